Source: an optimization exercise on an open RTL-to-GDS flow (aim: small area, a short achievable clock period and few clock cycles). Production flows keep margins and buffers that such runs may drop.
At most, simulation tests tie the RTL to the original design; equivalence was not proved.
Runs are listed by start time; runs that overlapped did not see each other's results, and the first one shown may already differ from the original design.
The series may have gaps, and a smaller design here may also do less where the tests do not look.
Only the layout flow was run in runs 1, 3 to 5, 9 to 12 and 15 to 25; the RTL was not checked for function there.
Power and IR drop assume default switching activity.

`design.v`:
```
module sbtp_crc8_step (
    input  wire [7:0] crc_in,
    input  wire [7:0] data,
    output wire [7:0] crc_out
);
    wire [7:0] s0 = crc_in ^ data;
    wire [7:0] s1 = s0[7] ? ({s0[6:0], 1'b0} ^ 8'hD5) : {s0[6:0], 1'b0};
    wire [7:0] s2 = s1[7] ? ({s1[6:0], 1'b0} ^ 8'hD5) : {s1[6:0], 1'b0};
    wire [7:0] s3 = s2[7] ? ({s2[6:0], 1'b0} ^ 8'hD5) : {s2[6:0], 1'b0};
    wire [7:0] s4 = s3[7] ? ({s3[6:0], 1'b0} ^ 8'hD5) : {s3[6:0], 1'b0};
    wire [7:0] s5 = s4[7] ? ({s4[6:0], 1'b0} ^ 8'hD5) : {s4[6:0], 1'b0};
    wire [7:0] s6 = s5[7] ? ({s5[6:0], 1'b0} ^ 8'hD5) : {s5[6:0], 1'b0};
    wire [7:0] s7 = s6[7] ? ({s6[6:0], 1'b0} ^ 8'hD5) : {s6[6:0], 1'b0};
    wire [7:0] s8 = s7[7] ? ({s7[6:0], 1'b0} ^ 8'hD5) : {s7[6:0], 1'b0};
    assign crc_out = s8;
endmodule
module sbtp_tx (
    input  wire       clk,
    input  wire       rst,
    input  wire       in_valid,
    output wire       in_ready,
    input  wire [7:0] in_data,
    input  wire       in_last,
    input  wire       in_empty,
    output reg        out_valid,
    input  wire       out_ready,
    input  wire       out_err,
    output reg  [7:0] out_data,
    output reg        done,
    output reg  [1:0] status
);
    localparam [1:0] ST_OK = 2'd0, ST_OVF = 2'd1, ST_TERR = 2'd2;
    localparam [2:0] T_LOAD  = 3'd0,
                     T_START = 3'd1,
                     T_LEN   = 3'd2,
                     T_DATA  = 3'd3,
                     T_ESC2  = 3'd4,
                     T_CRC   = 3'd5,
                     T_END   = 3'd6;
    reg [2:0] state;
    reg [7:0] buffer [0:254];
    reg [8:0] cnt;        
    reg [9:0] elen;       
    reg       ovf;        
    reg [7:0] crc;
    reg [7:0] idx;
    wire [7:0] crc_next;
    sbtp_crc8_step u_crc (.crc_in(crc), .data(in_data), .crc_out(crc_next));
    wire       in_fire  = in_valid && in_ready;
    wire       has_byte = in_fire && !in_empty;
    wire       store    = has_byte && (cnt != 9'd255);
    wire       ovf_nxt  = ovf || (has_byte && (cnt == 9'd255));
    wire       in_ctrl  = (in_data == 8'h55) || (in_data == 8'hAA) || (in_data == 8'h5A);
    wire [9:0] elen_nxt = store ? elen + (in_ctrl ? 10'd2 : 10'd1) : elen;
    wire [7:0] cur      = buffer[idx];
    wire       cur_ctrl = (cur == 8'h55) || (cur == 8'hAA) || (cur == 8'h5A);
    wire       out_fire = out_valid && out_ready;
    wire       last_idx = ({1'b0, idx} == cnt - 9'd1);
    assign in_ready = (state == T_LOAD);
    always @(*) begin
        out_valid = (state != T_LOAD);
        case (state)
            T_START: out_data = 8'h55;
            T_LEN:   out_data = elen[7:0];
            T_DATA:  out_data = cur_ctrl ? 8'h5A : cur;
            T_ESC2:  out_data = cur ^ 8'h42;
            T_CRC:   out_data = ~crc;
            T_END:   out_data = 8'hAA;
            default: out_data = 8'h00;
        endcase
    end
    always @(posedge clk) begin
        if (store)
            buffer[cnt[7:0]] <= in_data;
    end
    always @(posedge clk) begin
        if (rst) begin
            state  <= T_LOAD;
            cnt    <= 9'd0;
            elen   <= 10'd0;
            ovf    <= 1'b0;
            crc    <= 8'hFF;
            idx    <= 8'd0;
            done   <= 1'b0;
            status <= ST_OK;
        end else begin
            done <= 1'b0;
            case (state)
                T_LOAD: begin
                    if (in_fire) begin
                        if (store) begin
                            cnt  <= cnt + 9'd1;
                            crc  <= crc_next;
                        end
                        elen <= elen_nxt;
                        ovf  <= ovf_nxt;
                        if (in_last) begin
                            if (ovf_nxt || elen_nxt > 10'd255) begin
                                done   <= 1'b1;
                                status <= ST_OVF;
                                cnt    <= 9'd0;
                                elen   <= 10'd0;
                                ovf    <= 1'b0;
                                crc    <= 8'hFF;
                            end else begin
                                state <= T_START;
                            end
                        end
                    end
                end
                default: begin
                    if (out_fire) begin
                        if (out_err) begin
                            done   <= 1'b1;
                            status <= ST_TERR;
                            state  <= T_LOAD;
                        end else begin
                            case (state)
                                T_START: state <= T_LEN;
                                T_LEN:   state <= (cnt == 9'd0) ? T_CRC : T_DATA;
                                T_DATA: begin
                                    if (cur_ctrl) begin
                                        state <= T_ESC2;
                                    end else begin
                                        idx   <= idx + 8'd1;
                                        state <= last_idx ? T_CRC : T_DATA;
                                    end
                                end
                                T_ESC2: begin
                                    idx   <= idx + 8'd1;
                                    state <= last_idx ? T_CRC : T_DATA;
                                end
                                T_CRC:   state <= T_END;
                                T_END: begin
                                    done   <= 1'b1;
                                    status <= ST_OK;
                                    state  <= T_LOAD;
                                end
                                default: state <= T_LOAD;
                            endcase
                        end
                        if (out_err || state == T_END) begin
                            cnt  <= 9'd0;
                            elen <= 10'd0;
                            ovf  <= 1'b0;
                            crc  <= 8'hFF;
                            idx  <= 8'd0;
                        end
                    end
                end
            endcase
        end
    end
endmodule
module sbtp_rx (
    input  wire       clk,
    input  wire       rst,
    input  wire       in_valid,
    output wire       in_ready,
    input  wire [7:0] in_data,
    input  wire       in_err,
    output reg        res_valid,
    output reg  [1:0] res_status,
    output reg  [7:0] res_len,
    output wire       out_valid,
    input  wire       out_ready,
    output wire [7:0] out_data,
    output wire       out_last
);
    localparam [1:0] ST_OK = 2'd0, ST_FMT = 2'd1, ST_CRC = 2'd2, ST_TERR = 2'd3;
    localparam [2:0] R_HUNT = 3'd0,
                     R_LEN  = 3'd1,
                     R_DATA = 3'd2,
                     R_ESC  = 3'd3,
                     R_CRC  = 3'd4,
                     R_END  = 3'd5,
                     R_OUT  = 3'd6;
    reg [2:0] state;
    reg [7:0] buffer [0:254];
    reg [7:0] rcnt;       
    reg [7:0] plen;       
    reg [7:0] crc;
    reg [7:0] csum;
    reg [7:0] oidx;
    wire       in_fire = in_valid && in_ready;
    wire       ok_byte = in_fire && !in_err;
    wire       app_data = ok_byte && (state == R_DATA) && (in_data != 8'h5A);
    wire       app_esc  = ok_byte && (state == R_ESC);
    wire       append   = app_data || app_esc;
    wire [7:0] app_byte = app_esc ? (in_data ^ 8'h42) : in_data;
    wire [7:0] crc_next;
    sbtp_crc8_step u_crc (.crc_in(crc), .data(app_byte), .crc_out(crc_next));
    assign in_ready  = (state != R_OUT);
    assign out_valid = (state == R_OUT);
    assign out_data  = buffer[oidx];
    assign out_last  = (oidx == plen - 8'd1);
    always @(posedge clk) begin
        if (append)
            buffer[plen] <= app_byte;
    end
    always @(posedge clk) begin
        if (rst) begin
            state      <= R_HUNT;
            rcnt       <= 8'd0;
            plen       <= 8'd0;
            crc        <= 8'hFF;
            csum       <= 8'd0;
            oidx       <= 8'd0;
            res_valid  <= 1'b0;
            res_status <= ST_OK;
            res_len    <= 8'd0;
        end else begin
            res_valid <= 1'b0;
            if (append) begin
                plen <= plen + 8'd1;
                crc  <= crc_next;
            end
            if (state == R_OUT) begin
                if (out_ready) begin
                    oidx <= oidx + 8'd1;
                    if (out_last) begin
                        state <= R_HUNT;
                        plen  <= 8'd0;
                        crc   <= 8'hFF;
                        oidx  <= 8'd0;
                    end
                end
            end else if (in_fire && in_err) begin
                res_valid  <= 1'b1;
                res_status <= ST_TERR;
                res_len    <= 8'd0;
                state      <= R_HUNT;
                plen       <= 8'd0;
                crc        <= 8'hFF;
            end else if (in_fire) begin
                case (state)
                    R_HUNT: begin
                        if (in_data == 8'h55)
                            state <= R_LEN;
                    end
                    R_LEN: begin
                        rcnt  <= in_data;
                        state <= (in_data == 8'd0) ? R_CRC : R_DATA;
                    end
                    R_DATA: begin
                        rcnt <= rcnt - 8'd1;
                        if (in_data == 8'h5A) begin
                            if (rcnt == 8'd1) begin
                                res_valid  <= 1'b1;
                                res_status <= ST_FMT;
                                res_len    <= 8'd0;
                                state      <= R_HUNT;
                                plen       <= 8'd0;
                                crc        <= 8'hFF;
                            end else begin
                                state <= R_ESC;
                            end
                        end else begin
                            state <= (rcnt == 8'd1) ? R_CRC : R_DATA;
                        end
                    end
                    R_ESC: begin
                        rcnt  <= rcnt - 8'd1;
                        state <= (rcnt == 8'd1) ? R_CRC : R_DATA;
                    end
                    R_CRC: begin
                        csum  <= in_data;
                        state <= R_END;
                    end
                    R_END: begin
                        res_valid <= 1'b1;
                        res_len   <= 8'd0;
                        plen      <= 8'd0;
                        crc       <= 8'hFF;
                        state     <= R_HUNT;
                        if (in_data != 8'hAA) begin
                            res_status <= ST_FMT;
                        end else if ((~crc) != csum) begin
                            res_status <= ST_CRC;
                        end else begin
                            res_status <= ST_OK;
                            res_len    <= plen;
                            if (plen != 8'd0) begin
                                state <= R_OUT;
                                plen  <= plen;
                            end
                        end
                    end
                    default: state <= R_HUNT;
                endcase
            end
        end
    end
endmodule
module sbtp_framer (
    input  wire       clk,
    input  wire       rst,
    input  wire       tx_in_valid,
    output wire       tx_in_ready,
    input  wire [7:0] tx_in_data,
    input  wire       tx_in_last,
    input  wire       tx_in_empty,
    output wire       tx_out_valid,
    input  wire       tx_out_ready,
    input  wire       tx_out_err,
    output wire [7:0] tx_out_data,
    output wire       tx_done,
    output wire [1:0] tx_status,
    input  wire       rx_in_valid,
    output wire       rx_in_ready,
    input  wire [7:0] rx_in_data,
    input  wire       rx_in_err,
    output wire       rx_res_valid,
    output wire [1:0] rx_res_status,
    output wire [7:0] rx_res_len,
    output wire       rx_out_valid,
    input  wire       rx_out_ready,
    output wire [7:0] rx_out_data,
    output wire       rx_out_last
);
    sbtp_tx u_tx (
        .clk       (clk),
        .rst       (rst),
        .in_valid  (tx_in_valid),
        .in_ready  (tx_in_ready),
        .in_data   (tx_in_data),
        .in_last   (tx_in_last),
        .in_empty  (tx_in_empty),
        .out_valid (tx_out_valid),
        .out_ready (tx_out_ready),
        .out_err   (tx_out_err),
        .out_data  (tx_out_data),
        .done      (tx_done),
        .status    (tx_status)
    );
    sbtp_rx u_rx (
        .clk        (clk),
        .rst        (rst),
        .in_valid   (rx_in_valid),
        .in_ready   (rx_in_ready),
        .in_data    (rx_in_data),
        .in_err     (rx_in_err),
        .res_valid  (rx_res_valid),
        .res_status (rx_res_status),
        .res_len    (rx_res_len),
        .out_valid  (rx_out_valid),
        .out_ready  (rx_out_ready),
        .out_data   (rx_out_data),
        .out_last   (rx_out_last)
    );
endmodule
```
`run.sh`:
```
#!/bin/bash
# synth_recipe.tcl (not shown) runs the flow's synth.tcl, then flattens the netlist and writes it again
# the make line also repeats each setting of config.mk as NAME=value (left out here)
make -C /OpenROAD-flow-scripts/flow DESIGN_CONFIG=/design/flow/config.mk WORK_HOME=/design/flow/orfs CLKGATE_MAP_FILE= SYNTH_SCRIPT=/design/flow/synth_recipe.tcl finish
```
`config.mk`:
```
export PLATFORM = sky130hd
export DESIGN_NAME = sbtp_framer
export DESIGN_NICKNAME = sbtp_framer
export VERILOG_FILES = /design/flow/design.v
export SDC_FILE = /design/flow/constraint.sdc
export NUM_CORES = 4
export LEC_CHECK = 0
export CAP_MARGIN = 20
export CORE_MARGIN = 2
export CORE_UTILIZATION = 40
export PLACE_DENSITY = 0.6
export SETUP_SLACK_MARGIN = 0.3
export SLEW_MARGIN = 20
```
`constraint.sdc`:
```
create_clock -name core_clock -period 8.0 [get_ports {clk}]
set_input_delay 1.6000 -clock core_clock [delete_from_list [all_inputs] [get_ports {clk}]]
set_output_delay 1.6000 -clock core_clock [all_outputs]
set_load 0.01 [all_outputs]
```
==> results of run 1 <==
## power groups by stage
stage               clock network [uW]  logic, uW  registers (uW)
floorplan                            0        613           24600
global placement                     0       1100           24600
detailed placement                   0       1130           24600
CTS                              19700       1150           24100
global route                     20500       1230           24100
finish                           19500       1140           24100
## flip-flops by register name, summed over array words and instances, names as in the netlist, 8 cells and up, named ones only
register and count:
u_rx.buffer 2040, u_tx.buffer 2040, u_tx.elen 10, u_tx.cnt 9, u_rx.crc 8, u_rx.csum 8
u_rx.oidx 8, u_rx.plen 8, u_rx.rcnt 8, u_rx.res_len 8, u_tx.crc 8, u_tx.idx 8
## through the flow
stage	cell area, sq um	hold WS (ns)	power, uW	worst slack [ns]
2_1_floorplan	165000	0.445	25200	1.53
3_3_place_gp	172000	0.446	25700	0.201
3_5_place_dp	172000	0.458	25700	0.863
4_1_cts	186000	0.465	45000	0.345
5_1_grt	186000	0.477	45800	0.299
6_report	186000	0.461	44700	0.331
## worst max path at each step
stage                           start        endpoint  slack, ns  cells after the start
after global placement      flip-flop  tx_out_data[7]       0.20                     12
after detailed placement    flip-flop  tx_out_data[7]       0.86                     12
after global routing        flip-flop  tx_out_data[6]       0.30                     13
after CTS                   flip-flop  tx_out_data[7]       0.35                     14
after floorplan           rx_in_valid     u_rx.crc[6]       1.53                     11
final                       flip-flop  tx_out_data[7]       0.33                     11
## cells by family after synthesis
family | count (synthesis)
xor+xnor | 94
mux | 1427
simple gates | 1251
compound gates | 546
flops | 4192
buf+inv | 498
fa+ha+maj | 18
## cell type report
| class | count | area, sq um |
|---|---|---|
| Clock buffer | 493 | 10700 |
| Antenna cell | 8 | 20.0 |
| Inverter | 32 | 120 |
| Clock inverter | 272 | 2790 |
| Fill cell | 34300 | 226000 |
| Sequential cell | 4192 | 125000 |
| Timing Repair Buffer | 284 | 2940 |
| Multi-Input combinational cell | 3336 | 37900 |
| Tap cell | 5474 | 6850 |
## worst max-delay path: cells and delay by family (launching register included)
| kind | cells | cell delay [ns] |
|---|---|---|
| buffers and inverters | 2 | 0.74 |
| flip-flops | 1 | 0.78 |
| AND/OR/NAND/NOR | 4 | 1.70 |
| AO/OA/AOI/OAI | 5 | 1.81 |
## layer usage
| metal | share of wire, % | vias up | global-route usage (%) | wire, um |
|---|---|---|---|---|
| met5 | 0.0028 | - | 0 | 12 |
| met4 | 4.1 | 2 | 7.67 | 17500 |
| met3 | 7.5 | 721 | 3.21 | 32100 |
| met1 | 40 | 43700 | 27.4 | 172000 |
| li1 | - | 33700 | - | - |
| met2 | 48 | 3596 | 32.8 | 207000 |
## what timing repair did
item / CTS / global route
setup endpoints to repair: 8 / 4
gates resized for setup: 6 / 3
setup buffers: 11 / 0
gates cloned: 1 / 0
## layout by cell type, fill, tap and decap left out, types with 84 or more instances in the layout
master	netlist	layout
a21oi_1	127	127
buf_4	52	176
clkbuf_16	0	414
clkinv_2	0	107
dfxtp_1	112	101
edfxtp_1	4080	4080
mux2i_1	365	365
mux4_2	993	993
nand2_1	260	247
nand3_1	105	98
nor2_1	637	633
o21ai_0	84	84
==> flow_summary.yaml, run 1 <==
outcome:
  status: "finished clean"
pwr:
  p_int_uw: 35500
  swShare_pct: 20.6
  comb_power_share_pct: 2.6
  power_switching_uw: 9200
  power.density_nw_per_um2: 240
  p_leak_uw: 0.0551
  ir_drop_uv: 209
  seq_power_share_pct: 53.9
  clkPwrFrac_pct: 43.5
die:
  start_util_pct: 40.1
  die_h_um: 647
  core_sq_um: 413000
  core.rowCount: 236
  io_pins: 61
  fp.dieW_um: 647
  dieArea_sq_um: 419000
synth:
  yosys.area.top_type_share_pct: 74.1
  synth.mux.area_fraction_pct: 16.6
  synth_xor_area_share_pct: 0.498
  ys_async_sr_fraction_pct: 0
  synth_most_common_cell: "edfxtp_1"
  synth-seq-cells: 4192
  yosys_most_used_dff: "edfxtp_1"
  synth_top_area_cell: "edfxtp_1"
  synth_fp_nets: 8070
  synth.area.top_cells: "edfxtp_1 (74%), mux4_2 (14%), mux2i_1 (2.2%), nor2_1 (1.4%), dfxtp_1 (1.4%)"
  synth_area_sq_um: 165000
  synth_comb_area_leader: "multiplexers"
  synth_edf_count: 4080
  synth_warnings: 2
  synth_fa_ha_area_share_pct: 0.141
  ys_types: 105
  syn_area_per_cell_sq_um: 20.6
  netlist_instances: 8026
  synth_compound_area_share_pct: 2.24
  ys_seq_area_share_pct: 75.4
  yosys.area_share.simple_pct: 3.36
  synth_commonest_cells: "edfxtp_1 (4080), mux4_2 (993), nor2_1 (637)"
timing:
  grt_setup_unrepaired: "no"
  slew_viol_final: 0
  relSlewSlack_pct: 20.0
  layout_min_cycle_time_ns: 7.67
  setup_violations: 0
  worst_pin_slew_ns: 1.20
  hold_violations: 0
  finalCritPeriodShare_pct: 95.9
  setup_tns_ns: 0
  fmax_mhz: 130
  fin_skew_ns: 0.0878
worst_setup_path:
  critPathArrivalTime_ns: 6.07
  crit_path_end_kind: "primary output"
  worst_path_most_repeated_cell: "a21oi_1"
  cp.required_ns: 6.40
  crit_chain: "nand2_1 > a21oi_1 > o22ai_1 > and4b_1 > nor4_2 > buf_4 > nand4_1 > a21oi_1 > o32a_1 > o221ai_1 > clkdlybuf4s50_1"
  worstRegToRegCells: 13
  cp_max_fo: 23
  critPathKind: "reg -> out"
  reg2reg_setup_slack_ns: 2.55
  r2r-end: "u_tx.idx[6]"
  slowest_delay_ns: 0.78
  crit_slowest_cell: "dfxtp_2"
  cp-start-kind: "flip-flop"
grt:
  grt_pass1_vias: 81800
  grt-ovfl-total: 0
  grt_max_degree: 205
  antenna_found_initial: 10
  grt_pass1_wl_um: 610000
  grt_usage_pct: 20.2
placement:
  dp_cells: 13300
  dp_hpwl_um: 259000
  io_buffers: 60
  routabilityCongestion: 0.871
finish:
  fin_cells: 14100
  layout-drive-gt1-share_pct: 22.9
  area.growth.synth_to_final_pct: 12.5
  final_core_util_pct: 45.1
  nNetsFinal: 8300
cts:
  cts.sinks: 4192
  max-clock-path-buffers: 4
  cts_hold_buf: 0
  cts_buffers: 410
  cts_tree: "built"
  root_buffer: "clkbuf_16"
  path_clk_slew_ns: 0.06
  htreeDepth: 5
  worstSkewPairLatency_ns: 1.00
routing:
  wirelength_um: 429000
  vias_per_cell: 5.80
  via_count: 81700
  drt_iter0_markers: 10100
  dr.pass1.iters: 6
  antenna_left: 0
  drc: 0
  post_drt_wl_per_cell_um: 30.5
flow_run:
  drv_cap: 0
worst_hold_path:
  hp-start: "u_rx.res_len[3]"
  hold_path_end: "u_rx.res_len[3]"
  hold_path_depth: 2
  hp-class: "reg -> reg"
==> inputs of run 2 (changes only) <==
==> design.v (replaced) <==
module sbtp_crc8_step (
    input  wire [7:0] crc_in,
    input  wire [7:0] data,
    output wire [7:0] crc_out
);
    wire [7:0] s0 = crc_in ^ data;
    wire [7:0] s1 = s0[7] ? ({s0[6:0], 1'b0} ^ 8'hD5) : {s0[6:0], 1'b0};
    wire [7:0] s2 = s1[7] ? ({s1[6:0], 1'b0} ^ 8'hD5) : {s1[6:0], 1'b0};
    wire [7:0] s3 = s2[7] ? ({s2[6:0], 1'b0} ^ 8'hD5) : {s2[6:0], 1'b0};
    wire [7:0] s4 = s3[7] ? ({s3[6:0], 1'b0} ^ 8'hD5) : {s3[6:0], 1'b0};
    wire [7:0] s5 = s4[7] ? ({s4[6:0], 1'b0} ^ 8'hD5) : {s4[6:0], 1'b0};
    wire [7:0] s6 = s5[7] ? ({s5[6:0], 1'b0} ^ 8'hD5) : {s5[6:0], 1'b0};
    wire [7:0] s7 = s6[7] ? ({s6[6:0], 1'b0} ^ 8'hD5) : {s6[6:0], 1'b0};
    wire [7:0] s8 = s7[7] ? ({s7[6:0], 1'b0} ^ 8'hD5) : {s7[6:0], 1'b0};
    assign crc_out = s8;
endmodule
module sbtp_tx (
    input  wire       clk,
    input  wire       rst,
    input  wire       in_valid,
    output reg        in_ready,
    input  wire [7:0] in_data,
    input  wire       in_last,
    input  wire       in_empty,
    output reg        out_valid,
    input  wire       out_ready,
    input  wire       out_err,
    output reg  [7:0] out_data,
    output reg        done,
    output reg  [1:0] status
);
    localparam [1:0] ST_OK = 2'd0, ST_OVF = 2'd1, ST_TERR = 2'd2;
    localparam QB = 2;               
    localparam FB = 3;               
    reg       hv, sv;
    reg [7:0] hd, sd;
    reg       hl, sl, he, se;
    wire      in_fire = in_valid && in_ready;
    wire      pop;                   
    always @(posedge clk) begin
        if (rst) begin
            hv <= 1'b0;
            sv <= 1'b0;
            in_ready <= 1'b1;
        end else begin
            if (!hv || pop) begin
                if (sv) begin
                    hd <= sd; hl <= sl; he <= se; hv <= 1'b1;
                    if (in_fire) begin
                        sd <= in_data; sl <= in_last; se <= in_empty;
                    end else begin
                        sv <= 1'b0;
                    end
                end else if (in_fire) begin
                    hd <= in_data; hl <= in_last; he <= in_empty; hv <= 1'b1;
                end else begin
                    hv <= 1'b0;
                end
                in_ready <= 1'b1;
                if (sv && in_fire) in_ready <= 1'b0;
            end else if (in_fire) begin
                sd <= in_data; sl <= in_last; se <= in_empty; sv <= 1'b1;
                in_ready <= 1'b0;
            end
        end
    end
    localparam PB = 4;               
    reg  [7:0] wph;
    reg  [8:0] wr9;                  
    reg  [8:0] rd9;                  
    reg  [8:0] cur_start9;           
    reg  [7:0] wdist;                
    reg  [7:0] cdist;                
    wire       wen;
    reg  [4:0] tap;
    wire [7:0] tap_data;
    sbtp_ring #(.PB(PB)) u_ring (.clk(clk), .we(wen), .wdata(hd), .wport(wdist[7:PB]),
                                 .tap(tap), .rdata(tap_data));
    wire [8:0] arc     = wr9 - rd9;
    wire       can_adv = (wdist[PB-1:0] == 0) && !arc[8];
    reg  [7:0] q_len   [0:(1<<QB)-1];    
    reg  [7:0] q_cnt   [0:(1<<QB)-1];    
    reg  [7:0] q_crc   [0:(1<<QB)-1];
    reg        q_ovf   [0:(1<<QB)-1];
    reg  [QB:0] q_wp, q_rp, q_sp;    
    wire [QB:0] q_used  = q_wp - q_sp;
    wire        q_space = !q_used[QB];
    wire        r_avail = (q_rp != q_wp);
    wire        s_avail = (q_sp != q_wp);
    reg  [7:0] elen;
    reg  [7:0] wcnt;                 
    reg  [7:0] crc;
    reg        in_frame;
    reg        drain;
    wire       h_ctrl   = (hd == 8'h55) || (hd == 8'hAA) || (hd == 8'h5A);
    wire [8:0] elen_inc = {1'b0, elen} + (h_ctrl ? 9'd2 : 9'd1);
    wire [7:0] crc_next;
    sbtp_crc8_step u_crc (.crc_in(crc), .data(hd), .crc_out(crc_next));
    reg        w_we, w_pop, w_push, w_pov, w_rew;
    reg  [7:0] w_plen, w_pcnt, w_pcrc;
    always @(*) begin
        w_we = 1'b0; w_pop = 1'b0; w_push = 1'b0; w_pov = 1'b0; w_rew = 1'b0;
        w_plen = elen_inc[7:0];
        w_pcnt = wcnt + 8'd1;
        w_pcrc = ~crc_next;
        if (hv) begin
            if (drain) begin
                w_pop = 1'b1;
                w_push = hl; w_pov = 1'b1;
            end else if (he) begin
                if (q_space) begin
                    w_pop = 1'b1; w_push = 1'b1;
                    w_plen = 8'd0; w_pcnt = 8'd0; w_pcrc = 8'h00;
                end
            end else if (elen_inc[8]) begin
                w_pop = 1'b1; w_rew = 1'b1;
                w_push = hl; w_pov = 1'b1;
            end else if (can_adv && (in_frame || q_space)) begin
                w_we = 1'b1; w_pop = 1'b1;
                w_push = hl;
            end
        end
    end
    assign pop = w_pop;
    assign wen = w_we;
    always @(posedge clk) begin
        if (rst) begin
            wph <= 8'd0;
            wr9 <= 9'd0;
            wdist <= 8'd0;
            cur_start9 <= 9'd0;
            cdist <= 8'd0;
            elen <= 8'd0;
            wcnt <= 8'd0;
            crc <= 8'hFF;
            in_frame <= 1'b0;
            drain <= 1'b0;
            q_wp <= 0;
        end else begin
            wph <= wph + 8'd1;
            cdist <= cdist + 8'd1;
            if (w_rew) begin
                wr9 <= cur_start9;
                wdist <= cdist + 8'd1;
            end else if (w_we) begin
                wr9 <= wr9 + 9'd1;
            end else begin
                wdist <= wdist + 8'd1;
            end
            if (hv) begin
                if (drain) begin
                    if (hl) drain <= 1'b0;
                end else if (he) begin
                end else if (elen_inc[8]) begin
                    in_frame <= 1'b0; elen <= 8'd0; wcnt <= 8'd0; crc <= 8'hFF;
                    drain <= !hl;
                end else if (w_we) begin
                    if (!in_frame) begin
                        cur_start9 <= wr9;
                        cdist <= wdist + 8'd1;
                    end
                    in_frame <= !hl;
                    elen <= hl ? 8'd0 : elen_inc[7:0];
                    wcnt <= hl ? 8'd0 : wcnt + 8'd1;
                    crc  <= hl ? 8'hFF : crc_next;
                end
            end
            if (w_push) begin
                q_len[q_wp[QB-1:0]]   <= w_plen;
                q_cnt[q_wp[QB-1:0]]   <= w_pcnt;
                q_crc[q_wp[QB-1:0]]   <= w_pcrc;
                q_ovf[q_wp[QB-1:0]]   <= w_pov;
                q_wp <= q_wp + 1'b1;
            end
        end
    end
    reg        ractive;
    reg  [7:0] rstage;               
    reg  [7:0] rrem;                 
    reg  [FB:0] f_cnt;
    wire       f_space = (f_cnt < (1 << FB));
    wire       at_tap  = (rstage[2:0] == 3'd0);
    wire       r_take  = ractive && at_tap && f_space;
    wire       r_fin   = r_take && (rrem == 8'd1);
    wire [QB-1:0] rpi    = q_rp[QB-1:0];
    wire          r_skip = q_ovf[rpi] || (q_cnt[rpi] == 8'd0);
    wire          r_load = r_avail && (!ractive || r_fin);
    always @(*) tap = rstage[7:3];
    always @(posedge clk) begin
        if (rst) begin
            ractive <= 1'b0;
            rd9 <= 9'd0;
            rstage <= 8'd255;
            rrem <= 8'd0;
            q_rp <= 0;
        end else begin
            if (r_take) rd9 <= rd9 + 9'd1;
            else rstage <= rstage + 8'd1;
            if (r_load) begin
                q_rp <= q_rp + 1'b1;
                ractive <= !r_skip;
                rrem <= q_cnt[rpi];
            end else if (r_take) begin
                rrem <= rrem - 8'd1;
                if (r_fin) ractive <= 1'b0;
            end
        end
    end
    reg  [7:0] f_mem [0:(1<<FB)-1];
    reg  [FB-1:0] f_wp, f_rp;
    wire       f_pop;
    always @(posedge clk) begin
        if (r_take) f_mem[f_wp] <= tap_data;
    end
    always @(posedge clk) begin
        if (rst) begin
            f_wp <= 0; f_rp <= 0; f_cnt <= 0;
        end else begin
            if (r_take) f_wp <= f_wp + 1'b1;
            if (f_pop) f_rp <= f_rp + 1'b1;
            f_cnt <= f_cnt + (r_take ? 1'b1 : 1'b0) - (f_pop ? 1'b1 : 1'b0);
        end
    end
    wire       f_ne = (f_cnt != 0);
    localparam [2:0] S_IDLE = 3'd0, S_LEN = 3'd1, S_DATA = 3'd2,
                     S_CRC = 3'd3, S_AA = 3'd4, S_FLUSH = 3'd5;
    reg  [2:0] sst;
    reg  [7:0] srem;
    reg        dpend;                
    reg        sesc;                 
    wire [7:0] f_head = f_mem[f_rp];
    wire       f_ctrl = (f_head == 8'h55) || (f_head == 8'hAA) || (f_head == 8'h5A);
    wire [QB-1:0] spi   = q_sp[QB-1:0];
    wire       out_fire = out_valid && out_ready;
    wire       o_free   = !out_valid || out_fire;
    wire       abort    = out_fire && out_err && !dpend;
    reg        s_pop_q;              
    reg        s_fpop;
    always @(*) begin
        s_pop_q = 1'b0;
        s_fpop = 1'b0;
        if (sst == S_FLUSH) begin
            if (srem == 8'd0) s_pop_q = 1'b1;
            else s_fpop = f_ne;
        end else if (abort) begin
            s_pop_q = 1'b0;
        end else if (o_free) begin
            case (sst)
                S_IDLE: s_pop_q = s_avail && q_ovf[spi] && !dpend;
                S_DATA: s_fpop = f_ne && (sesc || !f_ctrl);
                S_AA:   s_pop_q = 1'b1;
                default: ;
            endcase
        end
    end
    assign f_pop = s_fpop;
    always @(posedge clk) begin
        if (rst) begin
            out_valid <= 1'b0;
            out_data <= 8'h00;
            sst <= S_IDLE;
            srem <= 8'd0;
            dpend <= 1'b0;
            sesc <= 1'b0;
            done <= 1'b0;
            status <= ST_OK;
            q_sp <= 0;
        end else begin
            done <= 1'b0;
            if (s_pop_q) q_sp <= q_sp + 1'b1;
            if (out_fire && dpend) begin
                done <= 1'b1;
                status <= out_err ? ST_TERR : ST_OK;
                dpend <= 1'b0;
            end
            if (sst == S_FLUSH) begin
                if (srem == 8'd0) begin
                    done <= 1'b1;
                    status <= ST_TERR;
                    sst <= S_IDLE;
                end else if (f_ne) begin
                    srem <= srem - 8'd1;
                end
            end else if (abort) begin
                out_valid <= 1'b0;
                sst <= S_FLUSH;
                sesc <= 1'b0;
                if (sst == S_LEN) srem <= q_cnt[spi];
            end else if (o_free) begin
                out_valid <= 1'b0;
                case (sst)
                    S_IDLE: begin
                        if (s_avail && !q_ovf[spi]) begin
                            out_valid <= 1'b1;
                            out_data <= 8'h55;
                            sst <= S_LEN;
                        end else if (s_avail && !dpend) begin
                            done <= 1'b1;
                            status <= ST_OVF;
                        end
                    end
                    S_LEN: begin
                        out_valid <= 1'b1;
                        out_data <= q_len[spi];
                        srem <= q_cnt[spi];
                        sst <= (q_cnt[spi] == 8'd0) ? S_CRC : S_DATA;
                    end
                    S_DATA: begin
                        if (f_ne) begin
                            out_valid <= 1'b1;
                            if (f_ctrl && !sesc) begin
                                out_data <= 8'h5A;
                                sesc <= 1'b1;
                            end else begin
                                out_data <= sesc ? (f_head ^ 8'h42) : f_head;
                                sesc <= 1'b0;
                                srem <= srem - 8'd1;
                                if (srem == 8'd1) sst <= S_CRC;
                            end
                        end
                    end
                    S_CRC: begin
                        out_valid <= 1'b1;
                        out_data <= q_crc[spi];
                        sst <= S_AA;
                    end
                    S_AA: begin
                        out_valid <= 1'b1;
                        out_data <= 8'hAA;
                        dpend <= 1'b1;
                        sst <= S_IDLE;
                    end
                    default: sst <= S_IDLE;
                endcase
            end
        end
    end
endmodule
module sbtp_rx (
    input  wire       clk,
    input  wire       rst,
    input  wire       in_valid,
    output reg        in_ready,
    input  wire [7:0] in_data,
    input  wire       in_err,
    output reg        res_valid,
    output reg  [1:0] res_status,
    output reg  [7:0] res_len,
    output reg        out_valid,
    input  wire       out_ready,
    output reg  [7:0] out_data,
    output reg        out_last
);
    localparam [1:0] ST_OK = 2'd0, ST_FMT = 2'd1, ST_CRC = 2'd2, ST_TERR = 2'd3;
    localparam QB = 2;               
    localparam [2:0] R_HUNT = 3'd0,
                     R_LEN  = 3'd1,
                     R_DATA = 3'd2,
                     R_ESC  = 3'd3,
                     R_CRC  = 3'd4,
                     R_END  = 3'd5;
    reg       hv, sv;
    reg [7:0] hd, sd;
    reg       he, se;
    wire      in_fire = in_valid && in_ready;
    wire      pop;
    always @(posedge clk) begin
        if (rst) begin
            hv <= 1'b0;
            sv <= 1'b0;
            in_ready <= 1'b1;
        end else begin
            if (!hv || pop) begin
                if (sv) begin
                    hd <= sd; he <= se; hv <= 1'b1;
                    if (in_fire) begin
                        sd <= in_data; se <= in_err;
                    end else begin
                        sv <= 1'b0;
                    end
                end else if (in_fire) begin
                    hd <= in_data; he <= in_err; hv <= 1'b1;
                end else begin
                    hv <= 1'b0;
                end
                in_ready <= !(sv && in_fire);
            end else if (in_fire) begin
                sd <= in_data; se <= in_err; sv <= 1'b1;
                in_ready <= 1'b0;
            end
        end
    end
    reg  [7:0] wph;
    reg  [8:0] wr9;
    reg  [8:0] rd9;
    reg  [8:0] cur_start9;
    localparam PB = 4;               
    reg  [7:0] wdist;                
    wire       wen;
    reg  [4:0] tap;
    wire [7:0] tap_data;
    sbtp_ring #(.PB(PB)) u_ring (.clk(clk), .we(wen), .wdata(hd), .wport(wdist[7:PB]),
                                 .tap(tap), .rdata(tap_data));
    wire [8:0] arc     = wr9 - rd9;
    wire       can_adv = (wdist[PB-1:0] == 0) && !arc[8];
    reg  [8:0] q_start [0:(1<<QB)-1];
    reg  [7:0] q_len   [0:(1<<QB)-1];
    reg  [QB:0] q_wp, q_rp;
    wire [QB:0] q_used  = q_wp - q_rp;
    wire        q_space = !q_used[QB];
    wire        r_avail = (q_rp != q_wp);
    reg  [2:0] pst;
    reg  [7:0] rcnt;
    reg  [7:0] flen;
    reg  [7:0] plen;
    reg  [7:0] crc;
    reg  [7:0] csum;
    wire       counted  = (pst == R_DATA) || (pst == R_ESC);
    wire       h_esc    = (hd == 8'h5A);
    wire [7:0] app_byte = (pst == R_ESC) ? (hd ^ 8'h42) : hd;
    wire [7:0] crc_next;
    sbtp_crc8_step u_crc (.crc_in(crc), .data(app_byte), .crc_out(crc_next));
    wire       p_take = hv && (he || (counted ? can_adv : ((pst != R_LEN) || q_space)));
    wire       p_wr   = p_take && !he && counted;
    assign pop = p_take;
    assign wen = p_wr;
    wire       q_push = p_take && !he && (pst == R_END) && (hd == 8'hAA) &&
                        ((~crc) == csum) && (plen != 8'd0);
    wire       w_adv  = counted ? p_wr : can_adv;
    wire [8:0] wr9_next = wr9 + (w_adv ? 9'd1 : 9'd0);
    always @(posedge clk) begin
        if (rst) begin
            pst <= R_HUNT;
            wph <= 8'd0;
            wr9 <= 9'd0;
            wdist <= 8'd0;
            cur_start9 <= 9'd0;
            rcnt <= 8'd0;
            flen <= 8'd0;
            plen <= 8'd0;
            crc <= 8'hFF;
            csum <= 8'd0;
            res_valid <= 1'b0;
            res_status <= ST_OK;
            res_len <= 8'd0;
            q_wp <= 0;
        end else begin
            wph <= wph + 8'd1;
            wr9 <= wr9_next;
            if (!w_adv) wdist <= wdist + 8'd1;
            if (pst == R_HUNT || pst == R_LEN)
                cur_start9 <= wr9_next;
            res_valid <= 1'b0;
            if (p_take && he) begin
                res_valid  <= 1'b1;
                res_status <= ST_TERR;
                res_len    <= 8'd0;
                pst        <= R_HUNT;
            end else if (p_take) begin
                case (pst)
                    R_HUNT: begin
                        if (hd == 8'h55) pst <= R_LEN;
                    end
                    R_LEN: begin
                        rcnt <= hd;
                        flen <= hd;
                        plen <= 8'd0;
                        crc  <= 8'hFF;
                        pst  <= (hd == 8'd0) ? R_CRC : R_DATA;
                    end
                    R_DATA: begin
                        rcnt <= rcnt - 8'd1;
                        if (h_esc) begin
                            if (rcnt == 8'd1) begin
                                res_valid  <= 1'b1;
                                res_status <= ST_FMT;
                                res_len    <= 8'd0;
                                pst        <= R_HUNT;
                            end else begin
                                pst <= R_ESC;
                            end
                        end else begin
                            plen <= plen + 8'd1;
                            crc  <= crc_next;
                            pst  <= (rcnt == 8'd1) ? R_CRC : R_DATA;
                        end
                    end
                    R_ESC: begin
                        rcnt <= rcnt - 8'd1;
                        plen <= plen + 8'd1;
                        crc  <= crc_next;
                        pst  <= (rcnt == 8'd1) ? R_CRC : R_DATA;
                    end
                    R_CRC: begin
                        csum <= hd;
                        pst  <= R_END;
                    end
                    R_END: begin
                        res_valid <= 1'b1;
                        res_len   <= 8'd0;
                        pst       <= R_HUNT;
                        if (hd != 8'hAA) begin
                            res_status <= ST_FMT;
                        end else if ((~crc) != csum) begin
                            res_status <= ST_CRC;
                        end else begin
                            res_status <= ST_OK;
                            res_len    <= plen;
                        end
                    end
                    default: pst <= R_HUNT;
                endcase
            end
            if (q_push) begin
                q_start[q_wp[QB-1:0]] <= cur_start9;
                q_len[q_wp[QB-1:0]]   <= flen;
                q_wp <= q_wp + 1'b1;
            end
        end
    end
    reg        ractive;
    reg  [7:0] rstage;
    reg  [7:0] rrem;
    reg        resc;                 
    reg        ov_sk;                
    wire       at_tap  = (rstage[2:0] == 3'd0);
    wire       r_pref  = !resc && (tap_data == 8'h5A);
    wire       r_take  = ractive && at_tap && (r_pref || !ov_sk);
    wire       r_push  = r_take && !r_pref;
    wire       r_fin   = r_take && (rrem == 8'd1);
    wire [7:0] r_byte  = resc ? (tap_data ^ 8'h42) : tap_data;
    wire       r_load  = r_avail && (!ractive || r_fin);
    wire [QB-1:0] rpi  = q_rp[QB-1:0];
    always @(*) tap = rstage[7:3];
    always @(posedge clk) begin
        if (rst) begin
            ractive <= 1'b0;
            rd9 <= 9'd0;
            rstage <= 8'd0;
            rrem <= 8'd0;
            resc <= 1'b0;
            q_rp <= 0;
        end else begin
            if (r_take) resc <= r_pref;
            if (r_load) begin
                q_rp <= q_rp + 1'b1;
                ractive <= 1'b1;
                rd9 <= q_start[rpi];
                rstage <= wph - q_start[rpi][7:0];
                rrem <= q_len[rpi];
                resc <= 1'b0;
            end else if (r_take) begin
                rd9 <= rd9 + 9'd1;
                rrem <= rrem - 8'd1;
                if (r_fin) ractive <= 1'b0;
            end else if (ractive) begin
                rstage <= rstage + 8'd1;
            end else begin
                rd9 <= cur_start9;
            end
        end
    end
    reg  [7:0] sk_d;
    reg        sk_l;
    wire       o_fire = out_valid && out_ready;
    always @(posedge clk) begin
        if (rst) begin
            out_valid <= 1'b0;
            ov_sk <= 1'b0;
        end else begin
            if (!out_valid || o_fire) begin
                if (ov_sk) begin
                    out_data <= sk_d; out_last <= sk_l; out_valid <= 1'b1;
                    if (r_push) begin
                        sk_d <= r_byte; sk_l <= (rrem == 8'd1);
                    end else begin
                        ov_sk <= 1'b0;
                    end
                end else if (r_push) begin
                    out_data <= r_byte; out_last <= (rrem == 8'd1); out_valid <= 1'b1;
                end else begin
                    out_valid <= 1'b0;
                end
            end else if (r_push) begin
                sk_d <= r_byte; sk_l <= (rrem == 8'd1); ov_sk <= 1'b1;
            end
        end
    end
endmodule
module sbtp_framer (
    input  wire       clk,
    input  wire       rst,
    input  wire       tx_in_valid,
    output wire       tx_in_ready,
    input  wire [7:0] tx_in_data,
    input  wire       tx_in_last,
    input  wire       tx_in_empty,
    output wire       tx_out_valid,
    input  wire       tx_out_ready,
    input  wire       tx_out_err,
    output wire [7:0] tx_out_data,
    output wire       tx_done,
    output wire [1:0] tx_status,
    input  wire       rx_in_valid,
    output wire       rx_in_ready,
    input  wire [7:0] rx_in_data,
    input  wire       rx_in_err,
    output wire       rx_res_valid,
    output wire [1:0] rx_res_status,
    output wire [7:0] rx_res_len,
    output wire       rx_out_valid,
    input  wire       rx_out_ready,
    output wire [7:0] rx_out_data,
    output wire       rx_out_last
);
    sbtp_tx u_tx (
        .clk       (clk),
        .rst       (rst),
        .in_valid  (tx_in_valid),
        .in_ready  (tx_in_ready),
        .in_data   (tx_in_data),
        .in_last   (tx_in_last),
        .in_empty  (tx_in_empty),
        .out_valid (tx_out_valid),
        .out_ready (tx_out_ready),
        .out_err   (tx_out_err),
        .out_data  (tx_out_data),
        .done      (tx_done),
        .status    (tx_status)
    );
    sbtp_rx u_rx (
        .clk        (clk),
        .rst        (rst),
        .in_valid   (rx_in_valid),
        .in_ready   (rx_in_ready),
        .in_data    (rx_in_data),
        .in_err     (rx_in_err),
        .res_valid  (rx_res_valid),
        .res_status (rx_res_status),
        .res_len    (rx_res_len),
        .out_valid  (rx_out_valid),
        .out_ready  (rx_out_ready),
        .out_data   (rx_out_data),
        .out_last   (rx_out_last)
    );
endmodule
module sbtp_ring #(
    parameter PB = 4
) (
    input  wire        clk,
    input  wire        we,
    input  wire [7:0]  wdata,
    input  wire [7-PB:0] wport,   
    input  wire [4:0]  tap,       
    output wire [7:0]  rdata
);
    reg  [2047:0] r;
    wire [2047:0] prev = {r[2039:0], r[2047:2040]};
    genvar s;
    generate
        for (s = 0; s < 256; s = s + 1) begin : g_stage
            if ((s % (1 << PB)) == 0) begin : g_port
                always @(posedge clk)
                    r[s*8 +: 8] <= (we && (wport == (s >> PB))) ? wdata : prev[s*8 +: 8];
            end else begin : g_shift
                always @(posedge clk)
                    r[s*8 +: 8] <= prev[s*8 +: 8];
            end
        end
    endgenerate
    assign rdata = r[{tap, 6'd0} +: 8];
endmodule
==> run 2 against run 1 <==
Net effect:
- via count fell by 39%
- synthesized cell count fell by 13%
- worst hold slack got worse by 0.21 ns
- global-route usage fell by 6.8 points
- clock power rose by 5%
- sequential power barely moved
- sequential share of layout area rose by 4.5 points
- cell area fell by 28%
- combinational power rose by 83%
- non-clock buffer count fell by 168
- final cell count fell by 19%
- critical path type is now reg -> reg
- largest cell class unchanged
- largest power group unchanged
==> flow_summary.yaml, run 2 <==
worst_setup_path:
  worstRegToRegCells: 12
  critPathKind: "reg -> reg"
  cp.required_ns: 8.72
  critPathArrivalTime_ns: 6.10
  cp_max_fo: 19
  crit_path_end_kind: "flip-flop"
  cp-start-kind: "flip-flop"
  rr_startpoint: "u_tx.hd[7]"
  r2r-end: "u_tx.u_ring.r[131]"
  reg2reg_setup_slack_ns: 2.62
cts:
  cts_tree: "built"
  htreeDepth: 5
  ctsResizeCount: 0
  worstSkewPairLatency_ns: 0.90
  path_clk_slew_ns: 0.07
  cts.sinks: 4652
  post_cts_buffers: 0
  cts_hold_buf: 0
  max-clock-path-buffers: 4
  cts_buffers: 412
  root_buffer: "clkbuf_16"
timing:
  slew_viol_final: 0
  finalCritPeriodShare_pct: 67.2
  fmax_mhz: 186
  setup_tns_ns: 0
  setup_violations: 0
  fin_skew_ns: 0.0803
  layout_min_cycle_time_ns: 5.38
  worst_pin_slew_ns: 1.12
  relSlewSlack_pct: 25.3
  hold_violations: 0
  grt_setup_unrepaired: "no"
finish:
  final_common_cell: "dfxtp_1"
  finalInstanceArea_sq_um: 134000
  layout_common_cells: "dfxtp_1 (4357), clkbuf_16 (425), mux2_2 (294), edfxtp_1 (288), nor2_1 (248)"
  nNetsFinal: 7412
  layout-drive-gt1-share_pct: 16.6
  area.growth.synth_to_final_pct: 16.9
  top_regs: "u_rx.u_ring.r x2048, u_tx.u_ring.r x2048, u_tx.f_mem x64"
routing:
  drt_iter0_markers: 2674
  via_count: 49900
  vias_per_cell: 4.37
  wirelength_um: 198000
  dr.pass1.iters: 7
  drc: 0
  antenna_left: 0
  post_drt_wl_per_cell_um: 17.3
synth:
  synth_warnings: 3
  yosys_most_used_dff: "dfxtp_1"
  synth_edf_count: 288
  netlist_instances: 6976
  synth_top_area_cell: "dfxtp_1"
  ys_types: 91
  ys_seq_area_share_pct: 83.7
  synth-seq-cells: 4652
  synth.area.top_cells: "dfxtp_1 (76%), edfxtp_1 (7.5%), mux4_2 (3.6%), mux2_2 (2.9%), xnor2_1 (0.83%)"
  synth_most_common_cell: "dfxtp_1"
  yosys.area.top_type_share_pct: 76.1
  syn_area_per_cell_sq_um: 16.4
  ys_async_sr_fraction_pct: 0
  synth_area_sq_um: 115000
  synth_fp_nets: 7076
  synth_commonest_cells: "dfxtp_1 (4364), mux2_2 (294), edfxtp_1 (288)"
placement:
  io_buffers: 60
  routabilityCongestion: 0.800
  dp_hpwl_um: 123000
  postPlaceCellArea_sq_um: 120000
die:
  core_sq_um: 285000
  io_pins: 61
  core.rowCount: 196
  dieArea_sq_um: 291000
  die_h_um: 540
  fp.dieW_um: 540
  start_util_pct: 40.2
worst_hold_path:
  hold_path_depth: 0
  hp-class: "reg -> reg"
  hold_path_end: "u_rx.u_ring.r[211]"
  hp-start: "u_rx.u_ring.r[203]"
grt:
  grt-ovfl-total: 0
  grt_usage_pct: 13.4
  grt_pass1_wl_um: 302000
  antenna_found_initial: 7
  grt_max_degree: 101
  grt_pass1_vias: 50700
pwr:
  ir_drop_uv: 214
  p_leak_uw: 0.0518
  power.density_nw_per_um2: 347
flow_run:
  drv_cap: 0
outcome:
  status: "finished clean"
==> run 2: changes by cell type in the layout (fill, tap and decap cells not counted), moves of 122 or more <==
cell	before	now
mux4_2	993	185
edfxtp_1	4080	288
buf_4	176	54
mux2_2	25	294
mux2i_1	365	82
dfxtp_1	101	4357
nor2_1	633	248
==> run 2: cell type report <==
| type | instances | area, sq um |
|---|---|---|
| diodes | 5 | 12.5 |
| clock buffers | 582 | 12100 |
| clock inverters | 172 | 2330 |
| fillers | 23900 | 151000 |
| inverters | 79 | 297 |
| multi-input cells | 2051 | 17600 |
| flip-flops and latches | 4652 | 96000 |
| well taps | 3762 | 4710 |
| repair buffers | 116 | 1050 |
==> run 2: where the power goes <==
group          internal (uW)  total (uW)  switching [uW]  leakage, uW
combinational            865        2090            1220      0.00701
clock                  12100       20400            8310      0.00709
sequential             23700       24100             366       0.0377
total                  36600       46500            9900       0.0518
==> run 2: how the worst max path moves through the flow <==
stage                       startpoint                   to  slack [ns]  cells past startpoint
after floorplan             u_tx.hd[3]           u_tx.sd[0]        3.65                     17
after global placement      u_tx.hd[4]  u_tx.u_ring.r[1154]        2.66                     12
after detailed placement  tx_out_ready         u_tx.srem[4]        2.44                     10
after CTS                   u_tx.hd[0]  u_tx.u_ring.r[1159]        2.57                     12
after global routing        u_tx.hd[0]  u_tx.u_ring.r[1159]        2.38                     12
final                       u_tx.hd[7]   u_tx.u_ring.r[131]        2.62                     12
==> run 2: kinds of logic after synthesis <==
family | count (synthesis) | synth area share (%)
mux | 563 | 7.28
buf+inv | 273 | 1.02
flops | 4652 | 83.7
xor+xnor | 175 | 1.34
simple gates | 808 | 3.39
compound gates | 430 | 2.46
fa+ha+maj | 75 | 0.835
==> run 2: per-layer routing <==
layer,GRT usage [%],part of all wire (%),vias to the layer above
met2,21.6,46,865
li1,-,-,24200
met4,4.69,3.0,0
met3,2.20,3.4,393
met1,18.2,48,24400
met5,0,0,-
==> run 2: worst max-delay path: stages (launching register included) <==
cell and delay (ns):
edfxtp_1 0.91, nor4bb_1 0.40, nor2_1 0.09, nor2_1 0.30, inv_1 0.08, ha_1 0.25
fa_1 0.48, and3_1 0.24, and3_1 0.23, and3_1 0.22, nor2_2 0.69, nand3_1 0.81
mux2_2 0.51
==> run 2: stage by stage <==
step	utilization, %	setup WS (ns)	power [uW]	hold slack [ns]	std cells
3_5_place_dp	42.0	2.44	26700	0.312	10700
4_1_cts	47.0	2.57	47000	0.250	11400
5_1_grt	47.0	2.38	48200	0.261	11400
3_3_place_gp	42.0	2.66	26600	0.310	10700
6_report	47.0	2.62	46500	0.254	11400
2_1_floorplan	-	3.65	26000	0.310	6976
Testbench counts for the RTL of run 2, summed over its fixed seeds: cycles 17,957.
==> inputs of run 3 (changes only) <==
--- a/design.v
+++ b/design.v
@@ -31,5 +31,5 @@
 );
     localparam [1:0] ST_OK = 2'd0, ST_OVF = 2'd1, ST_TERR = 2'd2;
-    localparam QB = 2;               
+    localparam QB = 3;               
     localparam FB = 3;               
     reg       hv, sv;
@@ -80,14 +80,11 @@
     wire       can_adv = (wdist[PB-1:0] == 0) && !arc[8];
     reg  [7:0] q_len   [0:(1<<QB)-1];    
-    reg  [7:0] q_cnt   [0:(1<<QB)-1];    
     reg  [7:0] q_crc   [0:(1<<QB)-1];
     reg        q_ovf   [0:(1<<QB)-1];
-    reg  [QB:0] q_wp, q_rp, q_sp;    
+    reg  [QB:0] q_wp, q_sp;          
     wire [QB:0] q_used  = q_wp - q_sp;
     wire        q_space = !q_used[QB];
-    wire        r_avail = (q_rp != q_wp);
     wire        s_avail = (q_sp != q_wp);
     reg  [7:0] elen;
-    reg  [7:0] wcnt;                 
     reg  [7:0] crc;
     reg        in_frame;
@@ -98,9 +95,8 @@
     sbtp_crc8_step u_crc (.crc_in(crc), .data(hd), .crc_out(crc_next));
     reg        w_we, w_pop, w_push, w_pov, w_rew;
-    reg  [7:0] w_plen, w_pcnt, w_pcrc;
+    reg  [7:0] w_plen, w_pcrc;
     always @(*) begin
         w_we = 1'b0; w_pop = 1'b0; w_push = 1'b0; w_pov = 1'b0; w_rew = 1'b0;
         w_plen = elen_inc[7:0];
-        w_pcnt = wcnt + 8'd1;
         w_pcrc = ~crc_next;
         if (hv) begin
@@ -111,5 +107,5 @@
                 if (q_space) begin
                     w_pop = 1'b1; w_push = 1'b1;
-                    w_plen = 8'd0; w_pcnt = 8'd0; w_pcrc = 8'h00;
+                    w_plen = 8'd0; w_pcrc = 8'h00;
                 end
             end else if (elen_inc[8]) begin
@@ -132,5 +128,4 @@
             cdist <= 8'd0;
             elen <= 8'd0;
-            wcnt <= 8'd0;
             crc <= 8'hFF;
             in_frame <= 1'b0;
@@ -153,5 +148,5 @@
                 end else if (he) begin
                 end else if (elen_inc[8]) begin
-                    in_frame <= 1'b0; elen <= 8'd0; wcnt <= 8'd0; crc <= 8'hFF;
+                    in_frame <= 1'b0; elen <= 8'd0; crc <= 8'hFF;
                     drain <= !hl;
                 end else if (w_we) begin
@@ -162,5 +157,4 @@
                     in_frame <= !hl;
                     elen <= hl ? 8'd0 : elen_inc[7:0];
-                    wcnt <= hl ? 8'd0 : wcnt + 8'd1;
                     crc  <= hl ? 8'hFF : crc_next;
                 end
@@ -168,5 +162,4 @@
             if (w_push) begin
                 q_len[q_wp[QB-1:0]]   <= w_plen;
-                q_cnt[q_wp[QB-1:0]]   <= w_pcnt;
                 q_crc[q_wp[QB-1:0]]   <= w_pcrc;
                 q_ovf[q_wp[QB-1:0]]   <= w_pov;
@@ -175,34 +168,18 @@
         end
     end
-    reg        ractive;
     reg  [7:0] rstage;               
-    reg  [7:0] rrem;                 
     reg  [FB:0] f_cnt;
+    wire [8:0] lim9    = in_frame ? cur_start9 : wr9;
     wire       f_space = (f_cnt < (1 << FB));
     wire       at_tap  = (rstage[2:0] == 3'd0);
-    wire       r_take  = ractive && at_tap && f_space;
-    wire       r_fin   = r_take && (rrem == 8'd1);
-    wire [QB-1:0] rpi    = q_rp[QB-1:0];
-    wire          r_skip = q_ovf[rpi] || (q_cnt[rpi] == 8'd0);
-    wire          r_load = r_avail && (!ractive || r_fin);
+    wire       r_take  = at_tap && f_space && (rd9 != lim9);
     always @(*) tap = rstage[7:3];
     always @(posedge clk) begin
         if (rst) begin
-            ractive <= 1'b0;
             rd9 <= 9'd0;
             rstage <= 8'd255;
-            rrem <= 8'd0;
-            q_rp <= 0;
         end else begin
             if (r_take) rd9 <= rd9 + 9'd1;
             else rstage <= rstage + 8'd1;
-            if (r_load) begin
-                q_rp <= q_rp + 1'b1;
-                ractive <= !r_skip;
-                rrem <= q_cnt[rpi];
-            end else if (r_take) begin
-                rrem <= rrem - 8'd1;
-                if (r_fin) ractive <= 1'b0;
-            end
         end
     end
@@ -226,5 +203,5 @@
                      S_CRC = 3'd3, S_AA = 3'd4, S_FLUSH = 3'd5;
     reg  [2:0] sst;
-    reg  [7:0] srem;
+    reg  [7:0] srem;                 
     reg        dpend;                
     reg        sesc;                 
@@ -280,11 +257,11 @@
                     sst <= S_IDLE;
                 end else if (f_ne) begin
-                    srem <= srem - 8'd1;
+                    srem <= srem - ((sesc || !f_ctrl) ? 8'd1 : 8'd2);
+                    sesc <= 1'b0;
                 end
             end else if (abort) begin
                 out_valid <= 1'b0;
                 sst <= S_FLUSH;
-                sesc <= 1'b0;
-                if (sst == S_LEN) srem <= q_cnt[spi];
+                if (sst == S_LEN) srem <= q_len[spi];
             end else if (o_free) begin
                 out_valid <= 1'b0;
@@ -303,10 +280,12 @@
                         out_valid <= 1'b1;
                         out_data <= q_len[spi];
-                        srem <= q_cnt[spi];
-                        sst <= (q_cnt[spi] == 8'd0) ? S_CRC : S_DATA;
+                        srem <= q_len[spi];
+                        sst <= (q_len[spi] == 8'd0) ? S_CRC : S_DATA;
                     end
                     S_DATA: begin
                         if (f_ne) begin
                             out_valid <= 1'b1;
+                            srem <= srem - 8'd1;
+                            if (srem == 8'd1) sst <= S_CRC;
                             if (f_ctrl && !sesc) begin
                                 out_data <= 8'h5A;
@@ -315,6 +294,4 @@
                                 out_data <= sesc ? (f_head ^ 8'h42) : f_head;
                                 sesc <= 1'b0;
-                                srem <= srem - 8'd1;
-                                if (srem == 8'd1) sst <= S_CRC;
                             end
                         end
==> run 3 against run 2 <==
Net effect:
- sequential power about the same
- die area increased by 1.0%
- count of clock-buffer cells in the layout decreased by 3
- sequential share of layout area decreased by 0.16 points
- critical path depth increased by 1
- combinational power increased by 22%
- global-route usage rose by 0.59 points
- cell area up 0.96%
- largest cell class unchanged
- fmax fell by 9.1%
- power grew 1.2%
- non-clock buffer count increased by 8
==> flow_summary.yaml, run 3 <==
worst_hold_path:
  hp-class: "reg -> reg"
timing:
  grt_setup_unrepaired: "no"
  fin_skew_ns: 0.0698
  setup_violations: 0
  slew_viol_final: 0
  finalCritPeriodShare_pct: 73.9
  hold_violations: 0
  setup_ws_ns: 2.08
  fmax_mhz: 169
  setup_tns_ns: 0
  layout_min_cycle_time_ns: 5.92
  worst_pin_slew_ns: 1.14
  relSlewSlack_pct: 24.2
finish:
  final_core_util_pct: 47.0
  layout_common_cells: "dfxtp_1 (4337), clkbuf_16 (418), edfxtp_1 (324), mux2_2 (310), nor2_1 (233)"
  final_common_cell: "dfxtp_1"
  nNetsFinal: 7477
  area.growth.synth_to_final_pct: 16.9
  layout-drive-gt1-share_pct: 16.9
  finalInstanceArea_sq_um: 135000
  fillCellCount: 24100
  top_regs: "u_rx.u_ring.r x2048, u_tx.u_ring.r x2048"
worst_setup_path:
  cp.required_ns: 8.74
  slowest_delay_ns: 0.87
  reg2reg_setup_slack_ns: 2.08
  path_buf_inv: 1
  crit_slowest_cell: "edfxtp_1"
  critPathArrivalTime_ns: 6.66
  crit_family: "simple AND/OR/NAND/NOR gates"
  worst_path_most_repeated_cell: "nor2_1"
  cp_max_fo: 19
  critPathKind: "reg -> reg"
  cp-start-kind: "flip-flop"
  crit_chain: "nor4bb_1 > nor2_1 > nor2_1 > inv_1 > ha_1 > fa_1 > nand3_1 > nor2_1 > nand3_1 > nand2_1 > a21oi_2 > nand4_1 > mux2_2"
  crit_path_end_kind: "flip-flop"
synth:
  syn_area_per_cell_sq_um: 16.4
  synth_warnings: 3
  ys_types: 92
  synth_fa_ha_area_share_pct: 0.792
  synth_compound_area_share_pct: 2.86
  yosys.area_share.simple_pct: 3.28
  synth_comb_area_leader: "multiplexers"
  synth_edf_count: 324
  synth_fp_nets: 7149
  ys_seq_area_share_pct: 83.4
  ys_async_sr_fraction_pct: 0
  synth.mux.area_fraction_pct: 7.47
  yosys.area.top_type_share_pct: 75.0
  synth_xor_area_share_pct: 1.16
  synth.area.top_cells: "dfxtp_1 (75%), edfxtp_1 (8.4%), mux4_2 (3.6%), mux2_2 (3.0%), mux2i_1 (0.90%)"
  synth_commonest_cells: "dfxtp_1 (4345), edfxtp_1 (324), mux2_2 (310)"
  synth_area_sq_um: 116000
  synth_top_area_cell: "dfxtp_1"
  synth-seq-cells: 4669
  netlist_instances: 7052
  yosys_most_used_dff: "dfxtp_1"
  synth_most_common_cell: "dfxtp_1"
cts:
  cts_tree: "built"
  htreeDepth: 5
  cts_buffers: 412
  post_cts_buffers: 0
  cts.sinks: 4669
  path_clk_slew_ns: 0.07
  cts_hold_buf: 0
  root_buffer: "clkbuf_16"
  worstSkewPairLatency_ns: 0.90
  ctsResizeCount: 0
  max-clock-path-buffers: 4
die:
  start_util_pct: 40.2
  dieArea_sq_um: 294000
  io_pins: 61
  die_h_um: 542
  fp.dieW_um: 542
  core.rowCount: 197
  core_sq_um: 288000
grt:
  grt_usage_pct: 14.0
  grt_pass1_wl_um: 315000
  grt_max_degree: 125
  grt-ovfl-total: 0
  grt_pass1_vias: 51700
  antenna_found_initial: 13
placement:
  io_buffers: 60
  postPlaceCellArea_sq_um: 121000
  routabilityCongestion: 0.839
  dp_slack_ns: 2.15
  dp_hpwl_um: 130000
pwr:
  p_leak_uw: 0.0520
  ir_drop_uv: 245
  power.density_nw_per_um2: 348
routing:
  antenna_left: 0
  via_count: 51300
  post_drt_wl_per_cell_um: 18.0
  drc: 0
  vias_per_cell: 4.45
  dr.pass1.iters: 6
  drt_iter0_markers: 3187
  wirelength_um: 207000
outcome:
  status: "finished clean"
flow_run:
  drv_cap: 0
[run 3: power by group]
part / total, uW / internal [uW] / switching, uW / leakage, uW
logic: 2550 / 954 / 1590 / 0.00708
registers: 24300 / 23900 / 382 / 0.0378
clock network: 20300 / 11900 / 8400 / 0.00705
[run 3: logic make-up (layout without fill, tap and decap cells)]
group	count (synthesis)	after routing
compound gates	493	493
other cells	0	8
flops	4669	4669
fa+ha+maj	71	71
xor+xnor	154	154
simple gates	777	777
buf+inv	290	966
mux	598	598
[run 3: stage by stage]
stage          hold slack, ns  power, uW  cells
6_report                0.257      47100  11500
5_1_grt                 0.264      48800  11500
4_1_cts                 0.234      47600  11500
3_5_place_dp            0.312      27300  10700
3_3_place_gp            0.310      27200  10700
2_1_floorplan           0.310      26400   7052
[run 3: worst paths after layout]
check                     start                   to  cells after the start
min          u_rx.u_ring.r[292]   u_rx.u_ring.r[300]                      0
max reg2reg          u_tx.hd[6]  u_tx.u_ring.r[1671]                     13
max                  u_tx.hd[6]  u_tx.u_ring.r[1671]                     13
min reg2reg  u_rx.u_ring.r[292]   u_rx.u_ring.r[300]                      0
[run 3: final cells by class]
class                      instances  area, sq um  share of cell area, %
multi-input combinational       2093        18200                   13.4
antenna                            8         20.0                 0.0148
sequential                      4669        96700                   71.4
inverter                          80          300                  0.222
tap                             3781         4730                   3.49
clock buffer                     579        12000                   8.88
clock inverter                   183         2380                   1.76
timing repair buffer             124         1090                  0.808
[run 3: layer usage]
metal / track usage (%) / up-vias / wire length (um)
met5: 0 / - / 0
met4: 4.61 / 0 / 5660
met3: 2.35 / 396 / 8360
met2: 21.9 / 1042 / 93100
met1: 19.6 / 25200 / 100000
li1: - / 24700 / -
==> inputs of run 4 (changes only) <==
--- a/design.v
+++ b/design.v
@@ -36,5 +36,7 @@
     reg [7:0] hd, sd;
     reg       hl, sl, he, se;
+    reg       hc, sc;                
     wire      in_fire = in_valid && in_ready;
+    wire      in_ctrl = (in_data == 8'h55) || (in_data == 8'hAA) || (in_data == 8'h5A);
     wire      pop;                   
     always @(posedge clk) begin
@@ -46,12 +48,12 @@
             if (!hv || pop) begin
                 if (sv) begin
-                    hd <= sd; hl <= sl; he <= se; hv <= 1'b1;
+                    hd <= sd; hl <= sl; he <= se; hc <= sc; hv <= 1'b1;
                     if (in_fire) begin
-                        sd <= in_data; sl <= in_last; se <= in_empty;
+                        sd <= in_data; sl <= in_last; se <= in_empty; sc <= in_ctrl;
                     end else begin
                         sv <= 1'b0;
                     end
                 end else if (in_fire) begin
-                    hd <= in_data; hl <= in_last; he <= in_empty; hv <= 1'b1;
+                    hd <= in_data; hl <= in_last; he <= in_empty; hc <= in_ctrl; hv <= 1'b1;
                 end else begin
                     hv <= 1'b0;
@@ -60,5 +62,5 @@
                 if (sv && in_fire) in_ready <= 1'b0;
             end else if (in_fire) begin
-                sd <= in_data; sl <= in_last; se <= in_empty; sv <= 1'b1;
+                sd <= in_data; sl <= in_last; se <= in_empty; sc <= in_ctrl; sv <= 1'b1;
                 in_ready <= 1'b0;
             end
@@ -78,5 +80,6 @@
                                  .tap(tap), .rdata(tap_data));
     wire [8:0] arc     = wr9 - rd9;
-    wire       can_adv = (wdist[PB-1:0] == 0) && !arc[8];
+    reg        afree;
+    wire       can_adv = (wdist[PB-1:0] == 0) && afree;
     reg  [7:0] q_len   [0:(1<<QB)-1];    
     reg  [7:0] q_crc   [0:(1<<QB)-1];
@@ -84,5 +87,5 @@
     reg  [QB:0] q_wp, q_sp;          
     wire [QB:0] q_used  = q_wp - q_sp;
-    wire        q_space = !q_used[QB];
+    reg         q_space;
     wire        s_avail = (q_sp != q_wp);
     reg  [7:0] elen;
@@ -90,6 +93,7 @@
     reg        in_frame;
     reg        drain;
-    wire       h_ctrl   = (hd == 8'h55) || (hd == 8'hAA) || (hd == 8'h5A);
-    wire [8:0] elen_inc = {1'b0, elen} + (h_ctrl ? 9'd2 : 9'd1);
+    reg        e254, e255;           
+    wire       h_ovf    = e255 || (e254 && hc);    
+    wire [7:0] elen_inc = elen + (hc ? 8'd2 : 8'd1);
     wire [7:0] crc_next;
     sbtp_crc8_step u_crc (.crc_in(crc), .data(hd), .crc_out(crc_next));
@@ -98,5 +102,5 @@
     always @(*) begin
         w_we = 1'b0; w_pop = 1'b0; w_push = 1'b0; w_pov = 1'b0; w_rew = 1'b0;
-        w_plen = elen_inc[7:0];
+        w_plen = elen_inc;
         w_pcrc = ~crc_next;
         if (hv) begin
@@ -109,5 +113,5 @@
                     w_plen = 8'd0; w_pcrc = 8'h00;
                 end
-            end else if (elen_inc[8]) begin
+            end else if (h_ovf) begin
                 w_pop = 1'b1; w_rew = 1'b1;
                 w_push = hl; w_pov = 1'b1;
@@ -128,4 +132,8 @@
             cdist <= 8'd0;
             elen <= 8'd0;
+            e254 <= 1'b0;
+            e255 <= 1'b0;
+            afree <= 1'b1;
+            q_space <= 1'b1;
             crc <= 8'hFF;
             in_frame <= 1'b0;
@@ -135,4 +143,6 @@
             wph <= wph + 8'd1;
             cdist <= cdist + 8'd1;
+            afree <= (arc < 9'd255);
+            q_space <= (q_used < (1 << QB) - 1);
             if (w_rew) begin
                 wr9 <= cur_start9;
@@ -147,6 +157,7 @@
                     if (hl) drain <= 1'b0;
                 end else if (he) begin
-                end else if (elen_inc[8]) begin
+                end else if (h_ovf) begin
                     in_frame <= 1'b0; elen <= 8'd0; crc <= 8'hFF;
+                    e254 <= 1'b0; e255 <= 1'b0;
                     drain <= !hl;
                 end else if (w_we) begin
@@ -156,5 +167,7 @@
                     end
                     in_frame <= !hl;
-                    elen <= hl ? 8'd0 : elen_inc[7:0];
+                    elen <= hl ? 8'd0 : elen_inc;
+                    e254 <= !hl && (elen_inc == 8'd254);
+                    e255 <= !hl && (elen_inc == 8'd255);
                     crc  <= hl ? 8'hFF : crc_next;
                 end
@@ -340,5 +353,7 @@
     reg [7:0] hd, sd;
     reg       he, se;
+    reg [2:0] hf, sf;                
     wire      in_fire = in_valid && in_ready;
+    wire [2:0] in_f   = {in_data == 8'hAA, in_data == 8'h5A, in_data == 8'h55};
     wire      pop;
     always @(posedge clk) begin
@@ -350,12 +365,12 @@
             if (!hv || pop) begin
                 if (sv) begin
-                    hd <= sd; he <= se; hv <= 1'b1;
+                    hd <= sd; he <= se; hf <= sf; hv <= 1'b1;
                     if (in_fire) begin
-                        sd <= in_data; se <= in_err;
+                        sd <= in_data; se <= in_err; sf <= in_f;
                     end else begin
                         sv <= 1'b0;
                     end
                 end else if (in_fire) begin
-                    hd <= in_data; he <= in_err; hv <= 1'b1;
+                    hd <= in_data; he <= in_err; hf <= in_f; hv <= 1'b1;
                 end else begin
                     hv <= 1'b0;
@@ -363,5 +378,5 @@
                 in_ready <= !(sv && in_fire);
             end else if (in_fire) begin
-                sd <= in_data; se <= in_err; sv <= 1'b1;
+                sd <= in_data; se <= in_err; sf <= in_f; sv <= 1'b1;
                 in_ready <= 1'b0;
             end
@@ -380,5 +395,6 @@
                                  .tap(tap), .rdata(tap_data));
     wire [8:0] arc     = wr9 - rd9;
-    wire       can_adv = (wdist[PB-1:0] == 0) && !arc[8];
+    reg        afree;
+    wire       can_adv = (wdist[PB-1:0] == 0) && afree;
     reg  [8:0] q_start [0:(1<<QB)-1];
     reg  [7:0] q_len   [0:(1<<QB)-1];
@@ -392,7 +408,9 @@
     reg  [7:0] plen;
     reg  [7:0] crc;
-    reg  [7:0] csum;
+    reg        r1;                   
+    reg        cmatch;               
+    reg        pnz;                  
     wire       counted  = (pst == R_DATA) || (pst == R_ESC);
-    wire       h_esc    = (hd == 8'h5A);
+    wire       h_esc    = hf[1];
     wire [7:0] app_byte = (pst == R_ESC) ? (hd ^ 8'h42) : hd;
     wire [7:0] crc_next;
@@ -402,6 +420,5 @@
     assign pop = p_take;
     assign wen = p_wr;
-    wire       q_push = p_take && !he && (pst == R_END) && (hd == 8'hAA) &&
-                        ((~crc) == csum) && (plen != 8'd0);
+    wire       q_push = p_take && !he && (pst == R_END) && hf[2] && cmatch && pnz;
     wire       w_adv  = counted ? p_wr : can_adv;
     wire [8:0] wr9_next = wr9 + (w_adv ? 9'd1 : 9'd0);
@@ -417,5 +434,8 @@
             plen <= 8'd0;
             crc <= 8'hFF;
-            csum <= 8'd0;
+            r1 <= 1'b0;
+            cmatch <= 1'b0;
+            pnz <= 1'b0;
+            afree <= 1'b1;
             res_valid <= 1'b0;
             res_status <= ST_OK;
@@ -425,4 +445,5 @@
             wph <= wph + 8'd1;
             wr9 <= wr9_next;
+            afree <= (arc < 9'd255);
             if (!w_adv) wdist <= wdist + 8'd1;
             if (pst == R_HUNT || pst == R_LEN)
@@ -437,10 +458,12 @@
                 case (pst)
                     R_HUNT: begin
-                        if (hd == 8'h55) pst <= R_LEN;
+                        if (hf[0]) pst <= R_LEN;
                     end
                     R_LEN: begin
                         rcnt <= hd;
+                        r1   <= (hd == 8'd1);
                         flen <= hd;
                         plen <= 8'd0;
+                        pnz  <= 1'b0;
                         crc  <= 8'hFF;
                         pst  <= (hd == 8'd0) ? R_CRC : R_DATA;
@@ -448,6 +471,7 @@
                     R_DATA: begin
                         rcnt <= rcnt - 8'd1;
+                        r1   <= (rcnt == 8'd2);
                         if (h_esc) begin
-                            if (rcnt == 8'd1) begin
+                            if (r1) begin
                                 res_valid  <= 1'b1;
                                 res_status <= ST_FMT;
@@ -459,16 +483,19 @@
                         end else begin
                             plen <= plen + 8'd1;
+                            pnz  <= 1'b1;
                             crc  <= crc_next;
-                            pst  <= (rcnt == 8'd1) ? R_CRC : R_DATA;
+                            pst  <= r1 ? R_CRC : R_DATA;
                         end
                     end
                     R_ESC: begin
                         rcnt <= rcnt - 8'd1;
+                        r1   <= (rcnt == 8'd2);
                         plen <= plen + 8'd1;
+                        pnz  <= 1'b1;
                         crc  <= crc_next;
-                        pst  <= (rcnt == 8'd1) ? R_CRC : R_DATA;
+                        pst  <= r1 ? R_CRC : R_DATA;
                     end
                     R_CRC: begin
-                        csum <= hd;
+                        cmatch <= ((~crc) == hd);
                         pst  <= R_END;
                     end
@@ -477,7 +504,7 @@
                         res_len   <= 8'd0;
                         pst       <= R_HUNT;
-                        if (hd != 8'hAA) begin
+                        if (!hf[2]) begin
                             res_status <= ST_FMT;
-                        end else if ((~crc) != csum) begin
+                        end else if (!cmatch) begin
                             res_status <= ST_CRC;
                         end else begin
--- a/config.mk
+++ b/config.mk
@@ -10,4 +10,4 @@
 export CORE_UTILIZATION = 40
 export PLACE_DENSITY = 0.6
-export SETUP_SLACK_MARGIN = 0.3
+export SETUP_SLACK_MARGIN = 4.5
 export SLEW_MARGIN = 20
==> run 4 against run 3 <==
Net effect:
- global-route usage is 0.37 points higher
- register-to-register slack better by 2.2 ns
- highest routed layer is now met5
- critical endpoint is now u_tx.srem[4]
- critical path depth is 2 higher
- via count is 0.73% higher
- first-iteration DRC count is 4.5% higher
- combinational power is 15% lower
- largest cell class unchanged
- sequential cell count is 8 higher
- die area hardly changed
- critical path type unchanged
- worst hold slack worse by 0.0058 ns
- still clean on timing, DRC and antenna
==> flow_summary.yaml, run 4 <==
cts:
  cts_tree: "built"
  root_buffer: "clkbuf_16"
  cts_hold_buf: 0
  max-clock-path-buffers: 4
  htreeDepth: 5
  cts_buffers: 418
  worstSkewPairLatency_ns: 0.95
  path_clk_slew_ns: 0.06
  cts.sinks: 4677
worst_setup_path:
  crit_slowest_cell: "mux4_2"
  crit_path_end_kind: "flip-flop"
  crit_path_end: "u_tx.srem[4]"
  crit_chain: "buf_12 > mux4_2 > mux2_4 > nor4_4 > a41oi_2 > nor3_4 > inv_4 > buf_4 > fa_2 > or3_4 > a221oi_2 > a21oi_1 > nor2_1 > mux2i_1 > nor2_1"
  path_buf_inv: 3
  cp_max_fo: 5
  worst_path_most_repeated_cell: "nor2_1"
  critPathKind: "reg -> reg"
  crit_family: "simple AND/OR/NAND/NOR gates"
  r2r-end: "u_tx.srem[4]"
  worstRegToRegCells: 15
  critPathArrivalTime_ns: 4.64
  slowest_delay_ns: 0.50
  cp.required_ns: 8.89
  reg2reg_setup_slack_ns: 4.25
  cp-start-kind: "flip-flop"
  cp.depth: 15
finish:
  area.growth.synth_to_final_pct: 18.6
  multi_input_area_sq_um: 18700
  layout.area.seq_sq_um: 97000
  fillCellCount: 23900
  layout_common_cells: "dfxtp_1 (4321), clkbuf_16 (422), edfxtp_1 (332), mux2_2 (291), nor2_1 (233)"
  nNetsFinal: 7579
  final_core_util_pct: 47.7
  final_common_cell: "dfxtp_1"
  layout-drive-gt1-share_pct: 19.0
  top_regs: "u_rx.u_ring.r x2048, u_tx.u_ring.r x2048"
synth:
  synth-seq-cells: 4677
  synth_top_area_cell: "dfxtp_1"
  yosys_most_used_dff: "dfxtp_1"
  synth_area_sq_um: 116000
  synth.area.top_cells: "dfxtp_1 (75%), edfxtp_1 (8.6%), mux4_2 (3.3%), mux2_2 (2.9%), mux2i_1 (0.98%)"
  syn_area_per_cell_sq_um: 16.4
  synth_fp_nets: 7156
  ys_seq_area_share_pct: 83.6
  synth_commonest_cells: "dfxtp_1 (4345), edfxtp_1 (332), mux2_2 (294)"
  yosys.area.top_type_share_pct: 75.0
  synth_warnings: 3
  synth_most_common_cell: "dfxtp_1"
  synth_edf_count: 332
  ys_async_sr_fraction_pct: 0
  netlist_instances: 7055
  ys_types: 90
timing:
  relSlewSlack_pct: 30.7
  setup_tns_ns: 0
  fin_skew_ns: 0.109
  layout_min_cycle_time_ns: 3.75
  finalCritPeriodShare_pct: 46.9
  grt_setup_unrepaired: "yes"
  setup_violations: 0
  fmax_mhz: 267
  slew_viol_final: 0
  worst_pin_slew_ns: 1.04
  hold_violations: 0
grt:
  grt_pass1_wl_um: 323000
  grt-ovfl-total: 0
  grt_pass1_vias: 52800
  antenna_found_initial: 14
  grt_usage_pct: 14.3
  grt_max_degree: 70
routing:
  wirelength_um: 213000
  drc: 0
  vias_per_cell: 4.44
  dr.pass1.iters: 5
  antenna_left: 0
  drt_iter0_markers: 3329
  via_count: 51600
  post_drt_wl_per_cell_um: 18.3
placement:
  io_buffers: 60
  routabilityCongestion: 0.816
  dp_hpwl_um: 129000
die:
  dieArea_sq_um: 294000
  core.rowCount: 197
  core_sq_um: 288000
  fp.dieW_um: 542
  start_util_pct: 40.2
  io_pins: 61
  die_h_um: 542
pwr:
  power.density_nw_per_um2: 341
  p_leak_uw: 0.0529
  ir_drop_uv: 226
worst_hold_path:
  hp-class: "reg -> reg"
flow_run:
  drv_cap: 0
outcome:
  status: "finished clean"
==> run 4: cell types whose count changed in the layout (fill, tap and decap cells not counted), sizes merged, moves of 14 or more <==
cell / before / now
nor3: 43 / 59
a22oi: 25 / 39
nand2: 163 / 205
buf: 65 / 138
clkdlybuf4s50: 59 / 36
nor3b: 8 / 25
xnor2: 91 / 115
mux2: 311 / 294
nor2: 234 / 255
nand3: 114 / 67
o31ai: 19 / 5
clkinv: 95 / 124
dlygate4sd2: 0 / 23
==> run 4: how the worst min path moves through the flow <==
| stage | from | cells after the start | slack (ns) | end |
|---|---|---|---|---|
| after floorplan | u_rx.u_ring.r[992] | 0 | 0.31 | u_rx.u_ring.r[1000] |
| after global placement | u_tx.u_ring.r[316] | 0 | 0.31 | u_tx.u_ring.r[324] |
| after detailed placement | u_rx.u_ring.r[1619] | 0 | 0.31 | u_rx.u_ring.r[1627] |
| after CTS | u_rx.u_ring.r[1312] | 0 | 0.23 | u_rx.u_ring.r[1320] |
| after global routing | u_rx.u_ring.r[1312] | 0 | 0.24 | u_rx.u_ring.r[1320] |
| final | u_rx.u_ring.r[1312] | 0 | 0.25 | u_rx.u_ring.r[1320] |
==> run 4: layout make-up <==
cell class / count / area share [%]
antenna: 10 / 0.0182
clock buffer: 587 / 8.79
clock inverter: 190 / 1.91
inverter: 82 / 0.228
multi-input combinational: 2097 / 13.6
sequential: 4677 / 70.5
tap: 3781 / 3.44
timing repair buffer: 202 / 1.53
==> run 4: stage by stage <==
stage	setup WS [ns]	hold slack [ns]	instance area, sq um	power [uW]	cells
floorplan	4.42	0.310	116000	26000	7055
global placement	2.99	0.310	121000	26700	10700
detailed placement	2.99	0.312	121000	26700	10700
CTS	4.32	0.227	137000	47300	11600
global route	4.12	0.238	138000	48500	11600
finish	4.25	0.251	138000	46900	11600
==> run 4: metal layers <==
layer  up-vias  routed length (um)  track usage, %  share of wire (%)
met3       383                9610            2.39                4.5
met2      1068               97000            23.0                 46
li1      24700                   -               -                  -
met5         -                   9               0             0.0042
met1     25500              101000            19.9                 47
met4         2                5420            4.10                2.5
==> run 4: logic make-up (layout without fill, tap and decap cells) <==
logic type | after synthesis | in the layout | share of synthesized area (%)
AO/OA/AOI/OAI | 455 | 455 | 2.58
XOR/XNOR | 170 | 170 | 1.30
adder cells (fa/ha/maj) | 76 | 76 | 0.863
buffers and inverters | 282 | 1061 | 1.02
flip-flops | 4677 | 4677 | 83.6
multiplexers | 584 | 584 | 7.28
other | 0 | 10 | 0
AND/OR/NAND/NOR | 811 | 812 | 3.36
==> run 4: power breakdown <==
group,switching (uW),internal (uW)
Sequential,325,23900
Clock,8600,11900
Combinational,1290,892
Total,10200,36700
==> run 4: timing repair <==
action	4_1_cts	5_1_grt
gates cloned	3	2
resized for setup	153	58
setup buffers	64	26
setup endpoints to repair	591	270
endpoints found under the hold margin	0	0
pin swaps	33	17
==> inputs of run 5 (changes only) <==
--- a/config.mk
+++ b/config.mk
@@ -10,4 +10,4 @@
 export CORE_UTILIZATION = 40
 export PLACE_DENSITY = 0.6
-export SETUP_SLACK_MARGIN = 4.5
+export SETUP_SLACK_MARGIN = 0.3
 export SLEW_MARGIN = 20
==> run 5 against run 4 <==
Net effect:
- still clean on timing, DRC and antenna
- power decreased by 1.1%
- count of clock-buffer cells in the layout up 19
- via count fell by 0.70%
- first-iteration DRC count is 4.1% lower
- worst hold slack better by 0.015 ns
- fmax shrank 25%
- clock skew fell by 0.035 ns
- non-clock buffer count fell by 80
==> flow_summary.yaml, run 5 <==
worst_hold_path:
  hold_path_depth: 0
  hp-start: "u_rx.u_ring.r[1565]"
  hp-class: "reg -> reg"
synth:
  synth_edf_count: 332
  synth.area.top_cells: "dfxtp_1 (75%), edfxtp_1 (8.6%), mux4_2 (3.3%), mux2_2 (2.9%), mux2i_1 (0.98%)"
  synth.mux.area_fraction_pct: 7.28
  ys_async_sr_fraction_pct: 0
  synth-seq-cells: 4677
  synth_comb_area_leader: "multiplexers"
  synth_compound_area_share_pct: 2.58
  synth_commonest_cells: "dfxtp_1 (4345), edfxtp_1 (332), mux2_2 (294)"
  synth_fa_ha_area_share_pct: 0.863
  ys_types: 90
  netlist_instances: 7055
  synth_most_common_cell: "dfxtp_1"
  synth_fp_nets: 7156
  yosys.area.top_type_share_pct: 75.0
  yosys_most_used_dff: "dfxtp_1"
  syn_area_per_cell_sq_um: 16.4
  synth_area_sq_um: 116000
  synth_xor_area_share_pct: 1.30
  synth_warnings: 3
  ys_seq_area_share_pct: 83.6
  yosys.area_share.simple_pct: 3.36
  synth_top_area_cell: "dfxtp_1"
cts:
  max-clock-path-buffers: 4
  cts_hold_buf: 0
  htreeDepth: 5
  root_buffer: "clkbuf_16"
  ctsResizeCount: 0
  cts.sinks: 4677
  worstSkewPairLatency_ns: 0.91
  cts_buffers: 418
  post_cts_buffers: 0
  path_clk_slew_ns: 0.06
  cts_tree: "built"
worst_setup_path:
  rr_startpoint: "u_rx.rstage[4]"
  critPathKind: "reg -> reg"
  cp_max_fo: 40
  worstRegToRegCells: 9
  crit_path_end_kind: "flip-flop"
  cp-start-kind: "flip-flop"
  cp.required_ns: 8.79
  crit_path_start: "u_rx.rstage[4]"
  critPathArrivalTime_ns: 5.81
timing:
  whs_ns: 0.265
  finalCritPeriodShare_pct: 62.7
  grt_setup_unrepaired: "no"
  worst_pin_slew_ns: 1.18
  setup_tns_ns: 0
  fin_skew_ns: 0.0744
  layout_min_cycle_time_ns: 5.01
  setup_violations: 0
  setup_ws_ns: 2.99
  hold_violations: 0
  slew_viol_final: 0
  relSlewSlack_pct: 21.5
  fmax_mhz: 199
routing:
  drc: 0
  via_count: 51300
  wirelength_um: 211000
  vias_per_cell: 4.45
  antenna_left: 0
  post_drt_wl_per_cell_um: 18.3
  dr.pass1.iters: 6
  drt_iter0_markers: 3193
pwr:
  p_leak_uw: 0.0519
  ir_drop_uv: 213
  power.density_nw_per_um2: 343
placement:
  dp_cells: 10800
  routabilityCongestion: 0.818
  io_buffers: 60
  dp_slack_ns: 3.05
  dp_hpwl_um: 131000
finish:
  final_common_cell: "dfxtp_1"
  area.growth.synth_to_final_pct: 16.7
  layout_common_cells: "dfxtp_1 (4337), clkbuf_16 (424), edfxtp_1 (332), mux2_2 (294), nor2_1 (246)"
  top_regs: "u_rx.u_ring.r x2048, u_tx.u_ring.r x2048"
  fin_cells: 11500
  nNetsFinal: 7498
  layout-drive-gt1-share_pct: 16.1
grt:
  antenna_found_initial: 11
  grt_usage_pct: 14.2
  grt-ovfl-total: 0
  grt_pass1_vias: 52000
  grt_max_degree: 70
  grt_pass1_wl_um: 319000
die:
  io_pins: 61
  die_h_um: 542
  core_sq_um: 288000
  dieArea_sq_um: 294000
  core.rowCount: 197
  fp.dieW_um: 542
  start_util_pct: 40.2
flow_run:
  drv_cap: 0
outcome:
  status: "finished clean"
-- run 5: cell counts after synthesis --
No cell type changed its count.
-- run 5: report_power, final --
group | internal (uW) | switching [uW]
combinational | 803 | 1190
clock | 11600 | 8510
sequential | 23900 | 344
total | 36300 | 10000
-- run 5: critical path, cell delays in order, from the launching register on --
cell	delay, ns
dfxtp_4	0.89
nand3_1	0.64
o221ai_1	0.39
a211oi_1	0.09
a41o_1	0.30
nor4b_1	0.83
and4_4	0.41
or2_1	0.80
o21ai_0	0.18
a221o_1	0.35
-- run 5: path summary, 6_finish.rpt --
check | to | slack (ns)
worst max-delay path | u_rx.rstage[2] | 2.99
worst max register to register | u_rx.rstage[2] | 2.99
worst min-delay path | u_rx.u_ring.r[1573] | 0.27
worst min register to register | u_rx.u_ring.r[1573] | 0.27
-- run 5: cell families after synthesis --
| family | count (synthesis) |
|---|---|
| AOI/OAI and AO/OA | 455 |
| adders and majority gates | 76 |
| buffers and inverters | 282 |
| and+or+nand+nor | 811 |
| xor gates and xnor gates | 170 |
| muxes | 584 |
| DFF | 4677 |
-- run 5: per-layer routing --
layer  vias to the layer above  GRT usage [%]  share of wire (%)
li1                      24600              -                  -
met1                     25400           20.0                 48
met5                         -              0              0.015
met3                       340           2.52                4.3
met4                         4           4.40                2.6
met2                      1012           22.1                 45
-- run 5: layout make-up --
cell class	count	area, sq um
Antenna cell	6	15.0
Clock buffer	606	12200
Inverter	82	308
Timing Repair Buffer	122	1070
Fill cell	24200	153000
Multi-Input combinational cell	2096	17900
Sequential cell	4677	97000
Tap cell	3781	4730
Clock inverter	164	2100
-- run 5: stage by stage --
| step | util (%) | power (uW) | area (sq um) |
|---|---|---|---|
| 3_5_place_dp | 42.0 | 26700 | 121000 |
| 2_1_floorplan | - | 26000 | 116000 |
| 3_3_place_gp | 42.0 | 26700 | 121000 |
| 6_report | 47.0 | 46400 | 135000 |
| 5_1_grt | 47.0 | 48000 | 135000 |
| 4_1_cts | 46.9 | 46800 | 135000 |
==> inputs of run 6 (changes only) <==
--- a/design.v
+++ b/design.v
@@ -197,9 +197,10 @@
         end
     end
-    reg  [7:0] f_mem [0:(1<<FB)-1];
+    reg  [8:0] f_mem [0:(1<<FB)-1];
     reg  [FB-1:0] f_wp, f_rp;
     wire       f_pop;
+    wire       tap_ctrl = (tap_data == 8'h55) || (tap_data == 8'hAA) || (tap_data == 8'h5A);
     always @(posedge clk) begin
-        if (r_take) f_mem[f_wp] <= tap_data;
+        if (r_take) f_mem[f_wp] <= {tap_ctrl, tap_data};
     end
     always @(posedge clk) begin
@@ -209,34 +210,35 @@
             if (r_take) f_wp <= f_wp + 1'b1;
             if (f_pop) f_rp <= f_rp + 1'b1;
-            f_cnt <= f_cnt + (r_take ? 1'b1 : 1'b0) - (f_pop ? 1'b1 : 1'b0);
+            case ({r_take, f_pop})
+                2'b10:   f_cnt <= f_cnt + 1'b1;
+                2'b01:   f_cnt <= f_cnt - 1'b1;
+                default: ;
+            endcase
         end
     end
-    wire       f_ne = (f_cnt != 0);
+    wire       f_ne   = (f_cnt != 0);
+    wire [7:0] f_head = f_mem[f_rp][7:0];
+    wire       f_ctrl = f_mem[f_rp][8];
     localparam [2:0] S_IDLE = 3'd0, S_LEN = 3'd1, S_DATA = 3'd2,
                      S_CRC = 3'd3, S_AA = 3'd4, S_FLUSH = 3'd5;
     reg  [2:0] sst;
-    reg  [7:0] srem;                 
+    reg  [7:0] srem;
+    reg        s1;                   
     reg        dpend;                
     reg        sesc;                 
-    wire [7:0] f_head = f_mem[f_rp];
-    wire       f_ctrl = (f_head == 8'h55) || (f_head == 8'hAA) || (f_head == 8'h5A);
     wire [QB-1:0] spi   = q_sp[QB-1:0];
     wire       out_fire = out_valid && out_ready;
     wire       o_free   = !out_valid || out_fire;
     wire       abort    = out_fire && out_err && !dpend;
+    wire       s_byte   = f_ne && ((sst == S_FLUSH) ? (srem != 8'd0) :
+                                   (sst == S_DATA) && !abort && o_free);
     reg        s_pop_q;              
-    reg        s_fpop;
     always @(*) begin
         s_pop_q = 1'b0;
-        s_fpop = 1'b0;
         if (sst == S_FLUSH) begin
-            if (srem == 8'd0) s_pop_q = 1'b1;
-            else s_fpop = f_ne;
-        end else if (abort) begin
-            s_pop_q = 1'b0;
-        end else if (o_free) begin
+            s_pop_q = (srem == 8'd0);
+        end else if (!abort && o_free) begin
             case (sst)
                 S_IDLE: s_pop_q = s_avail && q_ovf[spi] && !dpend;
-                S_DATA: s_fpop = f_ne && (sesc || !f_ctrl);
                 S_AA:   s_pop_q = 1'b1;
                 default: ;
@@ -244,5 +246,5 @@
         end
     end
-    assign f_pop = s_fpop;
+    assign f_pop = s_byte && (sesc || !f_ctrl);
     always @(posedge clk) begin
         if (rst) begin
@@ -251,4 +253,5 @@
             sst <= S_IDLE;
             srem <= 8'd0;
+            s1 <= 1'b0;
             dpend <= 1'b0;
             sesc <= 1'b0;
@@ -264,4 +267,9 @@
                 dpend <= 1'b0;
             end
+            if (s_byte) begin
+                srem <= srem - 8'd1;
+                s1 <= (srem == 8'd2);
+                sesc <= f_ctrl && !sesc;
+            end
             if (sst == S_FLUSH) begin
                 if (srem == 8'd0) begin
@@ -269,12 +277,14 @@
                     status <= ST_TERR;
                     sst <= S_IDLE;
-                end else if (f_ne) begin
-                    srem <= srem - ((sesc || !f_ctrl) ? 8'd1 : 8'd2);
-                    sesc <= 1'b0;
                 end
             end else if (abort) begin
                 out_valid <= 1'b0;
                 sst <= S_FLUSH;
-                if (sst == S_LEN) srem <= q_len[spi];
+                if (sst == S_LEN) begin
+                    srem <= q_len[spi];
+                    s1 <= (q_len[spi] == 8'd1);
+                end else if (sst != S_DATA) begin
+                    srem <= 8'd0;
+                end
             end else if (o_free) begin
                 out_valid <= 1'b0;
@@ -294,4 +304,5 @@
                         out_data <= q_len[spi];
                         srem <= q_len[spi];
+                        s1 <= (q_len[spi] == 8'd1);
                         sst <= (q_len[spi] == 8'd0) ? S_CRC : S_DATA;
                     end
@@ -299,13 +310,6 @@
                         if (f_ne) begin
                             out_valid <= 1'b1;
-                            srem <= srem - 8'd1;
-                            if (srem == 8'd1) sst <= S_CRC;
-                            if (f_ctrl && !sesc) begin
-                                out_data <= 8'h5A;
-                                sesc <= 1'b1;
-                            end else begin
-                                out_data <= sesc ? (f_head ^ 8'h42) : f_head;
-                                sesc <= 1'b0;
-                            end
+                            out_data <= sesc ? (f_head ^ 8'h42) : (f_ctrl ? 8'h5A : f_head);
+                            if (s1) sst <= S_CRC;
                         end
                     end
@@ -416,6 +420,6 @@
     wire [7:0] crc_next;
     sbtp_crc8_step u_crc (.crc_in(crc), .data(app_byte), .crc_out(crc_next));
-    wire       p_take = hv && (he || (counted ? can_adv : ((pst != R_LEN) || q_space)));
-    wire       p_wr   = p_take && !he && counted;
+    wire       p_take = hv && (he || (counted ? can_adv : ((pst != R_END) || q_space)));
+    wire       p_wr   = hv && !he && counted && can_adv;
     assign pop = p_take;
     assign wen = p_wr;
@@ -526,12 +530,15 @@
     reg  [7:0] rstage;
     reg  [7:0] rrem;
-    reg        resc;                 
+    reg        rr1;                  
+    reg        u_v, u_l, u_5a, uesc;
+    reg  [7:0] u_d;
     reg        ov_sk;                
+    wire       u_pref  = !uesc && u_5a;
+    wire       u_push  = u_v && !u_pref && !ov_sk;
+    wire       u_move  = u_v && (u_pref || !ov_sk);
+    wire [7:0] u_byte  = uesc ? (u_d ^ 8'h42) : u_d;
     wire       at_tap  = (rstage[2:0] == 3'd0);
-    wire       r_pref  = !resc && (tap_data == 8'h5A);
-    wire       r_take  = ractive && at_tap && (r_pref || !ov_sk);
-    wire       r_push  = r_take && !r_pref;
-    wire       r_fin   = r_take && (rrem == 8'd1);
-    wire [7:0] r_byte  = resc ? (tap_data ^ 8'h42) : tap_data;
+    wire       r_take  = ractive && at_tap && (!u_v || u_move);
+    wire       r_fin   = r_take && rr1;
     wire       r_load  = r_avail && (!ractive || r_fin);
     wire [QB-1:0] rpi  = q_rp[QB-1:0];
@@ -543,8 +550,18 @@
             rstage <= 8'd0;
             rrem <= 8'd0;
-            resc <= 1'b0;
+            rr1 <= 1'b0;
             q_rp <= 0;
+            u_v <= 1'b0;
+            uesc <= 1'b0;
         end else begin
-            if (r_take) resc <= r_pref;
+            if (u_move) uesc <= u_pref;
+            if (r_take) begin
+                u_v <= 1'b1;
+                u_d <= tap_data;
+                u_5a <= (tap_data == 8'h5A);
+                u_l <= rr1;
+            end else if (u_move) begin
+                u_v <= 1'b0;
+            end
             if (r_load) begin
                 q_rp <= q_rp + 1'b1;
@@ -553,8 +570,9 @@
                 rstage <= wph - q_start[rpi][7:0];
                 rrem <= q_len[rpi];
-                resc <= 1'b0;
+                rr1 <= (q_len[rpi] == 8'd1);
             end else if (r_take) begin
                 rd9 <= rd9 + 9'd1;
                 rrem <= rrem - 8'd1;
+                rr1 <= (rrem == 8'd2);
                 if (r_fin) ractive <= 1'b0;
             end else if (ractive) begin
@@ -576,16 +594,12 @@
                 if (ov_sk) begin
                     out_data <= sk_d; out_last <= sk_l; out_valid <= 1'b1;
-                    if (r_push) begin
-                        sk_d <= r_byte; sk_l <= (rrem == 8'd1);
-                    end else begin
-                        ov_sk <= 1'b0;
-                    end
-                end else if (r_push) begin
-                    out_data <= r_byte; out_last <= (rrem == 8'd1); out_valid <= 1'b1;
+                    ov_sk <= 1'b0;
+                end else if (u_push) begin
+                    out_data <= u_byte; out_last <= u_l; out_valid <= 1'b1;
                 end else begin
                     out_valid <= 1'b0;
                 end
-            end else if (r_push) begin
-                sk_d <= r_byte; sk_l <= (rrem == 8'd1); ov_sk <= 1'b1;
+            end else if (u_push) begin
+                sk_d <= u_byte; sk_l <= u_l; ov_sk <= 1'b1;
             end
         end
--- a/config.mk
+++ b/config.mk
@@ -10,4 +10,4 @@
 export CORE_UTILIZATION = 40
 export PLACE_DENSITY = 0.6
-export SETUP_SLACK_MARGIN = 0.3
+export SETUP_SLACK_MARGIN = 4.6
 export SLEW_MARGIN = 20
==> run 6 against run 5 <==
Net effect:
- final cell count increased by 0.38%
- critical endpoint is now u_tx.f_cnt[2]
- still clean on timing, DRC and antenna
- clock power increased by 4%
- critical path depth increased by 3
- synthesized cell count decreased by 1.4%
- clock skew increased by 0.030 ns
- sequential cell count increased by 21
- utilization increased by 0.59 points
- highest routed layer is now met4
- largest cell class unchanged
- combinational power decreased by 4%
- count of clock-buffer cells in the layout decreased by 19
==> flow_summary.yaml, run 6 <==
cts:
  cts_tree: "built"
  root_buffer: "clkbuf_16"
  path_clk_slew_ns: 0.06
  cts_buffers: 415
  max-clock-path-buffers: 4
  htreeDepth: 5
  cts.sinks: 4698
  cts_hold_buf: 0
  worstSkewPairLatency_ns: 0.97
finish:
  multi_input_area_sq_um: 18000
  area.growth.synth_to_final_pct: 18.0
  layout.area.seq_sq_um: 97600
  layout_common_cells: "dfxtp_1 (4325), clkbuf_16 (427), edfxtp_1 (350), mux2_2 (305), nor2_1 (265)"
  top_regs: "u_rx.u_ring.r x2048, u_tx.u_ring.r x2048, u_tx.f_mem x72"
  final_core_util_pct: 47.5
  fillCellCount: 24000
  nNetsFinal: 7434
  final_common_cell: "dfxtp_1"
  layout-drive-gt1-share_pct: 18.4
synth:
  yosys_most_used_dff: "dfxtp_1"
  synth_fp_nets: 7051
  synth.area.top_cells: "dfxtp_1 (75%), edfxtp_1 (9.0%), mux4_2 (4.2%), mux2_2 (3.0%), nor2_1 (0.89%)"
  synth_area_sq_um: 116000
  ys_async_sr_fraction_pct: 0
  yosys.area.top_type_share_pct: 74.9
  synth-seq-cells: 4698
  syn_area_per_cell_sq_um: 16.7
  ys_types: 81
  synth_edf_count: 350
  ys_seq_area_share_pct: 83.9
  synth_commonest_cells: "dfxtp_1 (4348), edfxtp_1 (350), mux2_2 (305)"
  netlist_instances: 6956
  synth_most_common_cell: "dfxtp_1"
  synth_top_area_cell: "dfxtp_1"
  synth_warnings: 3
grt:
  grt_pass1_wl_um: 304000
  grt_pass1_vias: 51400
  grt_usage_pct: 13.3
  grt_max_degree: 118
  antenna_found_initial: 10
  grt-ovfl-total: 0
timing:
  fin_skew_ns: 0.104
  setup_violations: 0
  layout_min_cycle_time_ns: 3.31
  grt_setup_unrepaired: "yes"
  worst_pin_slew_ns: 1.05
  setup_tns_ns: 0
  hold_violations: 0
  relSlewSlack_pct: 29.6
  finalCritPeriodShare_pct: 41.3
  fmax_mhz: 302
  slew_viol_final: 0
die:
  die_h_um: 543
  io_pins: 61
  fp.dieW_um: 543
  start_util_pct: 40.3
  core_sq_um: 289000
  dieArea_sq_um: 295000
  core.rowCount: 197
routing:
  drc: 0
  vias_per_cell: 4.34
  via_count: 50300
  dr.pass1.iters: 5
  wirelength_um: 198000
  post_drt_wl_per_cell_um: 17.1
  antenna_left: 0
  drt_iter0_markers: 2901
worst_setup_path:
  worstRegToRegCells: 6
  crit_family: "compound AO/OA/AOI/OAI gates"
  crit_chain: "clkdlybuf4s50_1 > nor2b_4 > o21ai_4 > a22oi_2 > nor3_4 > ha_4 > xor2_1 > ha_1 > a21oi_1 > xor2_1 > or3_1 > a21oi_1"
  crit_path_end_kind: "flip-flop"
  slowest_delay_ns: 0.53
  reg2reg_setup_slack_ns: 4.73
  crit_slowest_cell: "clkdlybuf4s50_1"
  cp-start-kind: "input pin"
  cp.required_ns: 8.83
  path_buf_inv: 1
  critPathArrivalTime_ns: 4.14
  cp_max_fo: 6
  cp.depth: 12
  critPathKind: "in -> reg"
pwr:
  power_switching_uw: 10000
  ir_drop_uv: 220
  p_int_uw: 37200
  swShare_pct: 21.2
  power.density_nw_per_um2: 344
  seq_power_share_pct: 51.4
  p_leak_uw: 0.0528
  clkPwrFrac_pct: 44.5
  comb_power_share_pct: 4.1
placement:
  routabilityCongestion: 0.798
  dp_hpwl_um: 119000
  io_buffers: 60
outcome:
  status: "finished clean"
worst_hold_path:
  hold_path_depth: 0
  hp-class: "reg -> reg"
flow_run:
  drv_cap: 0
-- run 6: changes by cell type after synthesis, sizes merged, moves of 18 or more --
| cell | before | now |
|---|---|---|
| mux2i | 114 | 47 |
| nand2 | 205 | 140 |
| mux4 | 176 | 217 |
| clkbuf | 155 | 126 |
| a22oi | 39 | 13 |
| nor2 | 255 | 279 |
| mux2 | 294 | 313 |
| nand2b | 23 | 42 |
| edfxtp | 332 | 350 |
-- run 6: power by group through the flow --
stage | Sequential, uW | Combinational (uW) | Clock (uW)
after floorplan | 24600 | 1280 | 0
after global placement | 24800 | 1810 | 0
after detailed placement | 24800 | 1860 | 0
after CTS | 24200 | 1910 | 21500
after global routing | 24300 | 2080 | 22400
final | 24200 | 1920 | 21000
-- run 6: logic make-up (layout without fill, tap and decap cells) --
group | Yosys count | in the layout | synth area share (%)
compound gates | 417 | 417 | 2.22
xor+xnor | 165 | 165 | 1.30
fa+ha+maj | 71 | 71 | 0.792
buf+inv | 267 | 1004 | 0.945
flops | 4698 | 4698 | 83.9
mux | 577 | 577 | 7.64
other cells | 0 | 5 | 0
simple gates | 761 | 761 | 3.21
-- run 6: final timing paths --
kind / start / endpoint
worst max-delay path: tx_out_err / u_tx.f_cnt[2]
worst min-delay path: u_rx.u_ring.r[584] / u_rx.u_ring.r[592]
worst max register to register: u_rx.rstage[4] / u_rx.u_5a
worst min register to register: u_rx.u_ring.r[584] / u_rx.u_ring.r[592]
-- run 6: layer usage --
metal  global-route usage (%)  vias to the layer above  part of all wire, %
met1                     18.8                    24700                   49
li1                         -                    24300                    -
met5                        0                        -                    0
met3                     2.32                      338                  4.0
met4                     4.49                        0                  2.8
met2                     20.6                      913                   44
-- run 6: metrics by stage --
| stage | cell area (sq um) | instances | power (uW) | setup WS (ns) | hold slack, ns |
|---|---|---|---|---|---|
| after floorplan | 116000 | 6956 | 25900 | 4.38 | 0.310 |
| after global placement | 122000 | 10800 | 26600 | 3.40 | 0.310 |
| final | 137000 | 11600 | 47200 | 4.69 | 0.227 |
| after detailed placement | 122000 | 10800 | 26700 | 3.48 | 0.312 |
| after global routing | 137000 | 11600 | 48800 | 4.59 | 0.223 |
| after CTS | 137000 | 11600 | 47600 | 4.51 | 0.207 |
-- run 6: layout make-up --
class | count | share of cell area, %
Clock inverter | 184 | 2.05
Timing Repair Buffer | 152 | 1.02
Tap cell | 3880 | 3.54
Sequential cell | 4698 | 71.1
Antenna cell | 5 | 0.00912
Clock buffer | 587 | 8.95
Multi-Input combinational cell | 1991 | 13.1
Inverter | 81 | 0.222
-- run 6: worst register-to-register path, cell delays in order, from the launching register on --
cell and delay [ns]:
dfxtp_4 0.81, buf_6 0.54, mux4_2 0.40, mux4_2 0.55
mux2_2 0.33, nand4bb_1 0.20, nor4b_2 0.29
-- run 6: repair_timing --
item                       in CTS  in global routing
setup buffers                   9                 16
resized for setup              88                 23
pin swaps                       2                  3
setup endpoints to repair     312                243
Testbench counts for the RTL of run 6, summed over its fixed seeds: cycles 17,389.
==> inputs of run 7 (changes only) <==
--- a/config.mk
+++ b/config.mk
@@ -9,5 +9,7 @@
 export CORE_MARGIN = 2
 export CORE_UTILIZATION = 40
+export CTS_CLUSTER_DIAMETER = 80
+export CTS_CLUSTER_SIZE = 30
 export PLACE_DENSITY = 0.6
-export SETUP_SLACK_MARGIN = 4.6
+export SETUP_SLACK_MARGIN = 5.0
 export SLEW_MARGIN = 20
==> run 7 against run 6 <==
Net effect:
- die area is the same
- largest power group unchanged
- count of clock-buffer cells in the layout shrank 367
- clock skew shrank 0.038 ns
- area after synthesis is the same
- combinational power grew 6%
- highest routed layer unchanged
- sequential power is essentially flat
- critical endpoint is now rx_res_status[0]
- utilization shrank 2.9 points
==> flow_summary.yaml, run 7 <==
timing:
  relSlewSlack_pct: 31.0
  fmax_mhz: 331
  fin_skew_ns: 0.0663
  grt_setup_unrepaired: "yes"
  setup_tns_ns: 0
  setup_violations: 0
  worst_pin_slew_ns: 1.03
  hold_violations: 0
  setup_ws_ns: 4.98
  finalCritPeriodShare_pct: 37.8
  layout_min_cycle_time_ns: 3.02
  slew_viol_final: 0
grt:
  grt_max_degree: 88
  antenna_found_initial: 7
  grt_pass1_vias: 48600
  grt_usage_pct: 12.9
  grt_pass1_wl_um: 294000
  grt-ovfl-total: 0
synth:
  ys_types: 81
  netlist_instances: 6956
  synth_fp_nets: 7051
  ys_seq_area_share_pct: 83.9
  synth_edf_count: 350
  ys_async_sr_fraction_pct: 0
  yosys_most_used_dff: "dfxtp_1"
  synth_top_area_cell: "dfxtp_1"
  synth_most_common_cell: "dfxtp_1"
  syn_area_per_cell_sq_um: 16.7
  synth_area_sq_um: 116000
  synth-seq-cells: 4698
  synth_warnings: 3
  synth.area.top_cells: "dfxtp_1 (75%), edfxtp_1 (9.0%), mux4_2 (4.2%), mux2_2 (3.0%), nor2_1 (0.89%)"
  yosys.area.top_type_share_pct: 74.9
  synth_commonest_cells: "dfxtp_1 (4348), edfxtp_1 (350), mux2_2 (305)"
worst_setup_path:
  crit_path_end_kind: "primary output"
  reg2reg_setup_slack_ns: 5.05
  critPathKind: "reg -> out"
  slowest_delay_ns: 0.43
  critPathArrivalTime_ns: 1.42
  cp-start-kind: "flip-flop"
  crit_family: "flip-flops"
  crit_slowest_cell: "dfxtp_4"
  path_buf_inv: 1
  cp.required_ns: 6.40
  cp_max_fo: 2
  crit_chain: "buf_6"
routing:
  wirelength_um: 195000
  drt_iter0_markers: 3170
  dr.pass1.iters: 8
  antenna_left: 0
  vias_per_cell: 4.38
  drc: 0
  post_drt_wl_per_cell_um: 17.5
  via_count: 48600
die:
  core.rowCount: 197
  io_pins: 61
  dieArea_sq_um: 295000
  fp.dieW_um: 543
  core_sq_um: 289000
  die_h_um: 543
  start_util_pct: 40.3
pwr:
  p_leak_uw: 0.0485
  power.density_nw_per_um2: 292
  ir_drop_uv: 209
flow_run:
  drv_cap: 0
cts:
  path_clk_slew_ns: 0.10
  root_buffer: "clkbuf_16"
  cts_tree: "built"
  worstSkewPairLatency_ns: 0.88
  htreeDepth: 4
  cts_hold_buf: 0
  cts_buffers: 191
  max-clock-path-buffers: 4
  cts.sinks: 4698
finish:
  final_common_cell: "dfxtp_1"
  nNetsFinal: 7258
  area.growth.synth_to_final_pct: 10.7
  layout_common_cells: "dfxtp_1 (4309), edfxtp_1 (350), mux2_2 (305), nor2_1 (259), mux4_2 (217)"
  final_core_util_pct: 44.6
  finalInstanceArea_sq_um: 129000
  layout-drive-gt1-share_pct: 14.9
  fillCellCount: 24900
  top_regs: "u_rx.u_ring.r x2048, u_tx.u_ring.r x2048, u_tx.f_mem x72"
placement:
  postPlaceCellArea_sq_um: 122000
  dp_slack_ns: 3.57
  dp_hpwl_um: 119000
  routabilityCongestion: 0.774
  io_buffers: 60
worst_hold_path:
  hp-class: "reg -> reg"
outcome:
  status: "finished clean"
run 7: cell count changes in the layout (fill, tap and decap cells not counted), moves of 16 or more:
cell	before	now
clkbuf_16	427	197
clkbuf_8	102	3
clkinv_2	70	4
bufinv_16	50	4
clkbuf_1	60	23
dlygate4sd2_1	32	1
buf_6	6	31
buf_4	75	97
buf_12	7	28
dfxtp_4	9	27
dfxtp_1	4325	4309
run 7: power by group:
| part | internal [uW] | switching, uW |
|---|---|---|
| clock | 4670 | 6730 |
| sequential | 24000 | 211 |
| combinational | 817 | 1220 |
run 7: per-stage QoR:
| step | std cells | power (uW) | hold slack [ns] |
|---|---|---|---|
| floorplan | 6956 | 25900 | 0.310 |
| global placement | 10800 | 26600 | 0.310 |
| global route | 11100 | 39000 | 0.286 |
| CTS | 11100 | 38000 | 0.277 |
| finish | 11100 | 37700 | 0.285 |
| detailed placement | 10800 | 26600 | 0.312 |
run 7: path summary, 6_finish.rpt:
| kind | end | start | depth (start not counted) |
|---|---|---|---|
| max | rx_res_status[0] | u_rx.res_status[0] | 1 |
| max reg2reg | u_tx.sst[0] | flip-flop | 8 |
| min | u_rx.u_ring.r[965] | u_rx.u_ring.r[957] | 0 |
| min reg2reg | u_rx.u_ring.r[965] | u_rx.u_ring.r[957] | 0 |
run 7: area by class of cell:
type | instances | area, sq um | area share (%)
diodes | 4 | 10.0 | 0.00777
inverters | 81 | 307 | 0.238
well taps | 3880 | 4850 | 3.77
repair buffers | 200 | 2150 | 1.67
multi-input cells | 1991 | 18300 | 14.2
flip-flops and latches | 4698 | 97700 | 75.8
clock inverters | 29 | 505 | 0.393
clock buffers | 220 | 4970 | 3.86
run 7: layer usage:
metal / share of wire (%) / wire length (um) / track usage [%] / vias to the layer above
li1: - / - / - / 23700
met1: 49 / 96000 / 18.6 / 24000
met2: 45 / 87100 / 20.5 / 694
met3: 3.5 / 6720 / 1.72 / 270
met4: 2.5 / 4860 / 3.55 / 0
met5: 0 / 0 / 0 / -
run 7: cells by family (layout without fill, tap and decap cells):
group / after synthesis / in the layout / share of synthesized area, %
compound gates: 417 / 417 / 2.22
xor+xnor: 165 / 165 / 1.30
fa+ha+maj: 71 / 71 / 0.792
buf+inv: 267 / 530 / 0.945
flops: 4698 / 4698 / 83.9
mux: 577 / 577 / 7.64
other cells: 0 / 4 / 0
simple gates: 761 / 761 / 3.21
run 7: timing repair:
action | in CTS | in global routing
cloned | 0 | 3
pin swaps | 19 | 15
resized for setup | 331 | 40
setup buffers | 52 | 28
setup endpoints to repair | 793 | 397
==> inputs of run 8 (changes only) <==
--- a/config.mk
+++ b/config.mk
@@ -9,6 +9,4 @@
 export CORE_MARGIN = 2
 export CORE_UTILIZATION = 40
-export CTS_CLUSTER_DIAMETER = 80
-export CTS_CLUSTER_SIZE = 30
 export PLACE_DENSITY = 0.6
 export SETUP_SLACK_MARGIN = 5.0
==> run 8 against run 7 <==
Net effect:
- sequential power is essentially flat
- combinational power about the same
- still clean on timing, DRC and antenna
- area after synthesis is the same
- sequential cell count is the same
- setup slack worse by 0.039 ns
- final cell count is 4.6% higher
- utilization increased by 3.0 points
- power is 23% higher
- critical path type unchanged
- global-route usage is 0.54 points higher
==> flow_summary.yaml, run 8 <==
outcome:
  status: "finished clean"
synth:
  synth_area_sq_um: 116000
  yosys_most_used_dff: "dfxtp_1"
  synth_top_area_cell: "dfxtp_1"
  synth.area.top_cells: "dfxtp_1 (75%), edfxtp_1 (9.0%), mux4_2 (4.2%), mux2_2 (3.0%), nor2_1 (0.89%)"
  ys_types: 81
  ys_seq_area_share_pct: 83.9
  synth_edf_count: 350
  synth_warnings: 3
  synth-seq-cells: 4698
  ys_async_sr_fraction_pct: 0
  syn_area_per_cell_sq_um: 16.7
  synth_commonest_cells: "dfxtp_1 (4348), edfxtp_1 (350), mux2_2 (305)"
  netlist_instances: 6956
  synth_fp_nets: 7051
  synth_most_common_cell: "dfxtp_1"
  yosys.area.top_type_share_pct: 74.9
worst_setup_path:
  cp-start-kind: "flip-flop"
  cp_max_fo: 2
  crit_slowest_cell: "dfxtp_4"
  path_buf_inv: 1
  critPathArrivalTime_ns: 1.46
  cp.required_ns: 6.40
  crit_chain: "buf_6"
  crit_path_end_kind: "primary output"
  critPathKind: "reg -> out"
  slowest_delay_ns: 0.42
  crit_family: "flip-flops"
grt:
  grt-ovfl-total: 0
  grt_pass1_wl_um: 307000
  grt_max_degree: 88
  antenna_found_initial: 8
  grt_usage_pct: 13.5
  grt_pass1_vias: 51600
finish:
  final_common_cell: "dfxtp_1"
  final_core_util_pct: 47.6
  multi_input_area_sq_um: 18300
  layout_common_cells: "dfxtp_1 (4310), clkbuf_16 (421), edfxtp_1 (350), mux2_2 (305), nor2_1 (260)"
  top_regs: "u_rx.u_ring.r x2048, u_tx.u_ring.r x2048, u_tx.f_mem x72"
  area.growth.synth_to_final_pct: 18.2
  finalInstanceArea_sq_um: 138000
  nNetsFinal: 7469
  layout-drive-gt1-share_pct: 19.7
  layout.area.seq_sq_um: 97700
  fillCellCount: 24100
routing:
  drt_iter0_markers: 3032
  wirelength_um: 201000
  vias_per_cell: 4.35
  antenna_left: 0
  via_count: 50500
  dr.pass1.iters: 8
  drc: 0
  post_drt_wl_per_cell_um: 17.3
placement:
  postPlaceCellArea_sq_um: 122000
  io_buffers: 60
  routabilityCongestion: 0.774
  dp_slack_ns: 3.57
  dp_hpwl_um: 119000
timing:
  hold_violations: 0
  slew_viol_final: 0
  fmax_mhz: 327
  finalCritPeriodShare_pct: 38.3
  setup_tns_ns: 0
  grt_setup_unrepaired: "yes"
  worst_pin_slew_ns: 1.01
  layout_min_cycle_time_ns: 3.06
  relSlewSlack_pct: 32.6
  setup_ws_ns: 4.94
  setup_violations: 0
  fin_skew_ns: 0.104
cts:
  htreeDepth: 5
  cts_tree: "built"
  path_clk_slew_ns: 0.06
  root_buffer: "clkbuf_16"
  max-clock-path-buffers: 4
  worstSkewPairLatency_ns: 0.96
  cts_hold_buf: 0
  cts_buffers: 416
  cts.sinks: 4698
pwr:
  clkPwrFrac_pct: 43.5
  power_switching_uw: 9970
  p_int_uw: 36500
  total_power_uw: 46400
  power.density_nw_per_um2: 338
  ir_drop_uv: 217
  seq_power_share_pct: 52.2
  swShare_pct: 21.5
  p_leak_uw: 0.0528
  comb_power_share_pct: 4.3
die:
  die_h_um: 543
  start_util_pct: 40.3
  core.rowCount: 197
  fp.dieW_um: 543
  core_sq_um: 289000
  dieArea_sq_um: 295000
  io_pins: 61
worst_hold_path:
  hp-class: "reg -> reg"
flow_run:
  drv_cap: 0
-- run 8: cell counts after synthesis --
Identical to the previous run, type by type.
-- run 8: worst reg2reg max path: cells and delay by family, from the launching register on --
kind | cells | cell delay (ns)
multiplexers | 2 | 1.07
flip-flops | 1 | 0.42
buffers and inverters | 1 | 0.17
AO/OA/AOI/OAI | 3 | 0.73
AND/OR/NAND/NOR | 1 | 0.31
-- run 8: kinds of logic (layout without fill, tap and decap cells) --
logic type | count (synthesis) | in the layout | share of synthesized area, %
compound gates | 417 | 417 | 2.22
xor+xnor | 165 | 165 | 1.30
fa+ha+maj | 71 | 71 | 0.792
buf+inv | 267 | 1043 | 0.945
flops | 4698 | 4698 | 83.9
mux | 577 | 577 | 7.64
other cells | 0 | 4 | 0
simple gates | 761 | 762 | 3.21
-- run 8: cell type report --
type                    instances  share of cell area, %
clock inverters               165                   1.60
inverters                      81                  0.223
diodes                          4                0.00728
well taps                    3880                   3.53
flip-flops and latches       4698                   71.0
clock buffers                 612                   8.88
multi-input cells            1992                   13.3
repair buffers                185                   1.43
-- run 8: through the flow --
step | hold WS (ns) | cells
finish | 0.244 | 11600
global route | 0.248 | 11600
CTS | 0.232 | 11600
detailed placement | 0.312 | 10800
global placement | 0.310 | 10800
floorplan | 0.310 | 6956
-- run 8: worst paths after layout --
kind | depth (start not counted) | slack, ns | endpoint | startpoint
worst min register to register | 0 | 0.24 | u_rx.u_ring.r[289] | u_rx.u_ring.r[281]
worst max-delay path | 1 | 4.94 | rx_res_status[0] | u_rx.res_status[0]
worst min-delay path | 0 | 0.24 | u_rx.u_ring.r[289] | u_rx.u_ring.r[281]
worst max register to register | 7 | 5.06 | u_tx.f_mem[1][8] | u_tx.rstage[3]
-- run 8: power by group through the flow --
stage          sequential [uW]  clock (uW)  combinational [uW]
2_1_floorplan            24600           0                1280
3_3_place_gp             24800           0                1740
3_5_place_dp             24800           0                1800
4_1_cts                  24200       20700                1990
5_1_grt                  24300       21700                2180
6_report                 24200       20200                2000
-- run 8: layer usage --
metal	part of all wire [%]	up-vias	GRT usage (%)
met2	45	873	21.3
li1	-	24400	-
met4	2.6	0	4.22
met1	48	24900	18.8
met5	0	-	0
met3	4.0	326	2.43
-- run 8: what timing repair did --
item | in CTS | in global routing
resized for setup | 327 | 37
cloned | 0 | 2
endpoints found under the setup margin | 783 | 396
pin swaps | 15 | 13
setup buffers | 45 | 22
==> inputs of run 9 (changes only) <==
--- a/design.v
+++ b/design.v
@@ -83,5 +83,4 @@
     wire       can_adv = (wdist[PB-1:0] == 0) && afree;
     reg  [7:0] q_len   [0:(1<<QB)-1];    
-    reg  [7:0] q_crc   [0:(1<<QB)-1];
     reg        q_ovf   [0:(1<<QB)-1];
     reg  [QB:0] q_wp, q_sp;          
@@ -90,5 +89,4 @@
     wire        s_avail = (q_sp != q_wp);
     reg  [7:0] elen;
-    reg  [7:0] crc;
     reg        in_frame;
     reg        drain;
@@ -96,12 +94,9 @@
     wire       h_ovf    = e255 || (e254 && hc);    
     wire [7:0] elen_inc = elen + (hc ? 8'd2 : 8'd1);
-    wire [7:0] crc_next;
-    sbtp_crc8_step u_crc (.crc_in(crc), .data(hd), .crc_out(crc_next));
     reg        w_we, w_pop, w_push, w_pov, w_rew;
-    reg  [7:0] w_plen, w_pcrc;
+    reg  [7:0] w_plen;
     always @(*) begin
         w_we = 1'b0; w_pop = 1'b0; w_push = 1'b0; w_pov = 1'b0; w_rew = 1'b0;
         w_plen = elen_inc;
-        w_pcrc = ~crc_next;
         if (hv) begin
             if (drain) begin
@@ -111,5 +106,5 @@
                 if (q_space) begin
                     w_pop = 1'b1; w_push = 1'b1;
-                    w_plen = 8'd0; w_pcrc = 8'h00;
+                    w_plen = 8'd0;
                 end
             end else if (h_ovf) begin
@@ -136,5 +131,4 @@
             afree <= 1'b1;
             q_space <= 1'b1;
-            crc <= 8'hFF;
             in_frame <= 1'b0;
             drain <= 1'b0;
@@ -158,5 +152,5 @@
                 end else if (he) begin
                 end else if (h_ovf) begin
-                    in_frame <= 1'b0; elen <= 8'd0; crc <= 8'hFF;
+                    in_frame <= 1'b0; elen <= 8'd0;
                     e254 <= 1'b0; e255 <= 1'b0;
                     drain <= !hl;
@@ -170,10 +164,8 @@
                     e254 <= !hl && (elen_inc == 8'd254);
                     e255 <= !hl && (elen_inc == 8'd255);
-                    crc  <= hl ? 8'hFF : crc_next;
                 end
             end
             if (w_push) begin
                 q_len[q_wp[QB-1:0]]   <= w_plen;
-                q_crc[q_wp[QB-1:0]]   <= w_pcrc;
                 q_ovf[q_wp[QB-1:0]]   <= w_pov;
                 q_wp <= q_wp + 1'b1;
@@ -227,4 +219,7 @@
     reg        dpend;                
     reg        sesc;                 
+    reg  [7:0] scrc;                 
+    wire [7:0] scrc_next;
+    sbtp_crc8_step u_crc (.crc_in(scrc), .data(f_head), .crc_out(scrc_next));
     wire [QB-1:0] spi   = q_sp[QB-1:0];
     wire       out_fire = out_valid && out_ready;
@@ -256,4 +251,5 @@
             dpend <= 1'b0;
             sesc <= 1'b0;
+            scrc <= 8'hFF;
             done <= 1'b0;
             status <= ST_OK;
@@ -267,4 +263,5 @@
                 dpend <= 1'b0;
             end
+            if (s_byte && !sesc) scrc <= scrc_next;
             if (s_byte) begin
                 srem <= srem - 8'd1;
@@ -305,4 +302,5 @@
                         srem <= q_len[spi];
                         s1 <= (q_len[spi] == 8'd1);
+                        scrc <= 8'hFF;
                         sst <= (q_len[spi] == 8'd0) ? S_CRC : S_DATA;
                     end
@@ -316,5 +314,5 @@
                     S_CRC: begin
                         out_valid <= 1'b1;
-                        out_data <= q_crc[spi];
+                        out_data <= ~scrc;
                         sst <= S_AA;
                     end
--- a/config.mk
+++ b/config.mk
@@ -8,6 +8,8 @@
 export CAP_MARGIN = 20
 export CORE_MARGIN = 2
-export CORE_UTILIZATION = 40
-export PLACE_DENSITY = 0.6
+export CORE_UTILIZATION = 55
+export CTS_CLUSTER_DIAMETER = 80
+export CTS_CLUSTER_SIZE = 30
+export PLACE_DENSITY = 0.7
 export SETUP_SLACK_MARGIN = 5.0
 export SLEW_MARGIN = 20
==> run 9 against run 8 <==
Net effect:
- still clean on timing, DRC and antenna
- utilization increased by 13 points
- sequential share of layout area up 6.1 points
- non-clock buffer count up 2
- first-iteration DRC count is 1.1% higher
- area after synthesis fell by 2.4%
- die area fell by 29%
- clock skew fell by 0.068 ns
- global-route usage grew 3.9 points
- sequential cell count is 64 lower
- cell area down 9.7%
- via count fell by 6.4%
- highest routed layer unchanged
==> flow_summary.yaml, run 9 <==
synth:
  yosys.area.top_type_share_pct: 76.7
  synth_area_sq_um: 114000
  synth_fp_nets: 6867
  synth-seq-cells: 4634
  yosys_most_used_dff: "dfxtp_1"
  synth_commonest_cells: "dfxtp_1 (4348), mux2_2 (311), edfxtp_1 (286)"
  synth.area.top_cells: "dfxtp_1 (77%), edfxtp_1 (7.6%), mux4_2 (4.2%), mux2_2 (3.1%), nor2_1 (0.79%)"
  synth_top_area_cell: "dfxtp_1"
  netlist_instances: 6771
  synth_most_common_cell: "dfxtp_1"
  ys_seq_area_share_pct: 84.2
  ys_types: 81
  syn_area_per_cell_sq_um: 16.8
  ys_async_sr_fraction_pct: 0
  synth_edf_count: 286
  synth_warnings: 3
grt:
  antenna_found_initial: 8
  grt_max_degree: 83
  grt_usage_pct: 17.3
  grt_pass1_wl_um: 279000
  grt_pass1_vias: 47400
  grt-ovfl-total: 0
timing:
  whs_ns: 0.312
  setup_tns_ns: 0
  layout_min_cycle_time_ns: 3.16
  setup_violations: 0
  relSlewSlack_pct: 30.5
  fmax_mhz: 316
  finalCritPeriodShare_pct: 39.5
  grt_setup_unrepaired: "yes"
  hold_violations: 0
  slew_viol_final: 0
  worst_pin_slew_ns: 1.04
  fin_skew_ns: 0.0362
pwr:
  p_leak_uw: 0.0474
  comb_power_share_pct: 4.5
  clkPwrFrac_pct: 29.8
  power_switching_uw: 7650
  seq_power_share_pct: 65.7
  p_int_uw: 28400
  power.density_nw_per_um2: 291
  ir_drop_uv: 213
  swShare_pct: 21.2
routing:
  drc: 0
  dr.pass1.iters: 6
  via_count: 47300
  antenna_left: 0
  wirelength_um: 184000
  drt_iter0_markers: 3064
  vias_per_cell: 4.87
  post_drt_wl_per_cell_um: 18.9
worst_setup_path:
  crit_path_end: "u_tx.f_mem[4][8]"
  critPathKind: "reg -> reg"
  crit_path_start: "u_tx.rstage[3]"
  cp-start-kind: "flip-flop"
  critPathArrivalTime_ns: 3.85
  worstRegToRegCells: 8
  crit_path_end_kind: "flip-flop"
  reg2reg_setup_slack_ns: 4.84
  cp.required_ns: 8.69
  r2r-end: "u_tx.f_mem[4][8]"
  rr_startpoint: "u_tx.rstage[3]"
  cp_max_fo: 8
finish:
  layout_common_cells: "dfxtp_1 (4304), mux2_2 (306), edfxtp_1 (286), nor2_1 (223), mux4_2 (213)"
  final_core_util_pct: 60.6
  fillCellCount: 14500
  top_regs: "u_rx.u_ring.r x2048, u_tx.u_ring.r x2048, u_tx.f_mem x72"
  layout-drive-gt1-share_pct: 15.3
  fin_cells: 9710
  nNetsFinal: 7063
  finalInstanceArea_sq_um: 124000
  area.growth.synth_to_final_pct: 9.35
  final_common_cell: "dfxtp_1"
die:
  start_util_pct: 55.4
  dieArea_sq_um: 210000
  core_sq_um: 205000
  io_pins: 61
  die_h_um: 458
  core.rowCount: 166
  fp.dieW_um: 458
cts:
  worstSkewPairLatency_ns: 0.86
  path_clk_slew_ns: 0.11
  cts_tree: "built"
  htreeDepth: 4
  cts_hold_buf: 0
  root_buffer: "clkbuf_16"
  cts_buffers: 177
  max-clock-path-buffers: 3
  cts.sinks: 4634
placement:
  postPlaceCellArea_sq_um: 117000
  io_buffers: 60
  dp_hpwl_um: 112000
  routabilityCongestion: 0.808
  dp_cells: 9384
worst_hold_path:
  hp-start: "u_rx.u_ring.r[1778]"
  hp-class: "reg -> reg"
flow_run:
  drv_cap: 0
outcome:
  status: "finished clean"
[run 9: cell count changes after synthesis, sizes merged, moves of 9 or more]
cell    delta
mux2i     -10
a211oi    -13
buf       -25
o21ai     -27
nand2     +32
nor2      -39
o22ai     -20
nand2b    -16
edfxtp    -64
clkbuf    +12
nand3      -9
[run 9: worst min path at each step]
stage	to	slack (ns)	cells past startpoint
floorplan	u_rx.u_ring.r[1000]	0.31	0
global placement	u_tx.u_ring.r[720]	0.31	0
detailed placement	u_rx.u_ring.r[1272]	0.31	0
CTS	u_tx.u_ring.r[939]	0.31	0
global route	u_rx.u_ring.r[1906]	0.31	0
finish	u_rx.u_ring.r[1786]	0.31	0
[run 9: critical path, cell delays in order, from the launching register on]
cell     delay [ns]
dfxtp_4        0.47
buf_6          0.15
buf_12         0.16
mux4_2         0.53
mux4_2         0.51
mux2_4         0.31
or4b_4         0.48
o31a_1         0.15
a21oi_4        0.22
[run 9: repair_timing]
| item | 4_1_cts | 5_1_grt |
|---|---|---|
| setup buffers | 51 | 34 |
| pin swaps | 17 | 16 |
| cloned | 5 | 2 |
| resized for setup | 349 | 47 |
| endpoints found under the hold margin | 0 | 0 |
| endpoints found under the setup margin | 653 | 344 |
[run 9: metal layers]
metal  share of wire, %  vias to the layer above  wire (um)  global-route usage, %
met2                 45                      757      81900                   27.0
li1                   -                    22900          -                      -
met3                3.3                      257       6080                   2.29
met5                  0                        -          0                      0
met1                 50                    23400      91400                   25.6
met4                2.4                        0       4330                   5.06
[run 9: kinds of logic (layout without fill, tap and decap cells)]
kind of cell,Yosys count,count (layout),share of synthesized area [%]
adders and majority gates,72,72,0.829
other,0,3,0
DFF,4634,4634,84.2
muxes,561,561,7.64
and+or+nand+nor,708,711,2.98
AOI/OAI and AO/OA,373,373,2.07
buffers and inverters,254,499,0.891
xor gates and xnor gates,169,169,1.37
[run 9: metrics by stage]
| stage | total power, uW | setup slack [ns] |
|---|---|---|
| 6_report | 36100 | 4.84 |
| 4_1_cts | 36300 | 4.90 |
| 5_1_grt | 37300 | 4.79 |
| 3_3_place_gp | 25600 | 3.47 |
| 3_5_place_dp | 25700 | 3.50 |
| 2_1_floorplan | 25100 | 4.42 |
[run 9: power by group through the flow]
stage	Sequential (uW)	Clock [uW]	Combinational, uW
floorplan	24100	0	1010
CTS	23700	11000	1570
global route	23800	11800	1740
finish	23700	10800	1610
global placement	24300	0	1330
detailed placement	24300	0	1360
[run 9: final cells by class]
type | instances | area [sq um] | share of cell area [%]
multi-input combinational | 1886 | 17700 | 14.3
sequential | 4634 | 95700 | 77.1
antenna | 3 | 7.51 | 0.00605
timing repair buffer | 187 | 1990 | 1.61
clock inverter | 29 | 474 | 0.382
tap | 2688 | 3360 | 2.71
inverter | 81 | 308 | 0.248
clock buffer | 202 | 4540 | 3.66
==> inputs of run 10 (changes only) <==
--- a/config.mk
+++ b/config.mk
@@ -8,8 +8,8 @@
 export CAP_MARGIN = 20
 export CORE_MARGIN = 2
-export CORE_UTILIZATION = 55
+export CORE_UTILIZATION = 40
 export CTS_CLUSTER_DIAMETER = 80
 export CTS_CLUSTER_SIZE = 30
-export PLACE_DENSITY = 0.7
+export PLACE_DENSITY = 0.6
 export SETUP_SLACK_MARGIN = 5.0
 export SLEW_MARGIN = 20
==> run 10 against run 9 <==
Net effect:
- still clean on timing, DRC and antenna
- combinational power increased by 3%
- fmax grew 0.79%
- final cell count increased by 11%
- via count rose by 0.22%
- sequential share of layout area is 0.98 points lower
- setup slack improved by 0.025 ns
- count of clock-buffer cells in the layout up 12
- routed wire length grew 3.8%
- non-clock buffer count grew 17
- critical path depth unchanged
- area after synthesis unchanged
- global-route usage is 4.3 points lower
- highest routed layer unchanged
==> flow_summary.yaml, run 10 <==
outcome:
  status: "finished clean"
timing:
  setup_violations: 0
  grt_setup_unrepaired: "yes"
  setup_tns_ns: 0
  worst_pin_slew_ns: 1.10
  relSlewSlack_pct: 26.6
  layout_min_cycle_time_ns: 3.14
  fin_skew_ns: 0.0663
  slew_viol_final: 0
  fmax_mhz: 319
  finalCritPeriodShare_pct: 39.2
  hold_violations: 0
worst_setup_path:
  cp_max_fo: 8
  critPathKind: "reg -> reg"
  worstRegToRegCells: 8
  slowest_delay_ns: 0.54
  critPathArrivalTime_ns: 3.83
  r2r-end: "u_tx.f_mem[4][8]"
  cp.required_ns: 8.70
  crit_path_end_kind: "flip-flop"
  rr_startpoint: "u_tx.rstage[3]"
  cp-start-kind: "flip-flop"
  crit_chain: "buf_12 > buf_12 > mux4_2 > mux4_2 > mux2_4 > or4b_4 > o31a_1 > a21oi_4"
  crit_slowest_cell: "mux4_2"
  reg2reg_setup_slack_ns: 4.86
worst_hold_path:
  hp-start: "u_tx.u_ring.r[283]"
  hold_path_end: "u_tx.u_ring.r[291]"
  hp-class: "reg -> reg"
  hold_path_depth: 0
cts:
  cts.sinks: 4634
  cts_buffers: 187
  worstSkewPairLatency_ns: 0.89
  cts_tree: "built"
  max-clock-path-buffers: 4
  root_buffer: "clkbuf_16"
  cts_hold_buf: 0
  path_clk_slew_ns: 0.11
  htreeDepth: 4
pwr:
  power_switching_uw: 7770
  swShare_pct: 21.3
  p_leak_uw: 0.0477
  seq_power_share_pct: 65.1
  p_int_uw: 28600
  power.density_nw_per_um2: 290
  comb_power_share_pct: 4.6
  ir_drop_uv: 201
  clkPwrFrac_pct: 30.3
flow_run:
  drv_cap: 0
synth:
  ys_async_sr_fraction_pct: 0
  synth.area.top_cells: "dfxtp_1 (77%), edfxtp_1 (7.6%), mux4_2 (4.2%), mux2_2 (3.1%), nor2_1 (0.79%)"
  synth.mux.area_fraction_pct: 7.64
  synth_commonest_cells: "dfxtp_1 (4348), mux2_2 (311), edfxtp_1 (286)"
  synth_compound_area_share_pct: 2.07
  synth_top_area_cell: "dfxtp_1"
  yosys_most_used_dff: "dfxtp_1"
  yosys.area.top_type_share_pct: 76.7
  synth_most_common_cell: "dfxtp_1"
  yosys.area_share.simple_pct: 2.98
  syn_area_per_cell_sq_um: 16.8
  synth_warnings: 3
  netlist_instances: 6771
  synth-seq-cells: 4634
  synth_area_sq_um: 114000
  ys_seq_area_share_pct: 84.2
  synth_xor_area_share_pct: 1.37
  ys_types: 81
  synth_fp_nets: 6867
  synth_comb_area_leader: "multiplexers"
  synth_fa_ha_area_share_pct: 0.829
  synth_edf_count: 286
placement:
  routabilityCongestion: 0.785
  dp_hpwl_um: 115000
  io_buffers: 60
routing:
  via_count: 47400
  wirelength_um: 191000
  dr.pass1.iters: 6
  drc: 0
  drt_iter0_markers: 2994
  vias_per_cell: 4.39
  post_drt_wl_per_cell_um: 17.7
  antenna_left: 0
grt:
  grt_usage_pct: 13.0
  grt_max_degree: 74
  grt_pass1_vias: 47600
  antenna_found_initial: 3
  grt_pass1_wl_um: 289000
  grt-ovfl-total: 0
finish:
  area.growth.synth_to_final_pct: 10.7
  final_common_cell: "dfxtp_1"
  layout-drive-gt1-share_pct: 15.5
  fillCellCount: 24300
  layout_common_cells: "dfxtp_1 (4305), mux2_2 (305), edfxtp_1 (286), nor2_1 (223), mux4_2 (213)"
  top_regs: "u_rx.u_ring.r x2048, u_tx.u_ring.r x2048, u_tx.f_mem x72"
  final_core_util_pct: 44.5
  nNetsFinal: 7089
die:
  core_sq_um: 282000
  io_pins: 61
  core.rowCount: 195
  start_util_pct: 40.2
  die_h_um: 537
  fp.dieW_um: 537
  dieArea_sq_um: 288000
[run 10: cell counts after synthesis]
Identical to the previous run, type by type.
[run 10: how the worst max path moves through the flow]
stage	startpoint	endpoint	slack (ns)	depth (start not counted)
6_report	u_tx.rstage[3]	u_tx.f_mem[4][8]	4.86	8
5_1_grt	u_tx.rstage[3]	u_tx.f_mem[4][8]	4.79	8
4_1_cts	u_rx.out_data[4]	rx_out_data[4]	4.85	1
3_5_place_dp	tx_out_err	u_tx.f_cnt[3]	3.54	11
3_3_place_gp	tx_out_err	u_tx.f_cnt[3]	3.49	12
2_1_floorplan	tx_out_err	u_tx.f_cnt[3]	4.42	12
[run 10: power by group through the flow]
stage | Combinational (uW) | Clock [uW] | Sequential (uW)
finish | 1660 | 11000 | 23700
global route | 1810 | 12200 | 23800
CTS | 1630 | 11400 | 23700
detailed placement | 1430 | 0 | 24300
global placement | 1390 | 0 | 24300
floorplan | 1010 | 0 | 24100
[run 10: layout make-up]
class | instances | area [sq um] | share of cell area [%]
Antenna cell | 3 | 7.51 | 0.00597
Tap cell | 3743 | 4680 | 3.72
Clock inverter | 24 | 347 | 0.276
Clock buffer | 214 | 4820 | 3.83
Multi-Input combinational cell | 1885 | 17700 | 14.1
Timing Repair Buffer | 204 | 2130 | 1.69
Sequential cell | 4634 | 95700 | 76.1
Inverter | 81 | 308 | 0.245
[run 10: worst max-delay path, delay by kind of cell (launching register included)]
kind | cells | cell delay, ns
flip-flops | 1 | 0.42
multiplexers | 3 | 1.36
buffers and inverters | 2 | 0.30
AND/OR/NAND/NOR | 1 | 0.52
AO/OA/AOI/OAI | 2 | 0.35
[run 10: through the flow]
stage	power [uW]	area, sq um	std cells	setup slack [ns]	hold slack, ns
finish	36400	126000	10800	4.86	0.280
global route	37800	126000	10800	4.79	0.292
CTS	36700	125000	10700	4.85	0.287
detailed placement	25700	119000	10400	3.54	0.312
global placement	25700	119000	10400	3.49	0.310
floorplan	25100	114000	6771	4.42	0.310
[run 10: timing repair]
action | CTS | global route
pin swaps | 19 | 19
gates resized for setup | 353 | 38
setup buffers | 62 | 35
setup endpoints to repair | 706 | 412
gates cloned | 4 | 3
[run 10: cell families after synthesis]
group,Yosys count
AOI/OAI and AO/OA,373
DFF,4634
and+or+nand+nor,708
xor gates and xnor gates,169
muxes,561
buffers and inverters,254
adders and majority gates,72
[run 10: metal layers]
| metal | track usage, % | wire length, um | vias up |
|---|---|---|---|
| met3 | 1.83 | 6070 | 264 |
| li1 | - | - | 23000 |
| met4 | 3.68 | 4900 | 0 |
| met2 | 20.8 | 86100 | 630 |
| met5 | 0 | 0 | - |
| met1 | 18.5 | 93600 | 23500 |
==> inputs of run 11 (changes only) <==
--- a/design.v
+++ b/design.v
@@ -175,8 +175,11 @@
     reg  [7:0] rstage;               
     reg  [FB:0] f_cnt;
+    reg        t_v;                  
+    reg  [7:0] t_d;
     wire [8:0] lim9    = in_frame ? cur_start9 : wr9;
     wire       f_space = (f_cnt < (1 << FB));
+    wire       t_move  = t_v && f_space;
     wire       at_tap  = (rstage[2:0] == 3'd0);
-    wire       r_take  = at_tap && f_space && (rd9 != lim9);
+    wire       r_take  = at_tap && (!t_v || f_space) && (rd9 != lim9);
     always @(*) tap = rstage[7:3];
     always @(posedge clk) begin
@@ -184,15 +187,21 @@
             rd9 <= 9'd0;
             rstage <= 8'd255;
+            t_v <= 1'b0;
         end else begin
             if (r_take) rd9 <= rd9 + 9'd1;
             else rstage <= rstage + 8'd1;
+            if (r_take) t_v <= 1'b1;
+            else if (t_move) t_v <= 1'b0;
         end
     end
+    always @(posedge clk) begin
+        if (r_take) t_d <= tap_data;
+    end
     reg  [8:0] f_mem [0:(1<<FB)-1];
     reg  [FB-1:0] f_wp, f_rp;
     wire       f_pop;
-    wire       tap_ctrl = (tap_data == 8'h55) || (tap_data == 8'hAA) || (tap_data == 8'h5A);
+    wire       t_ctrl = (t_d == 8'h55) || (t_d == 8'hAA) || (t_d == 8'h5A);
     always @(posedge clk) begin
-        if (r_take) f_mem[f_wp] <= {tap_ctrl, tap_data};
+        if (t_move) f_mem[f_wp] <= {t_ctrl, t_d};
     end
     always @(posedge clk) begin
@@ -200,7 +209,7 @@
             f_wp <= 0; f_rp <= 0; f_cnt <= 0;
         end else begin
-            if (r_take) f_wp <= f_wp + 1'b1;
+            if (t_move) f_wp <= f_wp + 1'b1;
             if (f_pop) f_rp <= f_rp + 1'b1;
-            case ({r_take, f_pop})
+            case ({t_move, f_pop})
                 2'b10:   f_cnt <= f_cnt + 1'b1;
                 2'b01:   f_cnt <= f_cnt - 1'b1;
@@ -392,7 +401,8 @@
     reg  [7:0] wdist;                
     wire       wen;
-    reg  [4:0] tap;
+    localparam TB = 4;               
+    reg  [7-TB:0] tap;
     wire [7:0] tap_data;
-    sbtp_ring #(.PB(PB)) u_ring (.clk(clk), .we(wen), .wdata(hd), .wport(wdist[7:PB]),
+    sbtp_ring #(.PB(PB), .TB(TB)) u_ring (.clk(clk), .we(wen), .wdata(hd), .wport(wdist[7:PB]),
                                  .tap(tap), .rdata(tap_data));
     wire [8:0] arc     = wr9 - rd9;
@@ -536,10 +546,10 @@
     wire       u_move  = u_v && (u_pref || !ov_sk);
     wire [7:0] u_byte  = uesc ? (u_d ^ 8'h42) : u_d;
-    wire       at_tap  = (rstage[2:0] == 3'd0);
+    wire       at_tap  = (rstage[TB-1:0] == 0);
     wire       r_take  = ractive && at_tap && (!u_v || u_move);
     wire       r_fin   = r_take && rr1;
     wire       r_load  = r_avail && (!ractive || r_fin);
     wire [QB-1:0] rpi  = q_rp[QB-1:0];
-    always @(*) tap = rstage[7:3];
+    always @(*) tap = rstage[7:TB];
     always @(posedge clk) begin
         if (rst) begin
@@ -662,5 +672,6 @@
 endmodule
 module sbtp_ring #(
-    parameter PB = 4
+    parameter PB = 4,
+    parameter TB = 3
 ) (
     input  wire        clk,
@@ -668,5 +679,5 @@
     input  wire [7:0]  wdata,
     input  wire [7-PB:0] wport,   
-    input  wire [4:0]  tap,       
+    input  wire [7-TB:0] tap,     
     output wire [7:0]  rdata
 );
@@ -685,4 +696,4 @@
         end
     endgenerate
-    assign rdata = r[{tap, 6'd0} +: 8];
+    assign rdata = r[{tap, {TB{1'b0}}, 3'd0} +: 8];
 endmodule
==> run 11 against run 10 <==
Net effect:
- sequential share of layout area grew 1.3 points
- clock skew down 0.022 ns
- count of clock-buffer cells in the layout up 3
- still clean on timing, DRC and antenna
- register-to-register slack better by 0.05 ns
- setup slack worse by 0.050 ns
- routed wire length fell by 7.0%
- largest cell class unchanged
- first-iteration DRC count decreased by 7.1%
- via count decreased by 2.4%
- fmax shrank 1.6%
- sequential cell count is 9 higher
- utilization shrank 0.51 points
- area after synthesis shrank 0.48%
==> flow_summary.yaml, run 11 <==
finish:
  final_common_cell: "dfxtp_1"
  layout-drive-gt1-share_pct: 12.8
  nNetsFinal: 7011
  layout_common_cells: "dfxtp_1 (4311), edfxtp_1 (294), mux2_2 (275), nor2_1 (228), clkbuf_16 (192)"
  area.growth.synth_to_final_pct: 9.71
  top_regs: "u_rx.u_ring.r x2048, u_tx.u_ring.r x2048, u_tx.f_mem x72"
  finalInstanceArea_sq_um: 124000
  fillCellCount: 24500
pwr:
  p_int_uw: 28800
  clkPwrFrac_pct: 30.5
  total_power_uw: 36600
  swShare_pct: 21.3
  power.density_nw_per_um2: 295
  ir_drop_uv: 204
  seq_power_share_pct: 65.3
  p_leak_uw: 0.0469
  comb_power_share_pct: 4.3
  power_switching_uw: 7780
grt:
  grt_max_degree: 76
  antenna_found_initial: 10
  grt_pass1_vias: 46100
  grt_usage_pct: 12.1
  grt_pass1_wl_um: 271000
  grt-ovfl-total: 0
cts:
  cts.sinks: 4643
  cts_buffers: 189
  max-clock-path-buffers: 4
  root_buffer: "clkbuf_16"
  cts_hold_buf: 0
  worstSkewPairLatency_ns: 0.88
  cts_tree: "built"
  path_clk_slew_ns: 0.11
  htreeDepth: 4
timing:
  slew_viol_final: 0
  hold_violations: 0
  worst_pin_slew_ns: 1.05
  layout_min_cycle_time_ns: 3.19
  relSlewSlack_pct: 29.6
  fmax_mhz: 314
  grt_setup_unrepaired: "yes"
  setup_tns_ns: 0
  setup_violations: 0
  finalCritPeriodShare_pct: 39.8
  fin_skew_ns: 0.0439
die:
  start_util_pct: 40.1
  io_pins: 61
  fp.dieW_um: 536
  die_h_um: 536
  core_sq_um: 282000
  dieArea_sq_um: 287000
  core.rowCount: 195
worst_setup_path:
  critPathArrivalTime_ns: 1.59
  critPathKind: "reg -> out"
  crit_path_end_kind: "primary output"
  crit_chain: "clkdlybuf4s15_1"
  cp_max_fo: 5
  slowest_delay_ns: 0.41
  crit_family: "flip-flops"
  crit_slowest_cell: "dfxtp_2"
  path_buf_inv: 1
  cp-start-kind: "flip-flop"
  cp.required_ns: 6.40
synth:
  syn_area_per_cell_sq_um: 16.7
  ys_async_sr_fraction_pct: 0
  yosys.area.top_type_share_pct: 77.0
  synth.area.top_cells: "dfxtp_1 (77%), edfxtp_1 (7.8%), mux4_2 (3.4%), mux2_2 (2.7%), xnor2_1 (0.80%)"
  synth_most_common_cell: "dfxtp_1"
  synth_area_sq_um: 113000
  synth-seq-cells: 4643
  synth_edf_count: 294
  synth_top_area_cell: "dfxtp_1"
  synth_warnings: 4
  netlist_instances: 6766
  yosys_most_used_dff: "dfxtp_1"
  ys_seq_area_share_pct: 84.9
  ys_types: 86
  synth_commonest_cells: "dfxtp_1 (4349), edfxtp_1 (294), mux2_2 (275)"
  synth_fp_nets: 6862
routing:
  antenna_left: 0
  vias_per_cell: 4.32
  drt_iter0_markers: 2780
  via_count: 46200
  drc: 0
  wirelength_um: 177000
  post_drt_wl_per_cell_um: 16.6
  dr.pass1.iters: 5
flow_run:
  drv_cap: 0
placement:
  routabilityCongestion: 0.774
  io_buffers: 60
  dp_hpwl_um: 109000
  postPlaceCellArea_sq_um: 118000
outcome:
  status: "finished clean"
worst_hold_path:
  hp-class: "reg -> reg"
-- run 11: cell types whose count changed after synthesis, moves of 8 or more --
| cell | change |
|---|---|
| a211oi_1 | +19 |
| a21oi_1 | +22 |
| clkbuf_1 | -10 |
| edfxtp_1 | +8 |
| mux2_1 | +31 |
| mux2_2 | -36 |
| mux2i_1 | -11 |
| mux4_2 | -40 |
| nand2_1 | +33 |
| nand3_1 | -11 |
-- run 11: final timing paths --
kind / from / to / slack, ns / cells after the start
setup / recovery: u_tx.in_ready / tx_in_ready / 4.81 / 1
hold / removal: u_tx.u_ring.r[458] / u_tx.u_ring.r[466] / 0.30 / 0
setup reg to reg: u_rx.pst[1] / u_rx.u_ring.r[4] / 4.91 / 6
hold reg to reg: u_tx.u_ring.r[458] / u_tx.u_ring.r[466] / 0.30 / 0
-- run 11: power groups by stage --
stage	Clock [uW]	Combinational, uW	Sequential [uW]
final	11200	1560	23900
after floorplan	0	1190	24200
after CTS	11500	1560	23900
after global placement	0	1480	24400
after global routing	12300	1720	23900
after detailed placement	0	1510	24400
-- run 11: cell type report --
class / count / area [sq um] / area share [%]
sequential: 4643 / 96000 / 77.4
multi-input combinational: 1889 / 16600 / 13.4
clock buffer: 217 / 4910 / 3.96
tap: 3743 / 4680 / 3.78
timing repair buffer: 118 / 1180 / 0.951
clock inverter: 26 / 389 / 0.314
inverter: 74 / 278 / 0.224
antenna: 2 / 5.00 / 0.00404
-- run 11: logic make-up (layout without fill, tap and decap cells) --
kind of cell | count (synthesis) | count (layout) | share of synthesized area, %
AOI/OAI and AO/OA | 392 | 392 | 2.14
xor gates and xnor gates | 175 | 175 | 1.40
adders and majority gates | 72 | 72 | 0.833
buffers and inverters | 234 | 435 | 0.816
DFF | 4643 | 4643 | 84.9
muxes | 508 | 508 | 6.79
other | 0 | 2 | 0
and+or+nand+nor | 742 | 742 | 3.16
-- run 11: worst register-to-register path, stage by stage, from the launching register on --
cell and delay (ns):
dfxtp_1 0.57, inv_1 0.18, nor2_1 0.18, nand3_1 0.22, nor3_1 0.58, nand2_1 0.73
mux2_2 0.51
-- run 11: through the flow --
step,hold slack [ns],worst slack (ns),instances,utilization (%)
after floorplan,0.310,4.60,6766,-
after global placement,0.310,3.68,10400,41.9
after detailed placement,0.312,3.71,10400,41.9
after CTS,0.296,4.69,10700,43.9
after global routing,0.294,4.72,10700,44.0
final,0.303,4.81,10700,44.0
-- run 11: layer usage --
metal,wire length [um],GRT usage [%]
met1,85200,16.8
met2,80100,19.4
met3,6570,1.96
met4,5370,3.97
met5,55,0
-- run 11: timing repair --
| item | in CTS | in global routing |
|---|---|---|
| setup buffers | 16 | 7 |
| gates cloned | 0 | 0 |
| endpoints found under the setup margin | 353 | 291 |
| pin swaps | 6 | 4 |
| resized for setup | 250 | 32 |
==> inputs of run 12 (changes only) <==
--- a/config.mk
+++ b/config.mk
@@ -8,8 +8,8 @@
 export CAP_MARGIN = 20
 export CORE_MARGIN = 2
-export CORE_UTILIZATION = 40
+export CORE_UTILIZATION = 55
 export CTS_CLUSTER_DIAMETER = 80
 export CTS_CLUSTER_SIZE = 30
-export PLACE_DENSITY = 0.6
+export PLACE_DENSITY = 0.7
 export SETUP_SLACK_MARGIN = 5.0
 export SLEW_MARGIN = 20
==> run 12 against run 11 <==
Net effect:
- still clean
- register-to-register slack got worse by 0.03 ns
- power fell by 0.37%
- sequential power barely moved
- count of clock-buffer cells in the layout fell by 15
- sequential cell count did not move
- largest cell class unchanged
==> flow_summary.yaml, run 12 <==
outcome:
  status: "finished clean"
placement:
  io_buffers: 60
  dp_hpwl_um: 107000
  dp_slack_ns: 3.74
  routabilityCongestion: 0.829
  postPlaceCellArea_sq_um: 117000
cts:
  htreeDepth: 4
  cts_buffers: 179
  cts_hold_buf: 0
  cts.sinks: 4643
  max-clock-path-buffers: 3
  root_buffer: "clkbuf_16"
  cts_tree: "built"
  worstSkewPairLatency_ns: 0.88
  path_clk_slew_ns: 0.11
synth:
  synth_compound_area_share_pct: 2.14
  ys_seq_area_share_pct: 84.9
  synth_most_common_cell: "dfxtp_1"
  yosys.area.top_type_share_pct: 77.0
  synth_warnings: 4
  ys_async_sr_fraction_pct: 0
  synth-seq-cells: 4643
  synth_comb_area_leader: "multiplexers"
  synth_xor_area_share_pct: 1.40
  synth_area_sq_um: 113000
  syn_area_per_cell_sq_um: 16.7
  synth_top_area_cell: "dfxtp_1"
  ys_types: 86
  yosys_most_used_dff: "dfxtp_1"
  synth_commonest_cells: "dfxtp_1 (4349), edfxtp_1 (294), mux2_2 (275)"
  synth_edf_count: 294
  synth.mux.area_fraction_pct: 6.79
  synth_fa_ha_area_share_pct: 0.833
  yosys.area_share.simple_pct: 3.16
  netlist_instances: 6766
  synth.area.top_cells: "dfxtp_1 (77%), edfxtp_1 (7.8%), mux4_2 (3.4%), mux2_2 (2.7%), xnor2_1 (0.80%)"
  synth_fp_nets: 6862
pwr:
  p_leak_uw: 0.0468
  ir_drop_uv: 249
  power.density_nw_per_um2: 297
grt:
  grt_max_degree: 89
  antenna_found_initial: 6
  grt_usage_pct: 16.7
  grt_pass1_wl_um: 270000
  grt-ovfl-total: 0
  grt_pass1_vias: 46300
finish:
  final_common_cell: "dfxtp_1"
  nNetsFinal: 7003
  layout-drive-gt1-share_pct: 12.9
  top_regs: "u_rx.u_ring.r x2048, u_tx.u_ring.r x2048, u_tx.f_mem x72"
  finalInstanceArea_sq_um: 123000
  final_core_util_pct: 60.0
  layout_common_cells: "dfxtp_1 (4311), edfxtp_1 (294), mux2_2 (275), nor2_1 (224), nand2_1 (186)"
  area.growth.synth_to_final_pct: 8.53
routing:
  wirelength_um: 176000
  vias_per_cell: 4.80
  dr.pass1.iters: 5
  drc: 0
  via_count: 46400
  post_drt_wl_per_cell_um: 18.2
  drt_iter0_markers: 2925
  antenna_left: 0
flow_run:
  drv_cap: 0
die:
  dieArea_sq_um: 209000
  core_sq_um: 204000
  io_pins: 61
  fp.dieW_um: 457
  start_util_pct: 55.3
  die_h_um: 457
  core.rowCount: 166
timing:
  fin_skew_ns: 0.0920
  slew_viol_final: 0
  finalCritPeriodShare_pct: 39.1
  fmax_mhz: 320
  hold_violations: 0
  layout_min_cycle_time_ns: 3.12
  relSlewSlack_pct: 28.6
  worst_pin_slew_ns: 1.07
  setup_violations: 0
  setup_ws_ns: 4.88
  setup_tns_ns: 0
  grt_setup_unrepaired: "yes"
worst_setup_path:
  cp_max_fo: 8
  critPathKind: "reg -> reg"
  cp.required_ns: 8.75
  cp-start-kind: "flip-flop"
  worstRegToRegCells: 6
  critPathArrivalTime_ns: 3.87
  crit_path_end_kind: "flip-flop"
worst_hold_path:
  hold_path_depth: 0
  hp-class: "reg -> reg"
[run 12: critical path: stages, from the launching register on]
cell and delay (ns):
edfxtp_1 0.55, nor2b_1 0.39, buf_4 0.25, nand3_1 0.18, nor3b_1 0.70, nand2_2 0.50, mux2_2 0.42
[run 12: what timing repair did]
item,in CTS,in global routing
gates cloned,1,1
gates resized for setup,266,42
setup buffers,20,8
endpoints found under the setup margin,374,368
pin swaps,8,2
[run 12: final cells by class]
cell class / instances / area (sq um)
clock inverters: 33 / 603
fillers: 14900 / 81700
inverters: 74 / 278
well taps: 2688 / 3360
clock buffers: 202 / 4620
multi-input cells: 1891 / 16600
flip-flops and latches: 4643 / 96000
diodes: 5 / 12.5
repair buffers: 118 / 1170
[run 12: per-layer routing]
| layer | global-route usage [%] | up-vias | wire, um |
|---|---|---|---|
| li1 | - | 22700 | - |
| met1 | 24.3 | 22800 | 86100 |
| met2 | 26.3 | 680 | 79500 |
| met3 | 2.39 | 247 | 6160 |
| met4 | 4.75 | 0 | 3990 |
| met5 | 0 | - | 0 |
[run 12: cells by family (layout without fill, tap and decap cells)]
kind of cell | count (synthesis) | after routing
AO/OA/AOI/OAI | 392 | 392
XOR/XNOR | 175 | 175
adder cells (fa/ha/maj) | 72 | 72
buffers and inverters | 234 | 427
flip-flops | 4643 | 4643
multiplexers | 508 | 508
other | 0 | 5
AND/OR/NAND/NOR | 742 | 744
[run 12: metrics by stage]
step | hold slack (ns) | total power [uW] | cells
final | 0.269 | 36500 | 9654
after global routing | 0.263 | 37700 | 9650
after CTS | 0.272 | 36700 | 9640
after detailed placement | 0.312 | 25900 | 9384
after global placement | 0.310 | 25900 | 9384
after floorplan | 0.310 | 25400 | 6766
[run 12: path summary, 6_finish.rpt]
check | from | to | slack, ns
max | u_rx.he | u_rx.u_ring.r[258] | 4.88
min | u_rx.u_ring.r[1067] | u_rx.u_ring.r[1075] | 0.27
max reg2reg | u_rx.he | u_rx.u_ring.r[258] | 4.88
min reg2reg | u_rx.u_ring.r[1067] | u_rx.u_ring.r[1075] | 0.27
[run 12: power breakdown]
| group | total [uW] | switching [uW] | leakage [uW] | internal, uW |
|---|---|---|---|---|
| Combinational | 1600 | 880 | 0.00660 | 722 |
| Sequential | 23900 | 315 | 0.0377 | 23600 |
| Clock | 11000 | 6630 | 0.00252 | 4340 |
==> inputs of run 13 (changes only) <==
--- a/design.v
+++ b/design.v
@@ -73,5 +73,4 @@
     reg  [8:0] cur_start9;           
     reg  [7:0] wdist;                
-    reg  [7:0] cdist;                
     wire       wen;
     reg  [4:0] tap;
@@ -81,5 +80,6 @@
     wire [8:0] arc     = wr9 - rd9;
     reg        afree;
-    wire       can_adv = (wdist[PB-1:0] == 0) && afree;
+    reg        palign;               
+    wire       can_adv = palign && afree;
     reg  [7:0] q_len   [0:(1<<QB)-1];    
     reg        q_ovf   [0:(1<<QB)-1];
@@ -117,4 +117,6 @@
         end
     end
+    wire [7:0] wdist_next = w_rew ? (wph + 8'd1 - cur_start9[7:0]) :
+                            w_we  ? wdist : (wdist + 8'd1);
     assign pop = w_pop;
     assign wen = w_we;
@@ -124,6 +126,6 @@
             wr9 <= 9'd0;
             wdist <= 8'd0;
+            palign <= 1'b1;
             cur_start9 <= 9'd0;
-            cdist <= 8'd0;
             elen <= 8'd0;
             e254 <= 1'b0;
@@ -136,15 +138,10 @@
         end else begin
             wph <= wph + 8'd1;
-            cdist <= cdist + 8'd1;
             afree <= (arc < 9'd255);
             q_space <= (q_used < (1 << QB) - 1);
-            if (w_rew) begin
-                wr9 <= cur_start9;
-                wdist <= cdist + 8'd1;
-            end else if (w_we) begin
-                wr9 <= wr9 + 9'd1;
-            end else begin
-                wdist <= wdist + 8'd1;
-            end
+            if (w_rew) wr9 <= cur_start9;
+            else if (w_we) wr9 <= wr9 + 9'd1;
+            wdist <= wdist_next;
+            palign <= (wdist_next[PB-1:0] == 0);
             if (hv) begin
                 if (drain) begin
@@ -156,8 +153,5 @@
                     drain <= !hl;
                 end else if (w_we) begin
-                    if (!in_frame) begin
-                        cur_start9 <= wr9;
-                        cdist <= wdist + 8'd1;
-                    end
+                    if (!in_frame) cur_start9 <= wr9;
                     in_frame <= !hl;
                     elen <= hl ? 8'd0 : elen_inc;
@@ -398,5 +392,5 @@
     reg  [8:0] rd9;
     reg  [8:0] cur_start9;
-    localparam PB = 4;               
+    localparam PB = 5;               
     reg  [7:0] wdist;                
     wire       wen;
@@ -408,5 +402,6 @@
     wire [8:0] arc     = wr9 - rd9;
     reg        afree;
-    wire       can_adv = (wdist[PB-1:0] == 0) && afree;
+    reg        palign;               
+    wire       can_adv = palign && afree;
     reg  [8:0] q_start [0:(1<<QB)-1];
     reg  [7:0] q_len   [0:(1<<QB)-1];
@@ -423,5 +418,5 @@
     reg        cmatch;               
     reg        pnz;                  
-    wire       counted  = (pst == R_DATA) || (pst == R_ESC);
+    reg        counted;              
     wire       h_esc    = hf[1];
     wire [7:0] app_byte = (pst == R_ESC) ? (hd ^ 8'h42) : hd;
@@ -441,4 +436,6 @@
             wr9 <= 9'd0;
             wdist <= 8'd0;
+            palign <= 1'b1;
+            counted <= 1'b0;
             cur_start9 <= 9'd0;
             rcnt <= 8'd0;
@@ -459,4 +456,11 @@
             afree <= (arc < 9'd255);
             if (!w_adv) wdist <= wdist + 8'd1;
+            palign <= w_adv ? palign : (wdist[PB-1:0] == {PB{1'b1}});
+            if (p_take) begin
+                if (he) counted <= 1'b0;
+                else if (pst == R_LEN) counted <= (hd != 8'd0);
+                else if (counted) counted <= !r1;
+                else counted <= 1'b0;
+            end
             if (pst == R_HUNT || pst == R_LEN)
                 cur_start9 <= wr9_next;
@@ -541,9 +545,7 @@
     reg        u_v, u_l, u_5a, uesc;
     reg  [7:0] u_d;
-    reg        ov_sk;                
+    wire       o_free  = !out_valid || out_ready;
     wire       u_pref  = !uesc && u_5a;
-    wire       u_push  = u_v && !u_pref && !ov_sk;
-    wire       u_move  = u_v && (u_pref || !ov_sk);
-    wire [7:0] u_byte  = uesc ? (u_d ^ 8'h42) : u_d;
+    wire       u_move  = u_v && (u_pref || o_free);
     wire       at_tap  = (rstage[TB-1:0] == 0);
     wire       r_take  = ractive && at_tap && (!u_v || u_move);
@@ -591,24 +593,11 @@
         end
     end
-    reg  [7:0] sk_d;
-    reg        sk_l;
-    wire       o_fire = out_valid && out_ready;
     always @(posedge clk) begin
         if (rst) begin
             out_valid <= 1'b0;
-            ov_sk <= 1'b0;
-        end else begin
-            if (!out_valid || o_fire) begin
-                if (ov_sk) begin
-                    out_data <= sk_d; out_last <= sk_l; out_valid <= 1'b1;
-                    ov_sk <= 1'b0;
-                end else if (u_push) begin
-                    out_data <= u_byte; out_last <= u_l; out_valid <= 1'b1;
-                end else begin
-                    out_valid <= 1'b0;
-                end
-            end else if (u_push) begin
-                sk_d <= u_byte; sk_l <= u_l; ov_sk <= 1'b1;
-            end
+        end else if (o_free) begin
+            out_valid <= u_v && !u_pref;
+            out_data  <= uesc ? (u_d ^ 8'h42) : u_d;
+            out_last  <= u_l;
         end
     end
--- a/config.mk
+++ b/config.mk
@@ -6,10 +6,11 @@
 export NUM_CORES = 4
 export LEC_CHECK = 0
+export ABC_AREA = 1
 export CAP_MARGIN = 20
 export CORE_MARGIN = 2
-export CORE_UTILIZATION = 55
+export CORE_UTILIZATION = 40
 export CTS_CLUSTER_DIAMETER = 80
 export CTS_CLUSTER_SIZE = 30
-export PLACE_DENSITY = 0.7
+export PLACE_DENSITY = 0.6
 export SETUP_SLACK_MARGIN = 5.0
 export SLEW_MARGIN = 20
==> run 13 against run 12 <==
Net effect:
- combinational power is 100% higher
- final cell count increased by 25%
- die area is 37% higher
- register-to-register slack improved by 0.21 ns
- cell area up 1.1%
- critical path type is now reg -> out
- critical endpoint is now rx_out_data[7]
==> flow_summary.yaml, run 13 <==
worst_setup_path:
  slowest_delay_ns: 0.38
  crit_family: "flip-flops"
  crit_slowest_cell: "edfxtp_1"
  path_buf_inv: 1
  cp-start-kind: "flip-flop"
  cp_max_fo: 1
  critPathArrivalTime_ns: 1.41
  critPathKind: "reg -> out"
  crit_chain: "buf_2"
  crit_path_end_kind: "primary output"
  cp.required_ns: 6.40
routing:
  antenna_left: 0
  dr.pass1.iters: 6
  vias_per_cell: 4.43
  drt_iter0_markers: 3436
  drc: 0
  wirelength_um: 193000
  post_drt_wl_per_cell_um: 16.0
  via_count: 53300
grt:
  grt-ovfl-total: 0
  grt_pass1_wl_um: 301000
  grt_usage_pct: 13.2
  grt_max_degree: 62
  grt_pass1_vias: 53000
  antenna_found_initial: 8
synth:
  yosys_most_used_dff: "dfxtp_1"
  synth_commonest_cells: "dfxtp_1 (4351), nand2_1 (742), o21ai_0 (621)"
  ys_types: 65
  synth.area.top_cells: "dfxtp_1 (77%), edfxtp_1 (7.6%), o21ai_0 (2.8%), nand2_1 (2.5%), nor2_1 (1.9%)"
  synth-seq-cells: 4636
  synth_edf_count: 285
  yosys.area.top_type_share_pct: 77.3
  syn_area_per_cell_sq_um: 13.9
  synth_area_sq_um: 113000
  ys_async_sr_fraction_pct: 0
  synth_most_common_cell: "dfxtp_1"
  netlist_instances: 8098
  synth_warnings: 4
  synth_fp_nets: 8201
  synth_top_area_cell: "dfxtp_1"
  ys_seq_area_share_pct: 84.9
die:
  core_sq_um: 280000
  fp.dieW_um: 535
  start_util_pct: 40.3
  core.rowCount: 194
  dieArea_sq_um: 286000
  io_pins: 61
  die_h_um: 535
timing:
  setup_violations: 0
  fmax_mhz: 332
  finalCritPeriodShare_pct: 37.6
  fin_skew_ns: 0.0486
  grt_setup_unrepaired: "yes"
  relSlewSlack_pct: 27.4
  layout_min_cycle_time_ns: 3.01
  worst_pin_slew_ns: 1.09
  slew_viol_final: 0
  hold_violations: 0
  setup_tns_ns: 0
cts:
  max-clock-path-buffers: 4
  cts.sinks: 4636
  cts_buffers: 191
  path_clk_slew_ns: 0.11
  worstSkewPairLatency_ns: 0.88
  root_buffer: "clkbuf_16"
  htreeDepth: 4
  cts_tree: "built"
finish:
  layout_common_cells: "dfxtp_1 (4318), nand2_1 (728), o21ai_0 (609), nor2_1 (539), inv_1 (343)"
  layout-drive-gt1-share_pct: 6.44
  fillCellCount: 24900
  nNetsFinal: 8362
  final_core_util_pct: 44.3
  top_regs: "u_rx.u_ring.r x2048, u_tx.u_ring.r x2048, u_tx.f_mem x72"
  final_common_cell: "dfxtp_1"
  finalInstanceArea_sq_um: 124000
  area.growth.synth_to_final_pct: 10.1
placement:
  routabilityCongestion: 0.810
  io_buffers: 60
  dp_hpwl_um: 117000
  postPlaceCellArea_sq_um: 118000
pwr:
  seq_power_share_pct: 62.2
  p_int_uw: 29200
  comb_power_share_pct: 8.5
  power.density_nw_per_um2: 310
  ir_drop_uv: 206
  clkPwrFrac_pct: 29.3
  swShare_pct: 23.9
  p_leak_uw: 0.0478
  power_switching_uw: 9150
  total_power_uw: 38400
flow_run:
  drv_cap: 0
outcome:
  status: "finished clean"
worst_hold_path:
  hp-class: "reg -> reg"
## run 13: cell types whose count changed after synthesis, moves of 46 or more
cell / previous run / this run
clkbuf_1: 128 / 174
mux4_2: 173 / 0
xnor2_1: 103 / 22
nand3_1: 54 / 167
o21ai_0: 63 / 621
a21oi_1: 145 / 204
mux2_2: 275 / 0
o221ai_1: 0 / 51
nand2_1: 205 / 742
o22ai_1: 17 / 71
inv_1: 73 / 359
nor2_1: 238 / 558
## run 13: worst paths after layout
| path | from | to | slack [ns] | depth (start not counted) |
|---|---|---|---|---|
| max reg2reg | u_tx.rstage[5] | u_tx.t_d[2] | 5.09 | 5 |
| max | u_rx.out_data[7] | rx_out_data[7] | 4.99 | 1 |
| min reg2reg | u_tx.u_ring.r[353] | u_tx.u_ring.r[361] | 0.30 | 0 |
| min | u_tx.u_ring.r[353] | u_tx.u_ring.r[361] | 0.30 | 0 |
## run 13: power by group through the flow
stage | Clock (uW) | Combinational (uW) | Sequential, uW
after floorplan | 0 | 1990 | 24300
after global placement | 0 | 2930 | 24400
after detailed placement | 0 | 2980 | 24400
after CTS | 11600 | 3130 | 23900
after global routing | 12400 | 3620 | 23900
final | 11200 | 3260 | 23900
## run 13: cells by family after synthesis
group	synth area share, %
xor+xnor	0.780
buf+inv	1.97
mux	0.00889
simple gates	5.81
fa+ha+maj	0.902
compound gates	5.58
flops	84.9
## run 13: layout make-up
type                       instances  area [sq um]  area share, %
timing repair buffer             164          1460           1.18
inverter                         377          1510           1.22
tap                             3724          4660           3.76
timing repair inverter             2          16.3         0.0131
clock inverter                    33           497          0.401
clock buffer                     211          4910           3.96
antenna                           12          30.0         0.0242
multi-input combinational       2887         15200           12.2
sequential                      4636         95700           77.2
## run 13: per-stage QoR
step / cells / hold WS (ns) / setup slack, ns
6_report: 12000 / 0.296 / 4.99
4_1_cts: 12000 / 0.296 / 4.86
3_3_place_gp: 11700 / 0.310 / 3.26
5_1_grt: 12000 / 0.294 / 4.83
2_1_floorplan: 8098 / 0.310 / 4.41
3_5_place_dp: 11700 / 0.312 / 3.24
## run 13: routing by layer
| layer | vias to the layer above | track usage, % | part of all wire (%) |
|---|---|---|---|
| met5 | - | 0 | 0 |
| met4 | 0 | 3.61 | 2.5 |
| met3 | 281 | 1.80 | 3.6 |
| met2 | 844 | 20.8 | 44 |
| met1 | 25700 | 19.2 | 50 |
| li1 | 26500 | - | - |
## run 13: what timing repair did
action	CTS	global route
pin swaps	19	9
setup buffers	34	26
gates resized for setup	252	46
hold buffers	0	0
endpoints found under the setup margin	346	240
gates cloned	2	2
Testbench counts for the RTL of run 13, summed over its fixed seeds: cycles 17,428.
==> inputs of run 14 (changes only) <==
--- a/config.mk
+++ b/config.mk
@@ -6,5 +6,4 @@
 export NUM_CORES = 4
 export LEC_CHECK = 0
-export ABC_AREA = 1
 export CAP_MARGIN = 20
 export CORE_MARGIN = 2
==> run 14 against run 13 <==
Net effect:
- via count shrank 15%
- register-to-register slack lost 0.02 ns
- sequential power is essentially flat
==> flow_summary.yaml, run 14 <==
worst_setup_path:
  cp.required_ns: 6.40
  crit_slowest_cell: "edfxtp_1"
  worstRegToRegCells: 11
  crit_path_start: "u_rx.out_data[5]"
  path_buf_inv: 1
  cp.depth: 1
  cp-start-kind: "flip-flop"
  crit_path_end: "rx_out_data[5]"
  critPathKind: "reg -> out"
  critPathArrivalTime_ns: 1.41
  cp_max_fo: 1
  slowest_delay_ns: 0.39
  r2r-end: "u_rx.crc[0]"
  reg2reg_setup_slack_ns: 5.07
  crit_family: "flip-flops"
  crit_chain: "buf_2"
  rr_startpoint: "u_rx.q_rp[1]"
  crit_path_end_kind: "primary output"
routing:
  vias_per_cell: 4.28
  post_drt_wl_per_cell_um: 16.3
  antenna_left: 0
  drt_iter0_markers: 2676
  wirelength_um: 174000
  drc: 0
  via_count: 45600
  dr.pass1.iters: 7
synth:
  synth_warnings: 4
  synth_comb_area_leader: "multiplexers"
  synth_compound_area_share_pct: 2.08
  yosys.area_share.simple_pct: 3.19
  synth-seq-cells: 4636
  syn_area_per_cell_sq_um: 16.7
  synth_area_sq_um: 112000
  synth_fa_ha_area_share_pct: 0.917
  ys_seq_area_share_pct: 85.5
  netlist_instances: 6681
  ys_types: 79
  synth_xor_area_share_pct: 1.39
  synth.mux.area_fraction_pct: 6.09
  synth_top_area_cell: "dfxtp_1"
  synth_fp_nets: 6784
  synth.area.top_cells: "dfxtp_1 (78%), edfxtp_1 (7.7%), mux4_2 (3.4%), mux2_1 (1.7%), xnor2_1 (0.81%)"
  synth_commonest_cells: "dfxtp_1 (4351), edfxtp_1 (285), nor2_1 (239)"
  yosys.area.top_type_share_pct: 77.9
  synth_edf_count: 285
  yosys_most_used_dff: "dfxtp_1"
  ys_async_sr_fraction_pct: 0
  synth_most_common_cell: "dfxtp_1"
finish:
  area.growth.synth_to_final_pct: 10.3
  top_regs: "u_rx.u_ring.r x2048, u_tx.u_ring.r x2048, u_tx.f_mem x72"
  layout.area.seq_sq_um: 95800
  final_common_cell: "dfxtp_1"
  layout-drive-gt1-share_pct: 10.3
  multi_input_area_sq_um: 15900
  fillCellCount: 24300
  layout_common_cells: "dfxtp_1 (4311), edfxtp_1 (285), nor2_1 (223), clkbuf_16 (192), mux2_1 (173)"
  fin_cells: 10600
  nNetsFinal: 6964
grt:
  grt_usage_pct: 12.0
  antenna_found_initial: 8
  grt-ovfl-total: 0
  grt_pass1_wl_um: 266000
  grt_pass1_vias: 44900
  grt_max_degree: 147
timing:
  setup_violations: 0
  setup_tns_ns: 0
  setup_ws_ns: 4.99
  fmax_mhz: 332
  slew_viol_final: 0
  relSlewSlack_pct: 27.5
  worst_pin_slew_ns: 1.09
  layout_min_cycle_time_ns: 3.01
  hold_violations: 0
  fin_skew_ns: 0.0587
  finalCritPeriodShare_pct: 37.6
  grt_setup_unrepaired: "yes"
placement:
  dp_slack_ns: 3.39
  io_buffers: 60
  dp_hpwl_um: 105000
  routabilityCongestion: 0.801
  dp_cells: 10300
die:
  core_sq_um: 279000
  io_pins: 61
  core.rowCount: 194
  fp.dieW_um: 533
  dieArea_sq_um: 284000
  start_util_pct: 40.1
  die_h_um: 533
pwr:
  p_leak_uw: 0.0469
  ir_drop_uv: 162
  power.density_nw_per_um2: 298
cts:
  cts_tree: "built"
  cts_hold_buf: 0
  max-clock-path-buffers: 4
  cts.sinks: 4636
  path_clk_slew_ns: 0.10
  worstSkewPairLatency_ns: 0.86
  htreeDepth: 4
  root_buffer: "clkbuf_16"
  cts_buffers: 191
worst_hold_path:
  hp-class: "reg -> reg"
  hold_path_depth: 0
outcome:
  status: "finished clean"
flow_run:
  drv_cap: 0
run 14: cell types whose count changed in the layout (fill, tap and decap cells not counted), sizes merged, moves of 50 or more:
cell / before / now
nand2: 756 / 176
o21ai: 631 / 99
nor2: 559 / 239
inv: 384 / 93
mux2: 0 / 230
mux4: 0 / 173
nand3: 167 / 70
xnor2: 23 / 106
a21oi: 205 / 143
o22ai: 71 / 12
o221ai: 51 / 1
run 14: final cells by class:
type	instances	area share, %
multi-input cells	1819	12.9
well taps	3724	3.78
diodes	4	0.00812
inverters	78	0.239
flip-flops and latches	4636	77.6
clock inverters	33	0.428
clock buffers	220	3.99
repair buffers	135	1.04
run 14: stage by stage:
step                      util [%]  hold slack, ns  total power, uW  instance area, sq um
after floorplan                  -           0.310            25400                112000
after global placement        42.0           0.310            25900                117000
after detailed placement      42.0           0.312            26000                117000
after CTS                     44.1           0.269            37100                123000
after global routing          44.3           0.283            38100                123000
final                         44.3           0.275            36800                123000
run 14: worst min path at each step:
stage	slack (ns)	start	endpoint
4_1_cts	0.27	u_rx.u_ring.r[1589]	u_rx.u_ring.r[1597]
3_3_place_gp	0.31	u_tx.u_ring.r[346]	u_tx.u_ring.r[354]
2_1_floorplan	0.31	u_rx.u_ring.r[992]	u_rx.u_ring.r[1000]
5_1_grt	0.28	u_rx.u_ring.r[1589]	u_rx.u_ring.r[1597]
6_report	0.28	u_rx.u_ring.r[1589]	u_rx.u_ring.r[1597]
3_5_place_dp	0.31	u_rx.u_ring.r[1146]	u_rx.u_ring.r[1154]
run 14: timing repair:
action                     CTS  global route
setup endpoints to repair  389           331
gates resized for setup    251            63
pin swaps                    7            16
setup buffers               23            25
gates cloned                 3             0
run 14: cells by family (layout without fill, tap and decap cells):
group,Yosys count,count (layout)
AO/OA/AOI/OAI,388,388
XOR/XNOR,175,175
adder cells (fa/ha/maj),78,78
buffers and inverters,229,466
flip-flops,4636,4636
multiplexers,434,434
other,0,4
AND/OR/NAND/NOR,741,744
run 14: report_power, final:
group	switching, uW	internal (uW)
registers	293	23500
logic	956	714
clock network	6670	4590
run 14: metal layers:
metal | vias up | GRT usage (%) | part of all wire (%) | wire (um)
li1 | 22400 | - | - | -
met1 | 22200 | 17.9 | 51 | 89300
met2 | 648 | 18.0 | 42 | 73400
met3 | 288 | 1.98 | 3.9 | 6690
met4 | 2 | 3.18 | 2.4 | 4240
met5 | - | 0 | 0.0075 | 13
==> inputs of run 15 (changes only) <==
--- a/design.v
+++ b/design.v
@@ -349,10 +349,5 @@
     localparam [1:0] ST_OK = 2'd0, ST_FMT = 2'd1, ST_CRC = 2'd2, ST_TERR = 2'd3;
     localparam QB = 2;               
-    localparam [2:0] R_HUNT = 3'd0,
-                     R_LEN  = 3'd1,
-                     R_DATA = 3'd2,
-                     R_ESC  = 3'd3,
-                     R_CRC  = 3'd4,
-                     R_END  = 3'd5;
+    localparam R_HUNT = 0, R_LEN = 1, R_DATA = 2, R_ESC = 3, R_CRC = 4, R_END = 5;
     reg       hv, sv;
     reg [7:0] hd, sd;
@@ -410,5 +405,5 @@
     wire        q_space = !q_used[QB];
     wire        r_avail = (q_rp != q_wp);
-    reg  [2:0] pst;
+    reg  [5:0] ps;
     reg  [7:0] rcnt;
     reg  [7:0] flen;
@@ -418,24 +413,24 @@
     reg        cmatch;               
     reg        pnz;                  
-    reg        counted;              
+    wire       counted  = ps[R_DATA] || ps[R_ESC];
     wire       h_esc    = hf[1];
-    wire [7:0] app_byte = (pst == R_ESC) ? (hd ^ 8'h42) : hd;
+    wire [7:0] app_byte = ps[R_ESC] ? (hd ^ 8'h42) : hd;
     wire [7:0] crc_next;
     sbtp_crc8_step u_crc (.crc_in(crc), .data(app_byte), .crc_out(crc_next));
-    wire       p_take = hv && (he || (counted ? can_adv : ((pst != R_END) || q_space)));
+    wire       p_take = hv && (he || (counted ? can_adv : (!ps[R_END] || q_space)));
     wire       p_wr   = hv && !he && counted && can_adv;
     assign pop = p_take;
     assign wen = p_wr;
-    wire       q_push = p_take && !he && (pst == R_END) && hf[2] && cmatch && pnz;
+    wire       q_push = p_take && !he && ps[R_END] && hf[2] && cmatch && pnz;
     wire       w_adv  = counted ? p_wr : can_adv;
-    wire [8:0] wr9_next = wr9 + (w_adv ? 9'd1 : 9'd0);
+    wire [8:0] wr9_inc  = wr9 + 9'd1;
+    wire [8:0] wr9_next = w_adv ? wr9_inc : wr9;
     always @(posedge clk) begin
         if (rst) begin
-            pst <= R_HUNT;
+            ps <= 6'd1 << R_HUNT;
             wph <= 8'd0;
             wr9 <= 9'd0;
             wdist <= 8'd0;
             palign <= 1'b1;
-            counted <= 1'b0;
             cur_start9 <= 9'd0;
             rcnt <= 8'd0;
@@ -457,12 +452,6 @@
             if (!w_adv) wdist <= wdist + 8'd1;
             palign <= w_adv ? palign : (wdist[PB-1:0] == {PB{1'b1}});
-            if (p_take) begin
-                if (he) counted <= 1'b0;
-                else if (pst == R_LEN) counted <= (hd != 8'd0);
-                else if (counted) counted <= !r1;
-                else counted <= 1'b0;
-            end
-            if (pst == R_HUNT || pst == R_LEN)
-                cur_start9 <= wr9_next;
+            if (ps[R_HUNT] || ps[R_LEN])
+                cur_start9 <= can_adv ? wr9_inc : wr9;
             res_valid <= 1'b0;
             if (p_take && he) begin
@@ -470,11 +459,11 @@
                 res_status <= ST_TERR;
                 res_len    <= 8'd0;
-                pst        <= R_HUNT;
+                ps        <= 6'd1 << R_HUNT;
             end else if (p_take) begin
-                case (pst)
-                    R_HUNT: begin
-                        if (hf[0]) pst <= R_LEN;
+                case (1'b1)
+                    ps[R_HUNT]: begin
+                        if (hf[0]) ps <= 6'd1 << R_LEN;
                     end
-                    R_LEN: begin
+                    ps[R_LEN]: begin
                         rcnt <= hd;
                         r1   <= (hd == 8'd1);
@@ -483,7 +472,7 @@
                         pnz  <= 1'b0;
                         crc  <= 8'hFF;
-                        pst  <= (hd == 8'd0) ? R_CRC : R_DATA;
+                        ps   <= (hd == 8'd0) ? (6'd1 << R_CRC) : (6'd1 << R_DATA);
                     end
-                    R_DATA: begin
+                    ps[R_DATA]: begin
                         rcnt <= rcnt - 8'd1;
                         r1   <= (rcnt == 8'd2);
@@ -493,7 +482,7 @@
                                 res_status <= ST_FMT;
                                 res_len    <= 8'd0;
-                                pst        <= R_HUNT;
+                                ps        <= 6'd1 << R_HUNT;
                             end else begin
-                                pst <= R_ESC;
+                                ps <= 6'd1 << R_ESC;
                             end
                         end else begin
@@ -501,8 +490,8 @@
                             pnz  <= 1'b1;
                             crc  <= crc_next;
-                            pst  <= r1 ? R_CRC : R_DATA;
+                            ps   <= r1 ? (6'd1 << R_CRC) : (6'd1 << R_DATA);
                         end
                     end
-                    R_ESC: begin
+                    ps[R_ESC]: begin
                         rcnt <= rcnt - 8'd1;
                         r1   <= (rcnt == 8'd2);
@@ -510,14 +499,14 @@
                         pnz  <= 1'b1;
                         crc  <= crc_next;
-                        pst  <= r1 ? R_CRC : R_DATA;
+                        ps   <= r1 ? (6'd1 << R_CRC) : (6'd1 << R_DATA);
                     end
-                    R_CRC: begin
+                    ps[R_CRC]: begin
                         cmatch <= ((~crc) == hd);
-                        pst  <= R_END;
+                        ps  <= 6'd1 << R_END;
                     end
-                    R_END: begin
+                    ps[R_END]: begin
                         res_valid <= 1'b1;
                         res_len   <= 8'd0;
-                        pst       <= R_HUNT;
+                        ps       <= 6'd1 << R_HUNT;
                         if (!hf[2]) begin
                             res_status <= ST_FMT;
@@ -529,5 +518,5 @@
                         end
                     end
-                    default: pst <= R_HUNT;
+                    default: ps <= 6'd1 << R_HUNT;
                 endcase
             end
==> run 15 against run 14 <==
Net effect:
- critical path depth did not move
- count of clock-buffer cells in the layout rose by 1
- fmax rose by 0.78%
- first-iteration DRC count rose by 12%
- setup slack improved by 0.023 ns
- register-to-register slack got worse by 0.04 ns
- area after synthesis rose by 0.28%
- cell area barely moved
- sequential power barely moved
- synthesized cell count rose by 0.34%
- critical path type unchanged
- largest cell class unchanged
- highest routed layer is now met4
==> flow_summary.yaml, run 15 <==
worst_setup_path:
  cp-start-kind: "flip-flop"
  worstRegToRegCells: 6
  crit_path_end_kind: "primary output"
  rr_startpoint: "u_tx.hv"
  critPathKind: "reg -> out"
  crit_path_start: "u_rx.out_data[6]"
  crit_family: "flip-flops"
  cp.required_ns: 6.40
  critPathArrivalTime_ns: 1.39
  crit_chain: "buf_2"
  cp_max_fo: 1
  slowest_delay_ns: 0.40
  crit_slowest_cell: "edfxtp_1"
  cp.depth: 1
  path_buf_inv: 1
synth:
  netlist_instances: 6704
  syn_area_per_cell_sq_um: 16.7
  synth_edf_count: 285
  synth_commonest_cells: "dfxtp_1 (4353), edfxtp_1 (285), nor2_1 (256)"
  yosys_most_used_dff: "dfxtp_1"
  ys_async_sr_fraction_pct: 0
  ys_seq_area_share_pct: 85.3
  yosys.area.top_type_share_pct: 77.7
  ys_types: 80
  synth_fp_nets: 6806
  synth_top_area_cell: "dfxtp_1"
  synth_warnings: 4
  synth.area.top_cells: "dfxtp_1 (78%), edfxtp_1 (7.6%), mux4_2 (3.4%), mux2_2 (2.2%), nor2_1 (0.86%)"
  synth-seq-cells: 4638
  synth_area_sq_um: 112000
  synth_most_common_cell: "dfxtp_1"
routing:
  drc: 0
  dr.pass1.iters: 7
  wirelength_um: 173000
  via_count: 45900
  post_drt_wl_per_cell_um: 16.2
  antenna_left: 0
  drt_iter0_markers: 2989
  vias_per_cell: 4.30
timing:
  setup_violations: 0
  fmax_mhz: 335
  slew_viol_final: 0
  fin_skew_ns: 0.0578
  grt_setup_unrepaired: "yes"
  setup_tns_ns: 0
  worst_pin_slew_ns: 1.11
  relSlewSlack_pct: 25.9
  hold_violations: 0
  finalCritPeriodShare_pct: 37.3
  layout_min_cycle_time_ns: 2.99
finish:
  area.growth.synth_to_final_pct: 9.99
  nNetsFinal: 6989
  top_regs: "u_rx.u_ring.r x2048, u_tx.u_ring.r x2048, u_tx.f_mem x72"
  layout-drive-gt1-share_pct: 12.5
  final_common_cell: "dfxtp_1"
  final_core_util_pct: 44.2
  layout_common_cells: "dfxtp_1 (4318), edfxtp_1 (285), nor2_1 (238), mux2_2 (221), clkbuf_16 (190)"
cts:
  cts_hold_buf: 0
  worstSkewPairLatency_ns: 0.88
  max-clock-path-buffers: 4
  path_clk_slew_ns: 0.10
  cts_tree: "built"
  cts.sinks: 4638
  cts_buffers: 189
  root_buffer: "clkbuf_16"
  htreeDepth: 4
flow_run:
  drv_cap: 0
worst_hold_path:
  hold_path_depth: 0
  hp-start: "u_rx.u_ring.r[345]"
  hp-class: "reg -> reg"
grt:
  grt_usage_pct: 11.9
  grt_pass1_vias: 45200
  grt_max_degree: 89
  grt_pass1_wl_um: 266000
  grt-ovfl-total: 0
  antenna_found_initial: 12
placement:
  routabilityCongestion: 0.782
  io_buffers: 60
  dp_hpwl_um: 104000
pwr:
  p_leak_uw: 0.0467
  power.density_nw_per_um2: 293
  ir_drop_uv: 152
die:
  die_h_um: 534
  dieArea_sq_um: 285000
  io_pins: 61
  core.rowCount: 194
  core_sq_um: 279000
  fp.dieW_um: 534
  start_util_pct: 40.2
outcome:
  status: "finished clean"
## run 15: changes by cell type after synthesis, moves of 9 or more
cell	delta
mux2_2	+164
buf_1	-10
inv_1	+14
mux2i_1	+10
mux2_1	-173
o21ai_1	-65
o21ai_0	+63
nor3_1	+10
nor2_1	+17
a31oi_1	+9
a21oi_1	-21
nor3b_1	-9
nor2b_1	-14
## run 15: final cells by class
type / instances / area (sq um)
Antenna cell: 7 / 17.5
Clock buffer: 221 / 4890
Inverter: 86 / 327
Timing Repair Buffer: 137 / 1230
Multi-Input combinational cell: 1835 / 16000
Sequential cell: 4638 / 95800
Tap cell: 3724 / 4660
Fill cell: 24300 / 156000
Clock inverter: 30 / 477
## run 15: worst register-to-register path: stages (launching register included)
cell,delay (ns)
dfxtp_1,0.61
nor2b_1,0.38
nand3_1,0.12
buf_4,0.27
nor3_1,0.49
nand2_1,0.50
mux2_2,0.48
## run 15: layer usage
layer  vias up  routed length (um)  GRT usage [%]
met5         -                   0              0
met4         0                4180           3.29
met3       307                6790           1.94
met2       638               72300           17.6
met1     22400               90100           18.0
li1      22500                   -              -
## run 15: cell families (layout without fill, tap and decap cells)
logic type	count (synthesis)	count (layout)	share of synthesized area, %
buf+inv	234	474	0.820
fa+ha+maj	77	77	0.904
other cells	0	7	0
compound gates	385	386	2.12
flops	4638	4638	85.3
mux	438	438	6.14
simple gates	751	753	3.22
xor+xnor	181	181	1.47
## run 15: where the power goes
part | internal [uW] | switching [uW] | leakage [uW] | total (uW)
clock network | 4550 | 6630 | 0.00261 | 11200
registers | 23500 | 267 | 0.0377 | 23800
logic | 552 | 700 | 0.00644 | 1250
total | 28600 | 7600 | 0.0467 | 36200
## run 15: worst paths after layout
check | slack [ns] | to
max | 5.01 | rx_out_data[6]
min | 0.29 | u_rx.u_ring.r[353]
max reg2reg | 5.03 | u_tx.u_ring.r[2]
min reg2reg | 0.29 | u_rx.u_ring.r[353]
## run 15: timing repair
item | CTS | global route
pin swaps | 3 | 14
setup endpoints to repair | 310 | 295
setup buffers | 17 | 29
cloned | 0 | 3
resized for setup | 220 | 62
## run 15: per-stage QoR
step                hold slack, ns  instances  area [sq um]  setup WS (ns)  total power, uW
global placement             0.310      10400        117000           3.71            25500
global route                 0.294      10700        123000           4.87            37500
detailed placement           0.312      10400        117000           3.73            25500
finish                       0.294      10700        123000           5.01            36200
CTS                          0.281      10600        123000           4.71            36600
floorplan                    0.310       6704        112000           4.61            25100
==> inputs of run 16 (changes only) <==
--- a/design.v
+++ b/design.v
@@ -18,4 +18,5 @@
     input  wire       clk,
     input  wire       rst,
+    input  wire [7:0] wph,           
     input  wire       in_valid,
     output reg        in_ready,
@@ -68,5 +69,4 @@
     end
     localparam PB = 4;               
-    reg  [7:0] wph;
     reg  [8:0] wr9;                  
     reg  [8:0] rd9;                  
@@ -123,5 +123,4 @@
     always @(posedge clk) begin
         if (rst) begin
-            wph <= 8'd0;
             wr9 <= 9'd0;
             wdist <= 8'd0;
@@ -137,5 +136,4 @@
             q_wp <= 0;
         end else begin
-            wph <= wph + 8'd1;
             afree <= (arc < 9'd255);
             q_space <= (q_used < (1 << QB) - 1);
@@ -335,4 +333,5 @@
     input  wire       clk,
     input  wire       rst,
+    input  wire [7:0] wph,           
     input  wire       in_valid,
     output reg        in_ready,
@@ -349,5 +348,10 @@
     localparam [1:0] ST_OK = 2'd0, ST_FMT = 2'd1, ST_CRC = 2'd2, ST_TERR = 2'd3;
     localparam QB = 2;               
-    localparam R_HUNT = 0, R_LEN = 1, R_DATA = 2, R_ESC = 3, R_CRC = 4, R_END = 5;
+    localparam [2:0] R_HUNT = 3'd0,
+                     R_LEN  = 3'd1,
+                     R_DATA = 3'd2,
+                     R_ESC  = 3'd3,
+                     R_CRC  = 3'd4,
+                     R_END  = 3'd5;
     reg       hv, sv;
     reg [7:0] hd, sd;
@@ -383,5 +387,4 @@
         end
     end
-    reg  [7:0] wph;
     reg  [8:0] wr9;
     reg  [8:0] rd9;
@@ -405,5 +408,5 @@
     wire        q_space = !q_used[QB];
     wire        r_avail = (q_rp != q_wp);
-    reg  [5:0] ps;
+    reg  [2:0] pst;
     reg  [7:0] rcnt;
     reg  [7:0] flen;
@@ -413,24 +416,23 @@
     reg        cmatch;               
     reg        pnz;                  
-    wire       counted  = ps[R_DATA] || ps[R_ESC];
+    reg        counted;              
     wire       h_esc    = hf[1];
-    wire [7:0] app_byte = ps[R_ESC] ? (hd ^ 8'h42) : hd;
+    wire [7:0] app_byte = (pst == R_ESC) ? (hd ^ 8'h42) : hd;
     wire [7:0] crc_next;
     sbtp_crc8_step u_crc (.crc_in(crc), .data(app_byte), .crc_out(crc_next));
-    wire       p_take = hv && (he || (counted ? can_adv : (!ps[R_END] || q_space)));
+    wire       p_take = hv && (he || (counted ? can_adv : ((pst != R_END) || q_space)));
     wire       p_wr   = hv && !he && counted && can_adv;
     assign pop = p_take;
     assign wen = p_wr;
-    wire       q_push = p_take && !he && ps[R_END] && hf[2] && cmatch && pnz;
+    wire       q_push = p_take && !he && (pst == R_END) && hf[2] && cmatch && pnz;
     wire       w_adv  = counted ? p_wr : can_adv;
-    wire [8:0] wr9_inc  = wr9 + 9'd1;
-    wire [8:0] wr9_next = w_adv ? wr9_inc : wr9;
+    wire [8:0] wr9_next = wr9 + (w_adv ? 9'd1 : 9'd0);
     always @(posedge clk) begin
         if (rst) begin
-            ps <= 6'd1 << R_HUNT;
-            wph <= 8'd0;
+            pst <= R_HUNT;
             wr9 <= 9'd0;
             wdist <= 8'd0;
             palign <= 1'b1;
+            counted <= 1'b0;
             cur_start9 <= 9'd0;
             rcnt <= 8'd0;
@@ -447,11 +449,16 @@
             q_wp <= 0;
         end else begin
-            wph <= wph + 8'd1;
             wr9 <= wr9_next;
             afree <= (arc < 9'd255);
             if (!w_adv) wdist <= wdist + 8'd1;
             palign <= w_adv ? palign : (wdist[PB-1:0] == {PB{1'b1}});
-            if (ps[R_HUNT] || ps[R_LEN])
-                cur_start9 <= can_adv ? wr9_inc : wr9;
+            if (p_take) begin
+                if (he) counted <= 1'b0;
+                else if (pst == R_LEN) counted <= (hd != 8'd0);
+                else if (counted) counted <= !r1;
+                else counted <= 1'b0;
+            end
+            if (pst == R_HUNT || pst == R_LEN)
+                cur_start9 <= wr9_next;
             res_valid <= 1'b0;
             if (p_take && he) begin
@@ -459,11 +466,11 @@
                 res_status <= ST_TERR;
                 res_len    <= 8'd0;
-                ps        <= 6'd1 << R_HUNT;
+                pst        <= R_HUNT;
             end else if (p_take) begin
-                case (1'b1)
-                    ps[R_HUNT]: begin
-                        if (hf[0]) ps <= 6'd1 << R_LEN;
+                case (pst)
+                    R_HUNT: begin
+                        if (hf[0]) pst <= R_LEN;
                     end
-                    ps[R_LEN]: begin
+                    R_LEN: begin
                         rcnt <= hd;
                         r1   <= (hd == 8'd1);
@@ -472,7 +479,7 @@
                         pnz  <= 1'b0;
                         crc  <= 8'hFF;
-                        ps   <= (hd == 8'd0) ? (6'd1 << R_CRC) : (6'd1 << R_DATA);
+                        pst  <= (hd == 8'd0) ? R_CRC : R_DATA;
                     end
-                    ps[R_DATA]: begin
+                    R_DATA: begin
                         rcnt <= rcnt - 8'd1;
                         r1   <= (rcnt == 8'd2);
@@ -482,7 +489,7 @@
                                 res_status <= ST_FMT;
                                 res_len    <= 8'd0;
-                                ps        <= 6'd1 << R_HUNT;
+                                pst        <= R_HUNT;
                             end else begin
-                                ps <= 6'd1 << R_ESC;
+                                pst <= R_ESC;
                             end
                         end else begin
@@ -490,8 +497,8 @@
                             pnz  <= 1'b1;
                             crc  <= crc_next;
-                            ps   <= r1 ? (6'd1 << R_CRC) : (6'd1 << R_DATA);
+                            pst  <= r1 ? R_CRC : R_DATA;
                         end
                     end
-                    ps[R_ESC]: begin
+                    R_ESC: begin
                         rcnt <= rcnt - 8'd1;
                         r1   <= (rcnt == 8'd2);
@@ -499,14 +506,14 @@
                         pnz  <= 1'b1;
                         crc  <= crc_next;
-                        ps   <= r1 ? (6'd1 << R_CRC) : (6'd1 << R_DATA);
+                        pst  <= r1 ? R_CRC : R_DATA;
                     end
-                    ps[R_CRC]: begin
+                    R_CRC: begin
                         cmatch <= ((~crc) == hd);
-                        ps  <= 6'd1 << R_END;
+                        pst  <= R_END;
                     end
-                    ps[R_END]: begin
+                    R_END: begin
                         res_valid <= 1'b1;
                         res_len   <= 8'd0;
-                        ps       <= 6'd1 << R_HUNT;
+                        pst       <= R_HUNT;
                         if (!hf[2]) begin
                             res_status <= ST_FMT;
@@ -518,5 +525,5 @@
                         end
                     end
-                    default: ps <= 6'd1 << R_HUNT;
+                    default: pst <= R_HUNT;
                 endcase
             end
@@ -618,7 +625,13 @@
     output wire       rx_out_last
 );
+    reg  [7:0] wph;
+    always @(posedge clk) begin
+        if (rst) wph <= 8'd0;
+        else     wph <= wph + 8'd1;
+    end
     sbtp_tx u_tx (
         .clk       (clk),
         .rst       (rst),
+        .wph       (wph),
         .in_valid  (tx_in_valid),
         .in_ready  (tx_in_ready),
@@ -636,4 +649,5 @@
         .clk        (clk),
         .rst        (rst),
+        .wph        (wph),
         .in_valid   (rx_in_valid),
         .in_ready   (rx_in_ready),
==> run 16 against run 15 <==
Net effect:
- count of clock-buffer cells in the layout fell by 7
- non-clock buffer count fell by 5
- via count barely moved
- sequential share of layout area rose by 0.13 points
- global-route usage rose by 0.28 points
- final cell count fell by 0.68%
- synthesized cell count fell by 0.75%
- worst hold slack got worse by 0.024 ns
- fmax fell by 4.1%
==> flow_summary.yaml, run 16 <==
worst_hold_path:
  hp-class: "reg -> reg"
  hold_path_depth: 0
  hold_path_end: "u_rx.u_ring.r[1230]"
  hp-start: "u_rx.u_ring.r[1222]"
synth:
  synth_top_area_cell: "dfxtp_1"
  synth_fp_nets: 6756
  synth_fa_ha_area_share_pct: 0.907
  synth_edf_count: 285
  ys_async_sr_fraction_pct: 0
  ys_seq_area_share_pct: 85.5
  yosys_most_used_dff: "dfxtp_1"
  synth_xor_area_share_pct: 1.37
  yosys.area_share.simple_pct: 3.12
  ys_types: 79
  synth.mux.area_fraction_pct: 6.24
  synth_compound_area_share_pct: 2.10
  synth_warnings: 5
  syn_area_per_cell_sq_um: 16.8
  synth_area_sq_um: 112000
  synth_comb_area_leader: "multiplexers"
  synth-seq-cells: 4628
  netlist_instances: 6654
  synth_most_common_cell: "dfxtp_1"
  synth_commonest_cells: "dfxtp_1 (4343), edfxtp_1 (285), nor2_1 (240)"
  yosys.area.top_type_share_pct: 77.8
  synth.area.top_cells: "dfxtp_1 (78%), edfxtp_1 (7.7%), mux4_2 (3.6%), mux2_2 (2.1%), nor2_1 (0.81%)"
finish:
  top_regs: "u_rx.u_ring.r x2048, u_tx.u_ring.r x2048, u_tx.f_mem x72"
  layout-drive-gt1-share_pct: 12.1
  layout_common_cells: "dfxtp_1 (4307), edfxtp_1 (285), nor2_1 (227), mux2_2 (212), clkbuf_16 (192)"
  area.growth.synth_to_final_pct: 10.0
  nNetsFinal: 6931
  final_common_cell: "dfxtp_1"
  fillCellCount: 24300
worst_setup_path:
  slowest_delay_ns: 0.50
  reg2reg_setup_slack_ns: 5.03
  crit_chain: "buf_6"
  cp.required_ns: 6.40
  path_buf_inv: 1
  crit_slowest_cell: "edfxtp_1"
  critPathKind: "reg -> out"
  r2r-end: "u_tx.t_d[2]"
  crit_family: "flip-flops"
  critPathArrivalTime_ns: 1.51
  cp-start-kind: "flip-flop"
  cp_max_fo: 1
  rr_startpoint: "u_tx.rstage[4]"
  worstRegToRegCells: 4
  crit_path_end_kind: "primary output"
die:
  core.rowCount: 194
  fp.dieW_um: 533
  core_sq_um: 279000
  dieArea_sq_um: 284000
  io_pins: 61
  die_h_um: 533
  start_util_pct: 40.1
flow_run:
  drv_cap: 0
placement:
  io_buffers: 60
  dp_hpwl_um: 106000
  dp_slack_ns: 3.68
  routabilityCongestion: 0.782
timing:
  relSlewSlack_pct: 22.5
  setup_ws_ns: 4.89
  finalCritPeriodShare_pct: 38.9
  fmax_mhz: 321
  setup_violations: 0
  layout_min_cycle_time_ns: 3.11
  slew_viol_final: 0
  fin_skew_ns: 0.0655
  hold_violations: 0
  worst_pin_slew_ns: 1.16
  setup_tns_ns: 0
  grt_setup_unrepaired: "yes"
grt:
  grt_max_degree: 72
  grt_usage_pct: 12.2
  grt_pass1_wl_um: 271000
  grt_pass1_vias: 45700
  antenna_found_initial: 6
  grt-ovfl-total: 0
cts:
  worstSkewPairLatency_ns: 0.90
  htreeDepth: 4
  cts_tree: "built"
  cts_buffers: 189
  max-clock-path-buffers: 4
  cts.sinks: 4628
  root_buffer: "clkbuf_16"
  path_clk_slew_ns: 0.11
routing:
  vias_per_cell: 4.32
  wirelength_um: 175000
  post_drt_wl_per_cell_um: 16.5
  antenna_left: 0
  drc: 0
  drt_iter0_markers: 3034
  via_count: 45900
  dr.pass1.iters: 6
outcome:
  status: "finished clean"
pwr:
  p_leak_uw: 0.0466
  ir_drop_uv: 158
  power.density_nw_per_um2: 297
==> run 16: repair_timing <==
item,in CTS,in global routing
endpoints found under the setup margin,370,256
hold buffers,0,0
setup buffers,16,11
gates resized for setup,253,49
pin swaps,3,5
==> run 16: final cells by class <==
type | count | area, sq um | share of cell area (%)
multi-input combinational | 1797 | 15800 | 12.8
inverter | 81 | 304 | 0.247
sequential | 4628 | 95600 | 77.8
timing repair buffer | 132 | 1270 | 1.03
clock buffer | 214 | 4900 | 3.98
antenna | 1 | 2.50 | 0.00204
tap | 3724 | 4660 | 3.79
clock inverter | 28 | 438 | 0.356
==> run 16: how the worst max path moves through the flow <==
stage	startpoint	end	slack (ns)	cells after the start
5_1_grt	u_rx.out_last	rx_out_last	4.81	1
3_3_place_gp	rx_out_ready	u_rx.rd9[5]	3.73	9
4_1_cts	u_rx.res_len[6]	rx_res_len[6]	4.74	1
3_5_place_dp	rx_out_ready	u_rx.rd9[4]	3.68	9
6_report	u_rx.out_data[6]	rx_out_data[6]	4.89	1
2_1_floorplan	tx_out_err	u_tx.f_cnt[3]	4.66	12
==> run 16: report_power, final <==
group	internal (uW)	switching (uW)	total (uW)	leakage, uW
logic	708	894	1600	0.00632
registers	23500	295	23800	0.0377
clock network	4510	6630	11100	0.00260
total	28700	7820	36500	0.0466
==> run 16: stage by stage <==
stage | instance area [sq um] | power, uW | cells | utilization [%] | hold WS [ns]
after floorplan | 112000 | 25300 | 6654 | - | 0.310
after global placement | 117000 | 25800 | 10300 | 42.0 | 0.309
after detailed placement | 117000 | 25800 | 10300 | 42.0 | 0.312
after CTS | 123000 | 36900 | 10600 | 44.0 | 0.275
after global routing | 123000 | 37900 | 10600 | 44.1 | 0.288
final | 123000 | 36500 | 10600 | 44.1 | 0.269
==> run 16: logic make-up after synthesis <==
group | after synthesis
and+or+nand+nor | 728
adders and majority gates | 77
muxes | 444
AOI/OAI and AO/OA | 382
buffers and inverters | 229
DFF | 4628
xor gates and xnor gates | 166
==> run 16: metal layers <==
metal  vias to the layer above  wire length [um]  track usage (%)
li1                      22300                 -                -
met1                     22700             89500             18.1
met2                       592             74400             18.2
met3                       268              5890             1.93
met4                         0              5360             3.90
met5                         -                 0                0
==> inputs of run 17 (changes only) <==
--- a/config.mk
+++ b/config.mk
@@ -10,5 +10,5 @@
 export CORE_UTILIZATION = 40
 export CTS_CLUSTER_DIAMETER = 80
-export CTS_CLUSTER_SIZE = 30
+export CTS_CLUSTER_SIZE = 34
 export PLACE_DENSITY = 0.6
 export SETUP_SLACK_MARGIN = 5.0
==> run 17 against run 16 <==
Net effect:
- fmax barely moved
- power decreased by 0.63%
- sequential share of layout area increased by 0.12 points
- utilization fell by 0.070 points
- first-iteration DRC count up 1.3%
- synthesized cell count stayed put
- sequential cell count did not move
- sequential power about the same
- largest power group unchanged
- combinational power about the same
- routed wire length fell by 0.40%
- worst hold slack better by 0.029 ns
==> flow_summary.yaml, run 17 <==
outcome:
  status: "finished clean"
finish:
  final_common_cell: "dfxtp_1"
  finalInstanceArea_sq_um: 123000
  fillCellCount: 24300
  layout_common_cells: "dfxtp_1 (4306), edfxtp_1 (285), nor2_1 (226), mux2_2 (212), mux4_2 (177)"
  area.growth.synth_to_final_pct: 9.82
  layout-drive-gt1-share_pct: 12.0
  nNetsFinal: 6918
  top_regs: "u_rx.u_ring.r x2048, u_tx.u_ring.r x2048, u_tx.f_mem x72"
worst_setup_path:
  worstRegToRegCells: 7
  cp_max_fo: 1
  cp-start-kind: "flip-flop"
  crit_family: "flip-flops"
  crit_chain: "buf_6"
  cp.required_ns: 6.40
  rr_startpoint: "u_tx.hc"
  crit_slowest_cell: "edfxtp_1"
  crit_path_end_kind: "primary output"
  critPathArrivalTime_ns: 1.51
  r2r-end: "u_tx.u_ring.r[385]"
  reg2reg_setup_slack_ns: 5.09
  path_buf_inv: 1
  critPathKind: "reg -> out"
  slowest_delay_ns: 0.52
cts:
  root_buffer: "clkbuf_16"
  cts.sinks: 4628
  cts_buffers: 172
  cts_tree: "built"
  worstSkewPairLatency_ns: 0.88
  path_clk_slew_ns: 0.12
  cts_hold_buf: 0
  max-clock-path-buffers: 4
  htreeDepth: 4
routing:
  post_drt_wl_per_cell_um: 16.5
  drc: 0
  dr.pass1.iters: 7
  antenna_left: 0
  drt_iter0_markers: 3073
  wirelength_um: 174000
  vias_per_cell: 4.31
  via_count: 45600
grt:
  antenna_found_initial: 6
  grt-ovfl-total: 0
  grt_pass1_vias: 45300
  grt_usage_pct: 12.1
  grt_max_degree: 72
  grt_pass1_wl_um: 269000
timing:
  finalCritPeriodShare_pct: 38.9
  worst_pin_slew_ns: 1.17
  slew_viol_final: 0
  fmax_mhz: 321
  setup_tns_ns: 0
  grt_setup_unrepaired: "yes"
  fin_skew_ns: 0.0634
  setup_violations: 0
  relSlewSlack_pct: 21.1
  hold_violations: 0
  layout_min_cycle_time_ns: 3.11
synth:
  netlist_instances: 6654
  synth.area.top_cells: "dfxtp_1 (78%), edfxtp_1 (7.7%), mux4_2 (3.6%), mux2_2 (2.1%), nor2_1 (0.81%)"
  synth_edf_count: 285
  yosys_most_used_dff: "dfxtp_1"
  synth_warnings: 5
  synth_top_area_cell: "dfxtp_1"
  ys_async_sr_fraction_pct: 0
  synth_fp_nets: 6756
  ys_seq_area_share_pct: 85.5
  ys_types: 79
  yosys.area.top_type_share_pct: 77.8
  synth_commonest_cells: "dfxtp_1 (4343), edfxtp_1 (285), nor2_1 (240)"
  syn_area_per_cell_sq_um: 16.8
  synth_most_common_cell: "dfxtp_1"
  synth_area_sq_um: 112000
  synth-seq-cells: 4628
worst_hold_path:
  hold_path_end: "u_rx.u_ring.r[1049]"
  hp-start: "u_rx.u_ring.r[1041]"
  hold_path_depth: 0
  hp-class: "reg -> reg"
die:
  core_sq_um: 279000
  dieArea_sq_um: 284000
  start_util_pct: 40.1
  fp.dieW_um: 533
  core.rowCount: 194
  io_pins: 61
  die_h_um: 533
pwr:
  ir_drop_uv: 169
  p_leak_uw: 0.0465
  power.density_nw_per_um2: 296
placement:
  postPlaceCellArea_sq_um: 117000
  routabilityCongestion: 0.782
  io_buffers: 60
  dp_hpwl_um: 106000
flow_run:
  drv_cap: 0
## run 17: cell counts after synthesis
Identical to the previous run, type by type.
## run 17: area by class of cell
type,count,area [sq um],area share (%)
antenna,1,2.50,0.00204
clock buffer,195,4470,3.65
clock inverter,32,623,0.508
inverter,81,304,0.248
multi-input combinational,1797,15800,12.8
sequential,4628,95600,77.9
tap,3724,4660,3.80
timing repair buffer,136,1310,1.07
## run 17: worst register-to-register path: stages (launching register included)
cell,delay (ns)
edfxtp_1,0.58
a21oi_1,0.43
nand3_1,0.17
buf_4,0.27
nor3_1,0.33
nand2_1,0.36
buf_4,0.34
mux2_2,0.30
## run 17: what timing repair did
| item | 4_1_cts | 5_1_grt |
|---|---|---|
| resized for setup | 257 | 52 |
| setup buffers | 16 | 15 |
| pin swaps | 3 | 4 |
| setup endpoints to repair | 366 | 248 |
## run 17: how the worst max path moves through the flow
stage                                start              to  slack (ns)  cells after the start
after CTS                  u_rx.res_len[6]   rx_res_len[6]        4.73                      1
after global placement        rx_out_ready     u_rx.rd9[5]        3.73                      9
after global routing         u_rx.out_last     rx_out_last        4.82                      1
final                     u_rx.out_data[6]  rx_out_data[6]        4.89                      1
after detailed placement      rx_out_ready     u_rx.rd9[4]        3.68                      9
after floorplan                 tx_out_err   u_tx.f_cnt[3]        4.66                     12
## run 17: per-stage QoR
stage | util, % | hold slack (ns) | std cells | total power (uW) | setup slack, ns
3_3_place_gp | 42.0 | 0.309 | 10300 | 25800 | 3.73
6_report | 44.0 | 0.298 | 10600 | 36300 | 4.89
2_1_floorplan | - | 0.310 | 6654 | 25300 | 4.66
5_1_grt | 44.0 | 0.292 | 10600 | 37700 | 4.82
4_1_cts | 43.9 | 0.298 | 10600 | 36700 | 4.73
3_5_place_dp | 42.0 | 0.312 | 10300 | 25800 | 3.68
## run 17: logic make-up (layout without fill, tap and decap cells)
family	after synthesis	in the layout	synth area share, %
multiplexers	444	444	6.24
AND/OR/NAND/NOR	728	728	3.12
adder cells (fa/ha/maj)	77	77	0.907
flip-flops	4628	4628	85.5
AO/OA/AOI/OAI	382	382	2.10
buffers and inverters	229	444	0.791
XOR/XNOR	166	166	1.37
other	0	1	0
## run 17: where the power goes
group	switching, uW	internal, uW
Sequential	293	23500
Combinational	893	720
Clock	6580	4320
Total	7770	28500
## run 17: layer usage
layer / GRT usage (%) / routed length, um / share of wire [%] / up-vias
met1: 18.1 / 89000 / 51 / 22500
li1: - / - / - / 22200
met4: 3.71 / 5300 / 3.0 / 0
met2: 18.0 / 73800 / 42 / 629
met3: 1.89 / 6360 / 3.6 / 261
met5: 0 / 0 / 0 / -
==> inputs of run 18 (changes only) <==
--- a/design.v
+++ b/design.v
@@ -592,4 +592,6 @@
         if (rst) begin
             out_valid <= 1'b0;
+            out_data  <= 8'h00;
+            out_last  <= 1'b0;
         end else if (o_free) begin
             out_valid <= u_v && !u_pref;
--- a/config.mk
+++ b/config.mk
@@ -8,8 +8,8 @@
 export CAP_MARGIN = 20
 export CORE_MARGIN = 2
-export CORE_UTILIZATION = 40
+export CORE_UTILIZATION = 45
 export CTS_CLUSTER_DIAMETER = 80
-export CTS_CLUSTER_SIZE = 34
-export PLACE_DENSITY = 0.6
+export CTS_CLUSTER_SIZE = 32
+export PLACE_DENSITY = 0.65
 export SETUP_SLACK_MARGIN = 5.0
 export SLEW_MARGIN = 20
==> run 18 against run 17 <==
Net effect:
- utilization is 5.6 points higher
- final cell count is 3.5% lower
- sequential cell count stayed put
- synthesized cell count is 0.65% higher
- sequential share of layout area is 0.20 points higher
- critical path depth is 6 higher
- clock skew is 0.024 ns lower
- area after synthesis hardly changed
- worst hold slack better by 0.0051 ns
- global-route usage is 1.4 points higher
- clock power hardly changed
- first-iteration DRC count is 4.9% lower
==> flow_summary.yaml, run 18 <==
worst_hold_path:
  hp-class: "reg -> reg"
pwr:
  p_int_uw: 28400
  clkPwrFrac_pct: 29.8
  seq_power_share_pct: 65.6
  power_switching_uw: 7760
  swShare_pct: 21.5
  ir_drop_uv: 179
  comb_power_share_pct: 4.6
  power.density_nw_per_um2: 296
  p_leak_uw: 0.0464
synth:
  synth_warnings: 5
  synth_edf_count: 276
  ys_seq_area_share_pct: 85.4
  synth_commonest_cells: "dfxtp_1 (4352), edfxtp_1 (276), mux2_2 (229)"
  ys_async_sr_fraction_pct: 0
  synth_most_common_cell: "dfxtp_1"
  synth_top_area_cell: "dfxtp_1"
  synth_area_sq_um: 112000
  yosys.area.top_type_share_pct: 78.0
  synth-seq-cells: 4628
  ys_types: 81
  netlist_instances: 6697
  synth.area.top_cells: "dfxtp_1 (78%), edfxtp_1 (7.4%), mux4_2 (3.3%), mux2_2 (2.3%), xnor2_1 (0.84%)"
  yosys_most_used_dff: "dfxtp_1"
  synth_fp_nets: 6799
  syn_area_per_cell_sq_um: 16.7
worst_setup_path:
  cp.required_ns: 8.76
  crit_slowest_cell: "dfxtp_1"
  path_buf_inv: 0
  slowest_delay_ns: 0.52
  crit_family: "simple AND/OR/NAND/NOR gates"
  crit_chain: "nand2b_1 > nor4_4 > and2_2 > nand2_1 > nor2_1 > nand2_2 > mux2_2"
  crit_path_end_kind: "flip-flop"
  cp_max_fo: 11
  critPathKind: "reg -> reg"
  cp-start-kind: "flip-flop"
  critPathArrivalTime_ns: 3.75
timing:
  hold_violations: 0
  worst_pin_slew_ns: 1.17
  fmax_mhz: 334
  fin_skew_ns: 0.0397
  setup_tns_ns: 0
  grt_setup_unrepaired: "yes"
  relSlewSlack_pct: 21.8
  slew_viol_final: 0
  finalCritPeriodShare_pct: 37.5
  layout_min_cycle_time_ns: 3.00
  setup_violations: 0
routing:
  dr.pass1.iters: 5
  antenna_left: 0
  wirelength_um: 172000
  post_drt_wl_per_cell_um: 16.9
  via_count: 45900
  drc: 0
  vias_per_cell: 4.49
  drt_iter0_markers: 2921
cts:
  cts_buffers: 172
  cts.sinks: 4628
  max-clock-path-buffers: 3
  htreeDepth: 4
  root_buffer: "clkbuf_16"
  worstSkewPairLatency_ns: 0.86
  path_clk_slew_ns: 0.11
  cts_tree: "built"
  cts_hold_buf: 0
finish:
  nNetsFinal: 6953
  area.growth.synth_to_final_pct: 9.50
  top_regs: "u_rx.u_ring.r x2048, u_tx.u_ring.r x2048, u_tx.f_mem x72"
  layout_common_cells: "dfxtp_1 (4300), edfxtp_1 (276), mux2_2 (229), nor2_1 (212), nand2_1 (206)"
  fillCellCount: 20300
  final_common_cell: "dfxtp_1"
  layout-drive-gt1-share_pct: 12.6
  finalInstanceArea_sq_um: 122000
placement:
  routabilityCongestion: 0.810
  dp_hpwl_um: 106000
  io_buffers: 60
  postPlaceCellArea_sq_um: 116000
grt:
  use_met2_pct: 20.6
  top_usage_layer: "met2"
  grt_pass1_vias: 45400
  use_met1_pct: 20.1
  use_met3_pct: 1.98
  grt_pass1_wl_um: 265000
  grt-ovfl-total: 0
  grt_usage_pct: 13.6
  antenna_found_initial: 7
  grt_max_degree: 62
die:
  die_h_um: 502
  io_pins: 61
  core.rowCount: 182
  fp.dieW_um: 502
  start_util_pct: 45.3
  dieArea_sq_um: 252000
  core_sq_um: 246000
outcome:
  status: "finished clean"
flow_run:
  drv_cap: 0
==> run 18: changes by cell type after synthesis, sizes merged, moves of 10 or more <==
cell,previous run,this run
nand2b,34,24
mux2i,38,28
nor2,240,227
a21oi,118,161
nand2,177,218
==> run 18: layout make-up <==
cell class | instances | area, sq um | area share (%)
clock inverters | 36 | 593 | 0.485
repair buffers | 133 | 1260 | 1.03
well taps | 3312 | 4140 | 3.39
multi-input cells | 1839 | 16000 | 13.1
inverters | 77 | 289 | 0.236
clock buffers | 194 | 4470 | 3.66
diodes | 4 | 10.0 | 0.00818
flip-flops and latches | 4628 | 95500 | 78.1
==> run 18: worst paths after layout <==
kind | slack (ns) | end | startpoint | cells after the start
min reg2reg | 0.30 | u_rx.u_ring.r[1321] | u_rx.u_ring.r[1313] | 0
max | 5.00 | u_tx.u_ring.r[1028] | u_tx.hv | 7
min | 0.30 | u_rx.u_ring.r[1321] | u_rx.u_ring.r[1313] | 0
max reg2reg | 5.00 | u_tx.u_ring.r[1028] | u_tx.hv | 7
==> run 18: stage by stage <==
stage	total power, uW	worst slack (ns)	util [%]	cells	hold WS (ns)
2_1_floorplan	25300	4.53	-	6697	0.310
3_3_place_gp	25800	3.44	47.2	9941	0.310
3_5_place_dp	25800	3.45	47.3	9943	0.312
4_1_cts	36500	4.80	49.5	10200	0.302
5_1_grt	37500	4.89	49.6	10200	0.309
6_report	36200	5.00	49.6	10200	0.303
==> run 18: metal layers <==
layer,wire length (um),vias to the layer above
li1,-,22400
met1,88000,22500
met2,74400,661
met3,5560,260
met4,4310,0
met5,0,-
==> run 18: kinds of logic after synthesis <==
kind of cell | after synthesis | synth area share [%]
DFF | 4628 | 85.4
muxes | 430 | 6.08
AOI/OAI and AO/OA | 413 | 2.22
buffers and inverters | 230 | 0.797
and+or+nand+nor | 748 | 3.18
xor gates and xnor gates | 171 | 1.41
adders and majority gates | 77 | 0.907
==> run 18: repair_timing <==
| action | CTS | global route |
|---|---|---|
| pin swaps | 8 | 6 |
| gates resized for setup | 282 | 48 |
| setup endpoints to repair | 404 | 340 |
| setup buffers | 28 | 18 |
| endpoints found under the hold margin | 0 | 0 |
==> run 18: power groups by stage <==
stage	combinational, uW	sequential [uW]	clock [uW]
floorplan	1250	24100	0
global placement	1530	24300	0
detailed placement	1560	24300	0
CTS	1620	23700	11100
global route	1810	23800	11900
finish	1650	23700	10800
==> inputs of run 19 (changes only) <==
--- a/config.mk
+++ b/config.mk
@@ -8,8 +8,8 @@
 export CAP_MARGIN = 20
 export CORE_MARGIN = 2
-export CORE_UTILIZATION = 45
+export CORE_UTILIZATION = 40
 export CTS_CLUSTER_DIAMETER = 80
-export CTS_CLUSTER_SIZE = 32
-export PLACE_DENSITY = 0.65
+export CTS_CLUSTER_SIZE = 30
+export PLACE_DENSITY = 0.6
 export SETUP_SLACK_MARGIN = 5.0
 export SLEW_MARGIN = 20
==> run 19 against run 18 <==
Net effect:
- setup slack got worse by 0.087 ns
- critical endpoint is now u_tx.q_len[2][3]
- clock power increased by 5%
- critical path depth decreased by 3
- synthesized cell count unchanged
- sequential power about the same
- cell area increased by 0.79%
- still clean on timing, DRC and antenna
- clock skew increased by 0.049 ns
- via count decreased by 0.30%
==> flow_summary.yaml, run 19 <==
outcome:
  status: "finished clean"
worst_setup_path:
  critPathArrivalTime_ns: 3.59
  cp-start-kind: "input pin"
  crit_chain: "clkbuf_8 > buf_4 > or3_1 > nor2_2"
  crit_path_start: "rst"
  cp.required_ns: 8.51
  path_buf_inv: 2
  crit_family: "simple AND/OR/NAND/NOR gates"
  slowest_delay_ns: 0.58
  crit_slowest_cell: "or3_1"
  critPathKind: "in -> reg"
  rr_startpoint: "u_tx.hv"
  cp_max_fo: 94
  crit_path_end_kind: "flip-flop"
die:
  die_h_um: 532
  io_pins: 61
  dieArea_sq_um: 284000
  start_util_pct: 40.1
  core.rowCount: 194
  fp.dieW_um: 532
  core_sq_um: 279000
synth:
  synth_warnings: 5
  ys_async_sr_fraction_pct: 0
  yosys_most_used_dff: "dfxtp_1"
  synth_edf_count: 276
  synth_xor_area_share_pct: 1.41
  synth_compound_area_share_pct: 2.22
  synth_commonest_cells: "dfxtp_1 (4352), edfxtp_1 (276), mux2_2 (229)"
  ys_types: 81
  yosys.area.top_type_share_pct: 78.0
  synth_fa_ha_area_share_pct: 0.907
  netlist_instances: 6697
  yosys.area_share.simple_pct: 3.18
  syn_area_per_cell_sq_um: 16.7
  synth_comb_area_leader: "multiplexers"
  synth_most_common_cell: "dfxtp_1"
  ys_seq_area_share_pct: 85.4
  synth_fp_nets: 6799
  synth.mux.area_fraction_pct: 6.08
  synth-seq-cells: 4628
  synth_top_area_cell: "dfxtp_1"
  synth.area.top_cells: "dfxtp_1 (78%), edfxtp_1 (7.4%), mux4_2 (3.3%), mux2_2 (2.3%), xnor2_1 (0.84%)"
  synth_area_sq_um: 112000
timing:
  setup_ws_ns: 4.92
  relSlewSlack_pct: 26.1
  worst_pin_slew_ns: 1.10
  whs_ns: 0.269
  finalCritPeriodShare_pct: 38.6
  grt_setup_unrepaired: "yes"
  slew_viol_final: 0
  setup_tns_ns: 0
  fmax_mhz: 324
  hold_violations: 0
  setup_violations: 0
  fin_skew_ns: 0.0891
  layout_min_cycle_time_ns: 3.08
routing:
  antenna_left: 0
  wirelength_um: 178000
  drt_iter0_markers: 2964
  post_drt_wl_per_cell_um: 16.7
  dr.pass1.iters: 5
  drc: 0
  vias_per_cell: 4.30
  via_count: 45700
worst_hold_path:
  hp-class: "reg -> reg"
  hp-start: "u_rx.u_ring.r[305]"
placement:
  postPlaceCellArea_sq_um: 117000
  dp_hpwl_um: 108000
  io_buffers: 60
  dp_slack_ns: 3.27
  routabilityCongestion: 0.794
cts:
  worstSkewPairLatency_ns: 0.91
  cts_hold_buf: 0
  htreeDepth: 4
  root_buffer: "clkbuf_16"
  cts.sinks: 4628
  max-clock-path-buffers: 4
  cts_tree: "built"
  path_clk_slew_ns: 0.10
  cts_buffers: 191
pwr:
  clkPwrFrac_pct: 30.7
  p_int_uw: 28800
  power_switching_uw: 7930
  p_leak_uw: 0.0466
  ir_drop_uv: 173
  power.density_nw_per_um2: 298
  comb_power_share_pct: 4.6
  swShare_pct: 21.6
  seq_power_share_pct: 64.7
grt:
  grt_usage_pct: 12.3
  grt_pass1_vias: 45600
  grt-ovfl-total: 0
  grt_max_degree: 95
  grt_pass1_wl_um: 274000
  antenna_found_initial: 3
finish:
  finalInstanceArea_sq_um: 123000
  final_common_cell: "dfxtp_1"
  nNetsFinal: 6971
  area.growth.synth_to_final_pct: 10.4
  layout-drive-gt1-share_pct: 12.7
  top_regs: "u_rx.u_ring.r x2048, u_tx.u_ring.r x2048, u_tx.f_mem x72"
  layout_common_cells: "dfxtp_1 (4304), edfxtp_1 (276), mux2_2 (229), nor2_1 (212), nand2_1 (206)"
flow_run:
  drv_cap: 0
## run 19: kinds of logic (layout without fill, tap and decap cells)
logic type / Yosys count / count (layout)
compound gates: 413 / 413
mux: 430 / 430
simple gates: 748 / 748
other cells: 0 / 3
flops: 4628 / 4628
buf+inv: 230 / 453
fa+ha+maj: 77 / 77
xor+xnor: 171 / 171
## run 19: worst paths after layout
check	end	slack [ns]	depth (start not counted)
max	u_tx.q_len[2][3]	4.92	4
min	u_rx.u_ring.r[313]	0.27	0
min reg2reg	u_rx.u_ring.r[313]	0.27	0
max reg2reg	u_tx.q_len[6][4]	5.07	6
## run 19: timing repair
item / 4_1_cts / 5_1_grt
pin swaps: 4 / 5
endpoints found under the hold margin: 0 / 0
setup buffers: 27 / 11
resized for setup: 305 / 38
setup endpoints to repair: 434 / 307
## run 19: stage by stage
stage | util, % | cells | power (uW)
floorplan | - | 6697 | 25300
global placement | 42.0 | 10400 | 25800
detailed placement | 42.0 | 10400 | 25900
CTS | 44.1 | 10600 | 37100
global route | 44.2 | 10600 | 38100
finish | 44.2 | 10600 | 36700
## run 19: cell type report
class	count	area (sq um)
Antenna cell	3	7.51
Clock buffer	213	4970
Clock inverter	31	490
Fill cell	24200	155000
Inverter	77	294
Multi-Input combinational cell	1839	16000
Sequential cell	4628	95500
Tap cell	3724	4660
Timing Repair Buffer	132	1360
## run 19: layer usage
| layer | GRT usage, % | part of all wire (%) |
|---|---|---|
| met5 | 0 | 0 |
| met4 | 3.15 | 2.3 |
| met3 | 1.79 | 3.2 |
| met2 | 19.1 | 44 |
| met1 | 18.0 | 50 |
## run 19: power by group through the flow
stage	clock network (uW)	logic [uW]	registers, uW
final	11300	1690	23800
after global routing	12400	1850	23800
after CTS	11600	1650	23800
after detailed placement	0	1520	24300
after global placement	0	1500	24300
after floorplan	0	1250	24100
==> inputs of run 20 (changes only) <==
--- a/design.v
+++ b/design.v
@@ -41,4 +41,5 @@
     wire      in_ctrl = (in_data == 8'h55) || (in_data == 8'hAA) || (in_data == 8'h5A);
     wire      pop;                   
+    wire      h_load = !hv || pop;       
     always @(posedge clk) begin
         if (rst) begin
@@ -46,25 +47,24 @@
             sv <= 1'b0;
             in_ready <= 1'b1;
-        end else begin
-            if (!hv || pop) begin
-                if (sv) begin
-                    hd <= sd; hl <= sl; he <= se; hc <= sc; hv <= 1'b1;
-                    if (in_fire) begin
-                        sd <= in_data; sl <= in_last; se <= in_empty; sc <= in_ctrl;
-                    end else begin
-                        sv <= 1'b0;
-                    end
-                end else if (in_fire) begin
-                    hd <= in_data; hl <= in_last; he <= in_empty; hc <= in_ctrl; hv <= 1'b1;
-                end else begin
-                    hv <= 1'b0;
-                end
-                in_ready <= 1'b1;
-                if (sv && in_fire) in_ready <= 1'b0;
-            end else if (in_fire) begin
-                sd <= in_data; sl <= in_last; se <= in_empty; sc <= in_ctrl; sv <= 1'b1;
-                in_ready <= 1'b0;
+        end else if (h_load) begin
+            hv <= sv || in_fire;
+            sv <= sv && in_fire;
+            in_ready <= !(sv && in_fire);
+        end else if (in_fire) begin
+            sv <= 1'b1;
+            in_ready <= 1'b0;
+        end
+    end
+    always @(posedge clk) begin
+        if (h_load) begin
+            if (sv) begin
+                hd <= sd; hl <= sl; he <= se; hc <= sc;
+            end else begin
+                hd <= in_data; hl <= in_last; he <= in_empty; hc <= in_ctrl;
             end
         end
+        if (in_fire && (sv || !h_load)) begin
+            sd <= in_data; sl <= in_last; se <= in_empty; sc <= in_ctrl;
+        end
     end
     localparam PB = 4;               
@@ -126,5 +126,4 @@
             wdist <= 8'd0;
             palign <= 1'b1;
-            cur_start9 <= 9'd0;
             elen <= 8'd0;
             e254 <= 1'b0;
@@ -158,9 +157,11 @@
                 end
             end
-            if (w_push) begin
-                q_len[q_wp[QB-1:0]]   <= w_plen;
-                q_ovf[q_wp[QB-1:0]]   <= w_pov;
-                q_wp <= q_wp + 1'b1;
-            end
+            if (w_push) q_wp <= q_wp + 1'b1;
+        end
+    end
+    always @(posedge clk) begin
+        if (w_push) begin
+            q_len[q_wp[QB-1:0]] <= w_plen;
+            q_ovf[q_wp[QB-1:0]] <= w_pov;
         end
     end
@@ -248,9 +249,6 @@
             out_data <= 8'h00;
             sst <= S_IDLE;
-            srem <= 8'd0;
-            s1 <= 1'b0;
             dpend <= 1'b0;
             sesc <= 1'b0;
-            scrc <= 8'hFF;
             done <= 1'b0;
             status <= ST_OK;
@@ -361,4 +359,5 @@
     wire [2:0] in_f   = {in_data == 8'hAA, in_data == 8'h5A, in_data == 8'h55};
     wire      pop;
+    wire      h_load = !hv || pop;
     always @(posedge clk) begin
         if (rst) begin
@@ -366,24 +365,24 @@
             sv <= 1'b0;
             in_ready <= 1'b1;
-        end else begin
-            if (!hv || pop) begin
-                if (sv) begin
-                    hd <= sd; he <= se; hf <= sf; hv <= 1'b1;
-                    if (in_fire) begin
-                        sd <= in_data; se <= in_err; sf <= in_f;
-                    end else begin
-                        sv <= 1'b0;
-                    end
-                end else if (in_fire) begin
-                    hd <= in_data; he <= in_err; hf <= in_f; hv <= 1'b1;
-                end else begin
-                    hv <= 1'b0;
-                end
-                in_ready <= !(sv && in_fire);
-            end else if (in_fire) begin
-                sd <= in_data; se <= in_err; sf <= in_f; sv <= 1'b1;
-                in_ready <= 1'b0;
+        end else if (h_load) begin
+            hv <= sv || in_fire;
+            sv <= sv && in_fire;
+            in_ready <= !(sv && in_fire);
+        end else if (in_fire) begin
+            sv <= 1'b1;
+            in_ready <= 1'b0;
+        end
+    end
+    always @(posedge clk) begin
+        if (h_load) begin
+            if (sv) begin
+                hd <= sd; he <= se; hf <= sf;
+            end else begin
+                hd <= in_data; he <= in_err; hf <= in_f;
             end
         end
+        if (in_fire && (sv || !h_load)) begin
+            sd <= in_data; se <= in_err; sf <= in_f;
+        end
     end
     reg  [8:0] wr9;
@@ -436,11 +435,4 @@
             counted <= 1'b0;
             cur_start9 <= 9'd0;
-            rcnt <= 8'd0;
-            flen <= 8'd0;
-            plen <= 8'd0;
-            crc <= 8'hFF;
-            r1 <= 1'b0;
-            cmatch <= 1'b0;
-            pnz <= 1'b0;
             afree <= 1'b1;
             res_valid <= 1'b0;
@@ -528,9 +520,11 @@
                 endcase
             end
-            if (q_push) begin
-                q_start[q_wp[QB-1:0]] <= cur_start9;
-                q_len[q_wp[QB-1:0]]   <= flen;
-                q_wp <= q_wp + 1'b1;
-            end
+            if (q_push) q_wp <= q_wp + 1'b1;
+        end
+    end
+    always @(posedge clk) begin
+        if (q_push) begin
+            q_start[q_wp[QB-1:0]] <= cur_start9;
+            q_len[q_wp[QB-1:0]]   <= flen;
         end
     end
@@ -554,7 +548,4 @@
             ractive <= 1'b0;
             rd9 <= 9'd0;
-            rstage <= 8'd0;
-            rrem <= 8'd0;
-            rr1 <= 1'b0;
             q_rp <= 0;
             u_v <= 1'b0;
@@ -564,7 +555,4 @@
             if (r_take) begin
                 u_v <= 1'b1;
-                u_d <= tap_data;
-                u_5a <= (tap_data == 8'h5A);
-                u_l <= rr1;
             end else if (u_move) begin
                 u_v <= 1'b0;
@@ -589,4 +577,11 @@
         end
     end
+    always @(posedge clk) begin
+        if (r_take) begin
+            u_d <= tap_data;
+            u_5a <= (tap_data == 8'h5A);
+            u_l <= rr1;
+        end
+    end
     always @(posedge clk) begin
         if (rst) begin
--- a/config.mk
+++ b/config.mk
@@ -8,8 +8,8 @@
 export CAP_MARGIN = 20
 export CORE_MARGIN = 2
-export CORE_UTILIZATION = 40
+export CORE_UTILIZATION = 45
 export CTS_CLUSTER_DIAMETER = 80
-export CTS_CLUSTER_SIZE = 30
-export PLACE_DENSITY = 0.6
+export CTS_CLUSTER_SIZE = 32
+export PLACE_DENSITY = 0.65
 export SETUP_SLACK_MARGIN = 5.0
 export SLEW_MARGIN = 20
==> run 20 against run 19 <==
Net effect:
- still clean on timing, DRC and antenna
- sequential cell count is the same
- fmax increased by 2.7%
- register-to-register slack hardly changed
- sequential power about the same
- via count down 1.9%
- count of clock-buffer cells in the layout shrank 6
- die area decreased by 11%
- setup slack improved by 0.081 ns
- largest power group unchanged
==> flow_summary.yaml, run 20 <==
outcome:
  status: "finished clean"
finish:
  fin_cells: 10100
  area.growth.synth_to_final_pct: 9.76
  layout_common_cells: "dfxtp_1 (4227), edfxtp_1 (354), mux2_2 (236), nor2_1 (196), clkbuf_16 (174)"
  finalInstanceArea_sq_um: 123000
  nNetsFinal: 6804
  final_core_util_pct: 49.8
  layout-drive-gt1-share_pct: 12.8
  final_common_cell: "dfxtp_1"
  top_regs: "u_rx.u_ring.r x2048, u_tx.u_ring.r x2048, u_tx.f_mem x72"
synth:
  synth-seq-cells: 4628
  synth_most_common_cell: "dfxtp_1"
  synth_edf_count: 354
  synth_warnings: 5
  synth_area_sq_um: 112000
  ys_seq_area_share_pct: 86.1
  ys_types: 76
  netlist_instances: 6526
  yosys_most_used_dff: "dfxtp_1"
  yosys.area.top_type_share_pct: 76.6
  synth.area.top_cells: "dfxtp_1 (77%), edfxtp_1 (9.5%), mux4_2 (3.4%), mux2_2 (2.4%), xnor2_1 (1.0%)"
  synth_commonest_cells: "dfxtp_1 (4274), edfxtp_1 (354), mux2_2 (236)"
  syn_area_per_cell_sq_um: 17.1
  ys_async_sr_fraction_pct: 0
  synth_top_area_cell: "dfxtp_1"
  synth_fp_nets: 6628
cts:
  cts.sinks: 4628
  max-clock-path-buffers: 3
  htreeDepth: 4
  cts_hold_buf: 0
  cts_buffers: 173
  path_clk_slew_ns: 0.12
  worstSkewPairLatency_ns: 0.87
  cts_tree: "built"
  root_buffer: "clkbuf_16"
timing:
  setup_tns_ns: 0
  setup_violations: 0
  layout_min_cycle_time_ns: 3.00
  hold_violations: 0
  finalCritPeriodShare_pct: 37.5
  fin_skew_ns: 0.0690
  grt_setup_unrepaired: "yes"
  fmax_mhz: 333
  worst_pin_slew_ns: 1.10
  relSlewSlack_pct: 26.5
  slew_viol_final: 0
routing:
  via_count: 44900
  wirelength_um: 170000
  vias_per_cell: 4.45
  dr.pass1.iters: 9
  drc: 0
  post_drt_wl_per_cell_um: 16.9
  drt_iter0_markers: 2746
  antenna_left: 0
worst_hold_path:
  hold_path_depth: 0
  hp-start: "u_tx.u_ring.r[2016]"
  hp-class: "reg -> reg"
  hold_path_end: "u_tx.u_ring.r[2024]"
pwr:
  comb_power_share_pct: 5.1
  p_leak_uw: 0.0467
  power.density_nw_per_um2: 300
  swShare_pct: 22.0
  clkPwrFrac_pct: 29.7
  power_switching_uw: 8110
  p_int_uw: 28700
  ir_drop_uv: 245
  seq_power_share_pct: 65.2
grt:
  grt_max_degree: 75
  grt_pass1_vias: 44200
  antenna_found_initial: 12
  grt-ovfl-total: 0
  grt_pass1_wl_um: 259000
  grt_usage_pct: 13.3
worst_setup_path:
  cp_max_fo: 2
  path_buf_inv: 1
  r2r-end: "u_rx.u_5a"
  cp.required_ns: 6.40
  critPathKind: "reg -> out"
  crit_chain: "buf_6"
  crit_slowest_cell: "dfxtp_4"
  cp-start-kind: "flip-flop"
  crit_path_end_kind: "primary output"
  worstRegToRegCells: 6
  reg2reg_setup_slack_ns: 5.08
  rr_startpoint: "u_rx.rstage[4]"
  critPathArrivalTime_ns: 1.40
  crit_family: "flip-flops"
  slowest_delay_ns: 0.40
placement:
  dp_hpwl_um: 103000
  io_buffers: 60
  routabilityCongestion: 0.817
  postPlaceCellArea_sq_um: 116000
  dp_cells: 9793
die:
  start_util_pct: 45.4
  dieArea_sq_um: 252000
  io_pins: 61
  die_h_um: 502
  core_sq_um: 246000
  fp.dieW_um: 502
  core.rowCount: 182
flow_run:
  drv_cap: 0
## run 20: cell types whose count changed after synthesis, sizes merged, moves of 28 or more
cell and delta:
dfxtp -78, edfxtp +78, a21oi -48, nand2 -29, clkbuf -28
## run 20: how the worst max path moves through the flow
stage | startpoint | endpoint | cells after the start | slack (ns)
floorplan | tx_out_ready | u_tx.f_cnt[3] | 12 | 4.60
global placement | tx_out_ready | u_tx.f_cnt[3] | 12 | 3.69
detailed placement | tx_out_ready | u_tx.f_cnt[3] | 12 | 3.64
CTS | u_rx.out_data[3] | rx_out_data[3] | 1 | 4.75
global route | u_rx.out_data[3] | rx_out_data[3] | 1 | 4.92
finish | u_rx.out_data[3] | rx_out_data[3] | 1 | 5.00
## run 20: what timing repair did
item	4_1_cts	5_1_grt
gates cloned	1	4
setup buffers	17	24
gates resized for setup	324	34
setup endpoints to repair	396	187
pin swaps	5	10
endpoints found under the hold margin	0	0
## run 20: logic make-up (layout without fill, tap and decap cells)
kind of cell	Yosys count	count (layout)	synth area share [%]
buffers and inverters	216	461	0.777
flip-flops	4628	4628	86.1
other	0	3	0
multiplexers	432	432	6.13
AND/OR/NAND/NOR	671	674	2.89
adder cells (fa/ha/maj)	76	76	0.898
AO/OA/AOI/OAI	313	313	1.70
XOR/XNOR	190	190	1.53
## run 20: power groups by stage
stage,Sequential [uW],Combinational [uW],Clock (uW)
finish,24000,1890,10900
global route,24000,2070,12000
CTS,24000,1860,11300
detailed placement,24500,1760,0
global placement,24500,1720,0
floorplan,24300,1400,0
## run 20: stage by stage
step,hold WS [ns],setup slack [ns],power [uW]
global route,0.285,4.92,38100
global placement,0.310,3.69,26200
CTS,0.284,4.75,37100
floorplan,0.310,4.60,25700
detailed placement,0.312,3.64,26300
finish,0.282,5.00,36800
## run 20: routing by layer
| layer | GRT usage, % | routed length [um] |
|---|---|---|
| met1 | 19.8 | 86700 |
| met2 | 19.8 | 72800 |
| met3 | 2.34 | 6350 |
| met4 | 4.06 | 4450 |
| met5 | 0 | 31 |
## run 20: layout make-up
cell class	instances	area (sq um)
well taps	3312	4140
repair buffers	130	1390
clock inverters	40	805
clock buffers	207	4480
flip-flops and latches	4628	96300
inverters	83	319
repair inverters	1	7.51
diodes	3	7.51
fillers	20200	124000
multi-input cells	1685	15200
==> inputs of run 21 (changes only) <==
--- a/config.mk
+++ b/config.mk
@@ -8,8 +8,8 @@
 export CAP_MARGIN = 20
 export CORE_MARGIN = 2
-export CORE_UTILIZATION = 45
+export CORE_UTILIZATION = 40
 export CTS_CLUSTER_DIAMETER = 80
-export CTS_CLUSTER_SIZE = 32
-export PLACE_DENSITY = 0.65
+export CTS_CLUSTER_SIZE = 30
+export PLACE_DENSITY = 0.6
 export SETUP_SLACK_MARGIN = 5.0
 export SLEW_MARGIN = 20
==> run 21 against run 20 <==
Net effect:
- critical endpoint is now u_tx.f_cnt[3]
- highest routed layer is now met4
- area after synthesis did not move
- clock power barely moved
- combinational power barely moved
- still clean on timing, DRC and antenna
==> flow_summary.yaml, run 21 <==
outcome:
  status: "finished clean"
die:
  io_pins: 61
  dieArea_sq_um: 284000
  die_h_um: 533
  start_util_pct: 40.1
  core.rowCount: 194
  fp.dieW_um: 533
  core_sq_um: 279000
cts:
  cts_buffers: 185
  htreeDepth: 4
  path_clk_slew_ns: 0.10
  cts_tree: "built"
  cts.sinks: 4628
  max-clock-path-buffers: 4
  worstSkewPairLatency_ns: 0.91
  root_buffer: "clkbuf_16"
synth:
  ys_async_sr_fraction_pct: 0
  synth_most_common_cell: "dfxtp_1"
  synth_area_sq_um: 112000
  yosys_most_used_dff: "dfxtp_1"
  synth_commonest_cells: "dfxtp_1 (4274), edfxtp_1 (354), mux2_2 (236)"
  syn_area_per_cell_sq_um: 17.1
  synth_warnings: 5
  synth_top_area_cell: "dfxtp_1"
  netlist_instances: 6526
  synth_edf_count: 354
  ys_seq_area_share_pct: 86.1
  synth.area.top_cells: "dfxtp_1 (77%), edfxtp_1 (9.5%), mux4_2 (3.4%), mux2_2 (2.4%), xnor2_1 (1.0%)"
  yosys.area.top_type_share_pct: 76.6
  ys_types: 76
  synth_fp_nets: 6628
  synth-seq-cells: 4628
timing:
  setup_ws_ns: 5.00
  hold_violations: 0
  layout_min_cycle_time_ns: 3.00
  setup_tns_ns: 0
  relSlewSlack_pct: 26.7
  finalCritPeriodShare_pct: 37.5
  grt_setup_unrepaired: "yes"
  whs_ns: 0.234
  slew_viol_final: 0
  fin_skew_ns: 0.100
  fmax_mhz: 333
  worst_pin_slew_ns: 1.10
  setup_violations: 0
worst_hold_path:
  hp-class: "reg -> reg"
  hold_path_depth: 0
routing:
  wirelength_um: 170000
  vias_per_cell: 4.27
  drt_iter0_markers: 2890
  antenna_left: 0
  drc: 0
  via_count: 44900
  dr.pass1.iters: 6
  post_drt_wl_per_cell_um: 16.2
finish:
  final_common_cell: "dfxtp_1"
  area.growth.synth_to_final_pct: 10.3
  layout.area.seq_sq_um: 96300
  fillCellCount: 24200
  layout_common_cells: "dfxtp_1 (4228), edfxtp_1 (354), mux2_2 (236), nor2_1 (197), clkbuf_16 (187)"
  multi_input_area_sq_um: 15200
  layout-drive-gt1-share_pct: 13.0
  nNetsFinal: 6817
  top_regs: "u_rx.u_ring.r x2048, u_tx.u_ring.r x2048, u_tx.f_mem x72"
worst_setup_path:
  cp_max_fo: 7
  worstRegToRegCells: 12
  critPathKind: "in -> reg"
  crit_path_end_kind: "flip-flop"
  cp-start-kind: "input pin"
  cp.required_ns: 8.77
  critPathArrivalTime_ns: 3.78
pwr:
  total_power_uw: 37000
  ir_drop_uv: 171
  p_leak_uw: 0.0468
  power.density_nw_per_um2: 300
grt:
  antenna_found_initial: 10
  grt-ovfl-total: 0
  grt_pass1_vias: 44700
  grt_pass1_wl_um: 263000
  grt_usage_pct: 11.8
  grt_max_degree: 67
placement:
  dp_hpwl_um: 104000
  routabilityCongestion: 0.797
  dp_slack_ns: 3.65
  io_buffers: 60
flow_run:
  drv_cap: 0
[run 21: area by class of cell]
class,instances,share of cell area (%)
timing repair buffer,132,1.11
sequential,4628,78.1
antenna,3,0.00609
clock buffer,217,3.91
timing repair inverter,2,0.0101
tap,3724,3.78
inverter,83,0.259
multi-input combinational,1683,12.4
clock inverter,34,0.464
[run 21: critical path, cell delays in order]
cell           delay (ns)
dlygate4sd2_1        0.37
a21boi_4             0.11
o22ai_4              0.18
nand2_4              0.09
nor2_4               0.18
ha_4                 0.19
ha_4                 0.20
a21o_1               0.17
a21oi_2              0.15
xnor2_1              0.09
or3_1                0.31
a21oi_1              0.12
[run 21: timing repair]
action | CTS | global route
resized for setup | 306 | 29
endpoints found under the setup margin | 448 | 121
pin swaps | 11 | 8
gates cloned | 2 | 1
hold buffers | 0 | 0
setup buffers | 34 | 16
[run 21: where the power goes]
| group | internal [uW] | total [uW] | switching (uW) |
|---|---|---|---|
| sequential | 23600 | 24000 | 355 |
| clock | 4480 | 11200 | 6680 |
| combinational | 830 | 1870 | 1040 |
| total | 28900 | 37000 | 8070 |
[run 21: path summary, 6_finish.rpt]
path         slack, ns             endpoint                start
max reg2reg       5.03        u_tx.f_cnt[3]         u_tx.srem[3]
min reg2reg       0.23  u_rx.u_ring.r[1097]  u_rx.u_ring.r[1089]
max               5.00        u_tx.f_cnt[3]         tx_out_ready
min               0.23  u_rx.u_ring.r[1097]  u_rx.u_ring.r[1089]
[run 21: per-layer routing]
layer | track usage (%) | routed length [um] | up-vias
met5 | 0 | 0 | -
met2 | 17.7 | 72300 | 619
li1 | - | - | 21900
met1 | 17.5 | 87000 | 22000
met3 | 1.98 | 6420 | 282
met4 | 3.43 | 4600 | 0
[run 21: cells by family (layout without fill, tap and decap cells)]
kind of cell             count (synthesis)  count (layout)  share of synthesized area [%]
XOR/XNOR                               190             190                           1.53
other                                    0               3                              0
AO/OA/AOI/OAI                          313             314                           1.70
AND/OR/NAND/NOR                        671             671                           2.89
buffers and inverters                  216             468                          0.777
multiplexers                           432             432                           6.13
flip-flops                            4628            4628                           86.1
adder cells (fa/ha/maj)                 76              76                          0.898
[run 21: metrics by stage]
step,cells,util [%],area [sq um]
2_1_floorplan,6526,-,112000
3_3_place_gp,10200,41.9,117000
3_5_place_dp,10200,41.9,117000
4_1_cts,10500,44.1,123000
5_1_grt,10500,44.2,123000
6_report,10500,44.2,123000
==> inputs of run 22 (changes only) <==
--- a/config.mk
+++ b/config.mk
@@ -6,4 +6,5 @@
 export NUM_CORES = 4
 export LEC_CHECK = 0
+export ABC_CLOCK_PERIOD_IN_PS = 3000
 export CAP_MARGIN = 20
 export CORE_MARGIN = 2
==> run 22 against run 21 <==
Net effect:
- still clean
- non-clock buffer count unchanged
- worst hold slack unchanged
- fmax unchanged
==> flow_summary.yaml, run 22 <==
outcome:
  status: "finished clean"
worst_setup_path:
  critPathKind: "in -> reg"
  cp_max_fo: 7
  cp-start-kind: "input pin"
  crit_path_end_kind: "flip-flop"
  cp.required_ns: 8.77
  critPathArrivalTime_ns: 3.78
placement:
  postPlaceCellArea_sq_um: 117000
  io_buffers: 60
  dp_hpwl_um: 104000
  dp_slack_ns: 3.65
  routabilityCongestion: 0.797
routing:
  drt_iter0_markers: 2890
  post_drt_wl_per_cell_um: 16.2
  vias_per_cell: 4.27
  dr.pass1.iters: 6
  via_count: 44900
  antenna_left: 0
  drc: 0
  wirelength_um: 170000
cts:
  cts.sinks: 4628
  htreeDepth: 4
  path_clk_slew_ns: 0.10
  cts_buffers: 185
  root_buffer: "clkbuf_16"
  max-clock-path-buffers: 4
  worstSkewPairLatency_ns: 0.91
  cts_tree: "built"
timing:
  slew_viol_final: 0
  hold_violations: 0
  fmax_mhz: 333
  layout_min_cycle_time_ns: 3.00
  relSlewSlack_pct: 26.7
  setup_tns_ns: 0
  setup_ws_ns: 5.00
  setup_violations: 0
  fin_skew_ns: 0.100
  whs_ns: 0.234
  finalCritPeriodShare_pct: 37.5
  grt_setup_unrepaired: "yes"
  worst_pin_slew_ns: 1.10
pwr:
  p_leak_uw: 0.0468
  power.density_nw_per_um2: 300
  ir_drop_uv: 171
synth:
  yosys.area.top_type_share_pct: 76.6
  synth_top_area_cell: "dfxtp_1"
  yosys_most_used_dff: "dfxtp_1"
  synth_area_sq_um: 112000
  synth_edf_count: 354
  synth-seq-cells: 4628
  synth_warnings: 5
  synth_fp_nets: 6628
  synth_most_common_cell: "dfxtp_1"
  ys_types: 76
  syn_area_per_cell_sq_um: 17.1
  ys_async_sr_fraction_pct: 0
  synth_commonest_cells: "dfxtp_1 (4274), edfxtp_1 (354), mux2_2 (236)"
  synth.area.top_cells: "dfxtp_1 (77%), edfxtp_1 (9.5%), mux4_2 (3.4%), mux2_2 (2.4%), xnor2_1 (1.0%)"
  netlist_instances: 6526
  ys_seq_area_share_pct: 86.1
die:
  fp.dieW_um: 533
  start_util_pct: 40.1
  core_sq_um: 279000
  io_pins: 61
  dieArea_sq_um: 284000
  core.rowCount: 194
  die_h_um: 533
finish:
  finalInstanceArea_sq_um: 123000
  multi_input_area_sq_um: 15200
  layout.area.seq_sq_um: 96300
  layout_common_cells: "dfxtp_1 (4228), edfxtp_1 (354), mux2_2 (236), nor2_1 (197), clkbuf_16 (187)"
  layout-drive-gt1-share_pct: 13.0
  final_common_cell: "dfxtp_1"
  top_regs: "u_rx.u_ring.r x2048, u_tx.u_ring.r x2048, u_tx.f_mem x72"
  area.growth.synth_to_final_pct: 10.3
  fillCellCount: 24200
  nNetsFinal: 6817
flow_run:
  drv_cap: 0
grt:
  grt_max_degree: 67
  grt_pass1_vias: 44700
  grt_usage_pct: 11.8
  grt_pass1_wl_um: 263000
  antenna_found_initial: 10
  grt-ovfl-total: 0
worst_hold_path:
  hp-class: "reg -> reg"
## run 22: power by group
| part | switching (uW) | internal, uW | leakage (uW) |
|---|---|---|---|
| Clock | 6680 | 4480 | 0.00261 |
| Combinational | 1040 | 830 | 0.00640 |
| Sequential | 355 | 23600 | 0.0378 |
## run 22: cell families after synthesis
group           Yosys count  share of synthesized area, %
compound gates          313                          1.70
xor+xnor                190                          1.53
fa+ha+maj                76                         0.898
buf+inv                 216                         0.777
flops                  4628                          86.1
mux                     432                          6.13
simple gates            671                          2.89
## run 22: final cells by class
type,count,share of cell area [%]
Sequential cell,4628,78.1
Multi-Input combinational cell,1683,12.4
Clock buffer,217,3.91
Tap cell,3724,3.78
Timing Repair Buffer,132,1.11
Clock inverter,34,0.464
Inverter,83,0.259
Timing Repair inverter,2,0.0101
Antenna cell,3,0.00609
## run 22: timing repair
| action | 4_1_cts | 5_1_grt |
|---|---|---|
| setup buffers | 34 | 16 |
| endpoints found under the setup margin | 448 | 121 |
| hold buffers | 0 | 0 |
| pin swaps | 11 | 8 |
| gates cloned | 2 | 1 |
| resized for setup | 306 | 29 |
## run 22: final timing paths
| kind | slack [ns] | from | endpoint | cells after the start |
|---|---|---|---|---|
| setup / recovery | 5.00 | tx_out_ready | u_tx.f_cnt[3] | 12 |
| hold / removal | 0.23 | u_rx.u_ring.r[1089] | u_rx.u_ring.r[1097] | 0 |
| setup reg to reg | 5.03 | u_tx.srem[3] | u_tx.f_cnt[3] | 12 |
| hold reg to reg | 0.23 | u_rx.u_ring.r[1089] | u_rx.u_ring.r[1097] | 0 |
## run 22: worst max-delay path, cell delays in order
cell           delay [ns]
dlygate4sd2_1        0.37
a21boi_4             0.11
o22ai_4              0.18
nand2_4              0.09
nor2_4               0.18
ha_4                 0.19
ha_4                 0.20
a21o_1               0.17
a21oi_2              0.15
xnor2_1              0.09
or3_1                0.31
a21oi_1              0.12
## run 22: per-stage QoR
step                      util (%)  std cells  total power, uW
after floorplan                  -       6526            25700
after global placement        41.9      10200            26200
after detailed placement      41.9      10200            26300
after CTS                     44.1      10500            37400
after global routing          44.2      10500            38400
final                         44.2      10500            37000
## run 22: per-layer routing
metal / share of wire [%] / up-vias / GRT usage [%]
met2: 42 / 619 / 17.7
met5: 0 / - / 0
met3: 3.8 / 282 / 1.98
li1: - / 21900 / -
met4: 2.7 / 0 / 3.43
met1: 51 / 22000 / 17.5
==> inputs of run 23 (changes only) <==
==> config.mk (replaced) <==
export PLATFORM = sky130hd
export DESIGN_NAME = sbtp_framer
export DESIGN_NICKNAME = sbtp_framer
export VERILOG_FILES = /design/flow/design.v
export SDC_FILE = /design/flow/constraint.sdc
export NUM_CORES = 4
export LEC_CHECK = 0
export CAP_MARGIN = 20
export CORE_MARGIN = 2
export CORE_UTILIZATION = 50
export CTS_CLUSTER_DIAMETER = 70
export CTS_CLUSTER_SIZE = 30
export PLACE_DENSITY = 0.72
export SETUP_SLACK_MARGIN = 5.0
export SLEW_MARGIN = 20
==> run 23 against run 22 <==
Net effect:
- still clean on timing, DRC and antenna
- global-route usage up 2.8 points
- die area decreased by 20%
- worst hold slack improved by 0.065 ns
- sequential share of layout area up 0.59 points
- routed wire length fell by 0.57%
- clock power about the same
- setup slack got worse by 0.0012 ns
- clock skew fell by 0.046 ns
- non-clock buffer count decreased by 1
- critical path type is now reg -> out
- critical endpoint is now rx_out_data[1]
- largest cell class unchanged
==> flow_summary.yaml, run 23 <==
finish:
  area.growth.synth_to_final_pct: 9.51
  layout-drive-gt1-share_pct: 13.0
  layout_common_cells: "dfxtp_1 (4227), edfxtp_1 (354), mux2_2 (236), nor2_1 (196), clkbuf_16 (191)"
  top_regs: "u_rx.u_ring.r x2048, u_tx.u_ring.r x2048, u_tx.f_mem x72"
  final_common_cell: "dfxtp_1"
  nNetsFinal: 6815
worst_setup_path:
  r2r-end: "u_rx.q_len[0][6]"
  cp.required_ns: 6.40
  crit_chain: "buf_6"
  cp-start-kind: "flip-flop"
  cp.depth: 1
  cp_max_fo: 2
  rr_startpoint: "u_rx.q_rp[1]"
  reg2reg_setup_slack_ns: 5.00
  critPathArrivalTime_ns: 1.40
  critPathKind: "reg -> out"
  crit_slowest_cell: "dfxtp_4"
  worstRegToRegCells: 8
  slowest_delay_ns: 0.42
  path_buf_inv: 1
  crit_path_end_kind: "primary output"
  crit_family: "flip-flops"
pwr:
  power.density_nw_per_um2: 303
  p_leak_uw: 0.0469
  ir_drop_uv: 199
  comb_power_share_pct: 5.0
  clkPwrFrac_pct: 30.3
  seq_power_share_pct: 64.7
  total_power_uw: 37000
  power_switching_uw: 8060
  swShare_pct: 21.7
  p_int_uw: 29000
worst_hold_path:
  hp-class: "reg -> reg"
  hold_path_end: "u_rx.u_ring.r[763]"
  hp-start: "u_rx.u_ring.r[755]"
  hold_path_depth: 0
synth:
  syn_area_per_cell_sq_um: 17.1
  synth_most_common_cell: "dfxtp_1"
  synth-seq-cells: 4628
  synth.area.top_cells: "dfxtp_1 (77%), edfxtp_1 (9.5%), mux4_2 (3.4%), mux2_2 (2.4%), xnor2_1 (1.0%)"
  synth_fp_nets: 6628
  synth_warnings: 5
  yosys.area.top_type_share_pct: 76.6
  ys_seq_area_share_pct: 86.1
  netlist_instances: 6526
  synth_commonest_cells: "dfxtp_1 (4274), edfxtp_1 (354), mux2_2 (236)"
  synth_top_area_cell: "dfxtp_1"
  synth_area_sq_um: 112000
  synth_edf_count: 354
  yosys_most_used_dff: "dfxtp_1"
  ys_types: 76
  ys_async_sr_fraction_pct: 0
die:
  core_sq_um: 222000
  die_h_um: 477
  fp.dieW_um: 477
  start_util_pct: 50.3
  io_pins: 61
  dieArea_sq_um: 227000
  core.rowCount: 173
cts:
  cts.sinks: 4628
  max-clock-path-buffers: 3
  cts_buffers: 184
  path_clk_slew_ns: 0.10
  htreeDepth: 4
  worstSkewPairLatency_ns: 0.87
  cts_tree: "built"
  cts_hold_buf: 0
  root_buffer: "clkbuf_16"
routing:
  drt_iter0_markers: 2958
  wirelength_um: 169000
  antenna_left: 0
  via_count: 45200
  post_drt_wl_per_cell_um: 17.3
  dr.pass1.iters: 6
  drc: 0
  vias_per_cell: 4.63
grt:
  antenna_found_initial: 10
  grt-ovfl-total: 0
  grt_max_degree: 76
  grt_usage_pct: 14.6
  grt_pass1_vias: 45100
  grt_pass1_wl_um: 259000
placement:
  dp_hpwl_um: 103000
  routabilityCongestion: 0.846
  io_buffers: 60
timing:
  fmax_mhz: 333
  worst_pin_slew_ns: 1.13
  finalCritPeriodShare_pct: 37.5
  grt_setup_unrepaired: "yes"
  hold_violations: 0
  setup_violations: 0
  layout_min_cycle_time_ns: 3.00
  fin_skew_ns: 0.0542
  setup_tns_ns: 0
  relSlewSlack_pct: 24.8
  slew_viol_final: 0
  whs_ns: 0.300
flow_run:
  drv_cap: 0
outcome:
  status: "finished clean"
## run 23: power by group through the flow
stage / sequential (uW) / combinational, uW / clock, uW
final: 24000 / 1860 / 11200
after global routing: 24000 / 2030 / 12300
after CTS: 24000 / 1810 / 11500
after detailed placement: 24500 / 1730 / 0
after global placement: 24500 / 1670 / 0
after floorplan: 24300 / 1400 / 0
## run 23: metrics by stage
stage / std cells / area, sq um / setup WS [ns] / utilization, %
floorplan: 6526 / 112000 / 4.60 / -
global placement: 9454 / 116000 / 3.71 / 52.1
finish: 9759 / 122000 / 5.00 / 55.0
detailed placement: 9454 / 116000 / 3.71 / 52.1
CTS: 9730 / 122000 / 4.80 / 54.9
global route: 9758 / 122000 / 4.83 / 55.0
## run 23: cells by family (layout without fill, tap and decap cells)
family	Yosys count	in the layout	share of synthesized area [%]
AND/OR/NAND/NOR	671	671	2.89
flip-flops	4628	4628	86.1
adder cells (fa/ha/maj)	76	76	0.898
other	0	2	0
AO/OA/AOI/OAI	313	314	1.70
XOR/XNOR	190	190	1.53
multiplexers	432	432	6.13
buffers and inverters	216	471	0.777
## run 23: routing by layer
metal  global-route usage, %  part of all wire [%]
met4                    5.06                   2.9
met1                    21.6                    50
met3                    2.49                   4.2
met2                    21.9                    43
met5                       0                0.0077
## run 23: area by class of cell
| type | instances | area (sq um) |
|---|---|---|
| antenna | 2 | 5.00 |
| clock buffer | 215 | 4880 |
| fill | 16700 | 99900 |
| multi-input combinational | 1683 | 15200 |
| timing repair inverter | 2 | 12.5 |
| timing repair buffer | 131 | 1270 |
| clock inverter | 40 | 683 |
| sequential | 4628 | 96300 |
| tap | 2975 | 3720 |
| inverter | 83 | 319 |
## run 23: what timing repair did
item,CTS,global route
endpoints found under the setup margin,426,284
gates cloned,1,2
setup buffers,20,25
resized for setup,292,38
pin swaps,3,7
## run 23: worst max-delay path by stage
| stage | slack, ns | end | from |
|---|---|---|---|
| 2_1_floorplan | 4.60 | u_tx.f_cnt[3] | tx_out_ready |
| 3_5_place_dp | 3.71 | u_tx.f_cnt[3] | tx_out_ready |
| 5_1_grt | 4.83 | u_rx.q_start[1][1] | u_rx.q_rp[1] |
| 3_3_place_gp | 3.71 | u_tx.f_cnt[3] | tx_out_ready |
| 6_report | 5.00 | rx_out_data[1] | u_rx.out_data[1] |
| 4_1_cts | 4.80 | u_tx.u_ring.r[388] | u_tx.he |
==> inputs of run 24 (changes only) <==
--- a/config.mk
+++ b/config.mk
@@ -8,8 +8,9 @@
 export CAP_MARGIN = 20
 export CORE_MARGIN = 2
-export CORE_UTILIZATION = 50
-export CTS_CLUSTER_DIAMETER = 70
+export CORE_UTILIZATION = 40
+export CTS_CLUSTER_DIAMETER = 80
 export CTS_CLUSTER_SIZE = 30
-export PLACE_DENSITY = 0.72
+export GPL_ROUTABILITY_DRIVEN = 0
+export PLACE_DENSITY = 0.6
 export SETUP_SLACK_MARGIN = 5.0
 export SLEW_MARGIN = 20
==> run 24 against run 23 <==
Net effect:
- worst hold slack worse by 0.065 ns
- count of clock-buffer cells in the layout up 2
- routed wire length increased by 0.58%
- global-route usage is 2.8 points lower
- register-to-register slack improved by 0.03 ns
- area after synthesis stayed put
- final cell count increased by 7.7%
- synthesized cell count stayed put
- clock power about the same
- largest power group unchanged
==> flow_summary.yaml, run 24 <==
outcome:
  status: "finished clean"
synth:
  synth.mux.area_fraction_pct: 6.13
  ys_types: 76
  netlist_instances: 6526
  yosys_most_used_dff: "dfxtp_1"
  ys_async_sr_fraction_pct: 0
  synth_commonest_cells: "dfxtp_1 (4274), edfxtp_1 (354), mux2_2 (236)"
  synth_top_area_cell: "dfxtp_1"
  synth_area_sq_um: 112000
  synth_warnings: 5
  synth.area.top_cells: "dfxtp_1 (77%), edfxtp_1 (9.5%), mux4_2 (3.4%), mux2_2 (2.4%), xnor2_1 (1.0%)"
  synth_most_common_cell: "dfxtp_1"
  synth_comb_area_leader: "multiplexers"
  ys_seq_area_share_pct: 86.1
  synth_xor_area_share_pct: 1.53
  synth_edf_count: 354
  synth_compound_area_share_pct: 1.70
  yosys.area_share.simple_pct: 2.89
  synth_fp_nets: 6628
  synth-seq-cells: 4628
  yosys.area.top_type_share_pct: 76.6
  synth_fa_ha_area_share_pct: 0.898
  syn_area_per_cell_sq_um: 17.1
worst_setup_path:
  slowest_delay_ns: 0.37
  crit_chain: "dlygate4sd2_1 > a21boi_4 > o22ai_4 > nand2_4 > nor2_4 > ha_4 > ha_4 > a21o_1 > a21oi_2 > xnor2_1 > or3_1 > a21oi_1"
  crit_path_start: "tx_out_ready"
  worst_path_most_repeated_cell: "ha_4"
  cp_max_fo: 7
  crit_slowest_cell: "dlygate4sd2_1"
  cp-start-kind: "input pin"
  critPathArrivalTime_ns: 3.78
  path_buf_inv: 1
  r2r-end: "u_tx.f_cnt[3]"
  critPathKind: "in -> reg"
  rr_startpoint: "u_tx.srem[3]"
  crit_family: "compound AO/OA/AOI/OAI gates"
  cp.required_ns: 8.77
  reg2reg_setup_slack_ns: 5.03
  crit_path_end_kind: "flip-flop"
  worstRegToRegCells: 12
timing:
  fin_skew_ns: 0.100
  fmax_mhz: 333
  layout_min_cycle_time_ns: 3.00
  relSlewSlack_pct: 26.7
  setup_tns_ns: 0
  hold_violations: 0
  slew_viol_final: 0
  setup_violations: 0
  finalCritPeriodShare_pct: 37.5
  grt_setup_unrepaired: "yes"
  worst_pin_slew_ns: 1.10
finish:
  layout_common_cells: "dfxtp_1 (4228), edfxtp_1 (354), mux2_2 (236), nor2_1 (197), clkbuf_16 (187)"
  final_core_util_pct: 44.2
  final_common_cell: "dfxtp_1"
  layout-drive-gt1-share_pct: 13.0
  finalInstanceArea_sq_um: 123000
  top_regs: "u_rx.u_ring.r x2048, u_tx.u_ring.r x2048, u_tx.f_mem x72"
  area.growth.synth_to_final_pct: 10.3
  fillCellCount: 24200
  nNetsFinal: 6817
worst_hold_path:
  hp-class: "reg -> reg"
  hp-start: "u_rx.u_ring.r[1089]"
  hold_path_depth: 0
  hold_path_end: "u_rx.u_ring.r[1097]"
die:
  core.rowCount: 194
  io_pins: 61
  fp.dieW_um: 533
  core_sq_um: 279000
  dieArea_sq_um: 284000
  start_util_pct: 40.1
  die_h_um: 533
cts:
  root_buffer: "clkbuf_16"
  htreeDepth: 4
  cts_hold_buf: 0
  worstSkewPairLatency_ns: 0.91
  max-clock-path-buffers: 4
  cts_buffers: 185
  cts_tree: "built"
  cts.sinks: 4628
  path_clk_slew_ns: 0.10
routing:
  drc: 0
  vias_per_cell: 4.27
  dr.pass1.iters: 6
  via_count: 44900
  wirelength_um: 170000
  post_drt_wl_per_cell_um: 16.2
  antenna_left: 0
  drt_iter0_markers: 2890
placement:
  dp_hpwl_um: 104000
  io_buffers: 60
  postPlaceCellArea_sq_um: 117000
grt:
  grt_pass1_vias: 44700
  use_met1_pct: 17.5
  antenna_found_initial: 10
  use_met3_pct: 1.98
  top_usage_layer: "met2"
  grt-ovfl-total: 0
  grt_max_degree: 67
  grt_usage_pct: 11.8
  use_met2_pct: 17.7
  grt_pass1_wl_um: 263000
pwr:
  total_power_uw: 37000
  ir_drop_uv: 171
  p_leak_uw: 0.0468
  power.density_nw_per_um2: 300
flow_run:
  drv_cap: 0
[run 24: cell count changes in the layout (fill, tap and decap cells not counted), sizes merged]
cell and change:
diode +1, a21oi -1, a31oi +1, inv -4
dlygate4sd2 +1, buf +1, clkbuf +1, clkinv -2
[run 24: kinds of logic (layout without fill, tap and decap cells)]
kind of cell | Yosys count | count (layout)
AO/OA/AOI/OAI | 313 | 314
flip-flops | 4628 | 4628
XOR/XNOR | 190 | 190
other | 0 | 3
AND/OR/NAND/NOR | 671 | 671
buffers and inverters | 216 | 468
adder cells (fa/ha/maj) | 76 | 76
multiplexers | 432 | 432
[run 24: area by class of cell]
type | instances | area, sq um | share of cell area (%)
Sequential cell | 4628 | 96300 | 78.1
Multi-Input combinational cell | 1683 | 15200 | 12.4
Clock buffer | 217 | 4820 | 3.91
Tap cell | 3724 | 4660 | 3.78
Timing Repair Buffer | 132 | 1370 | 1.11
Clock inverter | 34 | 572 | 0.464
Inverter | 83 | 319 | 0.259
Timing Repair inverter | 2 | 12.5 | 0.0101
Antenna cell | 3 | 7.51 | 0.00609
[run 24: metrics by stage]
step           hold slack [ns]  cells  setup slack, ns
2_1_floorplan            0.310   6526             4.60
3_3_place_gp             0.310  10200             3.67
4_1_cts                  0.226  10500             4.85
5_1_grt                  0.238  10500             4.92
6_report                 0.234  10500             5.00
3_5_place_dp             0.312  10200             3.65
[run 24: metal layers]
metal	wire length, um	vias to the layer above	share of wire [%]
met1	87000	22000	51
met5	0	-	0
met4	4600	0	2.7
met2	72300	619	42
li1	-	21900	-
met3	6420	282	3.8
[run 24: power breakdown]
part	total, uW	internal (uW)	switching, uW
sequential	24000	23600	355
combinational	1870	830	1040
clock	11200	4480	6680
[run 24: repair_timing]
item	4_1_cts	5_1_grt
pin swaps	11	8
setup buffers	34	16
gates resized for setup	306	29
endpoints found under the setup margin	448	121
gates cloned	2	1
[run 24: worst max-delay path by stage]
stage,to,slack (ns),cells past startpoint
global route,u_tx.f_cnt[3],4.92,12
detailed placement,u_tx.f_cnt[3],3.65,12
floorplan,u_tx.f_cnt[3],4.60,12
finish,u_tx.f_cnt[3],5.00,12
CTS,tx_status[0],4.85,1
global placement,u_tx.f_cnt[3],3.67,12
==> inputs of run 25 (changes only) <==
--- a/config.mk
+++ b/config.mk
@@ -8,9 +8,8 @@
 export CAP_MARGIN = 20
 export CORE_MARGIN = 2
-export CORE_UTILIZATION = 40
-export CTS_CLUSTER_DIAMETER = 80
-export CTS_CLUSTER_SIZE = 30
-export GPL_ROUTABILITY_DRIVEN = 0
-export PLACE_DENSITY = 0.6
+export CORE_UTILIZATION = 45
+export CTS_CLUSTER_DIAMETER = 70
+export CTS_CLUSTER_SIZE = 32
+export PLACE_DENSITY = 0.65
 export SETUP_SLACK_MARGIN = 5.0
 export SLEW_MARGIN = 20
==> run 25 against run 24 <==
Net effect:
- critical path depth fell by 11
- die area fell by 11%
- via count rose by 0.26%
- cell area fell by 0.16%
- utilization rose by 5.7 points
- highest routed layer is now met5
- still clean
- clock skew fell by 0.0088 ns
==> flow_summary.yaml, run 25 <==
worst_hold_path:
  hold_path_end: "u_rx.u_ring.r[1915]"
  hp-class: "reg -> reg"
  hp-start: "u_rx.u_ring.r[1907]"
  hold_path_depth: 0
synth:
  synth_warnings: 5
  yosys_most_used_dff: "dfxtp_1"
  netlist_instances: 6526
  synth_top_area_cell: "dfxtp_1"
  syn_area_per_cell_sq_um: 17.1
  ys_seq_area_share_pct: 86.1
  synth_most_common_cell: "dfxtp_1"
  synth.area.top_cells: "dfxtp_1 (77%), edfxtp_1 (9.5%), mux4_2 (3.4%), mux2_2 (2.4%), xnor2_1 (1.0%)"
  synth_edf_count: 354
  ys_types: 76
  synth_fp_nets: 6628
  synth_commonest_cells: "dfxtp_1 (4274), edfxtp_1 (354), mux2_2 (236)"
  yosys.area.top_type_share_pct: 76.6
  synth_area_sq_um: 112000
  synth-seq-cells: 4628
  ys_async_sr_fraction_pct: 0
finish:
  multi_input_area_sq_um: 15200
  final_common_cell: "dfxtp_1"
  layout.area.seq_sq_um: 96300
  fin_cells: 10100
  top_regs: "u_rx.u_ring.r x2048, u_tx.u_ring.r x2048, u_tx.f_mem x72"
  layout_common_cells: "dfxtp_1 (4229), edfxtp_1 (354), mux2_2 (236), nor2_1 (196), clkbuf_16 (181)"
  layout-drive-gt1-share_pct: 13.2
  finalInstanceArea_sq_um: 123000
  fillCellCount: 20100
  nNetsFinal: 6823
  area.growth.synth_to_final_pct: 10.2
worst_setup_path:
  cp-start-kind: "flip-flop"
  cp.required_ns: 6.40
  critPathKind: "reg -> out"
  worstRegToRegCells: 6
  crit_chain: "buf_6"
  crit_path_end_kind: "primary output"
  cp_max_fo: 2
  rr_startpoint: "u_rx.rstage[4]"
  critPathArrivalTime_ns: 1.42
  crit_slowest_cell: "dfxtp_4"
  path_buf_inv: 1
  crit_family: "flip-flops"
  r2r-end: "u_rx.u_5a"
  reg2reg_setup_slack_ns: 5.09
  slowest_delay_ns: 0.41
cts:
  cts_buffers: 178
  cts_tree: "built"
  path_clk_slew_ns: 0.11
  max-clock-path-buffers: 3
  root_buffer: "clkbuf_16"
  worstSkewPairLatency_ns: 0.88
  cts.sinks: 4628
  cts_hold_buf: 0
  htreeDepth: 4
pwr:
  ir_drop_uv: 232
  p_leak_uw: 0.0469
  power.density_nw_per_um2: 302
routing:
  vias_per_cell: 4.44
  antenna_left: 0
  wirelength_um: 170000
  drt_iter0_markers: 2827
  via_count: 45000
  drc: 0
  post_drt_wl_per_cell_um: 16.8
  dr.pass1.iters: 9
timing:
  layout_min_cycle_time_ns: 3.02
  setup_tns_ns: 0
  setup_violations: 0
  slew_viol_final: 0
  finalCritPeriodShare_pct: 37.8
  grt_setup_unrepaired: "yes"
  fin_skew_ns: 0.0915
  relSlewSlack_pct: 27.6
  worst_pin_slew_ns: 1.08
  hold_violations: 0
  fmax_mhz: 331
die:
  io_pins: 61
  core_sq_um: 246000
  dieArea_sq_um: 252000
  start_util_pct: 45.4
  die_h_um: 502
  core.rowCount: 182
  fp.dieW_um: 502
grt:
  grt-ovfl-total: 0
  grt_pass1_wl_um: 260000
  antenna_found_initial: 12
  grt_pass1_vias: 44200
  grt_max_degree: 75
  grt_usage_pct: 13.4
placement:
  dp_cells: 9793
  dp_hpwl_um: 103000
  io_buffers: 60
  postPlaceCellArea_sq_um: 116000
  routabilityCongestion: 0.817
flow_run:
  drv_cap: 0
outcome:
  status: "finished clean"
[run 25: cell counts after synthesis]
No cell type changed its count.
[run 25: worst register-to-register path, stage by stage (launching register included)]
cell,delay (ns)
edfxtp_1,0.45
buf_8,0.26
buf_16,0.22
mux4_2,0.56
mux4_2,0.61
or4_1,0.57
nor2_1,0.11
[run 25: worst max path at each step]
stage / from / to / slack, ns / cells past startpoint
floorplan: tx_out_ready / u_tx.f_cnt[3] / 4.60 / 12
global placement: tx_out_ready / u_tx.f_cnt[3] / 3.69 / 12
detailed placement: tx_out_ready / u_tx.f_cnt[3] / 3.64 / 12
CTS: u_rx.out_data[3] / rx_out_data[3] / 4.70 / 1
global route: u_rx.out_data[7] / rx_out_data[7] / 4.91 / 1
finish: u_rx.out_data[3] / rx_out_data[3] / 4.98 / 1
[run 25: routing by layer]
metal  wire, um  vias up  GRT usage (%)  share of wire, %
met5         31        -              0             0.018
met2      72900      646           20.0                43
met4       4450        4           4.12               2.6
met3       6530      267           2.27               3.9
li1           -    22000              -                 -
met1      85600    22100           19.8                50
[run 25: area by class of cell]
type                    count  area share (%)
repair inverters            1         0.00610
multi-input cells        1683            12.4
repair buffers            146            1.22
clock buffers             209            3.77
inverters                  83           0.259
well taps                3312            3.37
diodes                      5          0.0102
flip-flops and latches   4628            78.2
clock inverters            52           0.789
[run 25: cell families (layout without fill, tap and decap cells)]
family / count (synthesis) / after routing / synth area share [%]
XOR/XNOR: 190 / 190 / 1.53
other: 0 / 5 / 0
adder cells (fa/ha/maj): 76 / 76 / 0.898
AO/OA/AOI/OAI: 313 / 314 / 1.70
AND/OR/NAND/NOR: 671 / 671 / 2.89
multiplexers: 432 / 432 / 6.13
flip-flops: 4628 / 4628 / 86.1
buffers and inverters: 216 / 491 / 0.777
[run 25: where the power goes]
group          internal (uW)  switching [uW]
clock                   4460            6830
combinational            866            1030
sequential             23600             356
total                  28900            8220
[run 25: repair_timing]
action                     in CTS  in global routing
setup buffers                  29                 28
gates resized for setup       310                 36
pin swaps                       9                 11
setup endpoints to repair     395                321
cloned                          2                  1
[run 25: through the flow]
step	utilization (%)	setup WS (ns)	hold WS [ns]	power (uW)
2_1_floorplan	-	4.60	0.310	25700
3_3_place_gp	47.2	3.69	0.310	26200
3_5_place_dp	47.2	3.64	0.312	26300
4_1_cts	49.8	4.70	0.290	37500
5_1_grt	50.0	4.91	0.299	38500
6_report	50.0	4.98	0.290	37200

==> re-timing with driven ports <==
The flow's constraints put no driver on any port. The routed layouts listed below were extracted and timed again, unchanged, in two steps. Step 1 (the two cells are an assumption about what drives the block):
set clk [get_ports {clk}]
set_driving_cell -lib_cell sky130_fd_sc_hd__clkbuf_16 $clk
set_driving_cell -lib_cell sky130_fd_sc_hd__buf_2 [delete_from_list [all_inputs] $clk]
Step 2, shift: input delay + t, output delay - t, t = (earliest + latest rising clock arrival at the registers) / 2. This alone moves slack from input paths to output paths. Three values: no drivers, after step 1, after step 2; two values: the first two.
run	t (ns)	slack for setup (ns)	clock arrival spread, ns	worst register clock-pin slew, ns
run 1	1.076	0.331 / 0.218 / 1.294	0.092 / 0.092	0.07 / 0.07
run 2	0.949	2.621 / 2.621 / 2.621	0.081 / 0.082	0.07 / 0.07
run 3	0.962	2.084 / 2.084 / 2.084	0.082 / 0.081	0.08 / 0.08
run 4	0.990	4.250 / 4.250 / 3.680	0.112 / 0.111	0.07 / 0.07
run 5	0.974	2.986 / 2.986 / 2.986	0.093 / 0.093	0.07 / 0.07
run 6	1.006	4.693 / 4.634 / 3.670	0.115 / 0.116	0.07 / 0.07
run 7	0.927	4.978 / 4.885 / 4.135	0.089 / 0.089	0.11 / 0.11
run 8	1.004	4.938 / 4.843 / 4.101	0.108 / 0.109	0.07 / 0.07
run 9	0.925	4.839 / 4.839 / 4.079	0.042 / 0.043	0.11 / 0.11
run 10	0.941	4.863 / 4.847 / 4.146	0.073 / 0.074	0.11 / 0.11
run 11	0.948	4.814 / 4.724 / 4.224	0.052 / 0.053	0.11 / 0.11
run 12	0.916	4.875 / 4.875 / 4.297	0.097 / 0.097	0.11 / 0.11
run 13	0.950	4.989 / 4.898 / 4.130	0.080 / 0.079	0.11 / 0.11
run 14	0.925	4.992 / 4.904 / 4.202	0.094 / 0.094	0.11 / 0.11
run 15	0.930	5.015 / 4.933 / 4.214	0.075 / 0.075	0.11 / 0.11
run 16	0.948	4.886 / 4.797 / 4.162	0.089 / 0.090	0.11 / 0.11
run 17	0.934	4.885 / 4.797 / 4.172	0.073 / 0.074	0.12 / 0.12
run 18	0.923	5.003 / 4.960 / 4.181	0.047 / 0.048	0.12 / 0.12
run 19	0.937	4.915 / 4.912 / 4.028	0.114 / 0.114	0.12 / 0.12
run 20	0.923	4.997 / 4.914 / 4.105	0.070 / 0.070	0.12 / 0.12
run 21	0.943	4.999 / 4.944 / 4.116	0.109 / 0.108	0.11 / 0.11
run 22	0.943	4.999 / 4.944 / 4.116	0.109 / 0.108	0.11 / 0.11
run 23	0.918	4.998 / 4.920 / 4.094	0.060 / 0.060	0.11 / 0.11
run 24	0.943	4.999 / 4.944 / 4.116	0.109 / 0.108	0.11 / 0.11
run 25	0.932	4.980 / 4.886 / 4.182	0.092 / 0.091	0.12 / 0.12
After both steps setup and hold are still met in every run listed. The setup slack of run 6, which loses most, moves by -0.059 ns with the drivers and by -1.023 ns with both steps.
